Source: an optimization exercise on an open RTL-to-GDS flow (aim: small area, a short achievable clock period and few clock cycles). Production flows keep margins and buffers that such runs may drop. Where RTL was checked, it was by simulation tests only, not by an equivalence proof against the original. The runs stand in the order in which they began. Some may have run side by side, so a run need not build on the results above it, and the first need not be the original design. Not every run is shown, and edits may drop behaviour that the tests do not exercise. The RTL of runs 6, 7 and 9 to 11 was laid out without a check of its function. Power is estimated from default activity; no workload was simulated.

==> flow/design.v <==
module rps_serial_core (
    input  wire       clk,
    input  wire       rst,         
    input  wire       drv_ready,   
    input  wire [7:0] in_port,     
    input  wire [9:0] dist_mm,     
    input  wire       tick,        
    input  wire       rx_valid,
    input  wire [7:0] rx_data,
    output wire       rx_ready,
    output wire       tx_valid,
    output wire [7:0] tx_data,
    input  wire       tx_ready,
    output wire [7:0] out_port     
);
    localparam [2:0] S_HUNT  = 3'd0,
                     S_LEN   = 3'd1,
                     S_PAY   = 3'd2,
                     S_PARSE = 3'd3,
                     S_EXEC  = 3'd4,
                     S_TX    = 3'd5;
    localparam [2:0] R_OKAY  = 3'd0,
                     R_NC    = 3'd1,    
                     R_IBIT  = 3'd2,    
                     R_IMOT  = 3'd3,    
                     R_UNK   = 3'd4,    
                     R_POLL  = 3'd5,
                     R_XDOM  = 3'd6;
    localparam [1:0] D_STOP = 2'd0, D_FWD = 2'd1, D_REV = 2'd2;
    localparam K_POLL = 0, K_O = 1, K_RESET = 2, K_XDOM = 3, K_MD = 4, K_MP = 5,
               K_TRUE = 6, K_FALSE = 7, K_STOPPED = 8, K_FORWARD = 9, K_REVERSE = 10;
    localparam NKW = 11;
    localparam [8*15-1:0] STR_XDOMN = "crossdomain.xml";
    localparam [8*9-1:0]  STR_RESET = "reset_all";
    localparam [8*7-1:0]  STR_STOPPED = "Stopped";
    localparam [8*7-1:0]  STR_FORWARD = "Forward";
    localparam [8*7-1:0]  STR_REVERSE = "Reverse";
    localparam [8*5-1:0]  STR_FALSE = "false";
    localparam [8*4-1:0]  STR_TRUE  = "true";
    localparam [8*4-1:0]  STR_POLL  = "poll";
    localparam [8*4-1:0]  STR_OKAY = "okay";
    localparam [8*47-1:0] STR_NC   = "_problem The Digital 2 Piface is not connected.";
    localparam [8*20-1:0] STR_IBIT = "_problem invalid bit";
    localparam [8*26-1:0] STR_IMOT = "_problem: invalid motor id";
    localparam [8*26-1:0] STR_UNK  = "_problem unknown command: ";
    localparam [8*91-1:0] STR_XDOM =
        "<cross-domain-policy><allow-access-from domain=\"*\" to-ports=\"50210\"/></cross-domain-policy>";
    function [4:0] kw_len(input integer k);
        case (k)
            K_POLL:    kw_len = 5'd4;
            K_O:       kw_len = 5'd1;
            K_RESET:   kw_len = 5'd9;
            K_XDOM:    kw_len = 5'd15;
            K_MD:      kw_len = 5'd2;
            K_MP:      kw_len = 5'd2;
            K_TRUE:    kw_len = 5'd4;
            K_FALSE:   kw_len = 5'd5;
            default:   kw_len = 5'd7;
        endcase
    endfunction
    function [7:0] kw_char(input integer k, input [4:0] p);
        kw_char = 8'h00;
        case (k)
            K_POLL:    if (p < 4)  kw_char = STR_POLL[8*(3-p) +: 8];
            K_O:       if (p < 1)  kw_char = "o";
            K_RESET:   if (p < 9)  kw_char = STR_RESET[8*(8-p) +: 8];
            K_XDOM:    if (p < 15) kw_char = STR_XDOMN[8*(14-p) +: 8];
            K_MD:      if (p < 2)  kw_char = (p == 0) ? "m" : "d";
            K_MP:      if (p < 2)  kw_char = (p == 0) ? "m" : "p";
            K_TRUE:    if (p < 4)  kw_char = STR_TRUE[8*(3-p) +: 8];
            K_FALSE:   if (p < 5)  kw_char = STR_FALSE[8*(4-p) +: 8];
            K_STOPPED: if (p < 7)  kw_char = STR_STOPPED[8*(6-p) +: 8];
            K_FORWARD: if (p < 7)  kw_char = STR_FORWARD[8*(6-p) +: 8];
            K_REVERSE: if (p < 7)  kw_char = STR_REVERSE[8*(6-p) +: 8];
            default:   kw_char = 8'h00;
        endcase
    endfunction
    reg [2:0]  state;
    reg [7:0]  len;           
    reg [7:0]  cnt;           
    reg [7:0]  buffer [0:254];
    reg [8:0]  idx;           
    reg [7:0]  out_r;
    reg [1:0]  ch_dir [0:1];
    reg [2:0]  ch_pow [0:1];
    reg [31:0] tick_cnt;
    reg [2:0]  slashes;       
    reg [4:0]  sp_pos;        
    reg        sp_neg, sp_bad, sp_dig, sp_ovf;
    reg [31:0] sp_acc;
    reg [NKW-1:0] kw_ok;
    reg [23:0] win;           
    reg        has_poll;
    reg [2:0]  name_code;     
    reg        a_int_ok [0:1];
    reg        a_is0    [0:1];
    reg        a_is1    [0:1];
    reg [2:0]  a_pow    [0:1];
    reg        a_true   [0:1];
    reg        a_false  [0:1];
    reg [1:0]  a_dir    [0:1];
    reg [2:0]  rkind;
    reg [8:0]  rlen;          
    reg [1:0]  hdr;           
    reg [8:0]  pos;           
    reg [7:0]  p_in, p_latch;
    reg [3:0]  p_line;        
    reg [3:0]  p_ci;          
    reg [3:0]  dig [0:3];     
    reg [2:0]  ndig;
    assign rx_ready = (state == S_HUNT) || (state == S_LEN) || (state == S_PAY);
    wire   rx_fire  = rx_valid && rx_ready;
    assign tx_valid = (state == S_TX);
    wire   tx_fire  = tx_valid && tx_ready;
    assign out_port = out_r;
    wire [8:0] rd_addr = (state == S_TX) ? (pos - 9'd26) : idx;
    wire [7:0] rd_data = (rd_addr < 9'd255) ? buffer[rd_addr[7:0]] : 8'h00;
    wire        at_end  = (idx == {1'b0, len});
    wire [7:0]  ch      = rd_data;
    wire        is_dig  = (ch >= "0") && (ch <= "9");
    wire [35:0] acc_nx  = sp_acc * 10 + (ch - "0");
    reg [NKW-1:0] kw_match;    
    integer k;
    always @(*) begin
        for (k = 0; k < NKW; k = k + 1)
            kw_match[k] = kw_ok[k] && (sp_pos == kw_len(k));
    end
    wire seg_int_ok = sp_dig && !sp_bad && !sp_ovf &&
                      (sp_neg ? (sp_acc <= 32'h8000_0000) : (sp_acc <= 32'h7fff_ffff));
    wire seg_is0    = (sp_acc == 32'd0);
    wire seg_is1    = !sp_neg && (sp_acc == 32'd1);
    wire [2:0] seg_pow = sp_neg ? 3'd0 : ((sp_acc >= 32'd6) ? 3'd6 : sp_acc[2:0]);
    wire [1:0] seg_dir = kw_match[K_FORWARD] ? D_FWD :
                         kw_match[K_REVERSE] ? D_REV : D_STOP;
    reg  [2:0] seg_name;
    always @(*) begin
        seg_name = 3'd7;
        if      (kw_match[K_POLL])  seg_name = K_POLL;
        else if (kw_match[K_O])     seg_name = K_O;
        else if (kw_match[K_RESET]) seg_name = K_RESET;
        else if (kw_match[K_XDOM])  seg_name = K_XDOM;
        else if (kw_match[K_MD])    seg_name = K_MD;
        else if (kw_match[K_MP])    seg_name = K_MP;
    end
    reg [2:0] ex_kind;
    reg       ex_o, ex_o_val, ex_o_bit;    
    reg       ex_stop_all;
    reg       ex_md, ex_mp, ex_ch;
    always @(*) begin
        ex_kind = R_UNK;
        ex_o = 1'b0; ex_o_val = 1'b0; ex_o_bit = 1'b0;
        ex_stop_all = 1'b0; ex_md = 1'b0; ex_mp = 1'b0; ex_ch = 1'b0;
        if (slashes != 3'd0) begin
            case (name_code)
                K_POLL:  ex_kind = drv_ready ? R_POLL : R_NC;
                K_RESET: begin ex_kind = R_OKAY; ex_stop_all = 1'b1; end
                K_XDOM:  ex_kind = R_XDOM;
                K_O: begin
                    if (slashes >= 3'd3 && a_int_ok[0] && (a_true[1] || a_false[1])) begin
                        if (a_is0[0] || a_is1[0]) begin
                            ex_kind = R_OKAY; ex_o = 1'b1;
                            ex_o_val = a_true[1]; ex_o_bit = a_is1[0];
                        end else
                            ex_kind = R_IBIT;
                    end
                end
                K_MD: begin
                    if (slashes >= 3'd3 && a_int_ok[0]) begin
                        if (a_is0[0] || a_is1[0]) begin
                            ex_kind = R_OKAY; ex_md = 1'b1; ex_ch = a_is1[0];
                        end else
                            ex_kind = R_IMOT;
                    end
                end
                K_MP: begin
                    if (slashes >= 3'd3 && a_int_ok[0] && a_int_ok[1]) begin
                        if (a_is0[0] || a_is1[0]) begin
                            ex_kind = R_OKAY; ex_mp = 1'b1; ex_ch = a_is1[0];
                        end else
                            ex_kind = R_IMOT;
                    end
                end
                default: ex_kind = R_UNK;
            endcase
        end
    end
    reg  [3:0] n_false;
    integer b;
    always @(*) begin
        n_false = 4'd0;
        for (b = 0; b < 7; b = b + 1)
            if (!in_port[b]) n_false = n_false + 4'd1;
        if (!out_r[1]) n_false = n_false + 4'd1;
        if (!out_r[2]) n_false = n_false + 4'd1;
    end
    wire [2:0] d_ndig = (dist_mm >= 10'd1000) ? 3'd4 :
                        (dist_mm >= 10'd100)  ? 3'd3 :
                        (dist_mm >= 10'd10)   ? 3'd2 : 3'd1;
    wire [3:0] d_th = dist_mm / 1000;
    wire [3:0] d_hu = (dist_mm / 100) % 10;
    wire [3:0] d_te = (dist_mm / 10) % 10;
    wire [3:0] d_on = dist_mm % 10;
    reg [8:0] ex_len;
    always @(*) begin
        case (ex_kind)
            R_OKAY:  ex_len = 9'd5;
            R_NC:    ex_len = 9'd48;
            R_IBIT:  ex_len = 9'd20;
            R_IMOT:  ex_len = 9'd27;
            R_UNK:   ex_len = 9'd27 + {1'b0, len};
            R_POLL:  ex_len = 9'd84 + n_false + d_ndig;
            default: ex_len = 9'd92;
        endcase
    end
    reg       pl_is_o;
    reg [2:0] pl_num;
    reg       pl_bit;
    always @(*) begin
        pl_is_o = 1'b0; pl_num = 3'd0; pl_bit = 1'b0;
        case (p_line)
            4'd0: begin pl_num = 3'd0; pl_bit = p_in[0]; end
            4'd1: begin pl_num = 3'd1; pl_bit = p_in[1]; end
            4'd2: begin pl_is_o = 1'b1; pl_num = 3'd0; pl_bit = p_latch[1]; end
            4'd3: begin pl_num = 3'd2; pl_bit = p_in[2]; end
            4'd4: begin pl_is_o = 1'b1; pl_num = 3'd1; pl_bit = p_latch[2]; end
            4'd5: begin pl_num = 3'd3; pl_bit = p_in[3]; end
            4'd6: begin pl_num = 3'd4; pl_bit = p_in[4]; end
            4'd7: begin pl_num = 3'd5; pl_bit = p_in[5]; end
            default: begin pl_num = 3'd6; pl_bit = p_in[6]; end
        endcase
    end
    wire [3:0] pl_len = (p_line == 4'd9) ? ({1'b0, ndig} + 4'd3) :
                        (pl_bit ? 4'd9 : 4'd10);
    reg [7:0] poll_char;
    always @(*) begin
        poll_char = 8'h0a;
        if (p_line == 4'd9) begin
            if (p_ci == 4'd0)      poll_char = "d";
            else if (p_ci == 4'd1) poll_char = " ";
            else if (p_ci < {1'b0, ndig} + 4'd2) poll_char = "0" + dig[p_ci[1:0] - 2'd2];
            else                   poll_char = 8'h0a;
        end else begin
            case (p_ci)
                4'd0: poll_char = pl_is_o ? "o" : "i";
                4'd1: poll_char = "/";
                4'd2: poll_char = "0" + pl_num;
                4'd3: poll_char = " ";
                default: begin
                    if (pl_bit) poll_char = (p_ci < 4'd8) ? STR_TRUE[8*(7-p_ci) +: 8] : 8'h0a;
                    else        poll_char = (p_ci < 4'd9) ? STR_FALSE[8*(8-p_ci) +: 8] : 8'h0a;
                end
            endcase
        end
    end
    reg [7:0] body_char;
    always @(*) begin
        body_char = 8'h0a;
        case (rkind)
            R_OKAY: if (pos < 9'd4)  body_char = STR_OKAY[8*(3-pos) +: 8];
            R_NC:   if (pos < 9'd47) body_char = STR_NC[8*(46-pos) +: 8];
            R_IBIT: body_char = STR_IBIT[8*(19-pos) +: 8];
            R_IMOT: if (pos < 9'd26) body_char = STR_IMOT[8*(25-pos) +: 8];
            R_UNK: begin
                if (pos < 9'd26)                   body_char = STR_UNK[8*(25-pos) +: 8];
                else if (pos < 9'd26 + {1'b0, len}) body_char = rd_data;
            end
            R_POLL: body_char = poll_char;
            default: if (pos < 9'd91) body_char = STR_XDOM[8*(90-pos) +: 8];
        endcase
    end
    assign tx_data = (hdr == 2'd0) ? 8'haa :
                     (hdr == 2'd1) ? {7'd0, rlen[8]} :
                     (hdr == 2'd2) ? rlen[7:0] : body_char;
    function [2:0] on_ticks(input [2:0] p);
        case (p)
            3'd0: on_ticks = 3'd0;
            3'd1: on_ticks = 3'd1;
            3'd2: on_ticks = 3'd1;
            3'd3: on_ticks = 3'd1;
            3'd4: on_ticks = 3'd2;
            3'd5: on_ticks = 3'd3;
            default: on_ticks = 3'd5;
        endcase
    endfunction
    function [2:0] off_ticks(input [2:0] p);
        case (p)
            3'd0: off_ticks = 3'd5;
            3'd1: off_ticks = 3'd3;
            3'd2: off_ticks = 3'd2;
            3'd3: off_ticks = 3'd1;
            3'd4: off_ticks = 3'd1;
            3'd5: off_ticks = 3'd1;
            default: off_ticks = 3'd0;
        endcase
    endfunction
    reg [1:0] tgt [0:1];
    reg [31:0] per, phase;
    integer c;
    always @(*) begin
        for (c = 0; c < 2; c = c + 1) begin
            per   = {29'd0, on_ticks(ch_pow[c])} + {29'd0, off_ticks(ch_pow[c])};
            phase = tick_cnt % per;
            tgt[c] = (phase < {29'd0, off_ticks(ch_pow[c])}) ? D_STOP : ch_dir[c];
        end
    end
    reg [7:0] out_nx;
    always @(*) begin
        out_nx = out_r;
        if (state == S_EXEC && ex_o) begin
            if (ex_o_bit) out_nx[2] = ex_o_val;
            else          out_nx[1] = ex_o_val;
        end
        if (tick && drv_ready) begin
            out_nx[4] = (tgt[0] == D_FWD);
            out_nx[5] = (tgt[0] == D_REV);
            out_nx[6] = (tgt[1] == D_FWD);
            out_nx[7] = (tgt[1] == D_REV);
        end
    end
    always @(posedge clk) begin
        if (state == S_PAY && rx_fire)
            buffer[cnt] <= rx_data;
    end
    always @(posedge clk) begin
        if (rst) begin
            state     <= S_HUNT;
            len       <= 8'd0;
            cnt       <= 8'd0;
            out_r     <= 8'd0;
            ch_dir[0] <= D_STOP; ch_dir[1] <= D_STOP;
            ch_pow[0] <= 3'd0;   ch_pow[1] <= 3'd0;
            tick_cnt  <= 32'd0;
            rkind     <= R_OKAY;
            rlen      <= 9'd0;
            hdr       <= 2'd0;
            pos       <= 9'd0;
        end else begin
            out_r <= out_nx;
            if (tick && drv_ready)
                tick_cnt <= tick_cnt + 32'd1;
            case (state)
                S_HUNT: if (rx_fire && rx_data == 8'haa) state <= S_LEN;
                S_LEN: if (rx_fire) begin
                    len <= rx_data;
                    cnt <= 8'd0;
                    state <= (rx_data == 8'd0) ? S_PARSE : S_PAY;
                end
                S_PAY: if (rx_fire) begin
                    cnt <= cnt + 8'd1;
                    if (cnt + 8'd1 == len) state <= S_PARSE;
                end
                S_PARSE: if (at_end) state <= S_EXEC;
                S_EXEC: begin
                    if (ex_stop_all) begin
                        ch_dir[0] <= D_STOP; ch_dir[1] <= D_STOP;
                    end
                    if (ex_md) ch_dir[ex_ch] <= a_dir[1];
                    if (ex_mp) ch_pow[ex_ch] <= a_pow[1];
                    rkind <= ex_kind;
                    rlen  <= ex_len;
                    hdr   <= 2'd0;
                    pos   <= 9'd0;
                    state <= has_poll ? S_TX : S_HUNT;
                end
                S_TX: if (tx_fire) begin
                    if (hdr != 2'd3) begin
                        hdr <= hdr + 2'd1;
                        if (hdr == 2'd2 && rlen == 9'd0) state <= S_HUNT;
                    end else begin
                        pos <= pos + 9'd1;
                        if (pos + 9'd1 == rlen) state <= S_HUNT;
                    end
                end
                default: state <= S_HUNT;
            endcase
        end
    end
    always @(posedge clk) begin
        if (state == S_LEN) begin
            idx      <= 9'd0;
            slashes  <= 3'd0;
            sp_pos   <= 5'd0;
            sp_neg   <= 1'b0; sp_bad <= 1'b0; sp_dig <= 1'b0; sp_ovf <= 1'b0;
            sp_acc   <= 32'd0;
            kw_ok    <= {NKW{1'b1}};
            win      <= 24'd0;
            has_poll <= 1'b0;
            name_code <= 3'd7;
        end else if (state == S_PARSE) begin
            idx <= idx + 9'd1;
            if (at_end || ch == "/") begin
                case (slashes)
                    3'd1: name_code <= seg_name;
                    3'd2, 3'd3: begin
                        a_int_ok[slashes[0] ? 1 : 0] <= seg_int_ok;
                        a_is0   [slashes[0] ? 1 : 0] <= seg_is0;
                        a_is1   [slashes[0] ? 1 : 0] <= seg_is1;
                        a_pow   [slashes[0] ? 1 : 0] <= seg_pow;
                        a_true  [slashes[0] ? 1 : 0] <= kw_match[K_TRUE];
                        a_false [slashes[0] ? 1 : 0] <= kw_match[K_FALSE];
                        a_dir   [slashes[0] ? 1 : 0] <= seg_dir;
                    end
                    default: ;
                endcase
                if (!at_end) begin
                    if (slashes != 3'd4) slashes <= slashes + 3'd1;
                    sp_pos  <= 5'd0;
                    sp_neg  <= 1'b0; sp_bad <= 1'b0; sp_dig <= 1'b0; sp_ovf <= 1'b0;
                    sp_acc  <= 32'd0;
                    kw_ok   <= {NKW{1'b1}};
                end
            end else if (slashes != 3'd0) begin
                if (sp_pos != 5'd31) sp_pos <= sp_pos + 5'd1;
                for (k = 0; k < NKW; k = k + 1)
                    if (sp_pos >= kw_len(k) || ch != kw_char(k, sp_pos))
                        kw_ok[k] <= 1'b0;
                if (ch == "-" && sp_pos == 5'd0)
                    sp_neg <= 1'b1;
                else if (is_dig) begin
                    sp_dig <= 1'b1;
                    if (!sp_ovf) begin
                        if (acc_nx > 36'h0_8000_0000) sp_ovf <= 1'b1;
                        else                          sp_acc <= acc_nx[31:0];
                    end
                end else
                    sp_bad <= 1'b1;
            end
            if (!at_end) begin
                win <= {win[15:0], ch};
                if ({win, ch} == STR_POLL) has_poll <= 1'b1;
            end
        end else if (state == S_EXEC) begin
            p_in    <= in_port;
            p_latch <= out_r;
            p_line  <= 4'd0;
            p_ci    <= 4'd0;
            ndig    <= d_ndig;
            case (d_ndig)
                3'd4:    begin dig[0] <= d_th; dig[1] <= d_hu; dig[2] <= d_te; dig[3] <= d_on; end
                3'd3:    begin dig[0] <= d_hu; dig[1] <= d_te; dig[2] <= d_on; dig[3] <= 4'd0; end
                3'd2:    begin dig[0] <= d_te; dig[1] <= d_on; dig[2] <= 4'd0; dig[3] <= 4'd0; end
                default: begin dig[0] <= d_on; dig[1] <= 4'd0; dig[2] <= 4'd0; dig[3] <= 4'd0; end
            endcase
        end else if (state == S_TX && tx_fire && hdr == 2'd3 && rkind == R_POLL) begin
            if (p_ci == pl_len - 4'd1) begin
                p_line <= p_line + 4'd1;
                p_ci   <= 4'd0;
            end else
                p_ci <= p_ci + 4'd1;
        end
    end
endmodule
==> flow/run.sh <==
#!/bin/bash
# synth_recipe.tcl (not shown) runs the flow's synth.tcl, then flattens the netlist and writes it again
# the make line also repeats each setting of config.mk as NAME=value (left out here)
make -C /OpenROAD-flow-scripts/flow DESIGN_CONFIG=/design/flow/config.mk WORK_HOME=/design/flow/orfs CLKGATE_MAP_FILE= SYNTH_SCRIPT=/design/flow/synth_recipe.tcl finish
==> flow/config.mk <==
export PLATFORM = sky130hd
export DESIGN_NAME = rps_serial_core
export DESIGN_NICKNAME = rps_serial_core
export VERILOG_FILES = /design/flow/design.v
export SDC_FILE = /design/flow/constraint.sdc
export NUM_CORES = 4
export LEC_CHECK = 0
export CAP_MARGIN = 20
export CORE_MARGIN = 2
export CORE_UTILIZATION = 40
export PLACE_DENSITY = 0.6
export SLEW_MARGIN = 20
==> flow/constraint.sdc <==
create_clock -name core_clock -period 110.0 [get_ports {clk}]
set_input_delay 22.0000 -clock core_clock [delete_from_list [all_inputs] [get_ports {clk}]]
set_output_delay 22.0000 -clock core_clock [all_outputs]
set_load 0.01 [all_outputs]
==> results of run 1 <==
==> worst min path at each step <==
| stage | start | cells past startpoint | end |
|---|---|---|---|
| 2_1_floorplan | win[22]$_SDFFE_PP0P_ | 2 | win[22]$_SDFFE_PP0P_ |
| 3_3_place_gp | win[20]$_SDFFE_PP0P_ | 2 | win[20]$_SDFFE_PP0P_ |
| 3_5_place_dp | win[19]$_SDFFE_PP0P_ | 2 | win[19]$_SDFFE_PP0P_ |
| 4_1_cts | win[1]$_SDFFE_PP0P_ | 2 | win[9]$_SDFFE_PP0P_ |
| 5_1_grt | win[1]$_SDFFE_PP0P_ | 2 | win[9]$_SDFFE_PP0P_ |
| 6_report | win[1]$_SDFFE_PP0P_ | 2 | win[9]$_SDFFE_PP0P_ |
==> cells by family after synthesis <==
| family | after synthesis | synth area share |
|---|---|---|
| xor gates and xnor gates | 641 | 0.04027 |
| other | 1 | 0.00002656 |
| adders and majority gates | 455 | 0.04055 |
| and+or+nand+nor | 6881 | 0.2311 |
| buffers and inverters | 1163 | 0.03283 |
| muxes | 240 | 0.01916 |
| DFF | 2268 | 0.4703 |
| AOI/OAI and AO/OA | 3386 | 0.1658 |
==> sequential cells by signal (all words and copies together), names as in the netlist, 5 cells and up <==
| register | cells |
|---|---|
| sp_pos | 5 |
| idx | 9 |
| win | 24 |
| ch_pow | 6 |
| pos | 9 |
| buffer | 2040 |
| len | 8 |
| kw_ok | 10 |
| rlen | 9 |
| p_in | 7 |
| dig | 16 |
| sp_acc | 32 |
| tick_cnt | 32 |
| cnt | 8 |
| out_r | 6 |
==> metrics by stage <==
step | utilization | setup WS (ps)
after CTS | 0.4365 | 23650
after detailed placement | 0.4147 | 24090
after global placement | 0.4147 | 24800
after floorplan | - | 38470
after global routing | 0.4365 | 15840
final | 0.4366 | 23060
==> Yosys cell counts (38+ instances only) <==
cell	count	area share
and2_1	156	0.0069
nor3_1	384	0.014
a2111oi_0	49	0.0030
nor2b_1	106	0.0047
edfxtp_1	2097	0.45
or2_2	103	0.0046
nor4_1	115	0.0051
o21a_1	173	0.0092
buf_1	177	0.0047
dfxtp_1	171	0.024
a211o_1	38	0.0024
a21oi_1	787	0.028
a21boi_0	41	0.0022
o31ai_1	102	0.0054
o2111ai_1	54	0.0033
o22ai_1	52	0.0023
nand2_1	2755	0.073
mux2i_1	136	0.0096
buf_2	52	0.0018
a22oi_1	80	0.0043
xor2_1	224	0.014
nand2b_1	131	0.0058
mux2_2	73	0.0058
ha_1	436	0.039
nor2_1	1209	0.032
a211oi_1	98	0.0052
or4_1	63	0.0033
and3_1	282	0.012
o21ai_1	43	0.0015
a311oi_1	286	0.018
inv_1	283	0.0075
and4_1	46	0.0029
o211ai_1	97	0.0052
nand3_1	972	0.034
xnor2_1	409	0.025
or3_1	121	0.0054
nand4_1	159	0.0070
o21ai_0	545	0.019
o221ai_1	42	0.0026
a31oi_1	252	0.011
clkbuf_1	601	0.016
a21o_1	114	0.0061
o21bai_1	51	0.0027
==> per-layer routing <==
layer,GRT usage,part of all wire,vias to the layer above
li1,-,-,55389
met1,0.3271,0.45,56398
met3,0.02536,0.063,616
met5,0,0.00013,-
met2,0.3755,0.46,3734
met4,0.06806,0.031,8
==> layout make-up <==
type,instances,share of cell area
inverter,289,0.007062
multi-input combinational,11605,0.4588
timing repair buffer,244,0.01422
sequential,2268,0.4322
tap,4620,0.03763
antenna,8,0.0001303
clock inverter,148,0.01049
clock buffer,280,0.03938
==> tightest hold or removal path, delay by kind of cell (launching register included) <==
family,cells,cell delay [ps]
compound gates,1,50
simple gates,1,60
flops,1,330
==> summary.txt, run 1 <==
Run status
  – Outcome: finished clean

Route
  – DR vias: around 120k
  – Routed WL: roughly 430 mm
  – DRC violations left: 0
  – Via-to-Cell Ratio: 5.968
  – Drt pass-1 iters: 8
  – Avg WL per Cell: 22.06 µm
  – Final ANT Viol Nets: 0
  – Drt initial violations: 11099

Logic synthesis
  – Async set or reset register ratio after synthesis: 0
  – Library cells used by synthesis: 160
  – Mapped Area: 141200 µm²
  – Syn. warnings: 3
  – Number of synthesized flops with an enable pin: 2097
  – Avg Synthesized Cell Area: approximately 9.4 µm²
  – Cells after Synth: 15035
  – Flops & latches, synth: 2268
  – Register area share after synthesis: 0.4703
  – Post-synth top flop: edfxtp_1

Timing
  – Clock Skew: roughly 93 ps
  – Hold WS: 449.9 ps
  – Slew @ Worst Pin: 1210 ps
  – Slew Viols, Final: 0
  – RSZ-0062 raised after global routing: false
  – Setup violations, final: 0
  – Fmax: 0.01150 GHz
  – Relative slew slack: 0.1832
  – Period utilization: 0.7904
  – Tmin final: 86940 ps
  – Setup_tns: 0 ps
  – Count of final hold-check violations: 0

Critical path
  – WP depth: 330
  – Slowest CP cell: or4_1
  – Family with the most delay on the worst path: simple AND/OR/NAND/NOR gates
  – Cells on worst reg2reg path: 330
  – Critical path destination: out_r[5]$_SDFFE_PP0P_
  – Crit path from: ch_pow[0][2]$_SDFFCE_PN0P_
  – Worst path max stage delay: ~900 ps
  – Startpoint Class: register
  – Worst flop-to-flop path endpoint: out_r[5]$_SDFFE_PP0P_
  – CP required: between 100000 and 150000 ps
  – Crit path max fanout: 21
  – R2R Setup Slk: about 23000 ps
  – Critical path's most frequent cell: a21oi_1
  – Buf+Inv Stages, Crit Path: 12
  – Worst EP arrival: 87670 ps
  – Crit end category: register
  – CP Class: reg2reg
  – R2r startpoint: ch_pow[0][2]$_SDFFCE_PN0P_

Die
  – Row count: between 200 and 250
  – Die Span Y: 598.1 µm
  – Die area: 357700 µm²
  – I/O pins: 50
  – Die X: 598.1 µm
  – Initial Util: 0.4013
  – Area of the core: 351900 µm²

GRT
  – Total grt overflow: 0
  – Total Routing Usage GR: 0.2321
  – Largest net degree at the start of global routing: approximately 160
  – First-pass GRT wire length: 656.1 mm
  – Initial antenna violation count: 18
  – Vias in the first global route: 107472

Placement
  – Port-buffer cells: 46
  – Hpwl dp: between 200 and 300 mm
  – Dpl cell area: between 100000 and 150000 µm²
  – Placed Instances: 19026
  – Routability cong.: a little over 0.9

Final layout
  – Ratio of cells with drive above 1 in the final layout: 0.06863
  – Nets: 15118
  – Fin area: 153600 µm²
  – Area delta synth->final: 8.800%
  – Most common cell after layout, fill and taps aside: nand2_1
  – Register Area: 66400 µm²
  – Footprint of the multi-input gates: 70480 µm²
  – Most frequent cells in the layout: nand2_1 (2736), edfxtp_1 (2097), nor2_1 (1205)
  – Cell Count, Final, Fillers Out: about 19000
  – Fillers: 33853

Clock network
  – Post-CTS Resized: 0
  – CTS tree: built
  – CTS max path bufs: 3
  – CTS Buf Count: 234
  – Clock Latency Late Sink: 930 ps
  – Root Buffer: clkbuf_16
  – H-tree levels: 4
  – Post-CTS Hold Fix Bufs: 0
  – Clock Sinks: 2268
  – Clk slew on worst S/H paths: 60 ps
  – Post-CTS setup buffer count: 0

Run
  – Total of max-cap violations: 0

Min path
  – Hold WC Path Type: reg2reg
Testbench counts, summed over its fixed seeds: cycles 33,589.
Power of run 1 is left out: the tool's default activity adds up to more than one toggle a clock period on the data nets, which glitch-free logic cannot reach.
==> run 2, diff against run 1 <==
==> flow/design.v (replaced) <==
module rps_serial_core (
    input  wire       clk,
    input  wire       rst,         
    input  wire       drv_ready,   
    input  wire [7:0] in_port,     
    input  wire [9:0] dist_mm,     
    input  wire       tick,        
    input  wire       rx_valid,
    input  wire [7:0] rx_data,
    output wire       rx_ready,
    output wire       tx_valid,
    output wire [7:0] tx_data,
    input  wire       tx_ready,
    output wire [7:0] out_port     
);
    localparam [1:0] D_HUNT = 2'd0, D_LEN = 2'd1, D_PAY = 2'd2;
    localparam [2:0] R_OKAY = 3'd0, R_NC = 3'd1, R_IBIT = 3'd2, R_IMOT = 3'd3,
                     R_UNK  = 3'd4, R_POLL = 3'd5, R_XDOM = 3'd6;
    localparam [3:0] K_POLL = 4'd0, K_O = 4'd1, K_RESET = 4'd2, K_XDOM = 4'd3,
                     K_MD = 4'd4, K_MP = 4'd5, K_TRUE = 4'd6, K_FALSE = 4'd7,
                     K_STOP = 4'd8, K_FWD = 4'd9, K_REV = 4'd10, K_NONE = 4'd15;
    localparam [2:0] T_IDLE = 3'd0, T_H1 = 3'd1, T_H2 = 3'd2, T_ROM = 3'd3,
                     T_ECHO = 3'd4, T_NL = 3'd5, T_POLL = 3'd6;
    localparam [1:0] C_EQ = 2'd0, C_LT = 2'd1, C_GT = 2'd2;
    localparam [7:0] A_PROB = 8'd0;
    localparam [7:0] A_NC = 8'd8;
    localparam [7:0] A_IBIT = 8'd48;
    localparam [7:0] A_IMOT = 8'd60;
    localparam [7:0] A_UNK = 8'd79;
    localparam [7:0] A_XDOM = 8'd97;
    localparam [7:0] A_OKAY = 8'd189;
    function [3:0] kw_len(input [3:0] k);
        case (k)
            4'd0: kw_len = 4'd4;
            4'd1: kw_len = 4'd1;
            4'd2: kw_len = 4'd9;
            4'd3: kw_len = 4'd15;
            4'd4: kw_len = 4'd2;
            4'd5: kw_len = 4'd2;
            4'd6: kw_len = 4'd4;
            4'd7: kw_len = 4'd5;
            4'd8: kw_len = 4'd7;
            4'd9: kw_len = 4'd7;
            4'd10: kw_len = 4'd7;
            default: kw_len = 4'd15;
        endcase
    endfunction
    function [7:0] kw_ch(input [7:0] kp);
        case (kp)
            8'h00: kw_ch = 8'h70;
            8'h01: kw_ch = 8'h6f;
            8'h02: kw_ch = 8'h6c;
            8'h03: kw_ch = 8'h6c;
            8'h10: kw_ch = 8'h6f;
            8'h20: kw_ch = 8'h72;
            8'h21: kw_ch = 8'h65;
            8'h22: kw_ch = 8'h73;
            8'h23: kw_ch = 8'h65;
            8'h24: kw_ch = 8'h74;
            8'h25: kw_ch = 8'h5f;
            8'h26: kw_ch = 8'h61;
            8'h27: kw_ch = 8'h6c;
            8'h28: kw_ch = 8'h6c;
            8'h30: kw_ch = 8'h63;
            8'h31: kw_ch = 8'h72;
            8'h32: kw_ch = 8'h6f;
            8'h33: kw_ch = 8'h73;
            8'h34: kw_ch = 8'h73;
            8'h35: kw_ch = 8'h64;
            8'h36: kw_ch = 8'h6f;
            8'h37: kw_ch = 8'h6d;
            8'h38: kw_ch = 8'h61;
            8'h39: kw_ch = 8'h69;
            8'h3a: kw_ch = 8'h6e;
            8'h3b: kw_ch = 8'h2e;
            8'h3c: kw_ch = 8'h78;
            8'h3d: kw_ch = 8'h6d;
            8'h3e: kw_ch = 8'h6c;
            8'h40: kw_ch = 8'h6d;
            8'h41: kw_ch = 8'h64;
            8'h50: kw_ch = 8'h6d;
            8'h51: kw_ch = 8'h70;
            8'h60: kw_ch = 8'h74;
            8'h61: kw_ch = 8'h72;
            8'h62: kw_ch = 8'h75;
            8'h63: kw_ch = 8'h65;
            8'h70: kw_ch = 8'h66;
            8'h71: kw_ch = 8'h61;
            8'h72: kw_ch = 8'h6c;
            8'h73: kw_ch = 8'h73;
            8'h74: kw_ch = 8'h65;
            8'h80: kw_ch = 8'h53;
            8'h81: kw_ch = 8'h74;
            8'h82: kw_ch = 8'h6f;
            8'h83: kw_ch = 8'h70;
            8'h84: kw_ch = 8'h70;
            8'h85: kw_ch = 8'h65;
            8'h86: kw_ch = 8'h64;
            8'h90: kw_ch = 8'h46;
            8'h91: kw_ch = 8'h6f;
            8'h92: kw_ch = 8'h72;
            8'h93: kw_ch = 8'h77;
            8'h94: kw_ch = 8'h61;
            8'h95: kw_ch = 8'h72;
            8'h96: kw_ch = 8'h64;
            8'ha0: kw_ch = 8'h52;
            8'ha1: kw_ch = 8'h65;
            8'ha2: kw_ch = 8'h76;
            8'ha3: kw_ch = 8'h65;
            8'ha4: kw_ch = 8'h72;
            8'ha5: kw_ch = 8'h73;
            8'ha6: kw_ch = 8'h65;
            default: kw_ch = 8'h00;
        endcase
    endfunction
    function [3:0] lim_dig(input [3:0] i);
        case (i)
            4'd0: lim_dig = 4'd2; 4'd1: lim_dig = 4'd1; 4'd2: lim_dig = 4'd4;
            4'd3: lim_dig = 4'd7; 4'd4: lim_dig = 4'd4; 4'd5: lim_dig = 4'd8;
            4'd6: lim_dig = 4'd3; 4'd7: lim_dig = 4'd6; 4'd8: lim_dig = 4'd4;
            default: lim_dig = 4'd8;
        endcase
    endfunction
    function [3:0] inc15(input [3:0] x);
        inc15 = (x == 4'd14) ? 4'd0 : x + 4'd1;
    endfunction
    function [4:0] inc17(input [4:0] x);
        inc17 = (x == 5'd16) ? 5'd0 : x + 5'd1;
    endfunction
    reg       drv_q;
    reg [6:0] in_q;
    reg [9:0] dist_q;
    always @(posedge clk) begin
        drv_q  <= drv_ready;
        in_q   <= in_port[6:0];
        dist_q <= dist_mm;
    end
    reg [4:0] ph;
    always @(posedge clk)
        if (rst) ph <= 5'd0;
        else     ph <= inc17(ph);
    reg       rx_rdy;
    reg       hv, tv;
    reg [7:0] hb, tb;
    wire      take;                        
    wire      fire = rx_valid & rx_rdy;
    wire      hv1  = take ? tv : hv;       
    assign rx_ready = rx_rdy;
    always @(posedge clk) begin
        if (rst) begin
            hv <= 1'b0; tv <= 1'b0; rx_rdy <= 1'b1;
        end else begin
            hv <= hv1 | fire;
            tv <= (tv & ~take) | (fire & hv1);
            rx_rdy <= ~((tv & ~take) | (fire & hv1));
        end
        if (!hv1)      hb <= rx_data;
        else if (take) hb <= tb;
        if (hv1 && (take || !tv)) tb <= rx_data;
    end
    reg [1:0] dst;
    reg [7:0] flen;           
    reg [7:0] j;              
    reg       fin, act;       
    reg [2:0] nseg;           
    reg [3:0] kw;             
    reg [3:0] pos;            
    reg       alive;          
    reg       neg, dig, bad;  
    reg [3:0] sig;            
    reg [1:0] cmp;            
    reg [2:0] val;            
    reg [1:0] pq;             
    reg       found;
    reg [3:0] name;           
    reg       c_ok, c01, c1;  
    reg       v_ok;           
    reg [2:0] v;              
    reg [3:0] wc;             
    reg [4:0] exps;           
    reg [3:0] fc;             
    reg [4:0] fs;             
    reg [3:0] fspan;          
    reg       o1, o2;
    reg [3:0] mot;            
    reg [1:0] dir0, dir1;
    reg [2:0] pow0, pow1;
    reg [1:0] t4, t3;
    reg [2:0] tst;
    reg [2:0] tk;
    reg [7:0] tl;             
    reg [7:0] ra;             
    reg [3:0] rc;             
    reg [4:0] rs;             
    reg [1:0] t_o;            
    reg [3:0] pl, pc;         
    reg [11:0] bcd;
    reg [3:0] dd;
    reg       prot;           
    reg [3:0] budget;         
    reg       pend;
    reg [7:0] txd, sb;
    reg       txv, sbv;
    wire [3:0] klen   = kw_len(kw);
    wire       match  = alive && (pos == klen);
    wire       int_ok = dig && !bad &&
                        ((sig < 4'd10) || ((sig == 4'd10) && (neg ? (cmp != C_GT) : (cmp == C_LT))));
    wire       is0    = (val == 3'd0);
    wire       is1    = !neg && (val == 3'd1);
    wire [2:0] pw     = neg ? 3'd0 : ((val >= 3'd6) ? 3'd6 : val);
    wire [3:0] seg_name = (match && kw <= K_MP) ? kw : K_NONE;
    wire [1:0] seg_dir  = (match && kw == K_FWD) ? 2'd1 :
                          (match && kw == K_REV) ? 2'd2 : 2'd0;
    reg        s3_ok;
    reg  [2:0] s3_v;
    always @(*) begin
        s3_ok = 1'b0; s3_v = 3'd0;
        case (name)
            K_O:  begin s3_ok = match && (kw == K_TRUE || kw == K_FALSE);
                        s3_v = {2'd0, kw == K_TRUE}; end
            K_MD: begin s3_ok = 1'b1; s3_v = {1'b0, seg_dir}; end
            K_MP: begin s3_ok = int_ok; s3_v = pw; end
            default: ;
        endcase
    end
    wire ok3 = (nseg >= 3'd3) && c_ok && v_ok;
    reg [2:0] kind;
    always @(*) begin
        kind = R_UNK;
        if (nseg != 3'd0) begin
            case (name)
                K_POLL:  kind = drv_q ? R_POLL : R_NC;
                K_RESET: kind = R_OKAY;
                K_XDOM:  kind = R_XDOM;
                K_O:     if (ok3) kind = c01 ? R_OKAY : R_IBIT;
                K_MD, K_MP: if (ok3) kind = c01 ? R_OKAY : R_IMOT;
                default: kind = R_UNK;
            endcase
        end
    end
    wire do_set = act && (nseg != 3'd0) && ok3 && c01;
    wire       hold    = pend | (act & found);
    wire       push;
    wire       tx_load = (tst == T_IDLE) && hold && push;
    wire       first   = (j == 8'd0);
    wire       adv     = first || (exps == 5'd0);
    wire       pay_ok  = (first || (ph == exps)) && (!adv || !prot || (budget != 4'd0));
    wire [3:0] wcol    = adv ? inc15(wc) : wc;
    assign take = hv && ((dst == D_HUNT) ||
                         (dst == D_LEN && (!hold || tx_load)) ||
                         (dst == D_PAY && pay_ok));
    wire       wr      = take && (dst == D_PAY);
    wire       is_dig  = (hb >= "0") && (hb <= "9");
    wire [3:0] dval    = hb[3:0];
    always @(posedge clk) begin
        if (rst) begin
            dst <= D_HUNT; fin <= 1'b0; act <= 1'b0; wc <= 4'd0;
        end else begin
            act <= fin;
            fin <= 1'b0;
            if (take) begin
                case (dst)
                    D_HUNT: if (hb == 8'haa) dst <= D_LEN;
                    D_LEN: begin
                        dst <= (hb == 8'd0) ? D_HUNT : D_PAY;
                    end
                    default: begin
                        if (j + 8'd1 == flen) begin
                            dst <= D_HUNT;
                            fin <= 1'b1;
                        end
                    end
                endcase
            end
            if (wr) wc <= wcol;
        end
        if (take && dst == D_LEN) begin
            flen <= hb;
            j    <= 8'd0;
        end else if (wr)
            j <= j + 8'd1;
        if (wr) begin
            exps <= inc17(ph);
            if (first) begin
                fc <= wcol; fs <= ph; fspan <= 4'd1;
            end else if (adv && fspan != 4'd15)
                fspan <= fspan + 4'd1;
        end
        if (take && dst == D_LEN) begin
            nseg <= 3'd0; name <= K_NONE; pq <= 2'd0; found <= 1'b0;
        end
        if ((take && dst == D_LEN) || (wr && hb == "/")) begin
            kw <= K_NONE; pos <= 4'd0; alive <= 1'b1;
            neg <= 1'b0; dig <= 1'b0; bad <= 1'b0;
            sig <= 4'd0; cmp <= C_EQ; val <= 3'd0;
        end else if (wr && nseg != 3'd0) begin
            if (pos != 4'd15) pos <= pos + 4'd1;
            if (pos == 4'd0) begin
                alive <= 1'b1;
                if (nseg == 3'd1) begin
                    case (hb)
                        "p": kw <= K_POLL;
                        "o": kw <= K_O;
                        "r": kw <= K_RESET;
                        "c": kw <= K_XDOM;
                        "m": kw <= K_MD;
                        default: alive <= 1'b0;
                    endcase
                end else if (nseg == 3'd3) begin
                    case (hb)
                        "t": kw <= K_TRUE;
                        "f": kw <= K_FALSE;
                        "S": kw <= K_STOP;
                        "F": kw <= K_FWD;
                        "R": kw <= K_REV;
                        default: alive <= 1'b0;
                    endcase
                end else
                    alive <= 1'b0;
            end else if (kw == K_MD && pos == 4'd1 && hb == "p")
                kw <= K_MP;
            else if (!(pos < klen && hb == kw_ch({kw, pos})))
                alive <= 1'b0;
            if (hb == "-" && pos == 4'd0)
                neg <= 1'b1;
            else if (is_dig) begin
                dig <= 1'b1;
                if (sig != 4'd0 || dval != 4'd0) begin
                    if (sig != 4'd11) sig <= sig + 4'd1;
                    if (sig < 4'd10 && cmp == C_EQ)
                        cmp <= (dval < lim_dig(sig)) ? C_LT :
                               (dval > lim_dig(sig)) ? C_GT : C_EQ;
                end
                val <= (val == 3'd0) ? ((dval > 4'd7) ? 3'd7 : dval[2:0]) : 3'd7;
            end else
                bad <= 1'b1;
        end
        if ((wr && hb == "/") || fin) begin
            case (nseg)
                3'd1: name <= seg_name;
                3'd2: begin c_ok <= int_ok; c01 <= is0 | is1; c1 <= is1; end
                3'd3: begin v_ok <= s3_ok; v <= s3_v; end
                default: ;
            endcase
        end
        if (wr && hb == "/" && nseg != 3'd4)
            nseg <= nseg + 3'd1;
        if (wr) begin
            case (pq)
                2'd0: pq <= (hb == "p") ? 2'd1 : 2'd0;
                2'd1: pq <= (hb == "o") ? 2'd2 : (hb == "p") ? 2'd1 : 2'd0;
                2'd2: pq <= (hb == "l") ? 2'd3 : (hb == "p") ? 2'd1 : 2'd0;
                default: begin
                    if (hb == "l") found <= 1'b1;
                    pq <= (hb == "p") ? 2'd1 : 2'd0;
                end
            endcase
        end
    end
    wire [119:0] ring_top;
    genvar gc;
    generate
        for (gc = 0; gc < 15; gc = gc + 1) begin : g_col
            reg [135:0] r;
            always @(posedge clk)
                r <= {r[127:0], (wr && wcol == gc) ? hb : r[135:128]};
            assign ring_top[gc*8 +: 8] = r[135:128];
        end
    endgenerate
    wire [7:0] ring_rd = ring_top[rc*8 +: 8];
    function on_now(input [2:0] p, input [1:0] m4, input [1:0] m3);
        case (p)
            3'd0: on_now = 1'b0;
            3'd1: on_now = (m4 == 2'd3);
            3'd2: on_now = (m3 == 2'd2);
            3'd3: on_now = m4[0];
            3'd4: on_now = (m3 != 2'd0);
            3'd5: on_now = (m4 != 2'd0);
            default: on_now = 1'b1;
        endcase
    endfunction
    wire on0 = on_now(pow0, t4, t3);
    wire on1 = on_now(pow1, t4, t3);
    wire [3:0] mot_nx = {on1 && dir1 == 2'd2, on1 && dir1 == 2'd1,
                         on0 && dir0 == 2'd2, on0 && dir0 == 2'd1};
    always @(posedge clk) begin
        if (rst) begin
            o1 <= 1'b0; o2 <= 1'b0; mot <= 4'd0;
            dir0 <= 2'd0; dir1 <= 2'd0; pow0 <= 3'd0; pow1 <= 3'd0;
            t4 <= 2'd0; t3 <= 2'd0;
        end else begin
            if (tick && drv_q) begin
                mot <= mot_nx;
                t4  <= t4 + 2'd1;
                t3  <= (t3 == 2'd2) ? 2'd0 : t3 + 2'd1;
            end
            if (act && (nseg != 3'd0) && name == K_RESET) begin
                dir0 <= 2'd0; dir1 <= 2'd0;
            end
            if (do_set) begin
                case (name)
                    K_O:  if (c1) o2 <= v[0]; else o1 <= v[0];
                    K_MD: if (c1) dir1 <= v[1:0]; else dir0 <= v[1:0];
                    K_MP: if (c1) pow1 <= v; else pow0 <= v;
                    default: ;
                endcase
            end
        end
    end
    assign out_port = {mot, 1'b0, o2, o1, 1'b0};
    reg [7:0] rom_q;
    always @(*) begin
        case (ra)
            8'd0: rom_q = 8'h5f;
            8'd1: rom_q = 8'h70;
            8'd2: rom_q = 8'h72;
            8'd3: rom_q = 8'h6f;
            8'd4: rom_q = 8'h62;
            8'd5: rom_q = 8'h6c;
            8'd6: rom_q = 8'h65;
            8'd7: rom_q = 8'hed;
            8'd8: rom_q = 8'h20;
            8'd9: rom_q = 8'h54;
            8'd10: rom_q = 8'h68;
            8'd11: rom_q = 8'h65;
            8'd12: rom_q = 8'h20;
            8'd13: rom_q = 8'h44;
            8'd14: rom_q = 8'h69;
            8'd15: rom_q = 8'h67;
            8'd16: rom_q = 8'h69;
            8'd17: rom_q = 8'h74;
            8'd18: rom_q = 8'h61;
            8'd19: rom_q = 8'h6c;
            8'd20: rom_q = 8'h20;
            8'd21: rom_q = 8'h32;
            8'd22: rom_q = 8'h20;
            8'd23: rom_q = 8'h50;
            8'd24: rom_q = 8'h69;
            8'd25: rom_q = 8'h66;
            8'd26: rom_q = 8'h61;
            8'd27: rom_q = 8'h63;
            8'd28: rom_q = 8'h65;
            8'd29: rom_q = 8'h20;
            8'd30: rom_q = 8'h69;
            8'd31: rom_q = 8'h73;
            8'd32: rom_q = 8'h20;
            8'd33: rom_q = 8'h6e;
            8'd34: rom_q = 8'h6f;
            8'd35: rom_q = 8'h74;
            8'd36: rom_q = 8'h20;
            8'd37: rom_q = 8'h63;
            8'd38: rom_q = 8'h6f;
            8'd39: rom_q = 8'h6e;
            8'd40: rom_q = 8'h6e;
            8'd41: rom_q = 8'h65;
            8'd42: rom_q = 8'h63;
            8'd43: rom_q = 8'h74;
            8'd44: rom_q = 8'h65;
            8'd45: rom_q = 8'h64;
            8'd46: rom_q = 8'h2e;
            8'd47: rom_q = 8'h8a;
            8'd48: rom_q = 8'h20;
            8'd49: rom_q = 8'h69;
            8'd50: rom_q = 8'h6e;
            8'd51: rom_q = 8'h76;
            8'd52: rom_q = 8'h61;
            8'd53: rom_q = 8'h6c;
            8'd54: rom_q = 8'h69;
            8'd55: rom_q = 8'h64;
            8'd56: rom_q = 8'h20;
            8'd57: rom_q = 8'h62;
            8'd58: rom_q = 8'h69;
            8'd59: rom_q = 8'hf4;
            8'd60: rom_q = 8'h3a;
            8'd61: rom_q = 8'h20;
            8'd62: rom_q = 8'h69;
            8'd63: rom_q = 8'h6e;
            8'd64: rom_q = 8'h76;
            8'd65: rom_q = 8'h61;
            8'd66: rom_q = 8'h6c;
            8'd67: rom_q = 8'h69;
            8'd68: rom_q = 8'h64;
            8'd69: rom_q = 8'h20;
            8'd70: rom_q = 8'h6d;
            8'd71: rom_q = 8'h6f;
            8'd72: rom_q = 8'h74;
            8'd73: rom_q = 8'h6f;
            8'd74: rom_q = 8'h72;
            8'd75: rom_q = 8'h20;
            8'd76: rom_q = 8'h69;
            8'd77: rom_q = 8'h64;
            8'd78: rom_q = 8'h8a;
            8'd79: rom_q = 8'h20;
            8'd80: rom_q = 8'h75;
            8'd81: rom_q = 8'h6e;
            8'd82: rom_q = 8'h6b;
            8'd83: rom_q = 8'h6e;
            8'd84: rom_q = 8'h6f;
            8'd85: rom_q = 8'h77;
            8'd86: rom_q = 8'h6e;
            8'd87: rom_q = 8'h20;
            8'd88: rom_q = 8'h63;
            8'd89: rom_q = 8'h6f;
            8'd90: rom_q = 8'h6d;
            8'd91: rom_q = 8'h6d;
            8'd92: rom_q = 8'h61;
            8'd93: rom_q = 8'h6e;
            8'd94: rom_q = 8'h64;
            8'd95: rom_q = 8'h3a;
            8'd96: rom_q = 8'ha0;
            8'd97: rom_q = 8'h3c;
            8'd98: rom_q = 8'h63;
            8'd99: rom_q = 8'h72;
            8'd100: rom_q = 8'h6f;
            8'd101: rom_q = 8'h73;
            8'd102: rom_q = 8'h73;
            8'd103: rom_q = 8'h2d;
            8'd104: rom_q = 8'h64;
            8'd105: rom_q = 8'h6f;
            8'd106: rom_q = 8'h6d;
            8'd107: rom_q = 8'h61;
            8'd108: rom_q = 8'h69;
            8'd109: rom_q = 8'h6e;
            8'd110: rom_q = 8'h2d;
            8'd111: rom_q = 8'h70;
            8'd112: rom_q = 8'h6f;
            8'd113: rom_q = 8'h6c;
            8'd114: rom_q = 8'h69;
            8'd115: rom_q = 8'h63;
            8'd116: rom_q = 8'h79;
            8'd117: rom_q = 8'h3e;
            8'd118: rom_q = 8'h3c;
            8'd119: rom_q = 8'h61;
            8'd120: rom_q = 8'h6c;
            8'd121: rom_q = 8'h6c;
            8'd122: rom_q = 8'h6f;
            8'd123: rom_q = 8'h77;
            8'd124: rom_q = 8'h2d;
            8'd125: rom_q = 8'h61;
            8'd126: rom_q = 8'h63;
            8'd127: rom_q = 8'h63;
            8'd128: rom_q = 8'h65;
            8'd129: rom_q = 8'h73;
            8'd130: rom_q = 8'h73;
            8'd131: rom_q = 8'h2d;
            8'd132: rom_q = 8'h66;
            8'd133: rom_q = 8'h72;
            8'd134: rom_q = 8'h6f;
            8'd135: rom_q = 8'h6d;
            8'd136: rom_q = 8'h20;
            8'd137: rom_q = 8'h64;
            8'd138: rom_q = 8'h6f;
            8'd139: rom_q = 8'h6d;
            8'd140: rom_q = 8'h61;
            8'd141: rom_q = 8'h69;
            8'd142: rom_q = 8'h6e;
            8'd143: rom_q = 8'h3d;
            8'd144: rom_q = 8'h22;
            8'd145: rom_q = 8'h2a;
            8'd146: rom_q = 8'h22;
            8'd147: rom_q = 8'h20;
            8'd148: rom_q = 8'h74;
            8'd149: rom_q = 8'h6f;
            8'd150: rom_q = 8'h2d;
            8'd151: rom_q = 8'h70;
            8'd152: rom_q = 8'h6f;
            8'd153: rom_q = 8'h72;
            8'd154: rom_q = 8'h74;
            8'd155: rom_q = 8'h73;
            8'd156: rom_q = 8'h3d;
            8'd157: rom_q = 8'h22;
            8'd158: rom_q = 8'h35;
            8'd159: rom_q = 8'h30;
            8'd160: rom_q = 8'h32;
            8'd161: rom_q = 8'h31;
            8'd162: rom_q = 8'h30;
            8'd163: rom_q = 8'h22;
            8'd164: rom_q = 8'h2f;
            8'd165: rom_q = 8'h3e;
            8'd166: rom_q = 8'h3c;
            8'd167: rom_q = 8'h2f;
            8'd168: rom_q = 8'h63;
            8'd169: rom_q = 8'h72;
            8'd170: rom_q = 8'h6f;
            8'd171: rom_q = 8'h73;
            8'd172: rom_q = 8'h73;
            8'd173: rom_q = 8'h2d;
            8'd174: rom_q = 8'h64;
            8'd175: rom_q = 8'h6f;
            8'd176: rom_q = 8'h6d;
            8'd177: rom_q = 8'h61;
            8'd178: rom_q = 8'h69;
            8'd179: rom_q = 8'h6e;
            8'd180: rom_q = 8'h2d;
            8'd181: rom_q = 8'h70;
            8'd182: rom_q = 8'h6f;
            8'd183: rom_q = 8'h6c;
            8'd184: rom_q = 8'h69;
            8'd185: rom_q = 8'h63;
            8'd186: rom_q = 8'h79;
            8'd187: rom_q = 8'h3e;
            8'd188: rom_q = 8'h8a;
            8'd189: rom_q = 8'h6f;
            8'd190: rom_q = 8'h6b;
            8'd191: rom_q = 8'h61;
            8'd192: rom_q = 8'h79;
            8'd193: rom_q = 8'h8a;
            default: rom_q = 8'h80;
        endcase
    end
    reg       pbit;
    reg [2:0] pnum;
    always @(*) begin
        case (pl)
            4'd0: begin pbit = in_q[0]; pnum = 3'd0; end
            4'd1: begin pbit = in_q[1]; pnum = 3'd1; end
            4'd2: begin pbit = t_o[0];  pnum = 3'd0; end
            4'd3: begin pbit = in_q[2]; pnum = 3'd2; end
            4'd4: begin pbit = t_o[1];  pnum = 3'd1; end
            4'd5: begin pbit = in_q[3]; pnum = 3'd3; end
            4'd6: begin pbit = in_q[4]; pnum = 3'd4; end
            4'd7: begin pbit = in_q[5]; pnum = 3'd5; end
            default: begin pbit = in_q[6]; pnum = 3'd6; end
        endcase
    end
    wire [2:0] ndig = (dist_q >= 10'd1000) ? 3'd4 : (dist_q >= 10'd100) ? 3'd3 :
                      (dist_q >= 10'd10) ? 3'd2 : 3'd1;
    wire [2:0] dr   = ndig - 3'd1 - (pc[2:0] - 3'd2);    
    wire [3:0] dsel = (dr == 3'd0) ? bcd[3:0] : (dr == 3'd1) ? bcd[7:4] :
                      (dr == 3'd2) ? bcd[11:8] : 4'd1;
    wire       pl_last = (pl == 4'd9) ? (pc == {1'b0, ndig} + 4'd2) :
                                        (pbit ? (pc == 4'd8) : (pc == 4'd9));
    reg [7:0] pchar;
    always @(*) begin
        if (pl == 4'd9) begin
            if (pc == 4'd0)      pchar = "d";
            else if (pc == 4'd1) pchar = " ";
            else if (pl_last)    pchar = 8'h0a;
            else                 pchar = {4'h3, dsel};
        end else begin
            case (pc)
                4'd0: pchar = (pl == 4'd2 || pl == 4'd4) ? "o" : "i";
                4'd1: pchar = "/";
                4'd2: pchar = {5'b00110, pnum};
                4'd3: pchar = " ";
                4'd4: pchar = pbit ? "t" : "f";
                4'd5: pchar = pbit ? "r" : "a";
                4'd6: pchar = pbit ? "u" : "l";
                4'd7: pchar = pbit ? "e" : "s";
                4'd8: pchar = pbit ? 8'h0a : "e";
                default: pchar = 8'h0a;
            endcase
        end
    end
    wire [3:0] nf = {3'd0, ~in_q[0]} + {3'd0, ~in_q[1]} + {3'd0, ~in_q[2]} +
                    {3'd0, ~in_q[3]} + {3'd0, ~in_q[4]} + {3'd0, ~in_q[5]} +
                    {3'd0, ~in_q[6]} + {3'd0, ~t_o[0]} + {3'd0, ~t_o[1]};
    wire [8:0] unk_n = {1'b0, tl} + 9'd27;
    reg  [7:0] nlo;
    always @(*) begin
        case (tk)
            R_OKAY:  nlo = 8'd5;
            R_NC:    nlo = 8'd48;
            R_IBIT:  nlo = 8'd20;
            R_IMOT:  nlo = 8'd27;
            R_UNK:   nlo = unk_n[7:0];
            R_POLL:  nlo = 8'd84 + {4'd0, nf} + {5'd0, ndig};
            default: nlo = 8'd92;
        endcase
    end
    reg       pvalid;
    reg [7:0] pbyte;
    always @(*) begin
        pvalid = 1'b1;
        case (tst)
            T_IDLE: begin pvalid = hold; pbyte = 8'haa; end
            T_H1:   pbyte = {7'd0, (tk == R_UNK) && unk_n[8]};
            T_H2:   pbyte = nlo;
            T_ROM:  pbyte = {1'b0, rom_q[6:0]};
            T_ECHO: begin pvalid = (ph == rs); pbyte = ring_rd; end
            T_NL:   pbyte = 8'h0a;
            default: pbyte = pchar;
        endcase
    end
    assign push = pvalid && !sbv;
    always @(posedge clk) begin
        if (rst) begin
            tst <= T_IDLE; prot <= 1'b0; pend <= 1'b0;
        end else begin
            pend <= hold && !tx_load;
            if (push) begin
                case (tst)
                    T_IDLE: tst <= T_H1;
                    T_H1:   tst <= T_H2;
                    T_H2:   tst <= (tk == R_POLL) ? T_POLL : T_ROM;
                    T_ROM:  if (rom_q[7] && ra != A_PROB + 8'd7)
                                tst <= (tk == R_UNK) ? T_ECHO : T_IDLE;
                    T_ECHO: if (tl == 8'd1) begin tst <= T_NL; prot <= 1'b0; end
                    T_NL:   tst <= T_IDLE;
                    default: if (pl_last && pl == 4'd9) tst <= T_IDLE;
                endcase
            end
            if (tx_load) begin
                prot   <= (kind == R_UNK);
                budget <= 4'd15 - fspan;
            end else if (wr && adv && budget != 4'd0)
                budget <= budget - 4'd1;
        end
        if (tx_load) begin
            tk  <= kind;
            tl  <= flen;
            rc  <= fc;
            rs  <= fs;
            t_o <= {o2, o1};
            bcd <= 12'd0;
            dd  <= 4'd0;
        end else if (dd != 4'd10) begin
            bcd <= {bcd[10:8] + ((bcd[11:8] >= 4'd5) ? 3'd3 : 3'd0),
                    bcd[7:4]  + ((bcd[7:4]  >= 4'd5) ? 4'd3 : 4'd0),
                    bcd[3:0]  + ((bcd[3:0]  >= 4'd5) ? 4'd3 : 4'd0),
                    dist_q[4'd9 - dd]};
            dd  <= dd + 4'd1;
        end
        if (push) begin
            case (tst)
                T_H2: begin
                    ra <= (tk == R_OKAY) ? A_OKAY : (tk == R_XDOM) ? A_XDOM : A_PROB;
                    pl <= 4'd0; pc <= 4'd0;
                end
                T_ROM: begin
                    if (rom_q[7])
                        ra <= (tk == R_NC) ? A_NC : (tk == R_IBIT) ? A_IBIT :
                              (tk == R_IMOT) ? A_IMOT : A_UNK;
                    else
                        ra <= ra + 8'd1;
                end
                T_ECHO: begin
                    tl <= tl - 8'd1;
                    rs <= inc17(rs);
                    if (rs == 5'd16) rc <= inc15(rc);
                end
                T_POLL: begin
                    if (pl_last) begin pl <= pl + 4'd1; pc <= 4'd0; end
                    else pc <= pc + 4'd1;
                end
                default: ;
            endcase
        end
    end
    wire adv_out = ~txv | tx_ready;
    always @(posedge clk) begin
        if (rst) begin
            txv <= 1'b0; sbv <= 1'b0;
        end else if (adv_out) begin
            txv <= sbv | push;
            sbv <= 1'b0;
        end else if (push)
            sbv <= 1'b1;
        if (adv_out) begin
            if (sbv)       txd <= sb;
            else if (push) txd <= pbyte;
        end else if (push)
            sb <= pbyte;
    end
    assign tx_valid = txv;
    assign tx_data  = txd;
endmodule
==> run 2 against run 1 <==
Compared with the run above: core utilization grew 3.0 points; still clean; critical path depth shrank 329; area after synthesis shrank 58%; via count shrank 74%; design area shrank 55%; clock-buffer cell count shrank 2; first-iteration DRC count shrank 81%; register-to-register slack gained 82000 ps.
==> summary.txt, run 2 <==
Pwr
  – PwrDens: ~26 nW/µm²
  – Clock share of power: 0.405
  – Leakage Power: 26.99 nW
  – NetSw: between 0.4 and 0.5 mW
  – Tot Pwr: 1.767 mW
  – Net Sw Frac: 0.2474
  – Internal: 1.330 mW
  – Comb pwr share: 0.109
  – Flop pwr share: 0.486
  – Peak VDD IR: around 0.000015 V

Critical path
  – Crit end category: primary output
  – Worst EP arrival: about 1800 ps
  – CP Class: reg2out
  – Family with the most delay on the worst path: buffers and inverters
  – R2r startpoint: tst[0]$_SDFFE_PP0P_
  – Crit path max fanout: 3
  – Crit path cell chain: clkdlybuf4s50_1
  – Worst flop-to-flop path endpoint: rom_q[1]$_DFF_P_
  – Critical path destination: tx_valid
  – Startpoint Class: register
  – Cells on worst reg2reg path: 12
  – Slowest CP cell: clkdlybuf4s50_1
  – R2R Setup Slk: 104800 ps
  – CP required: 88000 ps
  – Buf+Inv Stages, Crit Path: 1
  – WP depth: 1
  – Worst path max stage delay: around 660 ps
  – Crit path from: txv$_SDFFE_PP0P_

Clock network
  – Clock Sinks: 2279
  – Post-CTS setup buffer count: 0
  – Clk slew on worst S/H paths: about 60 ps
  – Clock Latency Late Sink: roughly 800 ps
  – Root Buffer: clkbuf_16
  – CTS Buf Count: 196
  – Post-CTS Resized: 0
  – H-tree levels: 4
  – CTS max path bufs: 3
  – Post-CTS Hold Fix Bufs: 0
  – CTS tree: built

Final layout
  – Area delta synth->final: 15.95%
  – Final core utilization: 0.4664
  – Nets: 4459
  – Register Area: 46580 µm²
  – Most common cell after layout, fill and taps aside: dfxtp_1
  – Fin area: 68870 µm²
  – Most frequent cells in the layout: dfxtp_1 (2182), nand2_1 (203), clkbuf_16 (201)
  – Ratio of cells with drive above 1 in the final layout: 0.1246
  – Cell Count, Final, Fillers Out: 6434
  – Biggest regs: g_col.r: 2040 flops, bcd: 12 flops, dist_q: 10 flops
  – Fillers: around 13000
  – Footprint of the multi-input gates: approximately 12000 µm²
  – Largest register FFs: 2040
  – Antenna cell count: 0
  – Most flops, register: g_col.r

Logic synthesis
  – Largest area contributor in the netlist: dfxtp_1
  – Post-synth top flop: dfxtp_1
  – Synth cell count leaders: dfxtp_1 (2184), nand2_1 (203), nor2_1 (201), a21oi_1 (156), mux2_2 (128)
  – Library cells used by synthesis: 88
  – Number of synthesized flops with an enable pin: 95
  – Most numerous cell in the Yosys netlist: dfxtp_1
  – Register area share after synthesis: 0.7841
  – Avg Synthesized Cell Area: 14.07 µm²
  – Syn. warnings: 1
  – Cells after Synth: between 4000 and 5000
  – Flops & latches, synth: 2279
  – Synth area leaders: dfxtp_1 (74%), edfxtp_1 (4.8%), mux2_2 (2.4%), ha_1 (1.7%), a21oi_1 (1.3%)
  – Share of the synthesized area in the top cell type: 0.7361
  – Async set or reset register ratio after synthesis: 0
  – Mapped Area: 59400 µm²

Route
  – Via-to-Cell Ratio: 4.615
  – Final ANT Viol Nets: 0
  – DR vias: 29695
  – Routed WL: ~100 mm
  – Drt initial violations: 2084
  – DRC violations left: 0
  – Avg WL per Cell: 16.07 µm
  – Drt pass-1 iters: 5

Die
  – Die Span Y: 389.4 µm
  – Area of the core: 147700 µm²
  – I/O pins: 50
  – Row count: 141
  – Die X: approximately 390 µm
  – Initial Util: 0.4023
  – Die area: 151600 µm²

GRT
  – Total grt overflow: 0
  – Vias in the first global route: a little under 30000
  – First-pass GRT wire length: between 150 and 200 mm
  – Initial antenna violation count: 5
  – Met1 Use GR: 0.1947
  – Met2 Use GR: 0.2011
  – M3 GR Usage: 0.02956
  – Total Routing Usage GR: 0.1362
  – Largest net degree at the start of global routing: 45
  – Most Crowded Layer GR: met2

Timing
  – Tmin final: approximately 24000 ps
  – Worst Slack Setup Final: 86230 ps
  – RSZ-0062 raised after global routing: false
  – Slew @ Worst Pin: roughly 1100 ps
  – Period utilization: 0.2161
  – Clock Skew: 58.62 ps
  – Slew Viols, Final: 0
  – Setup_tns: 0 ps
  – Setup violations, final: 0
  – Count of final hold-check violations: 0
  – Hold WS: around 290 ps
  – Relative slew slack: 0.2393
  – Fmax: 0.04206 GHz

Placement
  – Routability cong.: 0.8728
  – Hpwl dp: 63.32 mm
  – Dpl cell area: 61870 µm²
  – Port-buffer cells: 46
  – Placed Instances: 6068
  – Pre-CTS setup slack: 86140 ps

Run status
  – Outcome: finished clean

Min path
  – Hold WC Path Type: reg2reg

Run
  – Total of max-cap violations: 0
[run 2: cell types whose count changed in the layout (fill, tap and decap cells not counted), sizes merged, moves of 368 or more]
cell / previous run / this run
xnor2: 412 / 44
nand2: 2761 / 204
nor2: 1212 / 206
edfxtp: 2097 / 95
dfxtp: 171 / 2184
a21oi: 792 / 156
o21ai: 594 / 126
nand3: 977 / 77
[run 2: logic make-up (layout without fill, tap and decap cells)]
group           count (synthesis)  in the layout  share of synthesized area
compound gates                562            562                    0.06170
xor+xnor                       79             79                    0.01165
fa+ha+maj                      92             92                    0.02047
flops                        2279           2279                     0.7841
mux                           201            201                    0.04373
simple gates                  746            746                    0.06079
buf+inv                       262            543                    0.01750
other cells                     1              2                 0.00006313
[run 2: power by group through the flow]
stage	combinational, mW	sequential, mW	clock (mW)
3_5_place_dp	0.188	0.878	0
2_1_floorplan	0.137	0.870	0
3_3_place_gp	0.190	0.878	0
4_1_cts	0.189	0.859	0.733
6_report	0.192	0.859	0.715
5_1_grt	0.211	0.861	0.767
[run 2: area by class of cell]
| cell class | count | area share |
|---|---|---|
| inverters | 102 | 0.005559 |
| flip-flops and latches | 2279 | 0.6763 |
| multi-input cells | 1682 | 0.1716 |
| clock buffers | 278 | 0.08290 |
| clock inverters | 88 | 0.01880 |
| repair buffers | 75 | 0.009738 |
| well taps | 1930 | 0.03506 |
[run 2: metal layers]
metal,up-vias,share of wire
met3,225,0.049
met1,14202,0.50
met5,-,0
li1,14573,-
met2,695,0.43
met4,0,0.028
[run 2: how the worst min path moves through the flow]
stage,from,end,depth (start not counted)
2_1_floorplan,g_col[0].r[92]$_DFF_P_,g_col[0].r[100]$_DFF_P_,0
3_3_place_gp,g_col[5].r[116]$_DFF_P_,g_col[5].r[124]$_DFF_P_,0
3_5_place_dp,g_col[0].r[102]$_DFF_P_,g_col[0].r[110]$_DFF_P_,0
4_1_cts,g_col[1].r[92]$_DFF_P_,g_col[1].r[100]$_DFF_P_,0
5_1_grt,g_col[0].r[64]$_DFF_P_,g_col[0].r[72]$_DFF_P_,0
6_report,g_col[1].r[92]$_DFF_P_,g_col[1].r[100]$_DFF_P_,0
Testbench counts for the RTL of run 2, summed over its fixed seeds: cycles 23,789.
==> run 3, diff against run 2 <==
--- a/flow/config.mk
+++ b/flow/config.mk
@@ -7,6 +7,8 @@
 export LEC_CHECK = 0
 export CAP_MARGIN = 20
 export CORE_MARGIN = 2
-export CORE_UTILIZATION = 40
-export PLACE_DENSITY = 0.6
+export CORE_UTILIZATION = 60
+export CTS_BUF_LIST = sky130_fd_sc_hd__clkbuf_8
+export CTS_CLUSTER_SIZE = 40
+export PLACE_DENSITY = 0.7
 export SLEW_MARGIN = 20
==> run 3 against run 2 <==
Compared with the run above: via count rose by 2.8%; largest cell class unchanged; critical path type unchanged; sequential power barely moved; design area fell by 1.9%; sequential cell count did not move; critical endpoint unchanged; register-to-register slack improved by 110 ps; highest routed layer unchanged.
==> summary.txt, run 3 <==
Critical path
  – Worst EP arrival: around 1900 ps
  – Startpoint Class: register
  – CP Class: reg2out
  – Family with the most delay on the worst path: buffers and inverters
  – Crit end category: primary output
  – CP required: 88000 ps
  – Crit path cell chain: clkdlybuf4s50_1
  – Worst path max stage delay: approximately 570 ps
  – Slowest CP cell: clkdlybuf4s50_1
  – Buf+Inv Stages, Crit Path: 1
  – Crit path max fanout: 3

Timing
  – RSZ-0062 raised after global routing: false
  – Slew Viols, Final: 0
  – Period utilization: 0.2169
  – Slew @ Worst Pin: 1038 ps
  – Tmin final: ~24000 ps
  – Fmax: 0.04191 GHz
  – Count of final hold-check violations: 0
  – Clock Skew: 115.3 ps
  – Setup violations, final: 0
  – Relative slew slack: 0.3065
  – Setup_tns: 0 ps

Pwr
  – Leakage Power: roughly 27 nW
  – Peak VDD IR: 0.00001885 V
  – PwrDens: 25.07 nW/µm²

Placement
  – Port-buffer cells: 46
  – Hpwl dp: ~63 mm
  – Routability cong.: about 0.9
  – Placed Instances: 5428

Run
  – Total of max-cap violations: 0

GRT
  – Largest net degree at the start of global routing: 45
  – Initial antenna violation count: 2
  – Vias in the first global route: 30443
  – Total Routing Usage GR: 0.2055
  – First-pass GRT wire length: 164.7 mm
  – Total grt overflow: 0

Route
  – Via-to-Cell Ratio: about 5.1
  – Avg WL per Cell: 17.26 µm
  – Drt initial violations: 2147
  – DR vias: a little over 30000
  – Final ANT Viol Nets: 0
  – Drt pass-1 iters: 6
  – DRC violations left: 0
  – Routed WL: 103.4 mm

Clock network
  – Post-CTS Resized: 0
  – CTS tree: built
  – Post-CTS Hold Fix Bufs: 0
  – Post-CTS setup buffer count: 0
  – Clock Sinks: 2279
  – Root Buffer: clkbuf_8
  – H-tree levels: 5
  – Clk slew on worst S/H paths: approximately 60 ps
  – CTS max path bufs: 4
  – CTS Buf Count: ~340
  – Clock Latency Late Sink: 950 ps

Die
  – Area of the core: 98280 µm²
  – Row count: 115
  – Die X: 318.6 µm
  – I/O pins: 50
  – Die Span Y: between 300 and 400 µm
  – Die area: 101500 µm²
  – Initial Util: 0.6044

Logic synthesis
  – Synth cell count leaders: dfxtp_1 (2184), nand2_1 (203), nor2_1 (201), a21oi_1 (156), mux2_2 (128)
  – Share of the synthesized area in the top cell type: 0.7361
  – Largest area contributor in the netlist: dfxtp_1
  – Syn. warnings: 1
  – Synth area leaders: dfxtp_1 (74%), edfxtp_1 (4.8%), mux2_2 (2.4%), ha_1 (1.7%), a21oi_1 (1.3%)
  – Avg Synthesized Cell Area: approximately 14 µm²
  – Flops & latches, synth: 2279
  – Post-synth top flop: dfxtp_1
  – Library cells used by synthesis: ~90
  – Mapped Area: 59400 µm²
  – Most numerous cell in the Yosys netlist: dfxtp_1
  – Number of synthesized flops with an enable pin: 95
  – Register area share after synthesis: 0.7841
  – Cells after Synth: 4222
  – Async set or reset register ratio after synthesis: 0

Final layout
  – Largest register FFs: between 2000 and 2500
  – Most frequent cells in the layout: dfxtp_1 (2182), clkbuf_8 (401), inv_1 (205)
  – Most common cell after layout, fill and taps aside: dfxtp_1
  – Cell Count, Final, Fillers Out: 5991
  – Ratio of cells with drive above 1 in the final layout: 0.1465
  – Biggest regs: g_col.r: 2040 flops, bcd: 12 flops, dist_q: 10 flops
  – Most flops, register: g_col.r
  – Nets: 4601
  – Area delta synth->final: 13.78%

Min path
  – Hold WC Path Type: reg2reg

Run status
  – Outcome: finished clean
-- run 3: cell type report --
type	count	area (µm²)
multi-input cells	1682	11820
well taps	1287	1610
clock buffers	401	5519
flip-flops and latches	2279	46580
fillers	6622	30690
inverters	102	382.9
repair buffers	78	695.7
diodes	1	2.502
clock inverters	161	974.7
-- run 3: kinds of logic after synthesis --
kind of cell | Yosys count | share of synthesized area
fa+ha+maj | 92 | 0.02047
mux | 201 | 0.04373
xor+xnor | 79 | 0.01165
simple gates | 746 | 0.06079
flops | 2279 | 0.7841
compound gates | 562 | 0.06170
other cells | 1 | 0.00006313
buf+inv | 262 | 0.01750
-- run 3: path summary, 6_finish.rpt --
| path | start | to | slack (ps) | cells past startpoint |
|---|---|---|---|---|
| max | txv$_SDFFE_PP0P_ | tx_valid | 86140 | 1 |
| min reg2reg | g_col[1].r[61]$_DFF_P_ | g_col[1].r[69]$_DFF_P_ | 270 | 0 |
| min | g_col[1].r[61]$_DFF_P_ | g_col[1].r[69]$_DFF_P_ | 270 | 0 |
| max reg2reg | tst[1]$_SDFFE_PP0P_ | rom_q[0]$_DFF_P_ | 104910 | 13 |
-- run 3: per-layer routing --
layer,track usage,up-vias,wire length (µm)
met5,0,-,0
met4,0.08573,0,2580
met3,0.04229,200,4922
met2,0.3150,790,46370
met1,0.2861,14643,49540
li1,-,14898,-
-- run 3: stage by stage --
stage          total power [mW]  setup slack, ps  instance area [µm²]    util  hold slack [ps]
4_1_cts                   1.707            86020                67570  0.6876            271.6
3_5_place_dp              1.064            86660                61080  0.6215            312.1
5_1_grt                   1.767            86050                67590  0.6877            265.9
2_1_floorplan             1.007            86880                59400       -            309.6
3_3_place_gp              1.065            86670                61070  0.6215            309.6
6_report                  1.695            86140                67590  0.6877            272.0
-- run 3: power breakdown --
part | internal, mW | switching, mW | leakage (nW) | total, mW
Clock | 0.352 | 0.289 | 3.76 | 0.642
Combinational | 0.0691 | 0.123 | 5.09 | 0.192
Sequential | 0.844 | 0.0158 | 18.5 | 0.860
Total | 1.27 | 0.429 | 27.3 | 1.69
==> run 4, diff against run 3 <==
--- a/flow/config.mk
+++ b/flow/config.mk
@@ -8,7 +8,7 @@
 export CAP_MARGIN = 20
 export CORE_MARGIN = 2
 export CORE_UTILIZATION = 60
-export CTS_BUF_LIST = sky130_fd_sc_hd__clkbuf_8
-export CTS_CLUSTER_SIZE = 40
+export CTS_BUF_LIST = sky130_fd_sc_hd__clkbuf_4
+export CTS_CLUSTER_SIZE = 24
 export PLACE_DENSITY = 0.7
 export SLEW_MARGIN = 20
==> run 4 against run 3 <==
Compared with the run above: die area unchanged; register-to-register slack got worse by 50 ps; design area increased by 0.41%; maximum frequency decreased by 0.87%; clock skew increased by 4.7 ps; synthesized cell count unchanged; first-iteration DRC count decreased by 5.2%; final cell count increased by 5.5%; clock-buffer cell count increased by 390; combinational power about the same; global-route usage increased by 0.49 points; worst hold slack got worse by 12 ps.
==> summary.txt, run 4 <==
Clock network
  – Post-CTS setup buffer count: 0
  – Clock Latency Late Sink: roughly 1200 ps
  – Post-CTS Hold Fix Bufs: 0
  – Root Buffer: clkbuf_4
  – CTS Buf Count: 536
  – CTS max path bufs: 4
  – Clk slew on worst S/H paths: roughly 60 ps
  – H-tree levels: 6
  – Post-CTS Resized: 0
  – CTS tree: built
  – Clock Sinks: 2279

Die
  – Die area: 101500 µm²
  – Initial Util: 0.6044
  – Die Span Y: 318.6 µm
  – I/O pins: 50
  – Die X: around 320 µm
  – Row count: approximately 120
  – Area of the core: approximately 100000 µm²

Final layout
  – Fillers: ~6800
  – Final core utilization: 0.6905
  – Largest register FFs: 2040
  – Most flops, register: g_col.r
  – Area delta synth->final: 14.25%
  – Ratio of cells with drive above 1 in the final layout: 0.2136
  – Nets: 4803
  – Fin area: 67860 µm²
  – Biggest regs: g_col.r: 2040 flops, bcd: 12 flops, dist_q: 10 flops
  – Most frequent cells in the layout: dfxtp_1 (2182), clkbuf_4 (791), nand2_1 (203)
  – Most common cell after layout, fill and taps aside: dfxtp_1

Route
  – Routed WL: 105.5 mm
  – DRC violations left: 0
  – Drt initial violations: 2036
  – Final ANT Viol Nets: 0
  – Via-to-Cell Ratio: 5.038
  – Drt pass-1 iters: 8
  – DR vias: roughly 32000
  – Avg WL per Cell: between 15 and 20 µm

Critical path
  – Crit path cell chain: clkdlybuf4s50_1
  – Crit end category: primary output
  – Buf+Inv Stages, Crit Path: 1
  – Slowest CP cell: clkdlybuf4s50_1
  – Family with the most delay on the worst path: buffers and inverters
  – Worst path max stage delay: 560 ps
  – CP required: 88000 ps
  – Startpoint Class: register
  – Crit path max fanout: 3
  – CP Class: reg2out
  – Worst EP arrival: 2070 ps

GRT
  – First-pass GRT wire length: 169.2 mm
  – Vias in the first global route: around 32000
  – Total grt overflow: 0
  – Largest net degree at the start of global routing: 45
  – Total Routing Usage GR: 0.2105
  – Initial antenna violation count: 3

Placement
  – Pre-CTS setup slack: between 80000 and 90000 ps
  – Hpwl dp: 62.87 mm
  – Dpl cell area: 61080 µm²
  – Routability cong.: 0.9108
  – Port-buffer cells: 46

Logic synthesis
  – Post-synth top flop: dfxtp_1
  – Synth area leaders: dfxtp_1 (74%), edfxtp_1 (4.8%), mux2_2 (2.4%), ha_1 (1.7%), a21oi_1 (1.3%)
  – Syn. warnings: 1
  – Library cells used by synthesis: just under 90
  – Avg Synthesized Cell Area: 14.07 µm²
  – Register area share after synthesis: 0.7841
  – Share of the synthesized area in the top cell type: 0.7361
  – Cells after Synth: 4222
  – Mapped Area: 59400 µm²
  – Synth cell count leaders: dfxtp_1 (2184), nand2_1 (203), nor2_1 (201), a21oi_1 (156), mux2_2 (128)
  – Number of synthesized flops with an enable pin: 95
  – Largest area contributor in the netlist: dfxtp_1
  – Most numerous cell in the Yosys netlist: dfxtp_1
  – Flops & latches, synth: 2279
  – Async set or reset register ratio after synthesis: 0

Pwr
  – PwrDens: 25.25 nW/µm²
  – Leakage Power: approximately 28 nW
  – Peak VDD IR: around 0.000015 V
  – Tot Pwr: around 1.7 mW

Run status
  – Outcome: finished clean

Timing
  – Slew Viols, Final: 0
  – Count of final hold-check violations: 0
  – Clock Skew: approximately 120 ps
  – Slew @ Worst Pin: around 1000 ps
  – Worst Slack Setup Final: 85930 ps
  – Setup violations, final: 0
  – Period utilization: 0.2188
  – Fmax: 0.04155 GHz
  – RSZ-0062 raised after global routing: false
  – Relative slew slack: 0.3306
  – Setup_tns: 0 ps
  – Tmin final: 24070 ps

Run
  – Total of max-cap violations: 0

Min path
  – Hold WC Path Type: reg2reg
run 4: cell type report:
type                    instances  area (µm²)  share of cell area
diodes                          6       15.01           0.0002212
clock buffers                 791        5938             0.08750
clock inverters                96       813.3             0.01198
inverters                     102       382.9            0.005642
multi-input cells            1682       11820              0.1741
flip-flops and latches       2279       46580              0.6864
well taps                    1287        1610             0.02373
repair buffers                 79       706.9             0.01042
run 4: cells by family after synthesis:
| group | Yosys count | share of synthesized area |
|---|---|---|
| DFF | 2279 | 0.7841 |
| and+or+nand+nor | 746 | 0.06079 |
| AOI/OAI and AO/OA | 562 | 0.06170 |
| buffers and inverters | 262 | 0.01750 |
| muxes | 201 | 0.04373 |
| adders and majority gates | 92 | 0.02047 |
| xor gates and xnor gates | 79 | 0.01165 |
| other | 1 | 0.00006313 |
run 4: metal layers:
layer	track usage	vias to the layer above	wire length, µm	part of all wire
met5	0	-	13	0.00012
met1	0.2823	15132	49590	0.47
met4	0.09468	2	2614	0.025
li1	-	15554	-	-
met3	0.05552	232	5586	0.053
met2	0.3221	933	47690	0.45
run 4: stage by stage:
stage	hold WS (ps)	instances
after floorplan	309.6	4223
after global placement	309.6	5428
after detailed placement	312.1	5428
after CTS	254.4	6315
after global routing	266.6	6320
final	260.4	6322
run 4: worst paths after layout:
check / start / end / slack, ps / depth (start not counted)
worst max-delay path: rx_rdy$_SDFF_PP1_ / rx_ready / 85930 / 1
worst max register to register: tst[0]$_SDFFE_PP0P_ / rom_q[1]$_DFF_P_ / 104860 / 13
worst min-delay path: g_col[11].r[116]$_DFF_P_ / g_col[11].r[124]$_DFF_P_ / 260 / 0
worst min register to register: g_col[11].r[116]$_DFF_P_ / g_col[11].r[124]$_DFF_P_ / 260 / 0
run 4: power by group:
part / total, mW / switching (mW) / internal (mW) / leakage (nW)
Sequential: 0.860 / 0.0158 / 0.844 / 18.5
Clock: 0.661 / 0.298 / 0.363 / 4.02
Combinational: 0.193 / 0.123 / 0.0695 / 5.09
==> run 5, diff against run 4 <==
==> flow/flow/run.sh (new file) <==
#!/bin/bash
# Standard layout, with faster cells for the port buffers.
set -euo pipefail
cd "$(dirname "$0")/.."
export BUFFER_PORTS_ARGS="-buffer_cell sky130_fd_sc_hd__buf_4"
bash standard.sh finish > standard.log 2>&1
==> flow/standard.sh (new file) <==
#!/bin/bash
# synth_recipe.tcl (not shown) runs the flow's synth.tcl, then flattens the netlist and writes it again
# the make line also repeats each setting of config.mk as NAME=value (left out here)
make -C /OpenROAD-flow-scripts/flow DESIGN_CONFIG=/design/flow/config.mk WORK_HOME=/design/flow/orfs CLKGATE_MAP_FILE= SYNTH_SCRIPT=/design/flow/synth_recipe.tcl "${@:-finish}"
--- a/flow/config.mk
+++ b/flow/config.mk
@@ -7,8 +7,6 @@
 export LEC_CHECK = 0
 export CAP_MARGIN = 20
 export CORE_MARGIN = 2
-export CORE_UTILIZATION = 60
-export CTS_BUF_LIST = sky130_fd_sc_hd__clkbuf_4
-export CTS_CLUSTER_SIZE = 24
-export PLACE_DENSITY = 0.7
+export CORE_UTILIZATION = 70
+export PLACE_DENSITY = 0.8
 export SLEW_MARGIN = 20
removed: flow/run.sh
==> run 5 against run 4 <==
Compared with the run above: sequential cell count stayed put; synthesized cell count stayed put; clock-buffer cell count is 503 lower; clock skew is 26 ps lower; routed wire length is 23% higher; clock power is 3.3% higher; global-route usage is 9.4 points higher; register-to-register slack better by 70 ps; critical path type unchanged; critical endpoint is now tx_valid; largest cell class unchanged; highest routed layer unchanged.
==> summary.txt, run 5 <==
Final layout
  – Most common cell after layout, fill and taps aside: dfxtp_1
  – Largest register FFs: 2040
  – Area delta synth->final: 13.17%
  – Most frequent cells in the layout: dfxtp_1 (2182), nand2_1 (203), nor2_1 (200)
  – Ratio of cells with drive above 1 in the final layout: 0.1303
  – Nets: 4451
  – Biggest regs: g_col.r: 2040 flops, bcd: 12 flops, dist_q: 10 flops
  – Most flops, register: g_col.r

Route
  – Drt initial violations: 2598
  – DR vias: 31472
  – DRC violations left: 0
  – Routed WL: around 130 mm
  – Final ANT Viol Nets: 0
  – Drt pass-1 iters: 8
  – Avg WL per Cell: around 23 µm
  – Via-to-Cell Ratio: 5.604

Critical path
  – Worst path max stage delay: 430 ps
  – Crit end category: primary output
  – Worst EP arrival: ~1300 ps
  – Crit path cell chain: buf_4
  – Crit path max fanout: 3
  – R2r startpoint: tst[0]$_SDFFE_PP0P_
  – Worst flop-to-flop path endpoint: rom_q[1]$_DFF_P_
  – CP Class: reg2out
  – Buf+Inv Stages, Crit Path: 1
  – Family with the most delay on the worst path: flip-flops
  – Cells on worst reg2reg path: 12
  – Slowest CP cell: dfxtp_1
  – R2R Setup Slk: 104930 ps
  – Startpoint Class: register
  – CP required: 88000 ps

Logic synthesis
  – Synth area leaders: dfxtp_1 (74%), edfxtp_1 (4.8%), mux2_2 (2.4%), ha_1 (1.7%), a21oi_1 (1.3%)
  – Number of synthesized flops with an enable pin: 95
  – Avg Synthesized Cell Area: approximately 14 µm²
  – Post-synth top flop: dfxtp_1
  – Flops & latches, synth: 2279
  – Syn. warnings: 1
  – Cells after Synth: ~4200
  – Post-synthesis simple-gate area fraction: 0.06079
  – Async set or reset register ratio after synthesis: 0
  – Largest family of logic cells by synthesized area: compound AO/OA/AOI/OAI gates
  – Largest area contributor in the netlist: dfxtp_1
  – Register area share after synthesis: 0.7841
  – Synthesized-area fraction occupied by ao, oa, aoi and oai cells: 0.06170
  – Synth cell count leaders: dfxtp_1 (2184), nand2_1 (203), nor2_1 (201), a21oi_1 (156), mux2_2 (128)
  – Most numerous cell in the Yosys netlist: dfxtp_1
  – Mapped Area: 59400 µm²
  – Post-synthesis adder-cell area fraction: 0.02047
  – Mux contribution to synthesized area: 0.04373
  – Share of the synthesized area in the top cell type: 0.7361
  – Post-synthesis xor/xnor area fraction: 0.01165
  – Library cells used by synthesis: 88

Die
  – Die Span Y: around 300 µm
  – Initial Util: 0.7087
  – I/O pins: 50
  – Die X: 295.3 µm
  – Area of the core: 83820 µm²
  – Die area: 87200 µm²
  – Row count: 106

Clock network
  – Clock Latency Late Sink: slightly above 800 ps
  – CTS tree: built
  – CTS max path bufs: 3
  – Post-CTS Hold Fix Bufs: 0
  – H-tree levels: 4
  – Clk slew on worst S/H paths: approximately 60 ps
  – Post-CTS Resized: 0
  – Root Buffer: clkbuf_16
  – Post-CTS setup buffer count: 0
  – Clock Sinks: roughly 2300
  – CTS Buf Count: 186

Timing
  – RSZ-0062 raised after global routing: false
  – Fmax: 0.04286 GHz
  – Tmin final: roughly 23000 ps
  – Relative slew slack: 0.2665
  – Count of final hold-check violations: 0
  – Period utilization: 0.2121
  – Clock Skew: 93.60 ps
  – Setup violations, final: 0
  – Slew @ Worst Pin: 1099 ps
  – Slew Viols, Final: 0
  – Setup_tns: 0 ps

Pwr
  – Internal: 1.285 mW
  – Tot Pwr: about 1.7 mW
  – Leakage Power: roughly 27 nW
  – Peak VDD IR: 0.00002229 V
  – Net Sw Frac: 0.2586
  – Flop pwr share: 0.496
  – NetSw: 0.4482 mW
  – PwrDens: 25.78 nW/µm²
  – Clock share of power: 0.394
  – Comb pwr share: 0.110

Run status
  – Outcome: finished clean

Min path
  – Hold WC Path Type: reg2reg
  – Worst Hold Path EP: g_col[1].r[91]$_DFF_P_
  – Cells on Worst Hold Path: 0
  – Min-delay src: g_col[1].r[83]$_DFF_P_

GRT
  – Total grt overflow: 0
  – First-pass GRT wire length: 199.4 mm
  – Initial antenna violation count: 5
  – Vias in the first global route: approximately 33000
  – Largest net degree at the start of global routing: 45
  – Total Routing Usage GR: 0.3045

Placement
  – Port-buffer cells: between 40 and 50
  – Hpwl dp: 67.28 mm
  – Routability cong.: 0.9279

Run
  – Total of max-cap violations: 0
[run 5: cell counts after synthesis]
Identical to the previous run, type by type.
[run 5: per-layer routing]
metal / routed length (µm) / GRT usage / part of all wire / vias up
li1: - / - / - / 14554
met1: 52380 / 0.3821 / 0.40 / 15422
met2: 65600 / 0.5233 / 0.51 / 1138
met3: 6718 / 0.05082 / 0.052 / 356
met4: 5030 / 0.1315 / 0.039 / 2
met5: 13 / 0 / 0.00010 / -
[run 5: cell families (layout without fill, tap and decap cells)]
group / after synthesis / after routing
flops: 2279 / 2279
simple gates: 746 / 746
compound gates: 562 / 562
buf+inv: 262 / 520
mux: 201 / 201
fa+ha+maj: 92 / 92
xor+xnor: 79 / 79
other cells: 1 / 3
[run 5: stage by stage]
stage / instances / util / hold WS (ps) / instance area, µm² / worst slack [ps]
6_report: 5616 / 0.8020 / 290.0 / 67220 / 86670
5_1_grt: 5615 / 0.8019 / 277.2 / 67220 / 86620
4_1_cts: 5613 / 0.8015 / 274.5 / 67180 / 86600
3_5_place_dp: 5272 / 0.7248 / 312.1 / 60750 / 86960
3_3_place_gp: 5272 / 0.7248 / 309.8 / 60750 / 86980
2_1_floorplan: 4223 / - / 309.6 / 59400 / 86880
[run 5: worst register-to-register path: stages (launching register included)]
cell	delay, ps
dfxtp_1	850
nand3b_1	410
nand3_1	270
o21ai_0	170
o21bai_2	640
clkinv_1	560
ha_1	550
o21ai_0	270
a21boi_0	400
nand2_1	120
a221oi_1	320
nand3_1	130
a31o_2	290
[run 5: cell type report]
type | instances | area (µm²)
Antenna cell | 1 | 2.502
Multi-Input combinational cell | 1682 | 11810
Inverter | 102 | 382.9
Clock buffer | 288 | 5743
Timing Repair Buffer | 77 | 598.1
Tap cell | 1134 | 1419
Clock inverter | 53 | 689.4
Sequential cell | 2279 | 46580
Fill cell | 4043 | 16600
[run 5: how the worst max path moves through the flow]
stage	from	endpoint	slack [ps]	depth (start not counted)
6_report	txv$_SDFFE_PP0P_	tx_valid	86670	1
5_1_grt	txd[6]$_DFFE_PP_	tx_data[6]	86620	1
4_1_cts	txv$_SDFFE_PP0P_	tx_valid	86600	1
3_5_place_dp	tx_ready	sb[2]$_DFFE_PP_	86960	5
3_3_place_gp	tx_ready	sb[2]$_DFFE_PP_	86980	5
2_1_floorplan	tx_ready	sb[0]$_DFFE_PP_	86880	3
[run 5: power groups by stage]
| stage | Combinational [mW] | Sequential [mW] | Clock, mW |
|---|---|---|---|
| 3_5_place_dp | 0.183 | 0.878 | 0 |
| 5_1_grt | 0.207 | 0.861 | 0.720 |
| 6_report | 0.191 | 0.859 | 0.683 |
| 3_3_place_gp | 0.184 | 0.877 | 0 |
| 2_1_floorplan | 0.137 | 0.870 | 0 |
| 4_1_cts | 0.185 | 0.859 | 0.692 |
==> run 6, diff against run 5 <==
--- a/flow/design.v
+++ b/flow/design.v
@@ -22,6 +22,8 @@
     localparam [2:0] T_IDLE = 3'd0, T_H1 = 3'd1, T_H2 = 3'd2, T_ROM = 3'd3,
                      T_ECHO = 3'd4, T_NL = 3'd5, T_POLL = 3'd6;
     localparam [1:0] C_EQ = 2'd0, C_LT = 2'd1, C_GT = 2'd2;
+    localparam integer TAP = 7;
+    localparam [4:0] RD_WRAP = (16 + TAP + 1) % 17;
     localparam [7:0] A_PROB = 8'd0;
     localparam [7:0] A_NC = 8'd8;
     localparam [7:0] A_IBIT = 8'd48;
@@ -193,12 +195,14 @@
     reg [3:0] rc;             
     reg [4:0] rs;             
     reg [1:0] t_o;            
-    reg [3:0] pl, pc;         
-    reg [11:0] bcd;
-    reg [3:0] dd;
+    wire [3:0] pl = ra[7:4];  
+    wire [3:0] pc = ra[3:0];  
+    wire [11:0] bcd = {tl, rc};   
+    wire [3:0] dd = rs[3:0];      
     reg       prot;           
     reg [3:0] budget;         
     reg       pend;
+    reg [1:0] eh;             
     reg [7:0] txd, sb;
     reg       txv, sbv;
     wire [3:0] klen   = kw_len(kw);
@@ -364,10 +368,12 @@
             reg [135:0] r;
             always @(posedge clk)
                 r <= {r[127:0], (wr && wcol == gc) ? hb : r[135:128]};
-            assign ring_top[gc*8 +: 8] = r[135:128];
+            assign ring_top[gc*8 +: 8] = r[8*TAP +: 8];
         end
     endgenerate
     wire [7:0] ring_rd = ring_top[rc*8 +: 8];
+    wire [5:0] fs_t  = {1'b0, fs} + TAP + 6'd1;
+    wire [4:0] fs_rd = (fs_t >= 6'd17) ? fs_t[4:0] - 5'd17 : fs_t[4:0];
     function on_now(input [2:0] p, input [1:0] m4, input [1:0] m3);
         case (p)
             3'd0: on_now = 1'b0;
@@ -652,13 +658,23 @@
             endcase
         end
     end
+    wire       idle  = (tst == T_IDLE);
+    wire [2:0] ck    = idle ? kind : tk;
+    wire [7:0] cl    = idle ? flen : tl;
+    wire [1:0] co    = idle ? {o2, o1} : t_o;
     wire [3:0] nf = {3'd0, ~in_q[0]} + {3'd0, ~in_q[1]} + {3'd0, ~in_q[2]} +
                     {3'd0, ~in_q[3]} + {3'd0, ~in_q[4]} + {3'd0, ~in_q[5]} +
-                    {3'd0, ~in_q[6]} + {3'd0, ~t_o[0]} + {3'd0, ~t_o[1]};
-    wire [8:0] unk_n = {1'b0, tl} + 9'd27;
+                    {3'd0, ~in_q[6]} + {3'd0, ~co[0]} + {3'd0, ~co[1]};
+    wire [8:0] unk_n = {1'b0, cl} + 9'd27;
+    wire       nhi   = (ck == R_UNK) && unk_n[8];
+    wire       found_now = found || (wr && pq == 2'd3 && hb == "l");
+    wire       early = found_now && !hold && ((dst == D_PAY) || fin) &&
+                       ((eh == 2'd0) || (eh == 2'd1 && flen < 8'd229));
+    wire [7:0] body0 = (ck == R_OKAY) ? A_OKAY : (ck == R_XDOM) ? A_XDOM :
+                       (ck == R_POLL) ? 8'd0 : A_PROB;
     reg  [7:0] nlo;
     always @(*) begin
-        case (tk)
+        case (ck)
             R_OKAY:  nlo = 8'd5;
             R_NC:    nlo = 8'd48;
             R_IBIT:  nlo = 8'd20;
@@ -673,8 +689,11 @@
     always @(*) begin
         pvalid = 1'b1;
         case (tst)
-            T_IDLE: begin pvalid = hold; pbyte = 8'haa; end
-            T_H1:   pbyte = {7'd0, (tk == R_UNK) && unk_n[8]};
+            T_IDLE: begin
+                pvalid = hold || early;
+                pbyte  = (eh == 2'd0) ? 8'haa : (eh == 2'd1) ? {7'd0, nhi && hold} : nlo;
+            end
+            T_H1:   pbyte = {7'd0, nhi};
             T_H2:   pbyte = nlo;
             T_ROM:  pbyte = {1'b0, rom_q[6:0]};
             T_ECHO: begin pvalid = (ph == rs); pbyte = ring_rd; end
@@ -685,12 +704,19 @@
     assign push = pvalid && !sbv;
     always @(posedge clk) begin
         if (rst) begin
-            tst <= T_IDLE; prot <= 1'b0; pend <= 1'b0;
+            tst <= T_IDLE; prot <= 1'b0; pend <= 1'b0; eh <= 2'd0;
         end else begin
             pend <= hold && !tx_load;
             if (push) begin
                 case (tst)
-                    T_IDLE: tst <= T_H1;
+                    T_IDLE: begin
+                        if (hold) begin
+                            eh  <= 2'd0;
+                            tst <= (eh == 2'd0) ? T_H1 : (eh == 2'd1) ? T_H2 :
+                                   (kind == R_POLL) ? T_POLL : T_ROM;
+                        end else
+                            eh <= eh + 2'd1;
+                    end
                     T_H1:   tst <= T_H2;
                     T_H2:   tst <= (tk == R_POLL) ? T_POLL : T_ROM;
                     T_ROM:  if (rom_q[7] && ra != A_PROB + 8'd7)
@@ -708,25 +734,21 @@
         end
         if (tx_load) begin
             tk  <= kind;
-            tl  <= flen;
-            rc  <= fc;
-            rs  <= fs;
+            tl  <= (kind == R_UNK) ? flen : 8'd0;
+            rc  <= (kind == R_UNK) ? fc : 4'd0;
+            rs  <= (kind == R_UNK) ? fs_rd : 5'd0;
             t_o <= {o2, o1};
-            bcd <= 12'd0;
-            dd  <= 4'd0;
-        end else if (dd != 4'd10) begin
-            bcd <= {bcd[10:8] + ((bcd[11:8] >= 4'd5) ? 3'd3 : 3'd0),
-                    bcd[7:4]  + ((bcd[7:4]  >= 4'd5) ? 4'd3 : 4'd0),
-                    bcd[3:0]  + ((bcd[3:0]  >= 4'd5) ? 4'd3 : 4'd0),
-                    dist_q[4'd9 - dd]};
-            dd  <= dd + 4'd1;
+        end else if (tk == R_POLL && dd != 4'd10) begin
+            {tl, rc} <= {bcd[10:8] + ((bcd[11:8] >= 4'd5) ? 3'd3 : 3'd0),
+                         bcd[7:4]  + ((bcd[7:4]  >= 4'd5) ? 4'd3 : 4'd0),
+                         bcd[3:0]  + ((bcd[3:0]  >= 4'd5) ? 4'd3 : 4'd0),
+                         dist_q[4'd9 - dd]};
+            rs  <= {1'b0, dd + 4'd1};
         end
         if (push) begin
             case (tst)
-                T_H2: begin
-                    ra <= (tk == R_OKAY) ? A_OKAY : (tk == R_XDOM) ? A_XDOM : A_PROB;
-                    pl <= 4'd0; pc <= 4'd0;
-                end
+                T_IDLE: ra <= body0;
+                T_H2:   ra <= body0;
                 T_ROM: begin
                     if (rom_q[7])
                         ra <= (tk == R_NC) ? A_NC : (tk == R_IBIT) ? A_IBIT :
@@ -737,11 +759,11 @@
                 T_ECHO: begin
                     tl <= tl - 8'd1;
                     rs <= inc17(rs);
-                    if (rs == 5'd16) rc <= inc15(rc);
+                    if (rs == RD_WRAP) rc <= inc15(rc);
                 end
                 T_POLL: begin
-                    if (pl_last) begin pl <= pl + 4'd1; pc <= 4'd0; end
-                    else pc <= pc + 4'd1;
+                    if (pl_last) ra <= {pl + 4'd1, 4'd0};
+                    else         ra <= ra + 8'd1;
                 end
                 default: ;
             endcase
==> flow/run.sh (new file) <==
#!/bin/bash
# synth_recipe.tcl (not shown) runs the flow's synth.tcl, then flattens the netlist and writes it again
# the make line also repeats each setting of config.mk as NAME=value (left out here)
make -C /OpenROAD-flow-scripts/flow DESIGN_CONFIG=/design/flow/config.mk WORK_HOME=/design/flow/orfs CLKGATE_MAP_FILE= SYNTH_SCRIPT=/design/flow/synth_recipe.tcl finish
--- a/flow/config.mk
+++ b/flow/config.mk
@@ -7,6 +7,9 @@
 export LEC_CHECK = 0
 export CAP_MARGIN = 20
 export CORE_MARGIN = 2
-export CORE_UTILIZATION = 70
-export PLACE_DENSITY = 0.8
+export CORE_UTILIZATION = 65
+export CTS_BUF_LIST = sky130_fd_sc_hd__clkbuf_16
+export CTS_CLUSTER_DIAMETER = 60
+export CTS_CLUSTER_SIZE = 24
+export PLACE_DENSITY = 0.75
 export SLEW_MARGIN = 20
removed: flow/flow/run.sh
removed: flow/standard.sh
==> run 6 against run 5 <==
Compared with the run above: still clean on timing, DRC and antenna; clock-buffer cell count shrank 174; core utilization is 9.6 points lower; synthesized cell count grew 1.7%; critical path depth stayed put; power down 22%; critical path type unchanged; largest cell class unchanged.
==> summary.txt, run 6 <==
Route
  – Final ANT Viol Nets: 0
  – Drt pass-1 iters: 7
  – DR vias: ~30000
  – Drt initial violations: 2687
  – Via-to-Cell Ratio: 5.410
  – Avg WL per Cell: 19.99 µm
  – DRC violations left: 0
  – Routed WL: 110.8 mm

Critical path
  – Slowest CP cell: clkdlybuf4s50_1
  – CP required: 88000 ps
  – CP Class: reg2out
  – Startpoint Class: register
  – Crit end category: primary output
  – R2r startpoint: j[0]$_SDFFE_PP0P_
  – Worst EP arrival: 1710 ps
  – Crit path max fanout: 2
  – Crit path from: rx_rdy$_SDFF_PP1_
  – Worst path max stage delay: 570 ps
  – Buf+Inv Stages, Crit Path: 1
  – Family with the most delay on the worst path: buffers and inverters
  – Crit path cell chain: clkdlybuf4s50_1

Timing
  – Slew @ Worst Pin: 1119 ps
  – Relative slew slack: 0.2534
  – Count of final hold-check violations: 0
  – Fmax: 0.04218 GHz
  – Setup violations, final: 0
  – Hold WS: 316.3 ps
  – Period utilization: 0.2155
  – RSZ-0062 raised after global routing: false
  – Slew Viols, Final: 0
  – Tmin final: 23710 ps
  – Setup_tns: 0 ps
  – Clock Skew: approximately 100 ps

Logic synthesis
  – Synth area leaders: dfxtp_1 (73%), edfxtp_1 (4.4%), mux2_2 (2.5%), ha_1 (1.7%), nand2_1 (1.4%)
  – Avg Synthesized Cell Area: around 14 µm²
  – Async set or reset register ratio after synthesis: 0
  – Post-synth top flop: dfxtp_1
  – Register area share after synthesis: 0.7713
  – Mapped Area: roughly 60000 µm²
  – Syn. warnings: 3
  – Number of synthesized flops with an enable pin: 87
  – Flops & latches, synth: between 2000 and 2500
  – Cells after Synth: 4295
  – Synth cell count leaders: dfxtp_1 (2170), nand2_1 (227), nor2_1 (202), a21oi_1 (161), mux2_2 (133)
  – Largest area contributor in the netlist: dfxtp_1
  – Most numerous cell in the Yosys netlist: dfxtp_1
  – Library cells used by synthesis: 114
  – Share of the synthesized area in the top cell type: 0.7275

Die
  – Row count: 111
  – I/O pins: 50
  – Initial Util: 0.6534
  – Die X: 307.1 µm
  – Die area: roughly 94000 µm²
  – Area of the core: 91390 µm²
  – Die Span Y: 307.1 µm

GRT
  – Initial antenna violation count: 0
  – First-pass GRT wire length: about 170 mm
  – Total Routing Usage GR: 0.2360
  – Vias in the first global route: 29386
  – Total grt overflow: 0
  – Largest net degree at the start of global routing: 46

Clock network
  – Post-CTS setup buffer count: 0
  – H-tree levels: 3
  – Clock Sinks: about 2300
  – CTS max path bufs: 3
  – Root Buffer: clkbuf_16
  – CTS tree: built
  – CTS Buf Count: 113
  – Post-CTS Resized: 0
  – Clock Latency Late Sink: ~750 ps
  – Clk slew on worst S/H paths: 90 ps
  – Post-CTS Hold Fix Bufs: 0

Placement
  – Routability cong.: 0.9095
  – Hpwl dp: about 68 mm
  – Port-buffer cells: 46

Final layout
  – Biggest regs: g_col.r: 2040 flops, dist_q: 10 flops
  – Nets: 4447
  – Largest register FFs: 2040
  – Fillers: between 6000 and 7000
  – Area delta synth->final: 7.986%
  – Most frequent cells in the layout: dfxtp_1 (2168), nand2_1 (227), nor2_1 (198)
  – Ratio of cells with drive above 1 in the final layout: 0.09176
  – Most common cell after layout, fill and taps aside: dfxtp_1
  – Most flops, register: g_col.r
  – Antenna cell count: 0

Pwr
  – PwrDens: 20.89 nW/µm²
  – Peak VDD IR: between 0.000015 and 0.00002 V
  – Leakage Power: 25.33 nW

Run status
  – Outcome: finished clean

Min path
  – Hold WC Path Type: reg2reg
  – Min-delay src: g_col[5].r[37]$_DFF_P_

Run
  – Total of max-cap violations: 0
## run 6: cell types whose count changed in the layout (fill, tap and decap cells not counted), moves of 11 or more
cell	delta
clkbuf_16	-76
clkbuf_8	-62
clkdlybuf4s50_1	+45
buf_4	-38
clkbuf_1	-36
clkinv_2	-28
nand2_1	+24
dfxtp_1	-14
a221oi_1	+12
inv_1	+11
## run 6: layout make-up
type                            instances  area (µm²)  area share
Sequential cell                      2257       46060      0.7143
Multi-Input combinational cell       1765       12530      0.1943
Clock buffer                          114        2853     0.04424
Tap cell                             1186        1484     0.02301
Timing Repair Buffer                   83       733.2     0.01137
Clock inverter                         37       436.7    0.006772
Inverter                              103       386.6    0.005996
## run 6: logic make-up after synthesis
logic type	Yosys count	synth area share
xor gates and xnor gates	91	0.01335
other	1	0.00006280
DFF	2257	0.7713
muxes	210	0.04591
adders and majority gates	93	0.02058
buffers and inverters	274	0.01926
AOI/OAI and AO/OA	603	0.06733
and+or+nand+nor	766	0.06223
## run 6: where the power goes
group          leakage [nW]  switching [mW]  internal, mW
combinational          5.43          0.0376        0.0268
clock                  1.64           0.250         0.194
sequential             18.3          0.0120         0.826
total                  25.3           0.300          1.05
## run 6: worst paths after layout
kind	endpoint	slack, ps	cells after the start
worst min-delay path	g_col[5].r[45]$_DFF_P_	320	0
worst max register to register	rom_q[6]$_DFF_P_	102980	20
worst max-delay path	rx_ready	86290	1
worst min register to register	g_col[5].r[45]$_DFF_P_	320	0
## run 6: metrics by stage
| stage | setup slack (ps) | instances | instance area (µm²) | power, mW | util |
|---|---|---|---|---|---|
| floorplan | 86880 | 4296 | 59710 | 0.8997 | - |
| global placement | 86660 | 5394 | 61190 | 0.9198 | 0.6696 |
| detailed placement | 86620 | 5394 | 61190 | 0.9213 | 0.6696 |
| CTS | 86260 | 5545 | 64480 | 1.354 | 0.7056 |
| global route | 86240 | 5545 | 64480 | 1.390 | 0.7056 |
| finish | 86290 | 5545 | 64480 | 1.347 | 0.7056 |
## run 6: routing by layer
layer | up-vias | track usage | wire, µm
met5 | - | 0 | 0
met3 | 192 | 0.03260 | 4552
met1 | 14554 | 0.3387 | 52570
met4 | 0 | 0.06330 | 2625
li1 | 14541 | - | -
met2 | 710 | 0.3805 | 51080
==> run 7, diff against run 6 <==
--- a/flow/config.mk
+++ b/flow/config.mk
@@ -8,8 +8,8 @@
 export CAP_MARGIN = 20
 export CORE_MARGIN = 2
 export CORE_UTILIZATION = 65
-export CTS_BUF_LIST = sky130_fd_sc_hd__clkbuf_16
-export CTS_CLUSTER_DIAMETER = 60
-export CTS_CLUSTER_SIZE = 24
+export CTS_BUF_LIST = sky130_fd_sc_hd__clkbuf_8
+export CTS_CLUSTER_DIAMETER = 50
+export CTS_CLUSTER_SIZE = 16
 export PLACE_DENSITY = 0.75
 export SLEW_MARGIN = 20
==> run 7 against run 6 <==
Compared with the run above: via count rose by 0.11%; maximum frequency shrank 0.42%; die area did not move; critical endpoint unchanged; global-route usage decreased by 0.72 points; final cell count up 1.2%; non-clock buffer count did not move; routed wire length fell by 3.7%; clock power decreased by 9.7%; still clean on timing, DRC and antenna; combinational power hardly changed; sequential share of layout area is 0.48 points higher; largest power group unchanged; synthesized cell count is the same.
==> summary.txt, run 7 <==
Critical path
  – R2r startpoint: j[0]$_SDFFE_PP0P_
  – Family with the most delay on the worst path: buffers and inverters
  – Worst EP arrival: 1810 ps
  – Crit path max fanout: 2
  – Crit path cell chain: clkdlybuf4s50_1
  – WP depth: 1
  – CP required: ~88000 ps
  – Cells on worst reg2reg path: 20
  – Critical path destination: rx_ready
  – Buf+Inv Stages, Crit Path: 1
  – R2R Setup Slk: 103090 ps
  – CP Class: reg2out
  – Slowest CP cell: clkdlybuf4s50_1
  – Crit path from: rx_rdy$_SDFF_PP1_
  – Crit end category: primary output
  – Worst path max stage delay: 570 ps
  – Startpoint Class: register
  – Worst flop-to-flop path endpoint: rom_q[6]$_DFF_P_

Timing
  – Slew @ Worst Pin: 1077 ps
  – Tmin final: 23810 ps
  – Period utilization: 0.2164
  – Clock Skew: 74.09 ps
  – Relative slew slack: 0.2813
  – Setup_tns: 0 ps
  – Slew Viols, Final: 0
  – Count of final hold-check violations: 0
  – Setup violations, final: 0
  – RSZ-0062 raised after global routing: false
  – Fmax: roughly 0.042 GHz

Pwr
  – Comb pwr share: 0.049
  – Internal: a little over 1 mW
  – Leakage Power: 25.19 nW
  – Peak VDD IR: ~0.000017 V
  – Clock share of power: 0.308
  – PwrDens: 20.35 nW/µm²
  – Flop pwr share: 0.643
  – Net Sw Frac: 0.2223
  – Tot Pwr: 1.303 mW
  – NetSw: 0.2897 mW

Placement
  – Hpwl dp: 67.94 mm
  – Port-buffer cells: 46
  – Routability cong.: 0.9095

Clock network
  – H-tree levels: 4
  – Clk slew on worst S/H paths: 90 ps
  – Clock Sinks: 2257
  – CTS max path bufs: 3
  – Post-CTS setup buffer count: 0
  – Clock Latency Late Sink: around 860 ps
  – CTS Buf Count: 170
  – Root Buffer: clkbuf_8
  – CTS tree: built
  – Post-CTS Hold Fix Bufs: 0
  – Post-CTS Resized: 0

Logic synthesis
  – Flops & latches, synth: 2257
  – Library cells used by synthesis: around 110
  – Largest area contributor in the netlist: dfxtp_1
  – Synth area leaders: dfxtp_1 (73%), edfxtp_1 (4.4%), mux2_2 (2.5%), ha_1 (1.7%), nand2_1 (1.4%)
  – Syn. warnings: 3
  – Async set or reset register ratio after synthesis: 0
  – Synth cell count leaders: dfxtp_1 (2170), nand2_1 (227), nor2_1 (202), a21oi_1 (161), mux2_2 (133)
  – Number of synthesized flops with an enable pin: 87
  – Register area share after synthesis: 0.7713
  – Mapped Area: 59710 µm²
  – Most numerous cell in the Yosys netlist: dfxtp_1
  – Post-synth top flop: dfxtp_1
  – Avg Synthesized Cell Area: 13.90 µm²
  – Share of the synthesized area in the top cell type: 0.7275
  – Cells after Synth: ~4300

Final layout
  – Most common cell after layout, fill and taps aside: dfxtp_1
  – Most frequent cells in the layout: dfxtp_1 (2168), nand2_1 (227), nor2_1 (198)
  – Fillers: 6177
  – Area delta synth->final: 7.267%
  – Biggest regs: g_col.r: 2040 flops, dist_q: 10 flops
  – Ratio of cells with drive above 1 in the final layout: 0.1045
  – Most flops, register: g_col.r
  – Largest register FFs: a little over 2000
  – Nets: 4504

Route
  – Routed WL: 106.7 mm
  – DR vias: 30031
  – Met2 WL: 47.83 mm
  – Final ANT Viol Nets: 0
  – Avg WL per Cell: 19.03 µm
  – Drt pass-1 iters: 6
  – Highest metal used: met4
  – DRT met1 WL: just over 50 mm
  – Via-to-Cell Ratio: 5.354
  – Met3 WL: between 4 and 5 mm
  – DRC violations left: 0
  – Drt initial violations: 2638

GRT
  – Initial antenna violation count: 3
  – Vias in the first global route: between 20000 and 30000
  – First-pass GRT wire length: 166.6 mm
  – Total Routing Usage GR: 0.2288
  – Total grt overflow: 0
  – Largest net degree at the start of global routing: 46

Die
  – Initial Util: 0.6534
  – I/O pins: 50
  – Die Span Y: 307.1 µm
  – Die area: between 90000 and 100000 µm²
  – Die X: approximately 310 µm
  – Area of the core: 91390 µm²
  – Row count: ~110

Run status
  – Outcome: finished clean

Min path
  – Hold WC Path Type: reg2reg

Run
  – Total of max-cap violations: 0
run 7: cell types whose count changed in the layout (fill, tap and decap cells not counted), moves of 2 or more:
cell,delta
clkinv_16,-4
clkbuf_16,-114
clkbuf_8,+173
clkinv_8,+2
diode_2,+2
clkinvlp_4,+5
bufinv_16,+5
inv_12,-5
run 7: how the worst min path moves through the flow:
stage | startpoint | to | slack [ps] | cells past startpoint
after floorplan | g_col[0].r[92]$_DFF_P_ | g_col[0].r[100]$_DFF_P_ | 310 | 0
after global placement | g_col[2].r[68]$_DFF_P_ | g_col[2].r[76]$_DFF_P_ | 310 | 0
after detailed placement | g_col[0].r[41]$_DFF_P_ | g_col[0].r[49]$_DFF_P_ | 310 | 0
after CTS | g_col[7].r[8]$_DFF_P_ | g_col[7].r[16]$_DFF_P_ | 310 | 0
after global routing | g_col[7].r[8]$_DFF_P_ | g_col[7].r[16]$_DFF_P_ | 310 | 0
final | g_col[10].r[77]$_DFF_P_ | g_col[10].r[85]$_DFF_P_ | 300 | 0
run 7: logic make-up (layout without fill, tap and decap cells):
kind of cell	Yosys count	in the layout	share of synthesized area
other	1	4	0.00006280
DFF	2257	2257	0.7713
buffers and inverters	274	399	0.01926
AOI/OAI and AO/OA	603	603	0.06733
adders and majority gates	93	93	0.02058
muxes	210	210	0.04591
xor gates and xnor gates	91	91	0.01335
and+or+nand+nor	766	766	0.06223
run 7: per-layer routing:
metal / vias to the layer above / track usage
met5: - / 0
met4: 0 / 0.07805
met3: 183 / 0.03618
met2: 760 / 0.3533
met1: 14444 / 0.3321
li1: 14644 / -
run 7: cell type report:
| cell class | count | area, µm² | area share |
|---|---|---|---|
| sequential | 2257 | 46060 | 0.7191 |
| multi-input combinational | 1765 | 12530 | 0.1956 |
| clock buffer | 173 | 2381 | 0.03717 |
| tap | 1186 | 1484 | 0.02317 |
| timing repair buffer | 83 | 733.2 | 0.01145 |
| clock inverter | 40 | 474.2 | 0.007404 |
| inverter | 103 | 386.6 | 0.006036 |
| antenna | 2 | 5.005 | 0.00007814 |
run 7: per-stage QoR:
step | setup slack [ps] | hold slack, ps | instances | cell area, µm² | utilization
CTS | 86110 | 305.5 | 5607 | 64050 | 0.7008
finish | 86190 | 303.7 | 5609 | 64050 | 0.7009
global route | 86110 | 306.3 | 5608 | 64050 | 0.7009
detailed placement | 86620 | 312.1 | 5394 | 61190 | 0.6696
global placement | 86660 | 309.6 | 5394 | 61190 | 0.6696
floorplan | 86880 | 309.6 | 4296 | 59710 | -
run 7: power groups by stage:
stage | Sequential, mW | Clock, mW | Combinational (mW)
floorplan | 0.848 | 0 | 0.0519
global placement | 0.857 | 0 | 0.0629
detailed placement | 0.857 | 0 | 0.0642
CTS | 0.838 | 0.412 | 0.0644
global route | 0.839 | 0.440 | 0.0713
finish | 0.838 | 0.401 | 0.0644
==> run 8, diff against run 7 <==
--- a/flow/design.v
+++ b/flow/design.v
@@ -667,7 +667,7 @@
                     {3'd0, ~in_q[6]} + {3'd0, ~co[0]} + {3'd0, ~co[1]};
     wire [8:0] unk_n = {1'b0, cl} + 9'd27;
     wire       nhi   = (ck == R_UNK) && unk_n[8];
-    wire       found_now = found || (wr && pq == 2'd3 && hb == "l");
+    wire       found_now = found || (hv && dst == D_PAY && pq == 2'd3 && hb == "l");
     wire       early = found_now && !hold && ((dst == D_PAY) || fin) &&
                        ((eh == 2'd0) || (eh == 2'd1 && flen < 8'd229));
     wire [7:0] body0 = (ck == R_OKAY) ? A_OKAY : (ck == R_XDOM) ? A_XDOM :
==> flow/flow/run.sh (new file) <==
#!/bin/bash
# Standard layout, with faster cells for the port buffers.
set -euo pipefail
cd "$(dirname "$0")/.."
export BUFFER_PORTS_ARGS="-buffer_cell sky130_fd_sc_hd__buf_4"
bash standard.sh finish > standard.log 2>&1
==> flow/standard.sh (new file) <==
#!/bin/bash
# synth_recipe.tcl (not shown) runs the flow's synth.tcl, then flattens the netlist and writes it again
# the make line also repeats each setting of config.mk as NAME=value (left out here)
make -C /OpenROAD-flow-scripts/flow DESIGN_CONFIG=/design/flow/config.mk WORK_HOME=/design/flow/orfs CLKGATE_MAP_FILE= SYNTH_SCRIPT=/design/flow/synth_recipe.tcl "${@:-finish}"
removed: flow/run.sh
==> run 8 against run 7 <==
Compared with the run above: still clean; clock-buffer cell count shrank 1; sequential share of layout area grew 0.22 points; sequential power is essentially flat; via count grew 0.15%; global-route usage grew 0.21 points; worst setup slack gained 300 ps; area after synthesis shrank 0.18%; sequential cell count is the same; clock skew shrank 9.5 ps; final cell count is essentially flat; largest power group unchanged.
==> summary.txt, run 8 <==
Final layout
  – Register Area: 46060 µm²
  – Most frequent cells in the layout: dfxtp_1 (2168), nand2_1 (218), nor2_1 (210)
  – Ratio of cells with drive above 1 in the final layout: 0.1161
  – Final core utilization: 0.6999
  – Footprint of the multi-input gates: between 10000 and 15000 µm²
  – Most flops, register: g_col.r
  – Cell Count, Final, Fillers Out: 5606
  – Most common cell after layout, fill and taps aside: dfxtp_1
  – Fin area: 63860 µm²
  – Nets: 4502
  – Biggest regs: g_col.r: 2040 flops, dist_q: 10 flops
  – Area delta synth->final: 7.144%
  – Fillers: 5940
  – Largest register FFs: 2040

Timing
  – RSZ-0062 raised after global routing: false
  – Relative slew slack: 0.2972
  – Period utilization: 0.2137
  – Tmin final: 23510 ps
  – Setup violations, final: 0
  – Slew @ Worst Pin: 1040 ps
  – Worst Slack Setup Final: 86490 ps
  – Slew Viols, Final: 0
  – Clock Skew: between 60 and 70 ps
  – Fmax: 0.04254 GHz
  – Setup_tns: 0 ps
  – Count of final hold-check violations: 0

Die
  – Die Span Y: 306.8 µm
  – Initial Util: 0.6532
  – Die X: about 300 µm
  – Row count: 111
  – Die area: 94130 µm²
  – Area of the core: 91250 µm²
  – I/O pins: 50

Critical path
  – Cells on worst reg2reg path: 20
  – Worst path max stage delay: between 400 and 500 ps
  – Startpoint Class: register
  – Crit path max fanout: 1
  – Worst EP arrival: 1510 ps
  – R2r startpoint: dist_q[3]$_DFF_P_
  – Buf+Inv Stages, Crit Path: 1
  – CP required: 88000 ps
  – Crit path cell chain: buf_4
  – Crit path from: txd[4]$_DFFE_PP_
  – Slowest CP cell: edfxtp_1
  – Worst flop-to-flop path endpoint: rom_q[3]$_DFF_P_
  – Crit end category: primary output
  – Family with the most delay on the worst path: flip-flops
  – R2R Setup Slk: 103480 ps
  – CP Class: reg2out

Clock network
  – CTS Buf Count: 168
  – Root Buffer: clkbuf_8
  – Post-CTS Hold Fix Bufs: 0
  – Post-CTS Resized: 0
  – Clk slew on worst S/H paths: 90 ps
  – Post-CTS setup buffer count: 0
  – Clock Latency Late Sink: approximately 870 ps
  – CTS max path bufs: 3
  – Clock Sinks: 2257
  – H-tree levels: 4
  – CTS tree: built

Min path
  – Min-delay src: g_col[13].r[10]$_DFF_P_
  – Hold WC Path Type: reg2reg
  – Worst Hold Path EP: g_col[13].r[18]$_DFF_P_
  – Cells on Worst Hold Path: 0

Logic synthesis
  – Post-synth top flop: dfxtp_1
  – Most numerous cell in the Yosys netlist: dfxtp_1
  – Synth cell count leaders: dfxtp_1 (2170), nand2_1 (218), nor2_1 (212), a21oi_1 (138), mux2_2 (133)
  – Number of synthesized flops with an enable pin: a little under 90
  – Mapped Area: around 60000 µm²
  – Flops & latches, synth: 2257
  – Share of the synthesized area in the top cell type: 0.7289
  – Syn. warnings: 1
  – Library cells used by synthesis: 103
  – Async set or reset register ratio after synthesis: 0
  – Register area share after synthesis: 0.7727
  – Avg Synthesized Cell Area: ~14 µm²
  – Cells after Synth: 4282
  – Synth area leaders: dfxtp_1 (73%), edfxtp_1 (4.4%), mux2_2 (2.5%), ha_1 (1.8%), nand2_1 (1.4%)
  – Largest area contributor in the netlist: dfxtp_1

Route
  – DRC violations left: 0
  – Routed WL: 107.2 mm
  – Drt initial violations: about 2500
  – Final ANT Viol Nets: 0
  – DR vias: 30077
  – Avg WL per Cell: between 15 and 20 µm
  – Via-to-Cell Ratio: 5.365
  – Drt pass-1 iters: 6

Placement
  – Dpl cell area: 61030 µm²
  – Placed Instances: 5390
  – Hpwl dp: roughly 67 mm
  – Pre-CTS setup slack: 86410 ps
  – Port-buffer cells: 46
  – Routability cong.: 0.9477

Run
  – Total of max-cap violations: 0

Pwr
  – Peak VDD IR: 0.00001755 V
  – Leakage Power: 25.17 nW
  – PwrDens: 20.26 nW/µm²

GRT
  – First-pass GRT wire length: ~170 mm
  – Initial antenna violation count: 5
  – Total grt overflow: 0
  – Total Routing Usage GR: 0.2309
  – Vias in the first global route: 29642
  – Largest net degree at the start of global routing: 49

Run status
  – Outcome: finished clean
run 8: cell count changes after synthesis, moves of 9 or more:
cell,delta
a21oi_1,-23
mux2i_1,+14
xor2_1,-12
nor2_1,+10
or3_1,+10
nand2_1,-9
run 8: worst max-delay path by stage:
stage | end | slack [ps] | depth (start not counted)
2_1_floorplan | txd[0]$_DFFE_PP_ | 86800 | 2
3_3_place_gp | txd[1]$_DFFE_PP_ | 86470 | 3
3_5_place_dp | sb[2]$_DFFE_PP_ | 86410 | 3
4_1_cts | tx_data[4] | 86330 | 1
5_1_grt | tx_data[4] | 86350 | 1
6_report | tx_data[4] | 86490 | 1
run 8: cells by family (layout without fill, tap and decap cells):
kind of cell               count (synthesis)  after routing  synth area share
buffers and inverters                    270            405           0.01896
AOI/OAI and AO/OA                        567            567           0.06327
xor gates and xnor gates                  86             86           0.01264
adders and majority gates                 97             97           0.02145
muxes                                    222            222           0.04744
other                                      1              4        0.00006292
DFF                                     2257           2257            0.7727
and+or+nand+nor                          782            782           0.06346
run 8: through the flow:
step | total power, mW | hold WS (ps)
floorplan | 0.8960 | 309.6
global placement | 0.9139 | 309.6
detailed placement | 0.9149 | 312.1
CTS | 1.305 | 279.2
global route | 1.342 | 280.2
finish | 1.294 | 277.5
run 8: report_power, final:
part | internal [mW] | switching [mW]
registers | 0.825 | 0.0133
clock network | 0.156 | 0.242
logic | 0.0253 | 0.0325
total | 1.01 | 0.287
run 8: area by class of cell:
cell class,count,share of cell area
Clock inverter,42,0.006956
Tap cell,1186,0.02324
Antenna cell,2,0.00007837
Sequential cell,2257,0.7213
Multi-Input combinational cell,1756,0.1951
Inverter,104,0.006113
Clock buffer,172,0.03707
Timing Repair Buffer,87,0.01023
run 8: metal layers:
layer	vias to the layer above	GRT usage	routed length, µm
met2	859	0.3606	48270
li1	14606	-	-
met3	209	0.04108	5435
met4	0	0.08140	2786
met1	14403	0.3273	50670
met5	-	0	0
Testbench counts for the RTL of run 8, summed over its fixed seeds: cycles 23,256.
==> run 9, diff against run 8 <==
--- a/flow/design.v
+++ b/flow/design.v
@@ -182,7 +182,6 @@
     reg [4:0] exps;           
     reg [3:0] fc;             
     reg [4:0] fs;             
-    reg [3:0] fspan;          
     reg       o1, o2;
     reg [3:0] mot;            
     reg [1:0] dir0, dir1;
@@ -200,7 +199,7 @@
     wire [11:0] bcd = {tl, rc};   
     wire [3:0] dd = rs[3:0];      
     reg       prot;           
-    reg [3:0] budget;         
+    reg       plong;          
     reg       pend;
     reg [1:0] eh;             
     reg [7:0] txd, sb;
@@ -248,7 +247,7 @@
     wire       tx_load = (tst == T_IDLE) && hold && push;
     wire       first   = (j == 8'd0);
     wire       adv     = first || (exps == 5'd0);
-    wire       pay_ok  = (first || (ph == exps)) && (!adv || !prot || (budget != 4'd0));
+    wire       pay_ok  = (first || (ph == exps)) && (!adv || !prot || (!plong && wcol != rc));
     wire [3:0] wcol    = adv ? inc15(wc) : wc;
     assign take = hv && ((dst == D_HUNT) ||
                          (dst == D_LEN && (!hold || tx_load)) ||
@@ -286,9 +285,8 @@
         if (wr) begin
             exps <= inc17(ph);
             if (first) begin
-                fc <= wcol; fs <= ph; fspan <= 4'd1;
-            end else if (adv && fspan != 4'd15)
-                fspan <= fspan + 4'd1;
+                fc <= wcol; fs <= ph;
+            end
         end
         if (take && dst == D_LEN) begin
             nseg <= 3'd0; name <= K_NONE; pq <= 2'd0; found <= 1'b0;
@@ -728,9 +726,8 @@
             end
             if (tx_load) begin
                 prot   <= (kind == R_UNK);
-                budget <= 4'd15 - fspan;
-            end else if (wr && adv && budget != 4'd0)
-                budget <= budget - 4'd1;
+                plong  <= (flen >= 8'd239);
+            end
         end
         if (tx_load) begin
             tk  <= kind;
==> flow/config.mk (replaced) <==
export PLATFORM = sky130hd
export DESIGN_NAME = rps_serial_core
export DESIGN_NICKNAME = rps_serial_core
export VERILOG_FILES = /design/flow/design.v
export SDC_FILE = /design/flow/constraint.sdc
export NUM_CORES = 4
export LEC_CHECK = 0
export ABC_AREA = 1
export CAP_MARGIN = 20
export CORE_MARGIN = 2
export CORE_UTILIZATION = 65
export CTS_BUF_LIST = sky130_fd_sc_hd__clkbuf_16
export CTS_CLUSTER_DIAMETER = 50
export CTS_CLUSTER_SIZE = 32
export PLACE_DENSITY = 0.75
export SLEW_MARGIN = 20
==> run 9 against run 8 <==
Compared with the run above: routed wire length rose by 7.0%; die area fell by 0.69%; sequential power is essentially flat; critical path depth unchanged; core utilization is 1.8 points higher; sequential cell count shrank 7; synthesized cell count increased by 13%; worst setup slack improved by 250 ps; clock power is 26% higher; non-clock buffer count is 30 lower; critical path type unchanged; critical endpoint is now tx_data[6].
==> summary.txt, run 9 <==
Clock network
  – Post-CTS Hold Fix Bufs: 0
  – Post-CTS Resized: 0
  – CTS max path bufs: 3
  – CTS Buf Count: 115
  – Clk slew on worst S/H paths: 110 ps
  – Post-CTS setup buffer count: 0
  – Clock Sinks: between 2000 and 2500
  – Root Buffer: clkbuf_16
  – Clock Latency Late Sink: 730 ps
  – CTS tree: built
  – H-tree levels: 3

Critical path
  – Crit end category: primary output
  – Crit path from: txd[6]$_DFFE_PP_
  – Family with the most delay on the worst path: flip-flops
  – Crit path cell chain: buf_4
  – Worst EP arrival: about 1300 ps
  – Startpoint Class: register
  – Worst path max stage delay: 390 ps
  – R2r startpoint: hb[0]$_DFFE_PP_
  – Slowest CP cell: edfxtp_1
  – Cells on worst reg2reg path: 24
  – WP depth: 1
  – Worst flop-to-flop path endpoint: rom_q[3]$_DFF_P_
  – Critical path destination: tx_data[6]
  – R2R Setup Slk: 105010 ps
  – Crit path max fanout: 1
  – CP Class: reg2out
  – Buf+Inv Stages, Crit Path: 1
  – CP required: 88000 ps

Route
  – DR vias: between 30000 and 40000
  – DRC violations left: 0
  – Drt initial violations: 2678
  – Via-to-Cell Ratio: 5.247
  – Drt pass-1 iters: 7
  – Avg WL per Cell: 18.55 µm
  – Routed WL: between 100 and 150 mm
  – Final ANT Viol Nets: 0

Logic synthesis
  – Avg Synthesized Cell Area: 12.24 µm²
  – Post-synth top flop: dfxtp_1
  – Share of the synthesized area in the top cell type: 0.7340
  – Synth cell count leaders: dfxtp_1 (2170), nand2_1 (765), inv_1 (310), nand3_1 (227), o21ai_0 (204)
  – Async set or reset register ratio after synthesis: 0
  – Mapped Area: 59180 µm²
  – Syn. warnings: 1
  – Library cells used by synthesis: 74
  – Largest area contributor in the netlist: dfxtp_1
  – Cells after Synth: slightly below 5000
  – Flops & latches, synth: 2250
  – Register area share after synthesis: 0.7746
  – Number of synthesized flops with an enable pin: 80
  – Most numerous cell in the Yosys netlist: dfxtp_1
  – Synth area leaders: dfxtp_1 (73%), nand2_1 (4.9%), edfxtp_1 (4.1%), inv_1 (2.0%), nand3_1 (1.9%)

GRT
  – Total grt overflow: 0
  – Total Routing Usage GR: 0.2450
  – First-pass GRT wire length: 177.9 mm
  – Largest net degree at the start of global routing: 47
  – Initial antenna violation count: 3
  – Vias in the first global route: 31501

Timing
  – Slew @ Worst Pin: 1074 ps
  – Worst Slack Setup Final: 86740 ps
  – Slew Viols, Final: 0
  – Tmin final: about 23000 ps
  – Fmax: 0.04299 GHz
  – Setup_tns: 0 ps
  – RSZ-0062 raised after global routing: false
  – Clock Skew: 38.82 ps
  – Setup violations, final: 0
  – Count of final hold-check violations: 0
  – Period utilization: 0.2115
  – Relative slew slack: 0.2830

Final layout
  – Nets: around 5000
  – Final core utilization: 0.7174
  – Fin area: 64670 µm²
  – Area delta synth->final: 9.279%
  – Largest register FFs: 2040
  – Most common cell after layout, fill and taps aside: dfxtp_1
  – Fillers: 6011
  – Most flops, register: g_col.r
  – Most frequent cells in the layout: dfxtp_1 (2170), nand2_1 (765), inv_1 (312)
  – Biggest regs: g_col.r: 2040 flops, dist_q: 10 flops
  – Ratio of cells with drive above 1 in the final layout: 0.08057

Min path
  – Hold WC Path Type: reg2reg

Die
  – Die Span Y: around 310 µm
  – I/O pins: 50
  – Die area: 93480 µm²
  – Die X: 305.7 µm
  – Initial Util: 0.6565
  – Area of the core: ~90000 µm²
  – Row count: 110

Placement
  – Pre-CTS setup slack: 86540 ps
  – Port-buffer cells: 46
  – Hpwl dp: approximately 70 mm
  – Dpl cell area: 60550 µm²
  – Routability cong.: 0.9453

Pwr
  – Tot Pwr: between 1 and 1.5 mW
  – Peak VDD IR: 0.00001670 V
  – Leakage Power: 26.59 nW
  – PwrDens: 22.01 nW/µm²

Run
  – Total of max-cap violations: 0

Run status
  – Outcome: finished clean
[run 9: changes by cell type after synthesis, moves of 66 or more]
| cell | delta |
|---|---|
| nand2_1 | +547 |
| inv_1 | +209 |
| nand3_1 | +149 |
| mux2_2 | -133 |
| o21ai_0 | +75 |
| o21ai_1 | +72 |
| clkbuf_1 | -66 |
[run 9: routing by layer]
metal / vias to the layer above / track usage / wire length, µm
met5: - / 0 / 0
met2: 950 / 0.3850 / 51270
met1: 15459 / 0.3569 / 54210
met4: 0 / 0.07034 / 3039
li1: 15802 / - / -
met3: 209 / 0.03522 / 6122
[run 9: logic make-up after synthesis]
kind of cell,count (synthesis),share of synthesized area
compound gates,594,0.05852
xor+xnor,44,0.006511
buf+inv,449,0.03131
simple gates,1407,0.1086
fa+ha+maj,91,0.02038
flops,2250,0.7746
other cells,1,0.00006336
[run 9: where the power goes]
| group | total (mW) | internal [mW] | switching, mW |
|---|---|---|---|
| registers | 0.836 | 0.825 | 0.0109 |
| clock network | 0.500 | 0.218 | 0.282 |
| logic | 0.0878 | 0.0263 | 0.0614 |
| total | 1.42 | 1.07 | 0.354 |
[run 9: worst register-to-register path, delay by kind of cell, from the launching register on]
| family | cells | cell delay (ps) |
|---|---|---|
| simple gates | 19 | 2490 |
| buf+inv | 3 | 930 |
| flops | 1 | 570 |
| compound gates | 1 | 520 |
| fa+ha+maj | 1 | 370 |
[run 9: per-stage QoR]
step	std cells	hold WS [ps]
final	6179	307.9
after global routing	6178	314.5
after CTS	6177	304.9
after detailed placement	5965	312.1
after global placement	5965	309.5
after floorplan	4837	309.6
[run 9: cell type report]
class	instances	area [µm²]	area share
flip-flops and latches	2250	45840	0.7088
multi-input cells	2138	11500	0.1779
clock buffers	117	2928	0.04527
well taps	1176	1471	0.02275
inverters	345	1310	0.02026
clock inverters	95	1182	0.01828
repair buffers	57	431.7	0.006674
diodes	1	2.502	0.00003869
[run 9: how the worst min path moves through the flow]
stage                                       start                      end  cells past startpoint
after global routing       g_col[7].r[72]$_DFF_P_   g_col[7].r[80]$_DFF_P_                      0
after global placement    g_col[14].r[24]$_DFF_P_  g_col[14].r[32]$_DFF_P_                      0
after detailed placement  g_col[10].r[55]$_DFF_P_  g_col[10].r[63]$_DFF_P_                      0
final                      g_col[6].r[96]$_DFF_P_  g_col[6].r[104]$_DFF_P_                      0
after CTS                 g_col[8].r[122]$_DFF_P_  g_col[8].r[130]$_DFF_P_                      0
after floorplan            g_col[0].r[92]$_DFF_P_  g_col[0].r[100]$_DFF_P_                      0
==> run 10, diff against run 9 <==
--- a/flow/config.mk
+++ b/flow/config.mk
@@ -9,8 +9,8 @@
 export CAP_MARGIN = 20
 export CORE_MARGIN = 2
 export CORE_UTILIZATION = 65
-export CTS_BUF_LIST = sky130_fd_sc_hd__clkbuf_16
-export CTS_CLUSTER_DIAMETER = 50
-export CTS_CLUSTER_SIZE = 32
+export CTS_BUF_LIST = sky130_fd_sc_hd__clkbuf_8
+export CTS_CLUSTER_DIAMETER = 45
+export CTS_CLUSTER_SIZE = 20
 export PLACE_DENSITY = 0.75
 export SLEW_MARGIN = 20
==> run 10 against run 9 <==
Compared with the run above: still clean; non-clock buffer count did not move; critical path depth did not move; sequential share of layout area up 1.2 points; worst setup slack worse by 140 ps; clock skew up 5.6 ps; global-route usage fell by 0.43 points; combinational power barely moved; critical path type unchanged.
==> summary.txt, run 10 <==
Placement
  – Routability cong.: 0.9453
  – Pre-CTS setup slack: 86540 ps
  – Hpwl dp: 71.95 mm
  – Port-buffer cells: 46

Final layout
  – Ratio of cells with drive above 1 in the final layout: 0.08637
  – Area delta synth->final: 7.520%
  – Largest register FFs: 2040
  – Most flops, register: g_col.r
  – Fillers: between 6000 and 7000
  – Footprint of the multi-input gates: ~12000 µm²
  – Most frequent cells in the layout: dfxtp_1 (2170), nand2_1 (765), inv_1 (315)
  – Register Area: around 46000 µm²
  – Biggest regs: g_col.r: 2040 flops, dist_q: 10 flops
  – Most common cell after layout, fill and taps aside: dfxtp_1
  – Nets: ~5000

Critical path
  – Buf+Inv Stages, Crit Path: 1
  – Worst EP arrival: 1410 ps
  – Worst path max stage delay: 400 ps
  – Family with the most delay on the worst path: flip-flops
  – Slowest CP cell: edfxtp_1
  – Crit path cell chain: buf_4
  – Crit path max fanout: 1
  – CP required: 88000 ps
  – CP Class: reg2out
  – Startpoint Class: register
  – Crit end category: primary output

Route
  – Avg WL per Cell: 17.89 µm
  – DR vias: 32223
  – Met2 WL: 48.34 mm
  – DRC violations left: 0
  – Via-to-Cell Ratio: 5.195
  – Final ANT Viol Nets: 0
  – Met3 WL: 6.157 mm
  – DRT met1 WL: 53.43 mm
  – Drt pass-1 iters: 5
  – Highest metal used: met4
  – Routed WL: 111.0 mm
  – Drt initial violations: 2565

GRT
  – Total Routing Usage GR: 0.2407
  – Initial antenna violation count: 1
  – Total grt overflow: 0
  – First-pass GRT wire length: ~170 mm
  – Vias in the first global route: around 31000
  – Largest net degree at the start of global routing: 47

Pwr
  – Leakage Power: 26.18 nW
  – PwrDens: roughly 21 nW/µm²
  – Peak VDD IR: 0.00001852 V

Die
  – Die X: 305.7 µm
  – Row count: 110
  – Initial Util: 0.6565
  – Die area: 93480 µm²
  – I/O pins: 50
  – Die Span Y: 305.7 µm
  – Area of the core: 90150 µm²

Run
  – Total of max-cap violations: 0

Timing
  – Clock Skew: ~44 ps
  – Setup violations, final: 0
  – Count of final hold-check violations: 0
  – Relative slew slack: 0.2713
  – RSZ-0062 raised after global routing: false
  – Period utilization: 0.2128
  – Worst Slack Setup Final: 86590 ps
  – Slew Viols, Final: 0
  – Setup_tns: 0 ps
  – Tmin final: 23410 ps
  – Fmax: 0.04272 GHz
  – Slew @ Worst Pin: 1092 ps

Clock network
  – CTS Buf Count: roughly 160
  – Root Buffer: clkbuf_8
  – CTS tree: built
  – CTS max path bufs: 3
  – H-tree levels: 4
  – Post-CTS Hold Fix Bufs: 0
  – Clock Sinks: 2250
  – Clk slew on worst S/H paths: approximately 120 ps
  – Post-CTS setup buffer count: 0
  – Post-CTS Resized: 0
  – Clock Latency Late Sink: approximately 860 ps

Logic synthesis
  – Largest area contributor in the netlist: dfxtp_1
  – Post-synthesis adder-cell area fraction: 0.02038
  – Most numerous cell in the Yosys netlist: dfxtp_1
  – Post-synthesis xor/xnor area fraction: 0.006511
  – Library cells used by synthesis: 74
  – Register area share after synthesis: 0.7746
  – Mapped Area: 59180 µm²
  – Async set or reset register ratio after synthesis: 0
  – Synth cell count leaders: dfxtp_1 (2170), nand2_1 (765), inv_1 (310), nand3_1 (227), o21ai_0 (204)
  – Post-synth top flop: dfxtp_1
  – Cells after Synth: 4836
  – Post-synthesis simple-gate area fraction: 0.1086
  – Largest family of logic cells by synthesized area: simple AND/OR/NAND/NOR gates
  – Number of synthesized flops with an enable pin: 80
  – Flops & latches, synth: 2250
  – Synth area leaders: dfxtp_1 (73%), nand2_1 (4.9%), edfxtp_1 (4.1%), inv_1 (2.0%), nand3_1 (1.9%)
  – Mux contribution to synthesized area: 0
  – Share of the synthesized area in the top cell type: 0.7340
  – Avg Synthesized Cell Area: 12.24 µm²
  – Syn. warnings: 1
  – Synthesized-area fraction occupied by ao, oa, aoi and oai cells: 0.05852

Run status
  – Outcome: finished clean

Min path
  – Hold WC Path Type: reg2reg
[run 10: cell count changes in the layout (fill, tap and decap cells not counted), sizes merged]
cell	delta
bufinv	+3
clkbuf	+51
clkinv	-24
clkinvlp	+2
diode	+1
inv	-9
[run 10: metal layers]
metal / vias to the layer above / global-route usage
met1: 15219 / 0.3518
met5: - / 0
met2: 939 / 0.3659
met3: 228 / 0.04215
li1: 15837 / -
met4: 0 / 0.08054
[run 10: metrics by stage]
stage          hold WS (ps)  utilization  cell area, µm²  total power [mW]  instances
2_1_floorplan         309.6            -           59190            0.9089       4837
3_3_place_gp          309.5       0.6717           60550            0.9397       5965
3_5_place_dp          312.1       0.6717           60550            0.9412       5965
4_1_cts               318.5       0.7057           63620             1.349       6200
5_1_grt               316.3       0.7058           63630             1.391       6202
6_report              314.7       0.7059           63630             1.340       6203
[run 10: logic make-up (layout without fill, tap and decap cells)]
kind of cell	Yosys count	count (layout)
flip-flops	2250	2250
other	1	4
AND/OR/NAND/NOR	1407	1407
AO/OA/AOI/OAI	594	594
adder cells (fa/ha/maj)	91	91
buffers and inverters	449	637
XOR/XNOR	44	44
[run 10: layout make-up]
type,count,area share
clock inverter,67,0.01186
inverter,345,0.02059
sequential,2250,0.7204
multi-input combinational,2138,0.1808
antenna,2,0.00007865
tap,1176,0.02312
timing repair buffer,57,0.006784
clock buffer,168,0.03634
[run 10: where the power goes]
group          switching, mW  leakage, nW  total (mW)  internal (mW)
registers             0.0108         18.2       0.836          0.825
logic                 0.0613         6.40      0.0877         0.0264
clock network          0.254         1.56       0.416          0.162
[run 10: final timing paths]
path | startpoint | end | slack (ps) | cells past startpoint
setup / recovery | txd[6]$_DFFE_PP_ | tx_data[6] | 86590 | 1
hold / removal | g_col[4].r[65]$_DFF_P_ | g_col[4].r[73]$_DFF_P_ | 310 | 0
setup reg to reg | dist_q[9]$_DFF_P_ | rom_q[3]$_DFF_P_ | 105020 | 25
hold reg to reg | g_col[4].r[65]$_DFF_P_ | g_col[4].r[73]$_DFF_P_ | 310 | 0
==> run 11, diff against run 10 <==
==> flow/flow/run.sh (replaced) <==
#!/bin/bash
# Standard layout, with faster cells for the port buffers, and repair
# aiming at setup slack beyond what the IO paths now reach.
set -euo pipefail
cd "$(dirname "$0")/.."
export BUFFER_PORTS_ARGS="-buffer_cell sky130_fd_sc_hd__buf_4"
bash standard.sh SETUP_SLACK_MARGIN=87.2 finish > standard.log 2>&1
==> flow/config.mk (replaced) <==
export PLATFORM = sky130hd
export DESIGN_NAME = rps_serial_core
export DESIGN_NICKNAME = rps_serial_core
export VERILOG_FILES = /design/flow/design.v
export SDC_FILE = /design/flow/constraint.sdc
export NUM_CORES = 4
export LEC_CHECK = 0
export CAP_MARGIN = 20
export CORE_MARGIN = 2
export CORE_UTILIZATION = 65
export CTS_BUF_LIST = sky130_fd_sc_hd__clkbuf_8
export CTS_CLUSTER_DIAMETER = 50
export CTS_CLUSTER_SIZE = 16
export PLACE_DENSITY = 0.75
export SLEW_MARGIN = 20
==> run 11 against run 10 <==
Compared with the run above: sequential share of layout area down 0.076 points; power fell by 3.0%; first-iteration DRC count decreased by 1.6%; worst hold slack got worse by 24 ps; highest routed layer unchanged.
==> summary.txt, run 11 <==
Logic synthesis
  – Mapped Area: 59320 µm²
  – Synth cell count leaders: dfxtp_1 (2170), nand2_1 (208), nor2_1 (190), a21oi_1 (168), o21ai_0 (132)
  – Cells after Synth: 4267
  – Largest area contributor in the netlist: dfxtp_1
  – Flops & latches, synth: between 2000 and 2500
  – Synth area leaders: dfxtp_1 (73%), edfxtp_1 (4.0%), mux2_2 (2.4%), ha_1 (1.7%), a21oi_1 (1.4%)
  – Number of synthesized flops with an enable pin: 80
  – Register area share after synthesis: 0.7728
  – Library cells used by synthesis: 103
  – Avg Synthesized Cell Area: 13.90 µm²
  – Syn. warnings: 1
  – Share of the synthesized area in the top cell type: 0.7323
  – Async set or reset register ratio after synthesis: 0
  – Most numerous cell in the Yosys netlist: dfxtp_1
  – Post-synth top flop: dfxtp_1

Clock network
  – Clock Latency Late Sink: 830 ps
  – CTS Buf Count: roughly 170
  – CTS tree: built
  – CTS max path bufs: 3
  – Root Buffer: clkbuf_8
  – Clock Sinks: 2250
  – Clk slew on worst S/H paths: 100 ps
  – H-tree levels: 4
  – Post-CTS Hold Fix Bufs: 0

GRT
  – Initial antenna violation count: 2
  – Largest net degree at the start of global routing: 47
  – First-pass GRT wire length: 166.4 mm
  – Vias in the first global route: between 20000 and 30000
  – Total grt overflow: 0
  – Total Routing Usage GR: 0.2295

Pwr
  – Tot Pwr: between 1 and 1.5 mW
  – Leakage Power: between 20 and 30 nW
  – PwrDens: 20.39 nW/µm²
  – Peak VDD IR: ~0.000016 V

Final layout
  – Fin area: between 60000 and 70000 µm²
  – Most common cell after layout, fill and taps aside: dfxtp_1
  – Final core utilization: 0.7059
  – Largest register FFs: 2040
  – Most flops, register: g_col.r
  – Area delta synth->final: 7.435%
  – Ratio of cells with drive above 1 in the final layout: 0.1147
  – Nets: 4484
  – Biggest regs: g_col.r: 2040 flops, dist_q: 10 flops
  – Most frequent cells in the layout: dfxtp_1 (2160), nand2_1 (208), nor2_1 (190)

Die
  – Area of the core: 90290 µm²
  – I/O pins: 50
  – Die Span Y: 306.1 µm
  – Die area: 93700 µm²
  – Die X: 306.1 µm
  – Row count: 110
  – Initial Util: 0.6570

Timing
  – Slew Viols, Final: 0
  – Slew @ Worst Pin: 1023 ps
  – Period utilization: 0.2126
  – Setup_tns: 0 ps
  – Relative slew slack: 0.3179
  – Tmin final: 23390 ps
  – RSZ-0062 raised after global routing: true
  – Setup violations, final: 0
  – Count of final hold-check violations: 0
  – Fmax: between 0.04 and 0.05 GHz
  – Clock Skew: 34.49 ps

Route
  – Avg WL per Cell: 19.09 µm
  – Drt pass-1 iters: 7
  – Routed WL: 106.6 mm
  – DRC violations left: 0
  – Via-to-Cell Ratio: 5.371
  – DR vias: 29979
  – Final ANT Viol Nets: 0
  – Drt initial violations: 2523

Critical path
  – Worst EP arrival: approximately 1400 ps
  – Crit path max fanout: 1
  – CP Class: reg2out
  – Crit end category: primary output
  – CP required: between 80000 and 90000 ps
  – Crit path cell chain: buf_6
  – Buf+Inv Stages, Crit Path: 1
  – Worst path max stage delay: 400 ps
  – Slowest CP cell: edfxtp_1
  – Startpoint Class: register
  – Family with the most delay on the worst path: flip-flops

Run
  – Total of max-cap violations: 0

Placement
  – Routability cong.: 0.9381
  – Hpwl dp: 66.20 mm
  – Dpl cell area: a little over 60000 µm²
  – Port-buffer cells: 46

Min path
  – Hold WC Path Type: reg2reg

Run status
  – Outcome: finished clean
run 11: cell count changes after synthesis, moves of 54 or more:
cell / previous run / this run
o21ai_0: 204 / 132
mux2_2: 0 / 127
nand3_1: 227 / 72
nand2_1: 765 / 208
clkbuf_1: 50 / 116
o21ai_1: 78 / 5
inv_1: 310 / 106
mux2i_1: 0 / 54
run 11: layer usage:
metal,routed length [µm],GRT usage,vias up
li1,-,-,14547
met1,50700,0.3302,14391
met2,47580,0.3534,854
met3,5593,0.04085,187
met4,2679,0.08071,0
met5,0,0,-
run 11: worst paths after layout:
path / startpoint / end / slack, ps / cells past startpoint
worst max register to register: dist_q[6]$_DFF_P_ / rom_q[1]$_DFF_P_ / 104270 / 20
worst min-delay path: g_col[11].r[106]$_DFF_P_ / g_col[11].r[114]$_DFF_P_ / 290 / 0
worst max-delay path: txd[1]$_DFFE_PP_ / tx_data[1] / 86610 / 1
worst min register to register: g_col[11].r[106]$_DFF_P_ / g_col[11].r[114]$_DFF_P_ / 290 / 0
run 11: cell families after synthesis:
family / Yosys count / share of synthesized area
fa+ha+maj: 92 / 0.02050
other cells: 1 / 0.00006321
compound gates: 595 / 0.06629
xor+xnor: 81 / 0.01196
mux: 224 / 0.04788
flops: 2250 / 0.7728
buf+inv: 269 / 0.01850
simple gates: 755 / 0.06201
run 11: layout make-up:
cell class | instances | area [µm²]
tap | 1176 | 1471
antenna | 3 | 7.507
multi-input combinational | 1749 | 12450
fill | 5853 | 26550
inverter | 108 | 407.9
sequential | 2250 | 45870
clock inverter | 41 | 484.2
timing repair buffer | 83 | 679.4
clock buffer | 172 | 2367
run 11: what timing repair did:
item,in CTS,in global routing
setup buffers,6,0
resized for setup,24,1
cloned,0,0
endpoints found under the setup margin,16,16
run 11: per-stage QoR:
| stage | std cells | setup WS [ps] | hold slack [ps] |
|---|---|---|---|
| floorplan | 4268 | 87210 | 309.6 |
| CTS | 5579 | 86510 | 291.5 |
| global route | 5580 | 86520 | 289.1 |
| detailed placement | 5360 | 86960 | 312.1 |
| finish | 5582 | 86610 | 291.0 |
| global placement | 5360 | 86960 | 309.6 |
run 11: report_power, final:
part | switching, mW | internal [mW]
Clock | 0.243 | 0.154
Combinational | 0.0386 | 0.0273
Sequential | 0.0122 | 0.823
==> run 12, diff against run 11 <==
--- a/flow/design.v
+++ b/flow/design.v
@@ -769,16 +769,17 @@
     wire adv_out = ~txv | tx_ready;
     always @(posedge clk) begin
         if (rst) begin
-            txv <= 1'b0; sbv <= 1'b0;
+            txv <= 1'b0; sbv <= 1'b0; txd <= 8'd0;
         end else if (adv_out) begin
             txv <= sbv | push;
             sbv <= 1'b0;
         end else if (push)
             sbv <= 1'b1;
-        if (adv_out) begin
+        if (!rst && adv_out) begin
             if (sbv)       txd <= sb;
             else if (push) txd <= pbyte;
-        end else if (push)
+        end
+        if (!adv_out && push)
             sb <= pbyte;
     end
     assign tx_valid = txv;
==> flow/flow/run.sh (replaced) <==
#!/bin/bash
# Standard layout, with faster cells for the port buffers.
set -euo pipefail
cd "$(dirname "$0")/.."
export BUFFER_PORTS_ARGS="-buffer_cell sky130_fd_sc_hd__buf_4"
bash standard.sh finish > standard.log 2>&1
==> flow/config.mk (replaced) <==
export PLATFORM = sky130hd
export DESIGN_NAME = rps_serial_core
export DESIGN_NICKNAME = rps_serial_core
export VERILOG_FILES = /design/flow/design.v
export SDC_FILE = /design/flow/constraint.sdc
export NUM_CORES = 4
export LEC_CHECK = 0
export ABC_AREA = 1
export CAP_MARGIN = 20
export CORE_MARGIN = 2
export CORE_UTILIZATION = 65
export CTS_BUF_LIST = sky130_fd_sc_hd__clkbuf_8 sky130_fd_sc_hd__clkbuf_16
export CTS_CLUSTER_DIAMETER = 45
export CTS_CLUSTER_SIZE = 20
export PLACE_DENSITY = 0.75
export SLEW_MARGIN = 20
==> run 12 against run 11 <==
Compared with the run above: worst setup slack better by 100 ps; sequential cell count did not move; core utilization is 1.5 points higher; die area fell by 0.82%; sequential share of layout area shrank 1.4 points; clock power rose by 36%; area after synthesis decreased by 0.83%; via count up 9.8%; non-clock buffer count shrank 18; final cell count is 12% higher; largest cell class unchanged; sequential power is essentially flat.
==> summary.txt, run 12 <==
Final layout
  – Ratio of cells with drive above 1 in the final layout: 0.06789
  – Most flops, register: g_col.r
  – Largest register FFs: 2040
  – Antenna cell count: 0
  – Most common cell after layout, fill and taps aside: dfxtp_1
  – Nets: between 5000 and 6000
  – Most frequent cells in the layout: dfxtp_1 (2178), nand2_1 (827), inv_1 (333)
  – Area delta synth->final: 10.19%
  – Biggest regs: g_col.r: 2040 flops, dist_q: 10 flops
  – Fillers: 5914

Clock network
  – Clock Sinks: 2250
  – CTS tree: built
  – CTS max path bufs: 3
  – Post-CTS Hold Fix Bufs: 0
  – H-tree levels: 4
  – Clock Latency Late Sink: 760 ps
  – Post-CTS setup buffer count: 0
  – Root Buffer: clkbuf_16
  – Post-CTS Resized: 0
  – Clk slew on worst S/H paths: 80 ps
  – CTS Buf Count: roughly 150

Logic synthesis
  – Register area share after synthesis: 0.7779
  – Post-synth top flop: dfxtp_1
  – Synth area leaders: dfxtp_1 (74%), nand2_1 (5.3%), edfxtp_1 (3.7%), o21ai_0 (2.4%), nand3_1 (2.2%)
  – Async set or reset register ratio after synthesis: 0
  – Share of the synthesized area in the top cell type: 0.7412
  – Cells after Synth: 4873
  – Avg Synthesized Cell Area: about 12 µm²
  – Synth cell count leaders: dfxtp_1 (2178), nand2_1 (827), inv_1 (320), o21ai_0 (286), nand3_1 (263)
  – Number of synthesized flops with an enable pin: between 70 and 80
  – Most numerous cell in the Yosys netlist: dfxtp_1
  – Syn. warnings: 1
  – Mapped Area: 58830 µm²
  – Largest area contributor in the netlist: dfxtp_1
  – Library cells used by synthesis: 66
  – Flops & latches, synth: approximately 2300

Critical path
  – Crit end category: primary output
  – Slowest CP cell: dfxtp_1
  – Worst flop-to-flop path endpoint: rom_q[3]$_DFF_P_
  – WP depth: 1
  – Worst EP arrival: about 1300 ps
  – Crit path max fanout: 3
  – Worst path max stage delay: 390 ps
  – Family with the most delay on the worst path: flip-flops
  – Cells on worst reg2reg path: 24
  – CP Class: reg2out
  – Startpoint Class: register
  – R2R Setup Slk: about 100000 ps
  – Crit path cell chain: buf_4
  – Buf+Inv Stages, Crit Path: 1
  – CP required: about 88000 ps
  – R2r startpoint: hb[4]$_DFFE_PP_
  – Crit path from: txd[5]$_DFF_P_

Timing
  – Worst Slack Setup Final: 86720 ps
  – Slew @ Worst Pin: between 1000 and 1500 ps
  – Setup violations, final: 0
  – Clock Skew: 44.44 ps
  – Period utilization: 0.2117
  – Fmax: 0.04295 GHz
  – Relative slew slack: 0.2953
  – RSZ-0062 raised after global routing: false
  – Slew Viols, Final: 0
  – Setup_tns: 0 ps
  – Tmin final: 23280 ps
  – Count of final hold-check violations: 0

Die
  – Row count: 110
  – Area of the core: 89870 µm²
  – Die Span Y: a little over 300 µm
  – Die X: 304.8 µm
  – Initial Util: 0.6546
  – Die area: 92930 µm²
  – I/O pins: 50

GRT
  – Total Routing Usage GR: 0.2619
  – Vias in the first global route: about 33000
  – Initial antenna violation count: 5
  – First-pass GRT wire length: 187.2 mm
  – Total grt overflow: 0
  – Largest net degree at the start of global routing: 46

Pwr
  – Peak VDD IR: 0.00001843 V
  – Tot Pwr: 1.456 mW
  – PwrDens: about 22 nW/µm²
  – Leakage Power: 26.98 nW

Run status
  – Outcome: finished clean

Route
  – DRC violations left: 0
  – Avg WL per Cell: 19.41 µm
  – Final ANT Viol Nets: 0
  – Routed WL: 120.9 mm
  – DR vias: about 33000
  – Via-to-Cell Ratio: around 5.3
  – Drt pass-1 iters: 6
  – Drt initial violations: 2854

Min path
  – Cells on Worst Hold Path: 0
  – Hold WC Path Type: reg2reg
  – Min-delay src: g_col[5].r[87]$_DFF_P_
  – Worst Hold Path EP: g_col[5].r[95]$_DFF_P_

Placement
  – Routability cong.: 0.9616
  – Port-buffer cells: 46
  – Pre-CTS setup slack: 86270 ps
  – Hpwl dp: 73.19 mm

Run
  – Total of max-cap violations: 0
run 12: cell count changes after synthesis, sizes merged, moves of 34 or more:
cell / delta
a21oi: -34
a22oi: +39
clkbuf: -53
inv: +232
mux2: -135
mux2i: -55
mux4: -34
nand2: +635
nand3: +196
nor2b: -52
o21ai: +158
xnor2: -50
run 12: stage by stage:
| step | cells | instance area, µm² | utilization | hold slack (ps) |
|---|---|---|---|---|
| finish | 6228 | 64830 | 0.7213 | 308.8 |
| detailed placement | 6009 | 60310 | 0.6710 | 312.1 |
| global placement | 6009 | 60310 | 0.6710 | 309.6 |
| global route | 6228 | 64830 | 0.7213 | 312.1 |
| floorplan | 4874 | 58830 | - | 309.6 |
| CTS | 6228 | 64830 | 0.7213 | 308.0 |
run 12: cell families after synthesis:
| family | count (synthesis) | synth area share |
|---|---|---|
| compound gates | 612 | 0.06074 |
| xor+xnor | 40 | 0.005955 |
| fa+ha+maj | 91 | 0.02050 |
| buf+inv | 452 | 0.03067 |
| flops | 2250 | 0.7779 |
| other cells | 1 | 0.00006374 |
| simple gates | 1427 | 0.1042 |
run 12: worst max-delay path by stage:
stage | endpoint | slack [ps]
after global routing | tx_data[5] | 86680
after CTS | tx_data[5] | 86680
after floorplan | sb[0]$_DFFE_PP_ | 87070
after detailed placement | txd[3]$_DFF_P_ | 86270
final | tx_data[5] | 86720
after global placement | txd[3]$_DFF_P_ | 86270
run 12: per-layer routing:
| layer | vias up | wire length, µm | global-route usage | part of all wire |
|---|---|---|---|---|
| li1 | 15973 | - | - | - |
| met1 | 15728 | 55820 | 0.3770 | 0.46 |
| met2 | 1000 | 54910 | 0.4090 | 0.45 |
| met3 | 220 | 6664 | 0.03859 | 0.055 |
| met4 | 0 | 3478 | 0.08968 | 0.029 |
| met5 | - | 0 | 0 | 0 |
run 12: where the power goes:
part           switching [mW]  total [mW]  internal [mW]
logic                  0.0558      0.0801         0.0243
clock network           0.272       0.540          0.268
registers              0.0114       0.836          0.824
total                   0.339        1.46           1.12
run 12: layout make-up:
| cell class | instances | area, µm² | share of cell area |
|---|---|---|---|
| tap | 1176 | 1471 | 0.02270 |
| clock buffer | 156 | 3870 | 0.05970 |
| multi-input combinational | 2172 | 11280 | 0.1741 |
| clock inverter | 63 | 649.4 | 0.01002 |
| sequential | 2250 | 45760 | 0.7060 |
| timing repair buffer | 65 | 488.0 | 0.007527 |
| inverter | 346 | 1299 | 0.02003 |
Testbench counts for the RTL of run 12, summed over its fixed seeds: cycles 23,256.
==> run 13, diff against run 12 <==
--- a/flow/config.mk
+++ b/flow/config.mk
@@ -9,7 +9,7 @@
 export CAP_MARGIN = 20
 export CORE_MARGIN = 2
 export CORE_UTILIZATION = 65
-export CTS_BUF_LIST = sky130_fd_sc_hd__clkbuf_8 sky130_fd_sc_hd__clkbuf_16
+export CTS_BUF_LIST = sky130_fd_sc_hd__clkbuf_8
 export CTS_CLUSTER_DIAMETER = 45
 export CTS_CLUSTER_SIZE = 20
 export PLACE_DENSITY = 0.75
==> run 13 against run 12 <==
Compared with the run above: final cell count about the same; maximum frequency decreased by 0.55%; worst setup slack got worse by 130 ps; register-to-register slack improved by 30 ps; routed wire length shrank 6.8%; first-iteration DRC count shrank 4.8%; critical path type unchanged; critical endpoint unchanged.
==> summary.txt, run 13 <==
Pwr
  – Flop pwr share: 0.638
  – NetSw: 0.3135 mW
  – Leakage Power: 26.16 nW
  – Clock share of power: 0.301
  – Comb pwr share: 0.061
  – Internal: 0.9974 mW
  – Net Sw Frac: 0.2391
  – Peak VDD IR: 0.00001647 V
  – PwrDens: roughly 21 nW/µm²

Placement
  – Dpl cell area: 60310 µm²
  – Hpwl dp: about 73 mm
  – Port-buffer cells: 46
  – Placed Instances: around 6000
  – Routability cong.: 0.9616

Route
  – DRC violations left: 0
  – Final ANT Viol Nets: 0
  – Via-to-Cell Ratio: 5.172
  – Avg WL per Cell: 18.07 µm
  – DR vias: roughly 32000
  – Drt pass-1 iters: 5
  – Routed WL: 112.6 mm
  – Drt initial violations: roughly 2700

Critical path
  – CP required: 88000 ps
  – Crit path cell chain: buf_4
  – Startpoint Class: register
  – Family with the most delay on the worst path: flip-flops
  – Worst path max stage delay: 390 ps
  – Buf+Inv Stages, Crit Path: 1
  – Crit end category: primary output
  – Crit path max fanout: 3
  – Slowest CP cell: dfxtp_1
  – Worst EP arrival: 1410 ps
  – CP Class: reg2out

GRT
  – Initial antenna violation count: 5
  – Total Routing Usage GR: 0.2434
  – Met2 Use GR: 0.3609
  – First-pass GRT wire length: 174.7 mm
  – Met1 Use GR: 0.3646
  – Vias in the first global route: around 31000
  – Most Crowded Layer GR: met1
  – Total grt overflow: 0
  – Largest net degree at the start of global routing: 46
  – M3 GR Usage: 0.03852

Die
  – Initial Util: 0.6546
  – Row count: 110
  – Die Span Y: 304.8 µm
  – Die area: between 90000 and 100000 µm²
  – Area of the core: 89870 µm²
  – Die X: ~300 µm
  – I/O pins: 50

Final layout
  – Biggest regs: g_col.r: 2040 flops, dist_q: 10 flops
  – Ratio of cells with drive above 1 in the final layout: 0.06789
  – Most frequent cells in the layout: dfxtp_1 (2178), nand2_1 (827), inv_1 (333)
  – Most common cell after layout, fill and taps aside: dfxtp_1
  – Most flops, register: g_col.r
  – Cell Count, Final, Fillers Out: between 6000 and 7000
  – Fillers: 6281
  – Nets: about 5000
  – Area delta synth->final: 7.236%
  – Fin area: 63090 µm²
  – Largest register FFs: about 2000

Logic synthesis
  – Post-synth top flop: dfxtp_1
  – Number of synthesized flops with an enable pin: between 70 and 80
  – Share of the synthesized area in the top cell type: 0.7412
  – Library cells used by synthesis: 66
  – Cells after Synth: 4873
  – Largest area contributor in the netlist: dfxtp_1
  – Syn. warnings: 1
  – Avg Synthesized Cell Area: 12.07 µm²
  – Async set or reset register ratio after synthesis: 0
  – Register area share after synthesis: 0.7779
  – Most numerous cell in the Yosys netlist: dfxtp_1
  – Flops & latches, synth: 2250
  – Mapped Area: 58830 µm²
  – Synth cell count leaders: dfxtp_1 (2178), nand2_1 (827), inv_1 (320), o21ai_0 (286), nand3_1 (263)
  – Synth area leaders: dfxtp_1 (74%), nand2_1 (5.3%), edfxtp_1 (3.7%), o21ai_0 (2.4%), nand3_1 (2.2%)

Clock network
  – Post-CTS Resized: 0
  – Clk slew on worst S/H paths: around 110 ps
  – Post-CTS setup buffer count: 0
  – Root Buffer: clkbuf_8
  – Clock Sinks: 2250
  – CTS Buf Count: 149
  – Post-CTS Hold Fix Bufs: 0
  – H-tree levels: 4
  – Clock Latency Late Sink: 880 ps
  – CTS max path bufs: 3
  – CTS tree: built

Min path
  – Hold WC Path Type: reg2reg

Timing
  – Setup violations, final: 0
  – Relative slew slack: 0.3408
  – Setup_tns: 0 ps
  – RSZ-0062 raised after global routing: false
  – Slew Viols, Final: 0
  – Tmin final: 23410 ps
  – Count of final hold-check violations: 0
  – Fmax: around 0.043 GHz
  – Period utilization: 0.2128
  – Clock Skew: roughly 60 ps
  – Slew @ Worst Pin: roughly 990 ps

Run
  – Total of max-cap violations: 0

Run status
  – Outcome: finished clean
-- run 13: cell counts after synthesis --
No cell type changed its count.
-- run 13: path summary, 6_finish.rpt --
kind | start | to | slack [ps] | cells after the start
max | txd[5]$_DFF_P_ | tx_data[5] | 86590 | 1
max reg2reg | tst[2]$_SDFFE_PP0P_ | txd[4]$_DFF_P_ | 104970 | 21
min reg2reg | g_col[0].r[115]$_DFF_P_ | g_col[0].r[123]$_DFF_P_ | 310 | 0
min | g_col[0].r[115]$_DFF_P_ | g_col[0].r[123]$_DFF_P_ | 310 | 0
-- run 13: cell families after synthesis --
group,Yosys count,share of synthesized area
and+or+nand+nor,1427,0.1042
adders and majority gates,91,0.02050
other,1,0.00006374
xor gates and xnor gates,40,0.005955
AOI/OAI and AO/OA,612,0.06074
DFF,2250,0.7779
buffers and inverters,452,0.03067
-- run 13: layout make-up --
type	count	area, µm²	share of cell area
diodes	4	10.01	0.0001587
clock buffers	155	2133	0.03382
clock inverters	64	635.6	0.01008
inverters	346	1299	0.02059
multi-input cells	2172	11280	0.1789
flip-flops and latches	2250	45760	0.7254
well taps	1176	1471	0.02332
repair buffers	65	488.0	0.007735
-- run 13: metal layers --
metal,part of all wire,up-vias
met5,0,-
met4,0.029,0
met3,0.053,212
met2,0.43,877
met1,0.49,15199
li1,-,15944
-- run 13: stage by stage --
stage	util	power (mW)	worst slack (ps)	hold WS, ps
floorplan	-	0.9027	87070	309.6
global placement	0.6710	0.9314	86270	309.6
detailed placement	0.6710	0.9331	86270	312.1
CTS	0.7018	1.319	86530	299.9
global route	0.7019	1.358	86540	307.3
finish	0.7019	1.311	86590	308.1
-- run 13: power by group through the flow --
stage | clock, mW | combinational [mW] | sequential, mW
2_1_floorplan | 0 | 0.0543 | 0.848
3_3_place_gp | 0 | 0.0769 | 0.855
3_5_place_dp | 0 | 0.0785 | 0.855
4_1_cts | 0.404 | 0.0791 | 0.836
5_1_grt | 0.432 | 0.0888 | 0.837
6_report | 0.395 | 0.0797 | 0.836
==> run 14, diff against run 13 <==
--- a/flow/design.v
+++ b/flow/design.v
@@ -200,7 +200,11 @@
     wire [3:0] dd = rs[3:0];      
     reg       prot;           
     reg       plong;          
-    reg       pend;
+    reg       pend;           
+    localparam integer QD = 3;
+    localparam integer QW = 5;
+    reg [QW*QD-1:0] qd;
+    reg [QD-1:0]    qv;
     reg [1:0] eh;             
     reg [7:0] txd, sb;
     reg       txv, sbv;
@@ -242,15 +246,36 @@
         end
     end
     wire do_set = act && (nseg != 3'd0) && ok3 && c01;
-    wire       hold    = pend | (act & found);
+    wire       qne     = qv[0];
+    wire       dec     = act & found;               
+    wire       hold    = qne | pend | dec;
     wire       push;
     wire       tx_load = (tst == T_IDLE) && hold && push;
+    wire       q_pop   = tx_load && qne;
+    wire       p_load  = tx_load && !qne;           
+    wire       q_push  = dec && (kind != R_UNK) && !p_load;
+    wire       pend_n  = (pend | (dec && kind == R_UNK)) && !p_load;
+    wire [2:0] r_kind  = qne ? qd[4:2] : kind;
+    wire [1:0] r_o     = qne ? qd[1:0] : {o2, o1};
+    reg  [QD-1:0]    qv_n;
+    reg  [QW*QD-1:0] qd_n;
+    integer qi;
+    always @(*) begin
+        qv_n = q_pop ? (qv >> 1) : qv;
+        qd_n = q_pop ? (qd >> QW) : qd;
+        if (q_push) begin
+            if (!qv_n[0]) qd_n[QW-1:0] = {kind, o2, o1};
+            for (qi = 1; qi < QD; qi = qi + 1)
+                if (qv_n[qi-1] && !qv_n[qi]) qd_n[QW*qi +: QW] = {kind, o2, o1};
+            qv_n = {qv_n[QD-2:0], 1'b1};
+        end
+    end
     wire       first   = (j == 8'd0);
     wire       adv     = first || (exps == 5'd0);
     wire       pay_ok  = (first || (ph == exps)) && (!adv || !prot || (!plong && wcol != rc));
     wire [3:0] wcol    = adv ? inc15(wc) : wc;
     assign take = hv && ((dst == D_HUNT) ||
-                         (dst == D_LEN && (!hold || tx_load)) ||
+                         (dst == D_LEN && !pend_n && !qv_n[QD-1]) ||
                          (dst == D_PAY && pay_ok));
     wire       wr      = take && (dst == D_PAY);
     wire       is_dig  = (hb >= "0") && (hb <= "9");
@@ -657,9 +682,9 @@
         end
     end
     wire       idle  = (tst == T_IDLE);
-    wire [2:0] ck    = idle ? kind : tk;
+    wire [2:0] ck    = idle ? r_kind : tk;
     wire [7:0] cl    = idle ? flen : tl;
-    wire [1:0] co    = idle ? {o2, o1} : t_o;
+    wire [1:0] co    = idle ? r_o : t_o;
     wire [3:0] nf = {3'd0, ~in_q[0]} + {3'd0, ~in_q[1]} + {3'd0, ~in_q[2]} +
                     {3'd0, ~in_q[3]} + {3'd0, ~in_q[4]} + {3'd0, ~in_q[5]} +
                     {3'd0, ~in_q[6]} + {3'd0, ~co[0]} + {3'd0, ~co[1]};
@@ -702,16 +727,17 @@
     assign push = pvalid && !sbv;
     always @(posedge clk) begin
         if (rst) begin
-            tst <= T_IDLE; prot <= 1'b0; pend <= 1'b0; eh <= 2'd0;
+            tst <= T_IDLE; prot <= 1'b0; pend <= 1'b0; qv <= {QD{1'b0}}; eh <= 2'd0;
         end else begin
-            pend <= hold && !tx_load;
+            pend <= pend_n;
+            qv   <= qv_n;
             if (push) begin
                 case (tst)
                     T_IDLE: begin
                         if (hold) begin
                             eh  <= 2'd0;
                             tst <= (eh == 2'd0) ? T_H1 : (eh == 2'd1) ? T_H2 :
-                                   (kind == R_POLL) ? T_POLL : T_ROM;
+                                   (r_kind == R_POLL) ? T_POLL : T_ROM;
                         end else
                             eh <= eh + 2'd1;
                     end
@@ -725,16 +751,17 @@
                 endcase
             end
             if (tx_load) begin
-                prot   <= (kind == R_UNK);
+                prot   <= (r_kind == R_UNK);
                 plong  <= (flen >= 8'd239);
             end
         end
+        qd <= qd_n;
         if (tx_load) begin
-            tk  <= kind;
-            tl  <= (kind == R_UNK) ? flen : 8'd0;
-            rc  <= (kind == R_UNK) ? fc : 4'd0;
-            rs  <= (kind == R_UNK) ? fs_rd : 5'd0;
-            t_o <= {o2, o1};
+            tk  <= r_kind;
+            tl  <= (r_kind == R_UNK) ? flen : 8'd0;
+            rc  <= (r_kind == R_UNK) ? fc : 4'd0;
+            rs  <= (r_kind == R_UNK) ? fs_rd : 5'd0;
+            t_o <= r_o;
         end else if (tk == R_POLL && dd != 4'd10) begin
             {tl, rc} <= {bcd[10:8] + ((bcd[11:8] >= 4'd5) ? 3'd3 : 3'd0),
                          bcd[7:4]  + ((bcd[7:4]  >= 4'd5) ? 4'd3 : 4'd0),
==> run 14 against run 13 <==
Compared with the run above: still clean; register-to-register slack worse by 1200 ps; via count up 2.4%; global-route usage up 0.38 points; worst setup slack better by 29 ps; synthesized cell count up 1.7%; combinational power up 11%; sequential share of layout area down 0.94 points; clock-buffer cell count up 14; critical path depth unchanged; core utilization up 0.40 points; power up 4.3%; critical endpoint unchanged.
==> summary.txt, run 14 <==
GRT
  – Largest net degree at the start of global routing: 45
  – Total grt overflow: 0
  – Total Routing Usage GR: 0.2472
  – Initial antenna violation count: 2
  – First-pass GRT wire length: 179.7 mm
  – Vias in the first global route: 32027

Critical path
  – CP required: 88000 ps
  – CP Class: reg2out
  – Startpoint Class: register
  – Slowest CP cell: dfxtp_1
  – Crit path max fanout: 3
  – Worst path max stage delay: 380 ps
  – Worst EP arrival: 1380 ps
  – Family with the most delay on the worst path: flip-flops
  – Crit path cell chain: buf_4
  – Crit end category: primary output
  – Buf+Inv Stages, Crit Path: 1

Die
  – I/O pins: 50
  – Die area: 94060 µm²
  – Row count: ~110
  – Die Span Y: 306.7 µm
  – Initial Util: 0.6527
  – Area of the core: 91250 µm²
  – Die X: 306.7 µm

Timing
  – Slew Viols, Final: 0
  – Tmin final: 23380 ps
  – RSZ-0062 raised after global routing: false
  – Setup_tns: 0 ps
  – Relative slew slack: 0.3140
  – Clock Skew: 67.98 ps
  – Count of final hold-check violations: 0
  – Period utilization: 0.2126
  – Fmax: between 0.04 and 0.05 GHz
  – Slew @ Worst Pin: between 1000 and 1500 ps
  – Setup violations, final: 0

Logic synthesis
  – Library cells used by synthesis: 67
  – Register area share after synthesis: 0.7745
  – Syn. warnings: 1
  – Mapped Area: 59560 µm²
  – Largest area contributor in the netlist: dfxtp_1
  – Post-synth top flop: dfxtp_1
  – Most numerous cell in the Yosys netlist: dfxtp_1
  – Flops & latches, synth: 2268
  – Synth cell count leaders: dfxtp_1 (2196), nand2_1 (814), inv_1 (306), nand3_1 (261), nor2_1 (222)
  – Cells after Synth: around 5000
  – Number of synthesized flops with an enable pin: 72
  – Async set or reset register ratio after synthesis: 0
  – Share of the synthesized area in the top cell type: 0.7382
  – Synth area leaders: dfxtp_1 (74%), nand2_1 (5.1%), edfxtp_1 (3.6%), nand3_1 (2.2%), inv_1 (1.9%)
  – Avg Synthesized Cell Area: ~12 µm²

Route
  – Drt pass-1 iters: 9
  – Avg WL per Cell: 18.17 µm
  – Drt initial violations: 2559
  – Via-to-Cell Ratio: 5.192
  – DRC violations left: 0
  – Final ANT Viol Nets: 0
  – Met3 WL: 5.937 mm
  – Met2 WL: ~51 mm
  – Highest metal used: met4
  – Routed WL: 115.5 mm
  – DR vias: 33011
  – DRT met1 WL: 55.10 mm

Final layout
  – Most common cell after layout, fill and taps aside: dfxtp_1
  – Most frequent cells in the layout: dfxtp_1 (2196), nand2_1 (814), inv_1 (324)
  – Area delta synth->final: 8.158%
  – Ratio of cells with drive above 1 in the final layout: 0.07661
  – Largest register FFs: 2040
  – Biggest regs: g_col.r: 2040 flops, qd: 15 flops, dist_q: 10 flops
  – Most flops, register: g_col.r
  – Nets: approximately 5200

Clock network
  – Post-CTS setup buffer count: 0
  – Clk slew on worst S/H paths: around 110 ps
  – CTS Buf Count: between 150 and 200
  – Post-CTS Hold Fix Bufs: 0
  – CTS tree: built
  – Clock Sinks: 2268
  – Clock Latency Late Sink: 890 ps
  – Post-CTS Resized: 0
  – Root Buffer: clkbuf_8
  – CTS max path bufs: 3
  – H-tree levels: 4

Placement
  – Hpwl dp: around 74 mm
  – Port-buffer cells: 46
  – Routability cong.: 0.9515

Pwr
  – PwrDens: 21.24 nW/µm²
  – Leakage Power: 26.61 nW
  – Tot Pwr: ~1.4 mW
  – Peak VDD IR: 0.00001882 V

Run
  – Total of max-cap violations: 0

Min path
  – Hold WC Path Type: reg2reg

Run status
  – Outcome: finished clean
==> run 14: cell count changes after synthesis, moves of 14 or more <==
cell / change
o21ai_0: -124
o21ai_1: +121
nor2_1: +25
dfxtp_1: +18
a31oi_1: +17
inv_1: -14
==> run 14: per-stage QoR <==
stage,instance area (µm²),util,cells,setup slack [ps],hold WS [ps]
floorplan,59560,-,4955,87070,309.6
global placement,61060,0.6692,6103,86660,309.7
detailed placement,61070,0.6693,6104,86630,312.1
CTS,64410,0.7059,6355,86510,289.8
global route,64410,0.7059,6357,86520,292.5
finish,64410,0.7059,6358,86620,286.4
==> run 14: routing by layer <==
layer,vias to the layer above,global-route usage
met3,203,0.03742
met4,0,0.08915
met5,-,0
li1,16297,-
met1,15597,0.3585
met2,914,0.3803
==> run 14: path summary, 6_finish.rpt <==
kind                                from                      to  slack [ps]  depth (start not counted)
hold reg to reg   g_col[8].r[39]$_DFF_P_  g_col[8].r[47]$_DFF_P_         290                          0
setup / recovery          txd[5]$_DFF_P_              tx_data[5]       86620                          1
hold / removal    g_col[8].r[39]$_DFF_P_  g_col[8].r[47]$_DFF_P_         290                          0
setup reg to reg       dist_q[6]$_DFF_P_        rom_q[1]$_DFF_P_      103810                         25
==> run 14: cell type report <==
cell class,count,area [µm²]
Clock inverter,82,1007
Fill cell,6305,26830
Antenna cell,3,7.507
Inverter,349,1313
Multi-Input combinational cell,2234,11650
Sequential cell,2268,46120
Timing Repair Buffer,67,506.7
Clock buffer,169,2326
Tap cell,1186,1484
==> run 14: cell families after synthesis <==
kind of cell	count (synthesis)	synth area share
flops	2268	0.7745
simple gates	1469	0.1064
compound gates	621	0.06084
buf+inv	453	0.03029
fa+ha+maj	93	0.02067
xor+xnor	48	0.007059
other cells	1	0.00006297
mux	1	0.0001891
==> run 14: report_power, final <==
part / internal (mW) / switching, mW / total, mW
logic: 0.0264 / 0.0620 / 0.0884
clock network: 0.178 / 0.261 / 0.439
registers: 0.831 / 0.00910 / 0.840
total: 1.04 / 0.332 / 1.37
Testbench counts for the RTL of run 14, summed over its fixed seeds: cycles 22,748.
==> run 15, diff against run 14 <==
--- a/flow/config.mk
+++ b/flow/config.mk
@@ -9,8 +9,8 @@
 export CAP_MARGIN = 20
 export CORE_MARGIN = 2
 export CORE_UTILIZATION = 65
-export CTS_BUF_LIST = sky130_fd_sc_hd__clkbuf_8
-export CTS_CLUSTER_DIAMETER = 45
-export CTS_CLUSTER_SIZE = 20
+export CTS_BUF_LIST = sky130_fd_sc_hd__clkbuf_4
+export CTS_CLUSTER_DIAMETER = 35
+export CTS_CLUSTER_SIZE = 12
 export PLACE_DENSITY = 0.75
 export SLEW_MARGIN = 20
==> run 15 against run 14 <==
Compared with the run above: clock-buffer cell count up 83; clock power down 15%; area after synthesis did not move; highest routed layer unchanged; largest power group unchanged; first-iteration DRC count shrank 3.1%; still clean on timing, DRC and antenna; worst hold slack worse by 2.0 ps; core utilization shrank 0.88 points; maximum frequency is 1.4% lower; critical endpoint is now tx_data[6]; critical path depth stayed put; register-to-register slack hardly changed; sequential share of layout area grew 0.91 points.
==> summary.txt, run 15 <==
Run status
  – Outcome: finished clean

Pwr
  – Peak VDD IR: 0.00001831 V
  – Tot Pwr: 1.302 mW
  – Leakage Power: about 26 nW
  – PwrDens: 20.48 nW/µm²

Critical path
  – Crit path from: txd[6]$_DFF_P_
  – Crit end category: primary output
  – Worst EP arrival: 1720 ps
  – Buf+Inv Stages, Crit Path: 1
  – R2r startpoint: dist_q[6]$_DFF_P_
  – Worst path max stage delay: 390 ps
  – Crit path max fanout: 3
  – Cells on worst reg2reg path: 25
  – WP depth: 1
  – Startpoint Class: register
  – Family with the most delay on the worst path: flip-flops
  – Crit path cell chain: buf_4
  – CP required: 88000 ps
  – CP Class: reg2out
  – Slowest CP cell: dfxtp_1

Clock network
  – Clock Latency Late Sink: 1210 ps
  – Post-CTS Resized: 0
  – Clk slew on worst S/H paths: about 110 ps
  – CTS Buf Count: 234
  – Root Buffer: clkbuf_4
  – CTS max path bufs: 3
  – Clock Sinks: 2268
  – Post-CTS Hold Fix Bufs: 0
  – H-tree levels: 4
  – CTS tree: built
  – Post-CTS setup buffer count: 0

Timing
  – Tmin final: 23720 ps
  – Relative slew slack: 0.3348
  – Hold WS: around 280 ps
  – Setup_tns: 0 ps
  – Period utilization: 0.2157
  – Fmax: 0.04216 GHz
  – Slew Viols, Final: 0
  – Worst Slack Setup Final: 86280 ps
  – Count of final hold-check violations: 0
  – Clock Skew: 94.64 ps
  – Slew @ Worst Pin: ~1000 ps
  – Setup violations, final: 0
  – RSZ-0062 raised after global routing: false

Final layout
  – Nets: 5279
  – Fin area: ~64000 µm²
  – Most common cell after layout, fill and taps aside: dfxtp_1
  – Ratio of cells with drive above 1 in the final layout: 0.08995
  – Area delta synth->final: 6.805%
  – Most flops, register: g_col.r
  – Most frequent cells in the layout: dfxtp_1 (2196), nand2_1 (814), inv_1 (305)
  – Biggest regs: g_col.r: 2040 flops, qd: 15 flops, dist_q: 10 flops
  – Largest register FFs: slightly above 2000

GRT
  – First-pass GRT wire length: 178.0 mm
  – Total grt overflow: 0
  – Vias in the first global route: 32322
  – Total Routing Usage GR: 0.2441
  – Initial antenna violation count: 3
  – Largest net degree at the start of global routing: 45

Min path
  – Cells on Worst Hold Path: 0
  – Min-delay src: g_col[9].r[54]$_DFF_P_
  – Hold WC Path Type: reg2reg

Die
  – Row count: 111
  – Die X: 306.7 µm
  – Die Span Y: 306.7 µm
  – Initial Util: 0.6527
  – Die area: 94060 µm²
  – I/O pins: 50
  – Area of the core: 91250 µm²

Logic synthesis
  – Post-synthesis xor/xnor area fraction: 0.007059
  – Avg Synthesized Cell Area: 12.02 µm²
  – Cells after Synth: 4954
  – Synth area leaders: dfxtp_1 (74%), nand2_1 (5.1%), edfxtp_1 (3.6%), nand3_1 (2.2%), inv_1 (1.9%)
  – Async set or reset register ratio after synthesis: 0
  – Library cells used by synthesis: 67
  – Register area share after synthesis: 0.7745
  – Mux contribution to synthesized area: 0.0001891
  – Flops & latches, synth: about 2300
  – Syn. warnings: 1
  – Share of the synthesized area in the top cell type: 0.7382
  – Most numerous cell in the Yosys netlist: dfxtp_1
  – Largest area contributor in the netlist: dfxtp_1
  – Post-synthesis simple-gate area fraction: 0.1064
  – Post-synthesis adder-cell area fraction: 0.02067
  – Synthesized-area fraction occupied by ao, oa, aoi and oai cells: 0.06084
  – Synth cell count leaders: dfxtp_1 (2196), nand2_1 (814), inv_1 (306), nand3_1 (261), nor2_1 (222)
  – Post-synth top flop: dfxtp_1
  – Number of synthesized flops with an enable pin: 72
  – Largest family of logic cells by synthesized area: simple AND/OR/NAND/NOR gates
  – Mapped Area: slightly below 60000 µm²

Placement
  – Pre-CTS setup slack: 86630 ps
  – Hpwl dp: approximately 74 mm
  – Port-buffer cells: 46
  – Dpl cell area: 61070 µm²
  – Routability cong.: 0.9515

Run
  – Total of max-cap violations: 0

Route
  – Routed WL: approximately 110 mm
  – Via-to-Cell Ratio: between 5 and 6
  – Drt pass-1 iters: 6
  – Final ANT Viol Nets: 0
  – DRC violations left: 0
  – DR vias: approximately 33000
  – Avg WL per Cell: 17.65 µm
  – Drt initial violations: between 2000 and 2500
## run 15: layout make-up
class                      instances  area, µm²
timing repair buffer              67      506.7
clock buffer                     252       1892
tap                             1186       1484
sequential                      2268      46120
antenna                            8      20.02
fill                            6508      27640
inverter                         349       1313
multi-input combinational       2234      11650
clock inverter                    66      623.1
## run 15: report_power, final
| group | internal, mW | switching (mW) |
|---|---|---|
| Clock | 0.127 | 0.247 |
| Combinational | 0.0264 | 0.0617 |
| Sequential | 0.831 | 0.00914 |
| Total | 0.985 | 0.318 |
## run 15: final timing paths
kind	endpoint	slack (ps)
max	tx_data[6]	86280
min	g_col[9].r[62]$_DFF_P_	280
max reg2reg	rom_q[1]$_DFF_P_	103810
min reg2reg	g_col[9].r[62]$_DFF_P_	280
## run 15: cell families after synthesis
logic type,after synthesis
flops,2268
xor+xnor,48
simple gates,1469
other cells,1
buf+inv,453
fa+ha+maj,93
mux,1
compound gates,621
## run 15: per-stage QoR
stage / util / instances
finish: 0.6971 / 6430
global route: 0.6971 / 6429
CTS: 0.6969 / 6422
detailed placement: 0.6693 / 6104
global placement: 0.6692 / 6103
floorplan: - / 4955
## run 15: per-layer routing
| metal | GRT usage | up-vias | wire length (µm) |
|---|---|---|---|
| met3 | 0.04390 | 226 | 6144 |
| met5 | 0 | - | 0 |
| met2 | 0.3701 | 916 | 49940 |
| li1 | - | 16538 | - |
| met1 | 0.3529 | 15574 | 54220 |
| met4 | 0.09074 | 0 | 3200 |
==> run 16, diff against run 15 <==
--- a/flow/design.v
+++ b/flow/design.v
@@ -31,22 +31,6 @@
     localparam [7:0] A_UNK = 8'd79;
     localparam [7:0] A_XDOM = 8'd97;
     localparam [7:0] A_OKAY = 8'd189;
-    function [3:0] kw_len(input [3:0] k);
-        case (k)
-            4'd0: kw_len = 4'd4;
-            4'd1: kw_len = 4'd1;
-            4'd2: kw_len = 4'd9;
-            4'd3: kw_len = 4'd15;
-            4'd4: kw_len = 4'd2;
-            4'd5: kw_len = 4'd2;
-            4'd6: kw_len = 4'd4;
-            4'd7: kw_len = 4'd5;
-            4'd8: kw_len = 4'd7;
-            4'd9: kw_len = 4'd7;
-            4'd10: kw_len = 4'd7;
-            default: kw_len = 4'd15;
-        endcase
-    endfunction
     function [7:0] kw_ch(input [7:0] kp);
         case (kp)
             8'h00: kw_ch = 8'h70;
@@ -131,11 +115,12 @@
     endfunction
     reg       drv_q;
     reg [6:0] in_q;
-    reg [9:0] dist_q;
+    reg [2:0] ndig;           
     always @(posedge clk) begin
         drv_q  <= drv_ready;
         in_q   <= in_port[6:0];
-        dist_q <= dist_mm;
+        ndig   <= (dist_mm >= 10'd1000) ? 3'd4 : (dist_mm >= 10'd100) ? 3'd3 :
+                  (dist_mm >= 10'd10) ? 3'd2 : 3'd1;
     end
     reg [4:0] ph;
     always @(posedge clk)
@@ -208,8 +193,8 @@
     reg [1:0] eh;             
     reg [7:0] txd, sb;
     reg       txv, sbv;
-    wire [3:0] klen   = kw_len(kw);
-    wire       match  = alive && (pos == klen);
+    wire [7:0] kch    = kw_ch({kw, pos});
+    wire       match  = alive && (kch == 8'h00);    
     wire       int_ok = dig && !bad &&
                         ((sig < 4'd10) || ((sig == 4'd10) && (neg ? (cmp != C_GT) : (cmp == C_LT))));
     wire       is0    = (val == 3'd0);
@@ -346,7 +331,7 @@
                     alive <= 1'b0;
             end else if (kw == K_MD && pos == 4'd1 && hb == "p")
                 kw <= K_MP;
-            else if (!(pos < klen && hb == kw_ch({kw, pos})))
+            else if (!(kch != 8'h00 && hb == kch))
                 alive <= 1'b0;
             if (hb == "-" && pos == 4'd0)
                 neg <= 1'b1;
@@ -652,8 +637,6 @@
             default: begin pbit = in_q[6]; pnum = 3'd6; end
         endcase
     end
-    wire [2:0] ndig = (dist_q >= 10'd1000) ? 3'd4 : (dist_q >= 10'd100) ? 3'd3 :
-                      (dist_q >= 10'd10) ? 3'd2 : 3'd1;
     wire [2:0] dr   = ndig - 3'd1 - (pc[2:0] - 3'd2);    
     wire [3:0] dsel = (dr == 3'd0) ? bcd[3:0] : (dr == 3'd1) ? bcd[7:4] :
                       (dr == 3'd2) ? bcd[11:8] : 4'd1;
@@ -766,7 +749,7 @@
             {tl, rc} <= {bcd[10:8] + ((bcd[11:8] >= 4'd5) ? 3'd3 : 3'd0),
                          bcd[7:4]  + ((bcd[7:4]  >= 4'd5) ? 4'd3 : 4'd0),
                          bcd[3:0]  + ((bcd[3:0]  >= 4'd5) ? 4'd3 : 4'd0),
-                         dist_q[4'd9 - dd]};
+                         dist_mm[4'd9 - dd]};
             rs  <= {1'b0, dd + 4'd1};
         end
         if (push) begin
--- a/flow/config.mk
+++ b/flow/config.mk
@@ -9,8 +9,9 @@
 export CAP_MARGIN = 20
 export CORE_MARGIN = 2
 export CORE_UTILIZATION = 65
-export CTS_BUF_LIST = sky130_fd_sc_hd__clkbuf_4
-export CTS_CLUSTER_DIAMETER = 35
-export CTS_CLUSTER_SIZE = 12
+export CTS_BUF_LIST = sky130_fd_sc_hd__clkbuf_8
+export CTS_CLUSTER_DIAMETER = 45
+export CTS_CLUSTER_SIZE = 20
+export GPL_TIMING_DRIVEN = 0
 export PLACE_DENSITY = 0.75
 export SLEW_MARGIN = 20
==> run 16 against run 15 <==
Compared with the run above: non-clock buffer count up 90; power increased by 4.2%; clock skew shrank 28 ps; global-route usage grew 1.6 points; first-iteration DRC count rose by 20%; via count decreased by 0.11%; combinational power up 6.8%; design area rose by 1.2%; critical path depth up 1; final cell count is 0.56% lower; largest cell class unchanged.
==> summary.txt, run 16 <==
Logic synthesis
  – Number of synthesized flops with an enable pin: 72
  – Cells after Synth: around 5000
  – Avg Synthesized Cell Area: 12.06 µm²
  – Most numerous cell in the Yosys netlist: dfxtp_1
  – Synth area leaders: dfxtp_1 (74%), nand2_1 (5.0%), edfxtp_1 (3.6%), nand3_1 (2.2%), inv_1 (2.0%)
  – Post-synthesis xor/xnor area fraction: 0.007080
  – Share of the synthesized area in the top cell type: 0.7367
  – Largest area contributor in the netlist: dfxtp_1
  – Synth cell count leaders: dfxtp_1 (2185), nand2_1 (787), inv_1 (316), nand3_1 (259), o21ai_0 (232)
  – Post-synth top flop: dfxtp_1
  – Post-synthesis adder-cell area fraction: 0.01926
  – Mux contribution to synthesized area: 0.0003371
  – Async set or reset register ratio after synthesis: 0
  – Flops & latches, synth: ~2300
  – Syn. warnings: 1
  – Library cells used by synthesis: 66
  – Mapped Area: 59380 µm²
  – Register area share after synthesis: 0.7731
  – Largest family of logic cells by synthesized area: simple AND/OR/NAND/NOR gates
  – Post-synthesis simple-gate area fraction: 0.1070
  – Synthesized-area fraction occupied by ao, oa, aoi and oai cells: 0.06197

Route
  – Routed WL: approximately 120 mm
  – Final ANT Viol Nets: 0
  – DR vias: 33216
  – DRC violations left: 0
  – Drt initial violations: 2964
  – Via-to-Cell Ratio: 5.195
  – Drt pass-1 iters: 8
  – Avg WL per Cell: 19.05 µm

Final layout
  – Most flops, register: g_col.r
  – Most frequent cells in the layout: dfxtp_1 (2185), nand2_1 (787), inv_1 (331)
  – Biggest regs: g_col.r: 2040 flops, qd: 15 flops
  – Cell Count, Final, Fillers Out: 6394
  – Fillers: ~6000
  – Largest register FFs: 2040
  – Fin area: approximately 64000 µm²
  – Nets: between 5000 and 6000
  – Final core utilization: 0.7132
  – Area delta synth->final: 8.445%
  – Ratio of cells with drive above 1 in the final layout: 0.08229
  – Most common cell after layout, fill and taps aside: dfxtp_1

Clock network
  – CTS max path bufs: 3
  – Post-CTS Resized: 0
  – H-tree levels: 4
  – Root Buffer: clkbuf_8
  – Clock Latency Late Sink: 890 ps
  – Post-CTS setup buffer count: 0
  – Clk slew on worst S/H paths: 110 ps
  – CTS Buf Count: 156
  – Clock Sinks: 2257
  – Post-CTS Hold Fix Bufs: 0
  – CTS tree: built

Timing
  – Hold WS: 305.5 ps
  – Setup_tns: 0 ps
  – Slew @ Worst Pin: 1229 ps
  – Setup violations, final: 0
  – RSZ-0062 raised after global routing: false
  – Period utilization: 0.2134
  – Count of final hold-check violations: 0
  – Tmin final: 23470 ps
  – Relative slew slack: 0.1810
  – Slew Viols, Final: 0
  – Clock Skew: 67.11 ps
  – Fmax: 0.04260 GHz

Critical path
  – Worst EP arrival: 1470 ps
  – Crit end category: primary output
  – Crit path max fanout: 4
  – Cells on worst reg2reg path: 23
  – Startpoint Class: register
  – CP required: 88000 ps
  – CP Class: reg2out

Pwr
  – Leakage Power: 26.62 nW
  – PwrDens: 21.08 nW/µm²
  – Peak VDD IR: around 0.000018 V

Placement
  – Hpwl dp: 82.94 mm
  – Port-buffer cells: 45
  – Routability cong.: 0.9505
  – Placed Instances: 6147
  – Dpl cell area: 61210 µm²

Die
  – Die X: 306.2 µm
  – Die Span Y: between 300 and 400 µm
  – Row count: between 100 and 150
  – Area of the core: 90290 µm²
  – Die area: around 94000 µm²
  – Initial Util: 0.6577
  – I/O pins: 50

GRT
  – Total Routing Usage GR: 0.2598
  – Largest net degree at the start of global routing: 21
  – Total grt overflow: 0
  – Initial antenna violation count: 5
  – First-pass GRT wire length: 185.0 mm
  – Vias in the first global route: 32289

Min path
  – Cells on Worst Hold Path: 0
  – Hold WC Path Type: reg2reg

Run status
  – Outcome: finished clean

Run
  – Total of max-cap violations: 0
[run 16: changes by cell type after synthesis, sizes merged, moves of 10 or more]
cell,change
nand2,-26
nor3,+10
a21oi,+17
dfxtp,-11
[run 16: report_power, final]
part           leakage [nW]  internal, mW  switching, mW
Clock                  1.67         0.169          0.256
Combinational          6.69        0.0260         0.0681
Sequential             18.3         0.828        0.00988
[run 16: logic make-up (layout without fill, tap and decap cells)]
| logic type | after synthesis | after routing |
|---|---|---|
| xor gates and xnor gates | 48 | 48 |
| other | 1 | 7 |
| adders and majority gates | 86 | 86 |
| muxes | 2 | 2 |
| DFF | 2257 | 2257 |
| buffers and inverters | 453 | 741 |
| and+or+nand+nor | 1445 | 1445 |
| AOI/OAI and AO/OA | 632 | 632 |
[run 16: critical path, cell delays in order (launching register included)]
cell,delay [ps]
dfxtp_1,400
buf_4,130
buf_4,110
[run 16: routing by layer]
layer  vias up  wire length (µm)  track usage
met3       259              6581      0.04534
met5         -                 0            0
li1      16344                 -            -
met4         0              4247      0.09861
met2       974             53540       0.3975
met1     15639             57420       0.3722
[run 16: final cells by class]
class,instances,area [µm²],share of cell area
Sequential cell,2257,45900,0.7129
Antenna cell,5,12.51,0.0001943
Buffer,111,576.8,0.008957
Timing Repair Buffer,46,349.1,0.005421
Multi-Input combinational cell,2215,11620,0.1805
Clock buffer,166,2285,0.03548
Tap cell,1176,1471,0.02285
Inverter,342,1286,0.01997
Clock inverter,76,884.6,0.01374
[run 16: worst paths after layout]
check / start / slack (ps) / to
max reg2reg: tst[0]$_SDFFE_PP0P_ / 104860 / txd[2]$_DFF_P_
min: g_col[8].r[10]$_DFF_P_ / 310 / g_col[8].r[18]$_DFF_P_
min reg2reg: g_col[8].r[10]$_DFF_P_ / 310 / g_col[8].r[18]$_DFF_P_
max: o1$_SDFFE_PP0P_ / 86530 / out_port[1]
[run 16: per-stage QoR]
step / setup slack (ps) / total power, mW
floorplan: 86920 / 0.9098
global placement: 85870 / 0.9474
detailed placement: 85890 / 0.9480
CTS: 86440 / 1.364
global route: 86440 / 1.406
finish: 86530 / 1.357
Testbench counts for the RTL of run 16, summed over its fixed seeds: cycles 22,748.
==> run 17, diff against run 16 <==
--- a/flow/config.mk
+++ b/flow/config.mk
@@ -8,10 +8,9 @@
 export ABC_AREA = 1
 export CAP_MARGIN = 20
 export CORE_MARGIN = 2
-export CORE_UTILIZATION = 65
+export CORE_UTILIZATION = 76
 export CTS_BUF_LIST = sky130_fd_sc_hd__clkbuf_8
-export CTS_CLUSTER_DIAMETER = 45
-export CTS_CLUSTER_SIZE = 20
-export GPL_TIMING_DRIVEN = 0
-export PLACE_DENSITY = 0.75
+export CTS_CLUSTER_DIAMETER = 40
+export CTS_CLUSTER_SIZE = 16
+export PLACE_DENSITY = 0.84
 export SLEW_MARGIN = 20
==> run 17 against run 16 <==
Compared with the run above: clock power increased by 7.3%; critical path depth fell by 1; maximum frequency increased by 0.22%; synthesized cell count unchanged; design area shrank 0.64%; register-to-register slack worse by 840 ps; largest power group unchanged.
==> summary.txt, run 17 <==
Logic synthesis
  – Share of the synthesized area in the top cell type: 0.7367
  – Mapped Area: slightly below 60000 µm²
  – Number of synthesized flops with an enable pin: 72
  – Library cells used by synthesis: 66
  – Syn. warnings: 1
  – Register area share after synthesis: 0.7731
  – Most numerous cell in the Yosys netlist: dfxtp_1
  – Flops & latches, synth: 2257
  – Largest area contributor in the netlist: dfxtp_1
  – Post-synth top flop: dfxtp_1
  – Synth cell count leaders: dfxtp_1 (2185), nand2_1 (787), inv_1 (316), nand3_1 (259), o21ai_0 (232)
  – Async set or reset register ratio after synthesis: 0
  – Cells after Synth: 4924
  – Synth area leaders: dfxtp_1 (74%), nand2_1 (5.0%), edfxtp_1 (3.6%), nand3_1 (2.2%), inv_1 (2.0%)
  – Avg Synthesized Cell Area: roughly 12 µm²

GRT
  – Initial antenna violation count: 6
  – Total grt overflow: 0
  – Largest net degree at the start of global routing: 50
  – Total Routing Usage GR: 0.3763
  – Vias in the first global route: 37068
  – First-pass GRT wire length: 226.0 mm

Final layout
  – Most frequent cells in the layout: dfxtp_1 (2185), nand2_1 (787), inv_1 (320)
  – Register Area: 45900 µm²
  – Most common cell after layout, fill and taps aside: dfxtp_1
  – Ratio of cells with drive above 1 in the final layout: 0.07974
  – Area delta synth->final: 7.752%
  – Most flops, register: g_col.r
  – Nets: 5180
  – Biggest regs: g_col.r: 2040 flops, qd: 15 flops
  – Final core utilization: 0.8259
  – Fillers: 3619
  – Footprint of the multi-input gates: roughly 12000 µm²
  – Largest register FFs: between 2000 and 2500

Die
  – Area of the core: 77470 µm²
  – Initial Util: 0.7665
  – Die Span Y: 283.5 µm
  – Die X: about 280 µm
  – I/O pins: 50
  – Die area: 80380 µm²
  – Row count: between 100 and 150

Timing
  – Setup_tns: 0 ps
  – Setup violations, final: 0
  – Clock Skew: 50.75 ps
  – Tmin final: 23420 ps
  – Count of final hold-check violations: 0
  – RSZ-0062 raised after global routing: false
  – Period utilization: 0.2129
  – Slew Viols, Final: 0
  – Relative slew slack: 0.2797
  – Fmax: ~0.043 GHz
  – Slew @ Worst Pin: 1072 ps
  – Worst Slack Setup Final: between 80000 and 90000 ps

Placement
  – Routability cong.: just under 1
  – Hpwl dp: 91.52 mm
  – Pre-CTS setup slack: 86460 ps
  – Port-buffer cells: 46

Clock network
  – CTS tree: built
  – Clock Sinks: 2257
  – CTS Buf Count: 179
  – CTS max path bufs: 3
  – Post-CTS Hold Fix Bufs: 0
  – H-tree levels: 4
  – Post-CTS setup buffer count: 0
  – Clk slew on worst S/H paths: ~110 ps
  – Root Buffer: clkbuf_8
  – Clock Latency Late Sink: approximately 900 ps
  – Post-CTS Resized: 0

Pwr
  – PwrDens: 21.81 nW/µm²
  – Net Sw Frac: 0.2581
  – Internal: 1.035 mW
  – Flop pwr share: 0.603
  – Tot Pwr: 1.395 mW
  – Clock share of power: 0.326
  – Comb pwr share: 0.070
  – Peak VDD IR: between 0.00002 and 0.000025 V
  – NetSw: approximately 0.36 mW
  – Leakage Power: ~26 nW

Min path
  – Cells on Worst Hold Path: 0
  – Hold WC Path Type: reg2reg

Critical path
  – Family with the most delay on the worst path: flip-flops
  – Crit path cell chain: buf_4
  – Crit path max fanout: 2
  – CP required: between 80000 and 90000 ps
  – Startpoint Class: register
  – Crit end category: primary output
  – WP depth: 1
  – Cells on worst reg2reg path: 26
  – Worst path max stage delay: 390 ps
  – Worst EP arrival: 1420 ps
  – CP Class: reg2out
  – Buf+Inv Stages, Crit Path: 1
  – Slowest CP cell: dfxtp_1

Route
  – Via-to-Cell Ratio: roughly 5.9
  – DRC violations left: 0
  – Drt initial violations: roughly 4700
  – Routed WL: roughly 150 mm
  – DR vias: 36239
  – Final ANT Viol Nets: 0
  – Drt pass-1 iters: 10
  – Avg WL per Cell: 24.51 µm

Run
  – Total of max-cap violations: 0

Run status
  – Outcome: finished clean
run 17: cell counts after synthesis:
Identical to the previous run, type by type.
run 17: power groups by stage:
stage,clock network [mW],registers (mW),logic (mW)
finish,0.456,0.842,0.0981
global placement,0,0.859,0.0841
CTS,0.456,0.841,0.0926
global route,0.482,0.842,0.103
floorplan,0,0.853,0.0566
detailed placement,0,0.859,0.0887
run 17: final cells by class:
| cell class | instances | share of cell area |
|---|---|---|
| Multi-Input combinational cell | 2215 | 0.1818 |
| Tap cell | 1040 | 0.02034 |
| Clock inverter | 59 | 0.01164 |
| Timing Repair Buffer | 67 | 0.007861 |
| Clock buffer | 189 | 0.04066 |
| Sequential cell | 2257 | 0.7174 |
| Antenna cell | 4 | 0.0001564 |
| Inverter | 342 | 0.02010 |
run 17: layer usage:
| metal | wire [µm] | vias up | GRT usage |
|---|---|---|---|
| met1 | 56320 | 17068 | 0.4610 |
| li1 | - | 16186 | - |
| met3 | 12890 | 763 | 0.08336 |
| met2 | 72340 | 2218 | 0.6206 |
| met4 | 9715 | 4 | 0.2134 |
| met5 | 25 | - | 0 |
run 17: through the flow:
stage | cell area [µm²] | hold slack [ps] | std cells
after floorplan | 59380 | 309.6 | 4925
after global routing | 63980 | 307.2 | 6170
final | 63980 | 293.0 | 6173
after CTS | 63970 | 293.2 | 6169
after global placement | 60630 | 309.7 | 5921
after detailed placement | 60630 | 312.1 | 5921
run 17: kinds of logic (layout without fill, tap and decap cells):
family / after synthesis / count (layout) / synth area share
other: 1 / 6 / 0.00006315
and+or+nand+nor: 1445 / 1445 / 0.1070
buffers and inverters: 453 / 657 / 0.03123
muxes: 2 / 2 / 0.0003372
AOI/OAI and AO/OA: 632 / 632 / 0.06197
xor gates and xnor gates: 48 / 48 / 0.007080
DFF: 2257 / 2257 / 0.7731
adders and majority gates: 86 / 86 / 0.01926
run 17: final timing paths:
path	start	endpoint	slack (ps)
max	rx_rdy$_SDFF_PP1_	rx_ready	86580
min	g_col[10].r[80]$_DFF_P_	g_col[10].r[88]$_DFF_P_	290
max reg2reg	hb[4]$_DFFE_PP_	register	104020
min reg2reg	g_col[10].r[80]$_DFF_P_	g_col[10].r[88]$_DFF_P_	290
==> run 18, diff against run 17 <==
--- a/flow/config.mk
+++ b/flow/config.mk
@@ -8,9 +8,9 @@
 export ABC_AREA = 1
 export CAP_MARGIN = 20
 export CORE_MARGIN = 2
-export CORE_UTILIZATION = 76
+export CORE_UTILIZATION = 72
 export CTS_BUF_LIST = sky130_fd_sc_hd__clkbuf_8
 export CTS_CLUSTER_DIAMETER = 40
 export CTS_CLUSTER_SIZE = 16
-export PLACE_DENSITY = 0.84
+export PLACE_DENSITY = 0.8
 export SLEW_MARGIN = 20
==> run 18 against run 17 <==
Compared with the run above: sequential cell count unchanged; maximum frequency increased by 0.21%; first-iteration DRC count fell by 36%; combinational power fell by 8.2%; worst hold slack better by 16 ps.
==> summary.txt, run 18 <==
Run status
  – Outcome: finished clean

Logic synthesis
  – Most numerous cell in the Yosys netlist: dfxtp_1
  – Synth area leaders: dfxtp_1 (74%), nand2_1 (5.0%), edfxtp_1 (3.6%), nand3_1 (2.2%), inv_1 (2.0%)
  – Avg Synthesized Cell Area: ~12 µm²
  – Syn. warnings: 1
  – Library cells used by synthesis: 66
  – Largest family of logic cells by synthesized area: simple AND/OR/NAND/NOR gates
  – Synth cell count leaders: dfxtp_1 (2185), nand2_1 (787), inv_1 (316), nand3_1 (259), o21ai_0 (232)
  – Synthesized-area fraction occupied by ao, oa, aoi and oai cells: 0.06197
  – Post-synthesis adder-cell area fraction: 0.01926
  – Mapped Area: 59380 µm²
  – Flops & latches, synth: 2257
  – Largest area contributor in the netlist: dfxtp_1
  – Share of the synthesized area in the top cell type: 0.7367
  – Register area share after synthesis: 0.7731
  – Cells after Synth: 4924
  – Post-synth top flop: dfxtp_1
  – Number of synthesized flops with an enable pin: just over 70
  – Mux contribution to synthesized area: 0.0003371
  – Post-synthesis xor/xnor area fraction: 0.007080
  – Async set or reset register ratio after synthesis: 0
  – Post-synthesis simple-gate area fraction: 0.1070

Placement
  – Dpl cell area: 60640 µm²
  – Routability cong.: 0.9584
  – Port-buffer cells: 46
  – Hpwl dp: between 70 and 80 mm

Die
  – I/O pins: 50
  – Die area: 84790 µm²
  – Die Span Y: 291.2 µm
  – Die X: 291.2 µm
  – Row count: 105
  – Area of the core: 81850 µm²
  – Initial Util: 0.7255

Clock network
  – CTS Buf Count: around 180
  – Clk slew on worst S/H paths: ~90 ps
  – Clock Sinks: approximately 2300
  – H-tree levels: 4
  – CTS max path bufs: 3
  – Post-CTS Resized: 0
  – Root Buffer: clkbuf_8
  – Post-CTS Hold Fix Bufs: 0
  – Post-CTS setup buffer count: 0
  – CTS tree: built
  – Clock Latency Late Sink: 870 ps

Final layout
  – Fillers: 4630
  – Area delta synth->final: 8.020%
  – Largest register FFs: 2040
  – Fin area: ~64000 µm²
  – Most common cell after layout, fill and taps aside: dfxtp_1
  – Most frequent cells in the layout: dfxtp_1 (2185), nand2_1 (787), inv_1 (330)
  – Final core utilization: 0.7837
  – Ratio of cells with drive above 1 in the final layout: 0.07941
  – Nets: 5181
  – Biggest regs: g_col.r: 2040 flops, qd: 15 flops
  – Most flops, register: g_col.r

Min path
  – Cells on Worst Hold Path: 0
  – Hold WC Path Type: reg2reg

Timing
  – Relative slew slack: 0.3308
  – Tmin final: 23370 ps
  – Slew @ Worst Pin: 1004 ps
  – Period utilization: 0.2125
  – Setup violations, final: 0
  – Count of final hold-check violations: 0
  – RSZ-0062 raised after global routing: false
  – Setup_tns: 0 ps
  – Fmax: 0.04278 GHz
  – Clock Skew: 45.56 ps
  – Slew Viols, Final: 0

Route
  – Routed WL: around 120 mm
  – DRC violations left: 0
  – DR vias: 33642
  – Drt pass-1 iters: 6
  – Via-to-Cell Ratio: 5.417
  – Final ANT Viol Nets: 0
  – Drt initial violations: 3014
  – Avg WL per Cell: 19.82 µm

GRT
  – Vias in the first global route: 33531
  – Total Routing Usage GR: 0.2908
  – Total grt overflow: 0
  – Initial antenna violation count: 3
  – First-pass GRT wire length: roughly 190 mm
  – Largest net degree at the start of global routing: 50

Pwr
  – PwrDens: approximately 22 nW/µm²
  – Peak VDD IR: 0.00001912 V
  – Leakage Power: 26.54 nW

Critical path
  – Family with the most delay on the worst path: flip-flops
  – Crit path max fanout: 4
  – Cells on worst reg2reg path: 26
  – CP required: 88000 ps
  – Startpoint Class: register
  – Buf+Inv Stages, Crit Path: 1
  – CP Class: reg2out
  – Worst path max stage delay: approximately 400 ps
  – Slowest CP cell: dfxtp_1
  – Crit end category: primary output
  – WP depth: 1
  – Crit path cell chain: buf_4
  – Worst EP arrival: 1370 ps

Run
  – Total of max-cap violations: 0
run 18: logic make-up (layout without fill, tap and decap cells):
family / after synthesis / count (layout)
DFF: 2257 / 2257
and+or+nand+nor: 1445 / 1445
AOI/OAI and AO/OA: 632 / 632
buffers and inverters: 453 / 666
adders and majority gates: 86 / 86
xor gates and xnor gates: 48 / 48
muxes: 2 / 2
other: 1 / 5
run 18: path summary, 6_finish.rpt:
check	start	endpoint	slack (ps)
setup / recovery	o2$_SDFFE_PP0P_	out_port[2]	86630
hold / removal	g_col[3].r[119]$_DFF_P_	g_col[3].r[127]$_DFF_P_	310
setup reg to reg	hb[4]$_DFFE_PP_	register	104570
hold reg to reg	g_col[3].r[119]$_DFF_P_	g_col[3].r[127]$_DFF_P_	310
run 18: cell type report:
| cell class | instances | area [µm²] | share of cell area |
|---|---|---|---|
| Tap cell | 1070 | 1339 | 0.02087 |
| Multi-Input combinational cell | 2215 | 11630 | 0.1814 |
| Sequential cell | 2257 | 45900 | 0.7157 |
| Clock inverter | 60 | 738.2 | 0.01151 |
| Inverter | 342 | 1286 | 0.02005 |
| Clock buffer | 199 | 2739 | 0.04270 |
| Timing Repair Buffer | 65 | 495.5 | 0.007725 |
| Antenna cell | 3 | 7.507 | 0.0001170 |
run 18: power breakdown:
part           internal [mW]  switching [mW]
Combinational         0.0255          0.0646
Clock                  0.195           0.258
Sequential             0.828          0.0119
Total                   1.05           0.335
run 18: routing by layer:
layer | up-vias | track usage | routed length (µm) | part of all wire
met5 | - | 0 | 0 | 0
met4 | 0 | 0.1073 | 3957 | 0.032
met3 | 263 | 0.04696 | 7159 | 0.058
met2 | 1139 | 0.4659 | 57210 | 0.46
met1 | 16027 | 0.4038 | 54760 | 0.44
li1 | 16213 | - | - | -
run 18: through the flow:
stage               power (mW)  hold WS, ps  instances  setup WS [ps]
global placement        0.9430        309.7       5948          86290
CTS                      1.388        313.1       6207          86540
global route             1.428        315.4       6211          86540
finish                   1.383        309.5       6211          86630
detailed placement      0.9449        312.1       5948          86280
floorplan               0.9098        309.6       4925          86920
==> run 19, diff against run 18 <==
==> flow/flow/run.sh (replaced) <==
#!/bin/bash
# Standard layout, with faster cells for the port buffers, and a clock tree
# of strong buffers above smaller leaf buffers.
set -euo pipefail
cd "$(dirname "$0")/.."
export BUFFER_PORTS_ARGS="-buffer_cell sky130_fd_sc_hd__buf_4"
export CTS_ARGS="-sink_clustering_enable -repair_clock_nets -sink_clustering_size 16 -sink_clustering_max_diameter 40 -root_buf sky130_fd_sc_hd__clkbuf_16 -buf_list sky130_fd_sc_hd__clkbuf_16 -sink_clustering_buffer sky130_fd_sc_hd__clkbuf_8"
bash standard.sh finish > standard.log 2>&1
--- a/flow/config.mk
+++ b/flow/config.mk
@@ -9,8 +9,5 @@
 export CAP_MARGIN = 20
 export CORE_MARGIN = 2
 export CORE_UTILIZATION = 72
-export CTS_BUF_LIST = sky130_fd_sc_hd__clkbuf_8
-export CTS_CLUSTER_DIAMETER = 40
-export CTS_CLUSTER_SIZE = 16
 export PLACE_DENSITY = 0.8
 export SLEW_MARGIN = 20
==> run 19 against run 18 <==
Compared with the run above: still clean; final cell count about the same; register-to-register slack hardly changed; clock skew decreased by 3.4 ps; critical path depth unchanged; sequential share of layout area about the same; worst hold slack improved by 7.1 ps; synthesized cell count stayed put; die area stayed put; combinational power barely moved; global-route usage up 0.71 points; sequential cell count is the same; routed wire length up 2.3%; largest power group unchanged; highest routed layer unchanged.
==> summary.txt, run 19 <==
Run status
  – Outcome: finished clean

Timing
  – Setup violations, final: 0
  – Slew Viols, Final: 0
  – Period utilization: 0.2115
  – Slew @ Worst Pin: 1046 ps
  – RSZ-0062 raised after global routing: false
  – Setup_tns: 0 ps
  – Tmin final: 23260 ps
  – Fmax: 0.04299 GHz
  – Count of final hold-check violations: 0
  – Clock Skew: 42.16 ps
  – Relative slew slack: 0.2972

Pwr
  – PwrDens: 21.68 nW/µm²
  – Flop pwr share: 0.603
  – Internal: ~1.1 mW
  – Comb pwr share: 0.065
  – Leakage Power: 26.57 nW
  – Clock share of power: 0.332
  – Net Sw Frac: 0.2438
  – NetSw: 0.3394 mW
  – Peak VDD IR: 0.00002185 V

Clock network
  – CTS tree: built
  – Clk slew on worst S/H paths: 90 ps
  – Clock Sinks: 2257
  – H-tree levels: 4
  – Root Buffer: clkbuf_16
  – Post-CTS Resized: 0
  – Post-CTS setup buffer count: 0
  – Post-CTS Hold Fix Bufs: 0
  – CTS Buf Count: between 150 and 200
  – CTS max path bufs: 3
  – Clock Latency Late Sink: 750 ps

Final layout
  – Largest register FFs: 2040
  – Nets: about 5200
  – Area delta synth->final: 8.093%
  – Most flops, register: g_col.r
  – Ratio of cells with drive above 1 in the final layout: 0.07746
  – Cell Count, Final, Fillers Out: 6210
  – Biggest regs: g_col.r: 2040 flops, qd: 15 flops
  – Most frequent cells in the layout: dfxtp_1 (2185), nand2_1 (787), inv_1 (330)
  – Most common cell after layout, fill and taps aside: dfxtp_1
  – Fillers: 4535
  – Fin area: approximately 64000 µm²

Logic synthesis
  – Post-synthesis adder-cell area fraction: 0.01926
  – Register area share after synthesis: 0.7731
  – Largest area contributor in the netlist: dfxtp_1
  – Largest family of logic cells by synthesized area: simple AND/OR/NAND/NOR gates
  – Synth area leaders: dfxtp_1 (74%), nand2_1 (5.0%), edfxtp_1 (3.6%), nand3_1 (2.2%), inv_1 (2.0%)
  – Share of the synthesized area in the top cell type: 0.7367
  – Syn. warnings: 1
  – Mux contribution to synthesized area: 0.0003371
  – Library cells used by synthesis: 66
  – Post-synthesis xor/xnor area fraction: 0.007080
  – Async set or reset register ratio after synthesis: 0
  – Post-synth top flop: dfxtp_1
  – Cells after Synth: between 4000 and 5000
  – Synth cell count leaders: dfxtp_1 (2185), nand2_1 (787), inv_1 (316), nand3_1 (259), o21ai_0 (232)
  – Synthesized-area fraction occupied by ao, oa, aoi and oai cells: 0.06197
  – Post-synthesis simple-gate area fraction: 0.1070
  – Mapped Area: around 59000 µm²
  – Number of synthesized flops with an enable pin: 72
  – Most numerous cell in the Yosys netlist: dfxtp_1
  – Flops & latches, synth: around 2300
  – Avg Synthesized Cell Area: 12.06 µm²

Min path
  – Hold WC Path Type: reg2reg

Route
  – Routed WL: about 130 mm
  – Via-to-Cell Ratio: 5.436
  – Drt pass-1 iters: 7
  – DR vias: 33757
  – Drt initial violations: 2966
  – DRC violations left: 0
  – Avg WL per Cell: 20.27 µm
  – Final ANT Viol Nets: 0

GRT
  – Largest net degree at the start of global routing: 50
  – Initial antenna violation count: 3
  – First-pass GRT wire length: 193.9 mm
  – Total grt overflow: 0
  – Total Routing Usage GR: 0.2979
  – Vias in the first global route: 34019

Critical path
  – Worst EP arrival: 1260 ps
  – Buf+Inv Stages, Crit Path: 1
  – Crit path max fanout: 4
  – Slowest CP cell: dfxtp_1
  – Crit end category: primary output
  – CP Class: reg2out
  – Startpoint Class: register
  – Worst path max stage delay: ~400 ps
  – CP required: slightly below 90000 ps
  – Family with the most delay on the worst path: flip-flops
  – Crit path cell chain: buf_4

Die
  – I/O pins: 50
  – Die area: about 85000 µm²
  – Die X: 291.2 µm
  – Area of the core: 81850 µm²
  – Initial Util: 0.7255
  – Die Span Y: approximately 290 µm
  – Row count: 105

Placement
  – Hpwl dp: 75.50 mm
  – Routability cong.: between 0.9 and 1
  – Placed Instances: about 5900
  – Port-buffer cells: between 40 and 50
  – Dpl cell area: between 60000 and 70000 µm²

Run
  – Total of max-cap violations: 0
run 19: cell types whose count changed in the layout (fill, tap and decap cells not counted):
cell        delta
clkinvlp_4     -2
clkbuf_8      -34
clkinv_1      +10
clkbuf_16     +21
diode_2        -1
inv_2          +7
bufinv_16      -2
run 19: final cells by class:
cell class	instances	area [µm²]	area share
repair buffers	65	495.5	0.007719
clock inverters	73	726.9	0.01133
flip-flops and latches	2257	45900	0.7152
inverters	342	1286	0.02004
multi-input cells	2215	11630	0.1812
clock buffers	186	2796	0.04357
diodes	2	5.005	0.00007797
well taps	1070	1339	0.02086
run 19: kinds of logic (layout without fill, tap and decap cells):
logic type / count (synthesis) / count (layout)
AOI/OAI and AO/OA: 632 / 632
muxes: 2 / 2
adders and majority gates: 86 / 86
and+or+nand+nor: 1445 / 1445
other: 1 / 4
DFF: 2257 / 2257
buffers and inverters: 453 / 666
xor gates and xnor gates: 48 / 48
run 19: final timing paths:
kind                     startpoint                     end  slack, ps  cells past startpoint
min reg2reg  g_col[6].r[38]$_DFF_P_  g_col[6].r[46]$_DFF_P_        320                      0
max reg2reg         hb[4]$_DFFE_PP_                register     104580                     26
min          g_col[6].r[38]$_DFF_P_  g_col[6].r[46]$_DFF_P_        320                      0
max                 o2$_SDFFE_PP0P_             out_port[2]      86740                      1
run 19: power by group through the flow:
stage / logic, mW / clock network [mW] / registers, mW
after floorplan: 0.0566 / 0 / 0.853
after global placement: 0.0847 / 0 / 0.858
after detailed placement: 0.0864 / 0 / 0.859
after CTS: 0.0877 / 0.469 / 0.839
after global routing: 0.0972 / 0.497 / 0.841
final: 0.0898 / 0.462 / 0.840
run 19: metal layers:
metal / up-vias / part of all wire / GRT usage
met4: 0 / 0.031 / 0.1107
li1: 16208 / - / -
met5: - / 0 / 0
met2: 1146 / 0.47 / 0.4818
met3: 274 / 0.058 / 0.04986
met1: 16129 / 0.44 / 0.4080
run 19: per-stage QoR:
stage / hold WS [ps] / util / power (mW) / worst slack (ps)
CTS: 313.6 / 0.7840 / 1.396 / 86690
global placement: 309.7 / 0.7409 / 0.9430 / 86290
floorplan: 309.6 / - / 0.9098 / 86920
detailed placement: 312.1 / 0.7409 / 0.9449 / 86280
finish: 316.6 / 0.7842 / 1.392 / 86740
global route: 317.0 / 0.7842 / 1.435 / 86680
run 19: worst register-to-register path, cell delays in order (launching register included):
cell and delay [ps]:
edfxtp_1 510, inv_2 640, nand2_2 230, nor2_4 260
nand3_1 120, nand2_1 90, nand3_1 120, nand2_2 120
nand4_4 130, nor2_4 310, nand2_1 90, nand2_1 130
nand2_2 90, nand3_2 70, nand2_2 100, nand2_2 190
inv_1 60, nand2_1 330, nand2_1 410, inv_2 360
nand3_1 300, ha_1 390, inv_1 40, nand3_1 80
nand2_1 60, nand2_1 50, nand2_1 50
==> run 20, diff against run 19 <==
--- a/flow/design.v
+++ b/flow/design.v
@@ -191,8 +191,8 @@
     reg [QW*QD-1:0] qd;
     reg [QD-1:0]    qv;
     reg [1:0] eh;             
-    reg [7:0] txd, sb;
-    reg       txv, sbv;
+    reg [7:0] txd;
+    reg       txv;
     wire [7:0] kch    = kw_ch({kw, pos});
     wire       match  = alive && (kch == 8'h00);    
     wire       int_ok = dig && !bad &&
@@ -260,7 +260,8 @@
     wire       pay_ok  = (first || (ph == exps)) && (!adv || !prot || (!plong && wcol != rc));
     wire [3:0] wcol    = adv ? inc15(wc) : wc;
     assign take = hv && ((dst == D_HUNT) ||
-                         (dst == D_LEN && !pend_n && !qv_n[QD-1]) ||
+                         (dst == D_LEN && !pend && !(dec && kind == R_UNK) &&
+                          !(dec ? qv[QD-2] : qv[QD-1])) ||
                          (dst == D_PAY && pay_ok));
     wire       wr      = take && (dst == D_PAY);
     wire       is_dig  = (hb >= "0") && (hb <= "9");
@@ -707,7 +708,8 @@
             default: pbyte = pchar;
         endcase
     end
-    assign push = pvalid && !sbv;
+    wire   adv_out = ~txv | tx_ready;        
+    assign push = pvalid && adv_out;
     always @(posedge clk) begin
         if (rst) begin
             tst <= T_IDLE; prot <= 1'b0; pend <= 1'b0; qv <= {QD{1'b0}}; eh <= 2'd0;
@@ -776,21 +778,13 @@
             endcase
         end
     end
-    wire adv_out = ~txv | tx_ready;
     always @(posedge clk) begin
         if (rst) begin
-            txv <= 1'b0; sbv <= 1'b0; txd <= 8'd0;
+            txv <= 1'b0; txd <= 8'd0;
         end else if (adv_out) begin
-            txv <= sbv | push;
-            sbv <= 1'b0;
-        end else if (push)
-            sbv <= 1'b1;
-        if (!rst && adv_out) begin
-            if (sbv)       txd <= sb;
-            else if (push) txd <= pbyte;
+            txv <= push;
+            if (push) txd <= pbyte;
         end
-        if (!adv_out && push)
-            sb <= pbyte;
     end
     assign tx_valid = txv;
     assign tx_data  = txd;
==> run 20 against run 19 <==
Compared with the run above: still clean; worst hold slack worse by 11 ps; via count hardly changed; sequential cell count is 9 lower; worst setup slack worse by 1300 ps; non-clock buffer count is 1 lower; first-iteration DRC count is 3.7% higher; global-route usage is 0.25 points lower; sequential power is 0.6% lower; final cell count is 0.64% lower; critical path depth is 16 higher; clock skew is 4.5 ps lower; critical path type is now in2reg; largest cell class unchanged.
==> summary.txt, run 20 <==
Run status
  – Outcome: finished clean

Pwr
  – PwrDens: around 21 nW/µm²
  – Leakage Power: roughly 26 nW
  – Clock share of power: 0.328
  – NetSw: roughly 0.33 mW
  – Flop pwr share: 0.614
  – Comb pwr share: 0.058
  – Net Sw Frac: 0.2408
  – Tot Pwr: 1.359 mW
  – Internal: 1.032 mW
  – Peak VDD IR: 0.00001856 V

Clock network
  – Post-CTS Resized: 0
  – Clock Latency Late Sink: 740 ps
  – Post-CTS Hold Fix Bufs: 0
  – Post-CTS setup buffer count: 0
  – H-tree levels: 4
  – Clock Sinks: around 2200
  – CTS max path bufs: 3
  – Clk slew on worst S/H paths: approximately 90 ps
  – Root Buffer: clkbuf_16
  – CTS tree: built
  – CTS Buf Count: approximately 180

GRT
  – Initial antenna violation count: 5
  – First-pass GRT wire length: roughly 190 mm
  – Largest net degree at the start of global routing: 55
  – Vias in the first global route: roughly 34000
  – Total Routing Usage GR: 0.2954
  – Total grt overflow: 0

Die
  – Die Span Y: 290.3 µm
  – Area of the core: approximately 80000 µm²
  – Initial Util: 0.7303
  – Row count: 104
  – Die area: between 80000 and 90000 µm²
  – I/O pins: 50
  – Die X: 290.3 µm

Logic synthesis
  – Synth area leaders: dfxtp_1 (74%), nand2_1 (4.9%), edfxtp_1 (3.3%), nand3_1 (2.4%), o21ai_0 (2.3%)
  – Post-synthesis adder-cell area fraction: 0.01896
  – Largest family of logic cells by synthesized area: simple AND/OR/NAND/NOR gates
  – Number of synthesized flops with an enable pin: 64
  – Largest area contributor in the netlist: dfxtp_1
  – Synthesized-area fraction occupied by ao, oa, aoi and oai cells: 0.06104
  – Post-synth top flop: dfxtp_1
  – Avg Synthesized Cell Area: around 12 µm²
  – Syn. warnings: 1
  – Most numerous cell in the Yosys netlist: dfxtp_1
  – Mux contribution to synthesized area: 0.0003392
  – Mapped Area: 59010 µm²
  – Flops & latches, synth: 2248
  – Library cells used by synthesis: 68
  – Post-synthesis xor/xnor area fraction: 0.005640
  – Async set or reset register ratio after synthesis: 0
  – Register area share after synthesis: 0.7735
  – Synth cell count leaders: dfxtp_1 (2184), nand2_1 (767), inv_1 (312), nand3_1 (284), o21ai_0 (269)
  – Share of the synthesized area in the top cell type: 0.7409
  – Cells after Synth: 4895
  – Post-synthesis simple-gate area fraction: 0.1088

Final layout
  – Nets: ~5000
  – Largest register FFs: 2040
  – Cell Count, Final, Fillers Out: 6170
  – Most frequent cells in the layout: dfxtp_1 (2184), nand2_1 (767), inv_1 (328)
  – Most common cell after layout, fill and taps aside: dfxtp_1
  – Biggest regs: g_col.r: 2040 flops, qd: 15 flops
  – Ratio of cells with drive above 1 in the final layout: 0.08085
  – Most flops, register: g_col.r
  – Area delta synth->final: 7.902%

Critical path
  – Worst EP arrival: 25190 ps
  – CP required: between 100000 and 150000 ps
  – CP Class: in2reg
  – Startpoint Class: input port
  – Crit end category: register
  – Crit path max fanout: 20

Timing
  – Setup violations, final: 0
  – Setup_tns: 0 ps
  – Clock Skew: 37.69 ps
  – Count of final hold-check violations: 0
  – Tmin final: about 25000 ps
  – Slew Viols, Final: 0
  – Period utilization: 0.2232
  – Fmax: 0.04074 GHz
  – RSZ-0062 raised after global routing: false
  – Relative slew slack: 0.2621
  – Slew @ Worst Pin: 1104 ps

Placement
  – Port-buffer cells: 46
  – Placed Instances: just under 6000
  – Routability cong.: roughly 0.97
  – Hpwl dp: 75.25 mm

Run
  – Total of max-cap violations: 0

Route
  – Drt initial violations: 3076
  – Avg WL per Cell: 20.15 µm
  – Via-to-Cell Ratio: 5.471
  – DR vias: 33755
  – Final ANT Viol Nets: 0
  – Routed WL: 124.4 mm
  – DRC violations left: 0
  – Drt pass-1 iters: 6

Min path
  – Hold WC Path Type: reg2reg
[run 20: final timing paths]
path	start	to	slack, ps	cells past startpoint
min reg2reg	g_col[5].r[36]$_DFF_P_	g_col[5].r[44]$_DFF_P_	310	0
max	tx_ready	rom_q[2]$_DFF_P_	85450	17
max reg2reg	hb[4]$_DFFE_PP_	rom_q[2]$_DFF_P_	104920	20
min	g_col[5].r[36]$_DFF_P_	g_col[5].r[44]$_DFF_P_	310	0
[run 20: final cells by class]
class,count,area (µm²)
clock inverters,70,610.6
flip-flops and latches,2248,45640
multi-input cells,2193,11510
fillers,4557,17130
well taps,1060,1326
repair buffers,64,480.5
diodes,2,5.005
clock buffers,185,2783
inverters,348,1311
[run 20: routing by layer]
layer | vias up | share of wire | global-route usage
li1 | 16091 | - | -
met1 | 16192 | 0.43 | 0.3999
met2 | 1191 | 0.47 | 0.4816
met3 | 281 | 0.059 | 0.04543
met4 | 0 | 0.035 | 0.1192
met5 | - | 0 | 0
[run 20: cell families (layout without fill, tap and decap cells)]
group           after synthesis  in the layout
xor+xnor                     38             38
simple gates               1446           1446
other cells                   1              4
fa+ha+maj                    84             84
buf+inv                     455            667
compound gates              621            621
flops                      2248           2248
mux                           2              2
[run 20: stage by stage]
stage | hold WS, ps | util | instance area (µm²) | setup WS (ps)
5_1_grt | 317.7 | 0.7880 | 63670 | 85280
4_1_cts | 299.0 | 0.7879 | 63670 | 85540
6_report | 305.8 | 0.7880 | 63670 | 85450
2_1_floorplan | 309.6 | - | 59020 | 85960
3_3_place_gp | 309.5 | 0.7459 | 60280 | 84800
3_5_place_dp | 312.1 | 0.7459 | 60280 | 84820
[run 20: power groups by stage]
stage          registers (mW)  logic [mW]  clock network, mW
2_1_floorplan           0.849      0.0490                  0
3_3_place_gp            0.853      0.0727                  0
3_5_place_dp            0.853      0.0748                  0
4_1_cts                 0.834      0.0764              0.454
5_1_grt                 0.836      0.0848              0.481
6_report                0.835      0.0782              0.446
[run 20: critical path, stage by stage]
cell,delay [ps]
buf_4,110
nor2_1,120
inv_1,100
nand3b_4,210
clkinv_2,340
nand3_1,270
nand2_1,310
ha_1,420
inv_1,200
nand2_1,210
inv_1,230
nor2_1,90
o21ai_1,150
a21oi_1,100
nor2_1,120
nand2_1,70
nand2_1,110
Testbench counts for the RTL of run 20, summed over its fixed seeds: cycles 22,772.
==> run 21, diff against run 20 <==
==> flow/flow/run.sh (replaced) <==
#!/bin/bash
# Standard layout, with faster cells for the port buffers, and a clock tree
# of strong buffers above smaller leaf buffers.
set -euo pipefail
cd "$(dirname "$0")/.."
export BUFFER_PORTS_ARGS="-buffer_cell sky130_fd_sc_hd__buf_4"
export CTS_ARGS="-sink_clustering_enable -repair_clock_nets -sink_clustering_size 16 -sink_clustering_max_diameter 46 -root_buf sky130_fd_sc_hd__clkbuf_16 -buf_list sky130_fd_sc_hd__clkbuf_16 -sink_clustering_buffer sky130_fd_sc_hd__clkbuf_8"
bash standard.sh finish > standard.log 2>&1
==> run 21 against run 20 <==
Compared with the run above: critical path depth is the same; final cell count shrank 0.57%; clock-buffer cell count shrank 9; power shrank 1.3%; first-iteration DRC count shrank 4.1%; combinational power is essentially flat; worst hold slack lost 1.6 ps; register-to-register slack gained 50 ps; non-clock buffer count is the same; core utilization shrank 0.36 points; still clean on timing, DRC and antenna; sequential share of layout area grew 0.33 points; clock power shrank 4%.
==> summary.txt, run 21 <==
Timing
  – Count of final hold-check violations: 0
  – Slew Viols, Final: 0
  – Fmax: 0.04075 GHz
  – Worst Slack Setup Final: between 80000 and 90000 ps
  – Slew @ Worst Pin: between 1000 and 1500 ps
  – Relative slew slack: 0.2458
  – RSZ-0062 raised after global routing: false
  – Clock Skew: 35.63 ps
  – Period utilization: 0.2231
  – Tmin final: ~25000 ps
  – Hold WS: 304.2 ps
  – Setup_tns: 0 ps
  – Setup violations, final: 0

Run
  – Total of max-cap violations: 0

Clock network
  – Clk slew on worst S/H paths: 100 ps
  – CTS Buf Count: approximately 170
  – Post-CTS Resized: 0
  – CTS max path bufs: 3
  – CTS tree: built
  – Post-CTS setup buffer count: 0
  – Clock Sinks: 2248
  – Clock Latency Late Sink: 740 ps
  – Root Buffer: clkbuf_16
  – Post-CTS Hold Fix Bufs: 0
  – H-tree levels: 4

Final layout
  – Final core utilization: 0.7844
  – Largest register FFs: 2040
  – Cell Count, Final, Fillers Out: 6135
  – Footprint of the multi-input gates: 11510 µm²
  – Most frequent cells in the layout: dfxtp_1 (2184), nand2_1 (767), inv_1 (317)
  – Fin area: between 60000 and 70000 µm²
  – Register Area: approximately 46000 µm²
  – Ratio of cells with drive above 1 in the final layout: 0.07768
  – Nets: 5142
  – Fillers: 4612
  – Area delta synth->final: 7.412%
  – Most common cell after layout, fill and taps aside: dfxtp_1
  – Biggest regs: g_col.r: 2040 flops, qd: 15 flops
  – Most flops, register: g_col.r

Logic synthesis
  – Flops & latches, synth: ~2200
  – Post-synth top flop: dfxtp_1
  – Mapped Area: 59010 µm²
  – Share of the synthesized area in the top cell type: 0.7409
  – Library cells used by synthesis: 68
  – Most numerous cell in the Yosys netlist: dfxtp_1
  – Number of synthesized flops with an enable pin: 64
  – Synth area leaders: dfxtp_1 (74%), nand2_1 (4.9%), edfxtp_1 (3.3%), nand3_1 (2.4%), o21ai_0 (2.3%)
  – Avg Synthesized Cell Area: 12.06 µm²
  – Largest area contributor in the netlist: dfxtp_1
  – Cells after Synth: 4895
  – Syn. warnings: 1
  – Async set or reset register ratio after synthesis: 0
  – Synth cell count leaders: dfxtp_1 (2184), nand2_1 (767), inv_1 (312), nand3_1 (284), o21ai_0 (269)
  – Register area share after synthesis: 0.7735

Die
  – Initial Util: 0.7303
  – Area of the core: 80810 µm²
  – Row count: 104
  – Die X: 290.3 µm
  – I/O pins: 50
  – Die area: 84270 µm²
  – Die Span Y: 290.3 µm

Critical path
  – Worst path max stage delay: 420 ps
  – Crit path cell chain: buf_4 -> nor2_1 -> inv_1 -> nand3b_4 -> clkinv_2 -> nand3_1 -> nand2_1 -> ha_1 -> inv_1 -> nand2_1 -> inv_1 -> nor2_1 -> o21ai_1 -> nand3_1 -> nand3_1 -> nand2_1 -> nand2_1
  – Startpoint Class: input port
  – Crit end category: register
  – Worst EP arrival: roughly 25000 ps
  – Slowest CP cell: ha_1
  – CP required: 110650 ps
  – Crit path max fanout: 20
  – CP Class: in2reg
  – Critical path's most frequent cell: nand2_1

GRT
  – Largest net degree at the start of global routing: 55
  – Initial antenna violation count: 5
  – Vias in the first global route: ~34000
  – Total Routing Usage GR: 0.2955
  – First-pass GRT wire length: approximately 190 mm
  – Total grt overflow: 0

Pwr
  – NetSw: 0.3205 mW
  – Clock share of power: 0.319
  – Internal: 1.021 mW
  – Leakage Power: 26.31 nW
  – Comb pwr share: 0.058
  – Peak VDD IR: 0.00001855 V
  – Flop pwr share: 0.622
  – PwrDens: 21.17 nW/µm²
  – Tot Pwr: 1.342 mW
  – Net Sw Frac: 0.2389

Route
  – DRC violations left: 0
  – Avg WL per Cell: 20.23 µm
  – Routed WL: ~120 mm
  – Drt pass-1 iters: 6
  – Final ANT Viol Nets: 0
  – Via-to-Cell Ratio: 5.471
  – Drt initial violations: 2950
  – DR vias: 33562

Placement
  – Port-buffer cells: 46
  – Placed Instances: between 5000 and 6000
  – Hpwl dp: 75.25 mm
  – Dpl cell area: 60280 µm²
  – Routability cong.: 0.9651
  – Pre-CTS setup slack: 84820 ps

Min path
  – Hold WC Path Type: reg2reg

Run status
  – Outcome: finished clean
[run 21: cell counts after synthesis]
No cell type changed its count.
[run 21: worst max-delay path, delay by kind of cell]
kind	cells	cell delay, ps
adders and majority gates	1	420
and+or+nand+nor	10	1600
buffers and inverters	5	1010
AOI/OAI and AO/OA	1	140
[run 21: worst paths after layout]
check                               start                      end  slack (ps)  depth (start not counted)
hold / removal    g_col[14].r[54]$_DFF_P_  g_col[14].r[62]$_DFF_P_         300                          0
setup reg to reg          hb[4]$_DFFE_PP_         rom_q[2]$_DFF_P_      104970                         23
hold reg to reg   g_col[14].r[54]$_DFF_P_  g_col[14].r[62]$_DFF_P_         300                          0
setup / recovery                 tx_ready         rom_q[2]$_DFF_P_       85460                         17
[run 21: power groups by stage]
stage	Sequential (mW)	Clock (mW)	Combinational, mW
after CTS	0.834	0.436	0.0766
after detailed placement	0.853	0	0.0748
after floorplan	0.849	0	0.0490
after global routing	0.836	0.463	0.0849
final	0.835	0.429	0.0782
after global placement	0.853	0	0.0727
[run 21: cell type report]
type / count / share of cell area
Clock buffer: 176 / 0.04212
Tap cell: 1060 / 0.02092
Timing Repair Buffer: 64 / 0.007580
Antenna cell: 3 / 0.0001184
Multi-Input combinational cell: 2193 / 0.1817
Clock inverter: 43 / 0.006810
Sequential cell: 2248 / 0.7201
Inverter: 348 / 0.02069
[run 21: logic make-up (layout without fill, tap and decap cells)]
logic type      count (synthesis)  after routing  share of synthesized area
fa+ha+maj                      84             84                    0.01896
xor+xnor                       38             38                   0.005640
buf+inv                       455            631                    0.03172
other cells                     1              5                 0.00006355
simple gates                 1446           1446                     0.1088
compound gates                621            621                    0.06104
flops                        2248           2248                     0.7735
mux                             2              2                  0.0003393
[run 21: layer usage]
layer  track usage  part of all wire
met5             0                 0
met4        0.1047             0.030
met3       0.04803             0.060
met2        0.4831              0.47
met1        0.4031              0.44
==> run 22, diff against run 21 <==
--- a/flow/design.v
+++ b/flow/design.v
@@ -191,8 +191,8 @@
     reg [QW*QD-1:0] qd;
     reg [QD-1:0]    qv;
     reg [1:0] eh;             
-    reg [7:0] txd;
-    reg       txv;
+    reg [7:0] txd, sb;
+    reg       txv, sbv;
     wire [7:0] kch    = kw_ch({kw, pos});
     wire       match  = alive && (kch == 8'h00);    
     wire       int_ok = dig && !bad &&
@@ -260,8 +260,7 @@
     wire       pay_ok  = (first || (ph == exps)) && (!adv || !prot || (!plong && wcol != rc));
     wire [3:0] wcol    = adv ? inc15(wc) : wc;
     assign take = hv && ((dst == D_HUNT) ||
-                         (dst == D_LEN && !pend && !(dec && kind == R_UNK) &&
-                          !(dec ? qv[QD-2] : qv[QD-1])) ||
+                         (dst == D_LEN && !pend_n && !qv_n[QD-1]) ||
                          (dst == D_PAY && pay_ok));
     wire       wr      = take && (dst == D_PAY);
     wire       is_dig  = (hb >= "0") && (hb <= "9");
@@ -708,8 +707,7 @@
             default: pbyte = pchar;
         endcase
     end
-    wire   adv_out = ~txv | tx_ready;        
-    assign push = pvalid && adv_out;
+    assign push = pvalid && !sbv;
     always @(posedge clk) begin
         if (rst) begin
             tst <= T_IDLE; prot <= 1'b0; pend <= 1'b0; qv <= {QD{1'b0}}; eh <= 2'd0;
@@ -778,13 +776,21 @@
             endcase
         end
     end
+    wire adv_out = ~txv | tx_ready;
     always @(posedge clk) begin
         if (rst) begin
-            txv <= 1'b0; txd <= 8'd0;
+            txv <= 1'b0; sbv <= 1'b0; txd <= 8'd0;
         end else if (adv_out) begin
-            txv <= push;
-            if (push) txd <= pbyte;
+            txv <= sbv | push;
+            sbv <= 1'b0;
+        end else if (push)
+            sbv <= 1'b1;
+        if (!rst && adv_out) begin
+            if (sbv)       txd <= sb;
+            else if (push) txd <= pbyte;
         end
+        if (!adv_out && push)
+            sb <= pbyte;
     end
     assign tx_valid = txv;
     assign tx_data  = txd;
==> run 22 against run 21 <==
Compared with the run above: area after synthesis is 0.62% higher; sequential share of layout area is 0.15 points lower; via count is 0.68% higher; global-route usage grew 0.45 points; first-iteration DRC count grew 5.8%; routed wire length is 2.1% higher; critical path type is now reg2out; largest cell class unchanged; highest routed layer unchanged.
==> summary.txt, run 22 <==
Logic synthesis
  – Flops & latches, synth: roughly 2300
  – Register area share after synthesis: 0.7731
  – Synthesized-area fraction occupied by ao, oa, aoi and oai cells: 0.06197
  – Largest area contributor in the netlist: dfxtp_1
  – Post-synthesis adder-cell area fraction: 0.01926
  – Post-synthesis xor/xnor area fraction: 0.007080
  – Syn. warnings: 1
  – Mux contribution to synthesized area: 0.0003371
  – Async set or reset register ratio after synthesis: 0
  – Mapped Area: just under 60000 µm²
  – Share of the synthesized area in the top cell type: 0.7367
  – Number of synthesized flops with an enable pin: between 70 and 80
  – Library cells used by synthesis: 66
  – Largest family of logic cells by synthesized area: simple AND/OR/NAND/NOR gates
  – Most numerous cell in the Yosys netlist: dfxtp_1
  – Avg Synthesized Cell Area: 12.06 µm²
  – Post-synth top flop: dfxtp_1
  – Synth cell count leaders: dfxtp_1 (2185), nand2_1 (787), inv_1 (316), nand3_1 (259), o21ai_0 (232)
  – Synth area leaders: dfxtp_1 (74%), nand2_1 (5.0%), edfxtp_1 (3.6%), nand3_1 (2.2%), inv_1 (2.0%)
  – Cells after Synth: between 4000 and 5000
  – Post-synthesis simple-gate area fraction: 0.1070

Pwr
  – Flop pwr share: 0.613
  – Net Sw Frac: 0.2476
  – Clock share of power: 0.321
  – NetSw: 0.3396 mW
  – PwrDens: approximately 21 nW/µm²
  – Tot Pwr: between 1 and 1.5 mW
  – Peak VDD IR: 0.00001807 V
  – Leakage Power: 26.40 nW
  – Comb pwr share: 0.066
  – Internal: about 1.0 mW

Die
  – Die area: 84790 µm²
  – Row count: 105
  – Initial Util: 0.7255
  – Die Span Y: 291.2 µm
  – I/O pins: 50
  – Die X: 291.2 µm
  – Area of the core: about 82000 µm²

Timing
  – Setup violations, final: 0
  – Tmin final: ~23000 ps
  – Slew Viols, Final: 0
  – Period utilization: 0.2118
  – RSZ-0062 raised after global routing: false
  – Fmax: 0.04293 GHz
  – Count of final hold-check violations: 0
  – Clock Skew: 38.48 ps
  – Relative slew slack: 0.2428
  – Setup_tns: 0 ps
  – Slew @ Worst Pin: around 1100 ps

Clock network
  – Root Buffer: clkbuf_16
  – Clock Latency Late Sink: approximately 750 ps
  – CTS Buf Count: about 180
  – Post-CTS Resized: 0
  – Post-CTS setup buffer count: 0
  – CTS max path bufs: 3
  – Post-CTS Hold Fix Bufs: 0
  – Clock Sinks: 2257
  – Clk slew on worst S/H paths: 100 ps
  – CTS tree: built
  – H-tree levels: 4

Final layout
  – Largest register FFs: 2040
  – Most frequent cells in the layout: dfxtp_1 (2185), nand2_1 (787), inv_1 (322)
  – Area delta synth->final: 7.581%
  – Fillers: ~4700
  – Ratio of cells with drive above 1 in the final layout: 0.07534
  – Most flops, register: g_col.r
  – Antenna cell count: 0
  – Nets: roughly 5200
  – Most common cell after layout, fill and taps aside: dfxtp_1
  – Biggest regs: g_col.r: 2040 flops, qd: 15 flops
  – Fin area: 63880 µm²

GRT
  – Total Routing Usage GR: 0.3000
  – Initial antenna violation count: 0
  – Total grt overflow: 0
  – First-pass GRT wire length: a little under 200 mm
  – Largest net degree at the start of global routing: 50
  – Vias in the first global route: 33693

Critical path
  – Worst flop-to-flop path endpoint: rom_q[3]$_DFF_P_
  – Buf+Inv Stages, Crit Path: 1
  – CP Class: reg2out
  – R2R Setup Slk: 104560 ps
  – Startpoint Class: register
  – Slowest CP cell: dfxtp_1
  – CP required: 88000 ps
  – Crit path cell chain: buf_4
  – Worst path max stage delay: 390 ps
  – Family with the most delay on the worst path: flip-flops
  – Worst EP arrival: ~1300 ps
  – Crit end category: primary output
  – Cells on worst reg2reg path: 24
  – R2r startpoint: hb[4]$_DFFE_PP_
  – Crit path max fanout: 2

Route
  – DR vias: 33790
  – Drt pass-1 iters: 8
  – Via-to-Cell Ratio: 5.468
  – Avg WL per Cell: 20.50 µm
  – Final ANT Viol Nets: 0
  – Drt initial violations: 3120
  – Routed WL: 126.7 mm
  – DRC violations left: 0

Run
  – Total of max-cap violations: 0

Min path
  – Hold WC Path Type: reg2reg
  – Cells on Worst Hold Path: 0
  – Worst Hold Path EP: g_col[11].r[52]$_DFF_P_
  – Min-delay src: g_col[11].r[44]$_DFF_P_

Placement
  – Port-buffer cells: 46
  – Routability cong.: between 0.9 and 1
  – Hpwl dp: approximately 76 mm
  – Dpl cell area: slightly above 60000 µm²

Run status
  – Outcome: finished clean
## run 22: kinds of logic after synthesis
family / after synthesis
DFF: 2257
and+or+nand+nor: 1445
AOI/OAI and AO/OA: 632
buffers and inverters: 453
adders and majority gates: 86
xor gates and xnor gates: 48
muxes: 2
other: 1
## run 22: worst max-delay path by stage
stage / from / to / depth (start not counted)
floorplan: rst / txd[0]$_DFF_P_ / 6
global placement: rst / txd[0]$_DFF_P_ / 5
detailed placement: rst / txd[0]$_DFF_P_ / 5
CTS: rx_rdy$_SDFF_PP1_ / rx_ready / 1
global route: o2$_SDFFE_PP0P_ / out_port[2] / 1
finish: rx_rdy$_SDFF_PP1_ / rx_ready / 1
## run 22: through the flow
stage                     utilization  worst slack, ps  std cells  hold WS, ps
after floorplan                     -            86920       4925        309.6
after global placement         0.7409            86290       5948        309.7
after detailed placement       0.7409            86280       5948        312.1
after CTS                      0.7805            86670       6180        310.2
after global routing           0.7805            86660       6180        314.9
final                          0.7805            86710       6180        310.5
## run 22: cell type report
type,instances,area (µm²),share of cell area
Tap cell,1070,1339,0.02096
Clock buffer,180,2714,0.04248
Timing Repair Buffer,64,480.5,0.007521
Inverter,342,1286,0.02013
Sequential cell,2257,45900,0.7186
Multi-Input combinational cell,2215,11630,0.1821
Clock inverter,52,525.5,0.008226
## run 22: metal layers
metal | vias up | GRT usage | part of all wire
met2 | 1207 | 0.4892 | 0.47
met1 | 16146 | 0.4121 | 0.44
met3 | 271 | 0.05055 | 0.059
li1 | 16166 | - | -
met4 | 0 | 0.09882 | 0.030
met5 | - | 0 | 0
## run 22: power groups by stage
stage	registers [mW]	logic, mW	clock network [mW]
after floorplan	0.853	0.0566	0
after global placement	0.858	0.0847	0
after detailed placement	0.859	0.0864	0
after CTS	0.840	0.0884	0.447
after global routing	0.841	0.0982	0.475
final	0.840	0.0905	0.441
Testbench counts for the RTL of run 22, summed over its fixed seeds: cycles 22,748.
==> run 23, diff against run 22 <==
--- a/flow/config.mk
+++ b/flow/config.mk
@@ -8,6 +8,6 @@
 export ABC_AREA = 1
 export CAP_MARGIN = 20
 export CORE_MARGIN = 2
-export CORE_UTILIZATION = 72
-export PLACE_DENSITY = 0.8
+export CORE_UTILIZATION = 74
+export PLACE_DENSITY = 0.82
 export SLEW_MARGIN = 20
==> run 23 against run 22 <==
Compared with the run above: still clean; combinational power is 3.0% higher; global-route usage is 5.2 points higher; via count rose by 4.5%; sequential share of layout area increased by 0.21 points; sequential cell count is the same; maximum frequency barely moved; worst hold slack improved by 7.7 ps; routed wire length rose by 13%; clock skew is 1.2 ps higher.
==> summary.txt, run 23 <==
Final layout
  – Cell Count, Final, Fillers Out: approximately 6200
  – Footprint of the multi-input gates: around 12000 µm²
  – Most common cell after layout, fill and taps aside: dfxtp_1
  – Biggest regs: g_col.r: 2040 flops, qd: 15 flops
  – Register Area: 45900 µm²
  – Most frequent cells in the layout: dfxtp_1 (2185), nand2_1 (787), inv_1 (326)
  – Area delta synth->final: 7.261%
  – Ratio of cells with drive above 1 in the final layout: 0.07293
  – Nets: slightly above 5000
  – Largest register FFs: just over 2000
  – Fillers: 4058
  – Most flops, register: g_col.r

Route
  – DRC violations left: 0
  – DR vias: 35326
  – Drt initial violations: 4000
  – Via-to-Cell Ratio: 5.738
  – Final ANT Viol Nets: 0
  – Drt pass-1 iters: 14
  – Avg WL per Cell: between 20 and 25 µm
  – Routed WL: 143.7 mm

Logic synthesis
  – Async set or reset register ratio after synthesis: 0
  – Most numerous cell in the Yosys netlist: dfxtp_1
  – Syn. warnings: 1
  – Post-synth top flop: dfxtp_1
  – Synth cell count leaders: dfxtp_1 (2185), nand2_1 (787), inv_1 (316), nand3_1 (259), o21ai_0 (232)
  – Cells after Synth: slightly below 5000
  – Mapped Area: 59380 µm²
  – Synth area leaders: dfxtp_1 (74%), nand2_1 (5.0%), edfxtp_1 (3.6%), nand3_1 (2.2%), inv_1 (2.0%)
  – Number of synthesized flops with an enable pin: 72
  – Library cells used by synthesis: 66
  – Flops & latches, synth: 2257
  – Register area share after synthesis: 0.7731
  – Largest area contributor in the netlist: dfxtp_1
  – Avg Synthesized Cell Area: between 10 and 15 µm²
  – Share of the synthesized area in the top cell type: 0.7367

Run
  – Total of max-cap violations: 0

Die
  – Row count: 103
  – Initial Util: 0.7492
  – Die area: 82520 µm²
  – Area of the core: 79260 µm²
  – Die X: 287.3 µm
  – Die Span Y: 287.3 µm
  – I/O pins: 50

Critical path
  – Family with the most delay on the worst path: flip-flops
  – Crit end category: primary output
  – CP Class: reg2out
  – Worst path max stage delay: 410 ps
  – Worst EP arrival: 1280 ps
  – Buf+Inv Stages, Crit Path: 1
  – Crit path max fanout: 4
  – CP required: 88000 ps
  – Crit path cell chain: buf_4
  – Slowest CP cell: dfxtp_1
  – Startpoint Class: register

Placement
  – Placed Instances: 5929
  – Port-buffer cells: 46
  – Pre-CTS setup slack: around 87000 ps
  – Hpwl dp: a little under 90 mm
  – Routability cong.: 0.9758

GRT
  – First-pass GRT wire length: between 200 and 250 mm
  – Total Routing Usage GR: 0.3524
  – Vias in the first global route: 36542
  – Total grt overflow: 0
  – Largest net degree at the start of global routing: 50
  – Initial antenna violation count: 8

Pwr
  – Net Sw Frac: 0.2525
  – Flop pwr share: 0.615
  – Clock share of power: 0.316
  – Comb pwr share: 0.068
  – Tot Pwr: 1.366 mW
  – Leakage Power: 26.32 nW
  – Peak VDD IR: approximately 0.000017 V
  – NetSw: 0.3450 mW
  – PwrDens: 21.45 nW/µm²
  – Internal: a little over 1 mW

Clock network
  – CTS Buf Count: 170
  – Clock Sinks: 2257
  – CTS tree: built
  – Root Buffer: clkbuf_16
  – Post-CTS Hold Fix Bufs: 0
  – Clock Latency Late Sink: between 700 and 800 ps
  – H-tree levels: 4
  – Post-CTS Resized: 0
  – Post-CTS setup buffer count: 0
  – CTS max path bufs: 3
  – Clk slew on worst S/H paths: 90 ps

Timing
  – Hold WS: 318.1 ps
  – Fmax: between 0.04 and 0.05 GHz
  – Slew @ Worst Pin: 1043 ps
  – Count of final hold-check violations: 0
  – Setup violations, final: 0
  – RSZ-0062 raised after global routing: false
  – Tmin final: 23280 ps
  – Relative slew slack: 0.3043
  – Clock Skew: 39.69 ps
  – Setup_tns: 0 ps
  – Slew Viols, Final: 0
  – Period utilization: 0.2116
  – Worst Slack Setup Final: 86720 ps

Run status
  – Outcome: finished clean

Min path
  – Hold WC Path Type: reg2reg
-- run 23: cell counts after synthesis --
Identical to the previous run, type by type.
-- run 23: worst register-to-register path, stage by stage (launching register included) --
cell      delay, ps
edfxtp_1        530
inv_2           670
nand2_2         220
nor2_4          220
nand3_1         110
nand2_1          70
nand3_1         100
nand2_2         120
nand4_4         130
nor2_4          320
nand2_1          90
nand2_1         120
nand2_2          80
nand3_2          70
nand2_2         100
nand2_2         220
inv_1            70
nand2_1         360
nand2_1         470
inv_2           430
nand3_1         330
ha_1            430
inv_1            60
nand3_1         110
nand2_1          90
nand2_1          60
nand2_1          70
-- run 23: kinds of logic after synthesis --
logic type                 share of synthesized area
AOI/OAI and AO/OA                            0.06197
xor gates and xnor gates                    0.007080
adders and majority gates                    0.01926
buffers and inverters                        0.03123
DFF                                           0.7731
muxes                                      0.0003372
other                                     0.00006315
and+or+nand+nor                               0.1070
-- run 23: through the flow --
stage / utilization / cell area (µm²)
after floorplan: - / 59380
after global routing: 0.8035 / 63680
after detailed placement: 0.7649 / 60620
after CTS: 0.8034 / 63680
final: 0.8036 / 63690
after global placement: 0.7649 / 60620
-- run 23: power by group through the flow --
| stage | sequential (mW) | combinational, mW | clock (mW) |
|---|---|---|---|
| 2_1_floorplan | 0.853 | 0.0566 | 0 |
| 3_3_place_gp | 0.858 | 0.0837 | 0 |
| 3_5_place_dp | 0.859 | 0.0877 | 0 |
| 4_1_cts | 0.840 | 0.0909 | 0.434 |
| 5_1_grt | 0.842 | 0.100 | 0.463 |
| 6_report | 0.841 | 0.0932 | 0.432 |
-- run 23: path summary, 6_finish.rpt --
path | startpoint | endpoint | slack, ps | cells past startpoint
min reg2reg | g_col[5].r[36]$_DFF_P_ | g_col[5].r[44]$_DFF_P_ | 320 | 0
max | o2$_SDFFE_PP0P_ | out_port[2] | 86720 | 1
min | g_col[5].r[36]$_DFF_P_ | g_col[5].r[44]$_DFF_P_ | 320 | 0
max reg2reg | hb[4]$_DFFE_PP_ | register | 104250 | 26
-- run 23: metal layers --
metal | GRT usage | share of wire
met1 | 0.4369 | 0.39
met2 | 0.5955 | 0.49
met3 | 0.06865 | 0.071
met4 | 0.1690 | 0.052
met5 | 0.004651 | 0.00077
-- run 23: final cells by class --
cell class	count	share of cell area
Sequential cell	2257	0.7207
Multi-Input combinational cell	2215	0.1826
Clock buffer	170	0.03974
Tap cell	1050	0.02063
Inverter	342	0.02019
Clock inverter	52	0.008212
Timing Repair Buffer	65	0.007661
Antenna cell	5	0.0001964

## port drivers added, routing unchanged
No port has a modelled driver above. Below, the same layouts with a new extraction and two added sets of constraints. Step 1: set_driving_cell puts a clkbuf_16 on clk and a buf_2 on each other input, an assumption about the parent block. Step 2 times the ports against the registers' clock, not the clock port: input delays grow and output delays shrink by t, the midpoint of the rising clock arrivals with the driver on. Slacks: ideal ports / drivers / drivers and shift; pairs: ideal ports / drivers.
run	t (ns)	setup slack, ns	worst hold slack (ns)	slew at the worst register clock pin (ns)
run 1	0.976	23.061 / 23.061 / 23.061	0.450 / 0.450 / 0.450	0.07 / 0.07
run 2	0.851	86.226 / 86.151 / 86.160	0.287 / 0.287 / 0.287	0.07 / 0.07
run 3	0.958	86.142 / 86.079 / 86.603	0.272 / 0.272 / 0.272	0.07 / 0.07
run 4	1.186	85.931 / 85.867 / 86.614	0.260 / 0.260 / 0.260	0.08 / 0.08
run 5	0.840	86.670 / 86.599 / 86.882	0.290 / 0.290 / 0.290	0.08 / 0.08
run 6	0.766	86.292 / 86.221 / 86.572	0.316 / 0.316 / 0.316	0.10 / 0.10
run 7	0.878	86.192 / 86.127 / 86.551	0.304 / 0.304 / 0.304	0.10 / 0.10
run 8	0.901	86.490 / 86.427 / 86.714	0.277 / 0.277 / 0.277	0.10 / 0.10
run 9	0.776	86.736 / 86.668 / 86.499	0.308 / 0.308 / 0.308	0.11 / 0.11
run 10	0.905	86.591 / 86.525 / 86.493	0.315 / 0.315 / 0.315	0.12 / 0.12
run 11	0.887	86.613 / 86.553 / 86.982	0.291 / 0.291 / 0.291	0.10 / 0.10
run 12	0.815	86.715 / 86.642 / 86.172	0.309 / 0.309 / 0.309	0.08 / 0.08
run 13	0.916	86.586 / 86.523 / 86.200	0.308 / 0.308 / 0.308	0.11 / 0.11
run 14	0.918	86.615 / 86.550 / 86.636	0.286 / 0.286 / 0.286	0.12 / 0.12
run 15	1.223	86.278 / 86.218 / 86.663	0.284 / 0.284 / 0.284	0.13 / 0.13
run 16	0.919	86.527 / 86.463 / 85.742	0.306 / 0.306 / 0.306	0.13 / 0.13
run 17	0.949	86.578 / 86.509 / 86.357	0.293 / 0.293 / 0.293	0.13 / 0.13
run 18	0.899	86.627 / 86.563 / 86.506	0.309 / 0.309 / 0.309	0.11 / 0.11
run 19	0.796	86.737 / 86.668 / 86.484	0.317 / 0.317 / 0.317	0.11 / 0.11
run 20	0.790	85.451 / 85.494 / 84.704	0.306 / 0.306 / 0.306	0.11 / 0.11
run 21	0.792	85.459 / 85.505 / 84.713	0.304 / 0.304 / 0.304	0.11 / 0.11
run 22	0.794	86.705 / 86.640 / 86.235	0.310 / 0.310 / 0.310	0.11 / 0.11
run 23	0.801	86.719 / 86.648 / 86.520	0.318 / 0.318 / 0.318	0.11 / 0.11
After both steps setup and hold are still met in every run listed. For run 16, which loses most, drivers alone change the setup slack by -0.064 ns; drivers and shift together by -0.785 ns.
